This design comes from an exercise in tuning for small area, a short achievable clock period and few clock cycles per item on the open sky130 flow, not from production work. RTL that was checked went through simulation tests only; none was proved equivalent to the original. Runs are listed by start time; runs that overlapped did not see each other's results, and the first one shown may already differ from the original design. The series may have gaps, and a smaller design here may also do less where the tests do not look. No functional check of the RTL was part of runs 8, 11 to 13, 15 to 17 and 23.

**design/flow/constraint.sdc**
```tcl
create_clock -name core_clock -period 16.0 [get_ports {clk}]
set_input_delay 3.2000 -clock core_clock [delete_from_list [all_inputs] [get_ports {clk}]]
set_output_delay 3.2000 -clock core_clock [all_outputs]
set_load 0.01 [all_outputs]
```
**design/flow/design.v**
```verilog
module seq_index (
    input  wire        clk,
    input  wire        rst,
    input  wire        in_valid,
    output wire        in_ready,
    input  wire [31:0] in_block,
    input  wire [31:0] in_num,
    input  wire [31:0] in_den,
    input  wire [12:0] in_len,
    output wire        out_valid,
    input  wire        out_ready,
    output wire [11:0] out_index
);
    localparam [10:0] BS = 11'd1814;
    localparam [15:0] FS = 16'd44100;
    localparam NW = 75;    
    localparam DW = 48;    
    localparam QW = 60;    
    localparam [2:0] S_IDLE = 3'd0,
                     S_MUL  = 3'd1,
                     S_DIV  = 3'd2,
                     S_MOD  = 3'd3,
                     S_OUT  = 3'd4;
    reg  [2:0]    state;
    reg  [31:0]   blk, num, den;
    reg  [12:0]   len;
    reg  [NW-1:0] nq;       
    reg  [DW-1:0] d;
    reg  [DW:0]   rem;
    reg  [12:0]   mrem;
    reg  [6:0]    cnt;
    reg  [11:0]   index;
    wire [DW:0]   rem_sh  = {rem[DW-1:0], nq[NW-1]};
    wire          rem_ge  = (rem_sh >= {1'b0, d});
    wire [DW:0]   rem_nx  = rem_ge ? rem_sh - {1'b0, d} : rem_sh;
    wire [13:0]   mrem_sh = {mrem, nq[QW-1]};
    wire          mrem_ge = (mrem_sh >= {1'b0, len});
    wire [13:0]   mrem_nx = mrem_ge ? mrem_sh - {1'b0, len} : mrem_sh;
    always @(posedge clk) begin
        if (rst) begin
            state <= S_IDLE;
        end else begin
            case (state)
                S_IDLE: if (in_valid) begin
                    blk   <= in_block;
                    num   <= in_num;
                    den   <= in_den;
                    len   <= in_len;
                    state <= S_MUL;
                end
                S_MUL: begin
                    nq    <= blk * BS * num;
                    d     <= FS * den;
                    rem   <= {(DW+1){1'b0}};
                    cnt   <= NW[6:0];
                    state <= S_DIV;
                end
                S_DIV: begin
                    rem <= rem_nx;
                    nq  <= {nq[NW-2:0], rem_ge};
                    cnt <= cnt - 7'd1;
                    if (cnt == 7'd1) begin
                        mrem  <= 13'd0;
                        cnt   <= QW[6:0];
                        state <= S_MOD;
                    end
                end
                S_MOD: begin
                    mrem <= mrem_nx[12:0];
                    nq   <= {nq[NW-2:0], 1'b0};
                    cnt  <= cnt - 7'd1;
                    if (cnt == 7'd1) begin
                        index <= mrem_nx[11:0];
                        state <= S_OUT;
                    end
                end
                S_OUT: if (out_ready)
                    state <= S_IDLE;
                default: state <= S_IDLE;
            endcase
        end
    end
    assign in_ready  = (state == S_IDLE);
    assign out_valid = (state == S_OUT);
    assign out_index = index;
endmodule
```
**design/flow/config.mk**
```make
export PLATFORM = sky130hd
export DESIGN_NAME = seq_index
export DESIGN_NICKNAME = seq_index
export VERILOG_FILES = /design/flow/design.v
export SDC_FILE = /design/flow/constraint.sdc
export NUM_CORES = 4
export LEC_CHECK = 0
export CAP_MARGIN = 20
export CORE_MARGIN = 2
export CORE_UTILIZATION = 40
export SLEW_MARGIN = 20
```
**design/flow/run.sh**
```bash
#!/bin/bash
# synth_recipe.tcl (not shown) runs the flow's synth.tcl, then flattens the netlist and writes it again
# the make line also repeats each setting of config.mk as NAME=value (left out here)
make -C /OpenROAD-flow-scripts/flow DESIGN_CONFIG=/design/flow/config.mk WORK_HOME=/design/flow/orfs CLKGATE_MAP_FILE= SYNTH_SCRIPT=/design/flow/synth_recipe.tcl finish
```
==> flow_metrics.py, run 1 <==
metrics = {
    "status": {
        "status": "timing/DRC/antenna clean",
    },
    "yosys": {
        "yosysSeqAreaShare_pct": 13.3,
        "ys_types": 77,
        "yosys-top-cells-count": "inv_1 (1703), fa_1 (1413), nand2_1 (909)",
        "synth_warnings": 1,
        "ys_ff_latch": 313,
        "synth_top_area_share_pct": 40.3,
        "synth_enable_flop_cells": 310,
        "synthFlopType": "edfxtp_1",
        "synth_area_mm2": 0.0703,
        "syn_area_per_cell_um2": 9.47,
        "synth_most_common_cell": "inv_1",
        "syn_inst": 7417,
        "synthTopCellsByArea": "fa_1 (40%), edfxtp_1 (13%), ha_1 (12%), inv_1 (9.1%), and2_1 (5.8%)",
        "yosys.area.top_type": "fa_1",
        "syn_nets": 9618,
        "async_reset_ff_share_pct": 0,
    },
    "sta": {
        "setup_tns_ns": 0,
        "finalMaxSlewViolations": 0,
        "tightestPinTransition_ns": 1.15,
        "relSlewSlack_pct": 23.1,
        "post-route-min-period_ns": 13.69,
        "hold_ws_ns": 0.514,
        "fin_skew_ns": 0.0426,
        "fmax_ghz": 0.0730,
        "fin_crit_sh_pct": 85.6,
        "setup_viol": 0,
        "hold_violations": 0,
        "grt_setup_unrepaired": "no",
    },
    "clock_network": {
        "path_clk_slew_ns": 0.06,
        "clk_latency_ns": 0.65,
        "cts_tree": "done",
        "cts_root_buffer": "clkbuf_16",
        "cts.sinks": 313,
        "cts_inserted_buffers": 43,
        "hold_buffers": 0,
        "postCtsResizedCells": 0,
        "ctsHtreeMaxLevel": 2,
        "post_cts_buffers": 0,
        "clk_path_buf_depth": 3,
    },
    "global_routing": {
        "grt_use_met2_pct": 34.4,
        "grt_usage_pct": 20.4,
        "grt-busiest-layer": "met2",
        "grt_max_degree": 76,
        "use_met1_pct": 27.6,
        "grt_pass1_vias": 53900,
        "grt_use_met3_pct": 2.67,
        "grt_overflow_total": 0,
        "grt_pass1_wl_um": 293000,
        "antenna_found_initial": 8,
    },
    "setup_path": {
        "startpoint_type": "flop",
        "arrival_ns": 14.05,
        "crit_required_ns": 16.36,
        "cpMaxStageDelayCell": "xor2_2",
        "crit_type": "reg -> reg",
        "crit_fanout": 19,
        "worst_path_largest_cell_delay_ns": 0.84,
        "end_kind": "flop",
        "cp_common_cell": "fa_1",
    },
    "final_layout": {
        "drive_above_1_share_pct": 3.15,
        "syn_to_final_growth_pct": 7.54,
        "finalInstanceArea_mm2": 0.0756,
        "final_nets": 9524,
    },
    "detailed_routing": {
        "wl_per_cell_um": 18.3,
        "drtPass1Iterations": 5,
        "drt_iter0_drc": 2493,
        "vias": 49000,
        "final_antenna_net_count": 0,
        "drc": 0,
        "finalWirelength_um": 177000,
        "viasPerCell": 5.06,
    },
    "place": {
        "place.gp.congestion": 0.920,
        "dpl.hpwl_um": 138000,
        "dpl_cell_area_mm2": 0.0741,
        "portBuffers": 126,
    },
    "floorplanning": {
        "dieArea_mm2": 0.179,
        "ios": 127,
        "placementRows": 153,
        "core_mm2": 0.174,
        "die_h_um": 423,
        "die_w_um": 423,
        "initial_core_util_pct": 40.3,
    },
    "worst_hold_path": {
        "hold_class": "reg -> reg",
    },
    "job": {
        "maxCapViolations": 0,
    },
}
metrics by stage:
step	cells	setup slack, ns	util [%]
after detailed placement	9603	2.29	42.5
final	9686	2.31	43.4
after global placement	9603	2.45	42.5
after floorplan	7417	3.92	-
after global routing	9683	1.68	43.4
after CTS	9683	2.26	43.4
final cells by class:
type | instances | area [um2]
fill | 16900 | 98600
multi-input combinational | 5049 | 53500
sequential | 313 | 9370
inverter | 1704 | 6400
tap | 2325 | 2910
timing repair buffer | 212 | 1910
clock buffer | 47 | 1090
clock inverter | 33 | 390
antenna | 3 | 7.51
layer usage:
metal	share of wire [%]	wire [um]
met3	5.1	9020
met1	44	78400
met2	48	85100
met4	2.7	4830
met5	0.0062	11
cell families (layout without fill, tap and decap cells):
family	after synthesis	after routing	share of synthesized area (%)
AO/OA/AOI/OAI	778	778	7.02
XOR/XNOR	199	199	2.48
adder cells (fa/ha/maj)	2088	2088	52.3
buffers and inverters	2055	1996	11.0
flip-flops	313	313	13.3
multiplexers	7	7	0.110
other	0	3	0
AND/OR/NAND/NOR	1977	1977	13.7
path summary, 6_finish.rpt:
| check | from | to | slack, ns | cells after the start |
|---|---|---|---|---|
| worst max-delay path | blk[12] | nq[71] | 2.31 | 40 |
| worst min-delay path | nq[3] | nq[4] | 0.51 | 2 |
| worst max register to register | blk[12] | nq[71] | 2.31 | 40 |
| worst min register to register | nq[3] | nq[4] | 0.51 | 2 |
state kept, by name, summed over array words and instances (netlist names):
| name | cells |
|---|---|
| rem | 48 |
| blk | 32 |
| nq | 75 |
| cnt | 7 |
| d | 46 |
| mrem | 13 |
| len | 13 |
| state | 3 |
| num | 32 |
| den | 32 |
| index | 12 |
critical path, delay by kind of cell, from the launching register on:
family | cells | cell delay, ns
buffers and inverters | 8 | 0.51
flip-flops | 1 | 0.38
adder cells (fa/ha/maj) | 15 | 7.04
XOR/XNOR | 1 | 0.84
AND/OR/NAND/NOR | 11 | 3.16
AO/OA/AOI/OAI | 5 | 1.44
layout by cell type, fill, tap and decap left out, types with 7 or more instances in the layout:
cell type,netlist,final
fa_1,1413,1413
clkinvlp_4,0,7
nor2b_1,22,21
nand4_1,43,43
xor2_1,69,57
a211o_1,9,9
nor2_1,156,155
o21bai_1,41,40
ha_1,675,675
a21boi_0,15,15
a221oi_1,12,12
and2_1,650,650
a21o_1,144,144
a21oi_1,290,290
o21a_1,18,18
nor3_1,34,32
clkbuf_16,0,43
o21ai_0,122,122
and3_1,34,34
inv_1,1703,1703
o211ai_1,8,8
xor2_2,0,12
xnor2_2,0,23
and4_1,11,11
edfxtp_1,310,310
o31ai_1,13,13
nand2b_1,24,23
xnor2_1,130,106
nand3_1,54,54
or3_1,10,10
buf_4,0,86
a211oi_1,19,18
a31oi_1,21,21
o21ai_1,7,7
nand2_1,909,909
nor4_1,10,9
clkdlybuf4s50_1,0,126
Testbench counts, summed over its fixed seeds: cycles 441,600, items 3,200.
Power of run 1 is not shown: default switching activity piles up to over one toggle a cycle in this logic, so the estimate is an artifact.
==> run 2, diff against run 1 <==
==> design/flow/design.v (replaced) <==
module seq_index (
    input  wire        clk,
    input  wire        rst,
    input  wire        in_valid,
    output wire        in_ready,
    input  wire [31:0] in_block,
    input  wire [31:0] in_num,
    input  wire [31:0] in_den,
    input  wire [12:0] in_len,
    output wire        out_valid,
    input  wire        out_ready,
    output wire [11:0] out_index
);
    localparam K = 2;                  
    localparam [16:0] F1 = 17'd22050;
    localparam [16:0] F2 = 17'd44100;
    reg         rdy;                   
    reg         ov;                    
    reg  [11:0] oidx;
    reg         busy1;                 
    reg  [5:0]  pos;                   
    reg         started;               
    reg  [31:0] scan;                  
    reg  [14:0] c1, r1;
    reg  [31:0] c2, r2;                
    reg  [11:0] c3, M;
    reg  [31:0] den;
    reg  [12:0] len;
    reg         t2v, t2st, t2ph, t2sw, t2fin;
    reg  [K-1:0] t2b;
    reg  [2*K-1:0] t2d;
    reg         t3v, t3st, t3ph, t3sw, t3fin;
    reg  [K-1:0] t3b;
    reg  [2*K-1:0] t3d;
    wire stall = t3v & t3fin & ov;
    wire adv   = ~stall;
    wire        ph1     = pos[5];
    wire [4:0]  ppos    = pos[4:0];
    wire        z16     = (scan[31:16] == 16'd0);
    wire        z8      = (scan[31:24] == 8'd0);
    wire        can16   = ~started & z16 & (ppos <= 5'd16);
    wire        can8    = ~started & z8  & (ppos <= 5'd24);
    wire        skip    = can16 | can8;
    wire [5:0]  inc     = can16 ? 6'd16 : can8 ? 6'd8 : K;
    wire [5:0]  pos_n   = pos + inc;
    wire        sw1     = (pos_n[5] != pos[5]) | (pos_n == 6'd0);   
    wire        fin1    = sw1 & ph1;
    reg  [14:0] s1r;
    reg  [2*K-1:0] s1d;
    integer i;
    reg  [16:0] x1;
    always @* begin
        s1r = r1;
        for (i = 0; i < K; i = i + 1) begin
            x1 = {1'b0, s1r, 1'b0} + (scan[31-i] ? {2'b0, c1} : 17'd0);
            if (x1 >= F2) begin
                s1r = x1 - F2; s1d[2*(K-1-i) +: 2] = 2'd2;
            end else if (x1 >= F1) begin
                s1r = x1 - F1; s1d[2*(K-1-i) +: 2] = 2'd1;
            end else begin
                s1r = x1[14:0]; s1d[2*(K-1-i) +: 2] = 2'd0;
            end
        end
    end
    reg  [31:0] s2r;
    reg  [2*K-1:0] s2d;
    reg  [33:0] x2, y2a, y2b;
    always @* begin
        s2r = r2;
        for (i = 0; i < K; i = i + 1) begin
            x2  = {1'b0, s2r, 1'b0} + ((t2b[K-1-i] & t2ph) ? {2'b0, c2} : 34'd0)
                  + {32'd0, t2d[2*(K-1-i) +: 2]};
            y2a = x2 - {2'b0, den};
            y2b = x2 - {1'b0, den, 1'b0};
            if (!y2b[33]) begin
                s2r = y2b[31:0]; s2d[2*(K-1-i) +: 2] = 2'd2;
            end else if (!y2a[33]) begin
                s2r = y2a[31:0]; s2d[2*(K-1-i) +: 2] = 2'd1;
            end else begin
                s2r = x2[31:0]; s2d[2*(K-1-i) +: 2] = 2'd0;
            end
        end
    end
    reg  [11:0] s3r;
    reg  [14:0] x3, y3a, y3b;
    always @* begin
        s3r = M;
        for (i = 0; i < K; i = i + 1) begin
            x3  = {2'b0, s3r, 1'b0} + ((t3b[K-1-i] & t3ph) ? {3'b0, c3} : 15'd0)
                  + {13'd0, t3d[2*(K-1-i) +: 2]};
            y3a = x3 - {2'b0, len};
            y3b = x3 - {1'b0, len, 1'b0};
            if (!y3b[14])      s3r = y3b[11:0];
            else if (!y3a[14]) s3r = y3a[11:0];
            else               s3r = x3[11:0];
        end
    end
    wire [14:0] r1_n = t1st ? s1r : r1;
    wire        t1st = ~skip;
    wire [31:0] r2_n = t2st ? s2r : r2;
    wire [11:0] M_n  = t3st ? s3r : M;
    always @(posedge clk) begin
        if (rst) begin
            rdy   <= 1'b1;
            ov    <= 1'b0;
            busy1 <= 1'b0;
            t2v   <= 1'b0;
            t3v   <= 1'b0;
        end else begin
            rdy <= rdy_n;
            if (ov & out_ready) ov <= 1'b0;
            if (adv & t3v & t3fin) begin
                ov   <= 1'b1;
                oidx <= M_n;
            end
            if (adv) begin
                if (t3v) begin
                    M <= M_n;
                    if (t3sw & ~t3fin) begin
                        c3 <= M_n;
                        M  <= 12'd0;
                    end
                end
                t3v   <= t2v;
                t3st  <= t2st;
                t3ph  <= t2ph;
                t3sw  <= t2sw;
                t3fin <= t2fin;
                t3b   <= t2b;
                t3d   <= s2d;
                if (t2v) begin
                    r2 <= r2_n;
                    if (t2sw & ~t2fin) begin
                        c2 <= r2_n;
                        r2 <= 32'd0;
                    end
                end
                t2v   <= busy1;
                t2st  <= t1st;
                t2ph  <= ph1;
                t2sw  <= sw1;
                t2fin <= fin1;
                t2b   <= scan[31:32-K];
                t2d   <= s1d;
                if (busy1) begin
                    pos  <= pos_n;
                    scan <= can16 ? {scan[15:0], 16'd0} :
                            can8  ? {scan[23:0], 8'd0} :
                                    {scan[31-K:0], {K{1'b0}}};
                    r1   <= r1_n;
                    if (~skip) started <= 1'b1;
                    if (sw1) begin
                        started <= 1'b0;
                        c1      <= r1_n;
                        r1      <= 15'd0;
                        scan    <= c2;
                    end
                    if (fin1) busy1 <= 1'b0;
                end
            end
            if (rdy) begin
                busy1   <= in_valid;
                pos     <= 6'd0;
                started <= 1'b0;
                scan    <= in_num;
                c2      <= in_block;
                c1      <= 15'd907;
                r1      <= 15'd0;
                r2      <= 32'd0;
                M       <= 12'd0;
                den     <= in_den;
                len     <= in_len;
            end
        end
    end
    wire busy1_n = rdy ? in_valid : (busy1 & ~(adv & fin1));
    wire t2v_n   = adv ? busy1 & ~rdy : t2v;
    wire t3v_n   = adv ? t2v : t3v;
    wire t3fin_n = adv ? t2fin : t3fin;
    wire ov_n    = (adv & t3v & t3fin) | (ov & ~out_ready);
    wire rdy_n   = ~busy1_n & ~t2v_n & (~t3v_n | (t3fin_n & ~ov_n));
    assign in_ready  = rdy;
    assign out_valid = ov;
    assign out_index = oidx;
endmodule
==> flow_metrics.py, run 2 <==
metrics = {
    "floorplanning": {
        "ios": 127,
        "die_w_um": 268,
        "placementRows": 96,
        "dieArea_mm2": 0.0718,
        "die_h_um": 268,
        "initial_core_util_pct": 40.5,
        "core_mm2": 0.0688,
    },
    "global_routing": {
        "grt_use_met3_pct": 2.30,
        "grt_overflow_total": 0,
        "use_met1_pct": 34.5,
        "grt_pass1_vias": 23400,
        "antenna_found_initial": 0,
        "grt_use_met2_pct": 36.1,
        "grt-busiest-layer": "met2",
        "grt_pass1_wl_um": 131000,
        "grt_usage_pct": 23.2,
        "grt_max_degree": 70,
    },
    "setup_path": {
        "crit_type": "reg -> reg",
        "cp_num_buf_inv": 2,
        "cp_common_cell": "a21oi_1",
        "end_kind": "flop",
        "r2r_slack_ns": 1.14,
        "arrival_ns": 15.19,
        "cpMaxStageDelayCell": "edfxtp_1",
        "crit_fanout": 40,
        "startpoint_type": "flop",
        "crit_required_ns": 16.33,
        "worst_path_largest_cell_delay_ns": 1.02,
        "cpLargestDelayFamily": "compound AO/OA/AOI/OAI gates",
    },
    "sta": {
        "post-route-min-period_ns": 14.86,
        "fin_skew_ns": 0.0144,
        "fmax_ghz": 0.0673,
        "relSlewSlack_pct": 31.8,
        "setup_tns_ns": 0,
        "tightestPinTransition_ns": 1.02,
        "grt_setup_unrepaired": "no",
        "finalMaxSlewViolations": 0,
        "hold_violations": 0,
        "setup_viol": 0,
        "fin_crit_sh_pct": 92.9,
    },
    "worst_hold_path": {
        "hold_class": "reg -> reg",
    },
    "place": {
        "portBuffers": 126,
        "dpl.hpwl_um": 67700,
        "place.gp.congestion": 0.935,
    },
    "detailed_routing": {
        "vias": 24700,
        "drtPass1Iterations": 6,
        "drc": 0,
        "finalWirelength_um": 85200,
        "drt_iter0_drc": 2079,
        "final_antenna_net_count": 0,
        "viasPerCell": 5.72,
        "wl_per_cell_um": 19.7,
    },
    "clock_network": {
        "post_cts_buffers": 0,
        "cts_inserted_buffers": 31,
        "postCtsResizedCells": 0,
        "cts_root_buffer": "clkbuf_16",
        "ctsHtreeMaxLevel": 1,
        "clk_latency_ns": 0.61,
        "cts.sinks": 238,
        "cts_tree": "done",
        "clk_path_buf_depth": 3,
        "hold_buffers": 0,
        "path_clk_slew_ns": 0.06,
    },
    "final_layout": {
        "final_nets": 3898,
        "layout_common_cells": "ha_1 (394), a21oi_1 (279), nand2_1 (259)",
        "post-route-util_pct": 45.4,
        "n_fill_cell": 6822,
        "drive_above_1_share_pct": 4.24,
        "layout_commonest_cell": "ha_1",
        "syn_to_final_growth_pct": 12.0,
        "seqCellArea_mm2": 0.00710,
        "multi_input_area_mm2": 0.0197,
    },
    "yosys": {
        "synthFlopType": "edfxtp_1",
        "synth_most_common_cell": "ha_1",
        "yosysSeqAreaShare_pct": 25.5,
        "synth_warnings": 1,
        "syn_nets": 3815,
        "synth_enable_flop_cells": 233,
        "yosys.area.top_type": "edfxtp_1",
        "synth_area_mm2": 0.0279,
        "ys_ff_latch": 238,
        "syn_inst": 3290,
        "async_reset_ff_share_pct": 0,
        "ys_types": 97,
        "syn_area_per_cell_um2": 8.47,
        "synthTopCellsByArea": "edfxtp_1 (25%), ha_1 (18%), xnor2_1 (5.1%), a21oi_1 (5.0%), o21ai_0 (4.1%)",
        "synth_top_area_share_pct": 25.1,
        "yosys-top-cells-count": "ha_1 (394), a21oi_1 (279), nand2_1 (260)",
    },
    "status": {
        "status": "timing/DRC/antenna clean",
    },
    "job": {
        "maxCapViolations": 0,
    },
}
run 2: cell count changes in the layout (fill, tap and decap cells not counted), sizes merged, moves of 37 or more:
cell | before | now
buf | 86 | 30
nor2 | 156 | 246
nor3 | 34 | 87
mux2i | 1 | 64
a21o | 144 | 98
inv | 1712 | 192
ha | 675 | 394
fa | 1413 | 18
nand4 | 43 | 6
and2 | 650 | 53
o21ai | 129 | 238
nand2 | 909 | 260
and3 | 34 | 117
edfxtp | 310 | 233
run 2: cells by family after synthesis:
| logic type | after synthesis | synth area share [%] |
|---|---|---|
| compound gates | 1018 | 23.4 |
| simple gates | 1010 | 17.7 |
| fa+ha+maj | 412 | 19.0 |
| buf+inv | 298 | 4.15 |
| xor+xnor | 244 | 7.75 |
| flops | 238 | 25.5 |
| mux | 70 | 2.55 |
run 2: layout make-up:
| cell class | count | share of cell area [%] |
|---|---|---|
| antenna | 1 | 0.00801 |
| clock buffer | 34 | 2.52 |
| clock inverter | 19 | 0.801 |
| inverter | 192 | 2.31 |
| multi-input combinational | 2754 | 63.1 |
| sequential | 238 | 22.7 |
| tap | 931 | 3.73 |
| timing repair buffer | 156 | 4.76 |
run 2: path summary, 6_finish.rpt:
| kind | from | endpoint | cells after the start |
|---|---|---|---|
| min | t2sw | t3sw | 0 |
| min reg2reg | t2sw | t3sw | 0 |
| max reg2reg | t2b[1] | c2[7] | 57 |
| max | t2b[1] | c2[7] | 57 |
run 2: routing by layer:
| metal | vias up | routed length, um |
|---|---|---|
| li1 | 12300 | - |
| met1 | 11700 | 41800 |
| met2 | 653 | 36900 |
| met3 | 91 | 4630 |
| met4 | 0 | 1910 |
| met5 | - | 0 |
run 2: metrics by stage:
stage	hold WS (ns)	cells	setup WS [ns]	instance area [um2]
after floorplan	0.418	3290	3.76	27900
after global placement	0.423	4270	1.56	30200
after detailed placement	0.436	4270	1.33	30200
after CTS	0.450	4323	1.25	31200
after global routing	0.484	4324	0.0456	31200
final	0.446	4325	1.14	31200
Testbench counts for the RTL of run 2, summed over its fixed seeds: cycles 83,315, items 3,200.
Power of run 2 is left out for the same reason.
==> run 3, diff against run 2 <==
==> design/flow/design.v (replaced) <==
module si_step #(parameter WR = 32, WM = 32, WX = 34) (
    input  wire [WR-1:0] r,
    input  wire [WM-1:0] c,
    input  wire          da,
    input  wire          db,
    input  wire [WM-1:0] m,
    output wire [WR-1:0] rn,
    output wire [1:0]    q
);
    wire [WX-1:0] a  = {{(WX-WR-1){1'b0}}, r, da};
    wire [WX-1:0] b  = {{(WX-WM){1'b0}}, c};
    wire [WX-1:0] n1 = ~{{(WX-WM){1'b0}}, m};
    wire [WX-1:0] n2 = ~{{(WX-WM-1){1'b0}}, m, 1'b0};
    wire [WX-1:0] s1 = a ^ b ^ n1;
    wire [WX-1:0] k1 = (a & b) | (a & n1) | (b & n1);
    wire [WX-1:0] s2 = a ^ b ^ n2;
    wire [WX-1:0] k2 = (a & b) | (a & n2) | (b & n2);
    wire [WX-1:0] x  = a + b + db;
    wire [WX-1:0] y1 = s1 + {k1[WX-2:0], 1'b1} + db;    
    wire [WX-1:0] y2 = s2 + {k2[WX-2:0], 1'b1} + db;    
    assign q  = !y2[WX-1] ? 2'd2 : !y1[WX-1] ? 2'd1 : 2'd0;
    assign rn = !y2[WX-1] ? y2[WR-1:0] : !y1[WX-1] ? y1[WR-1:0] : x[WR-1:0];
endmodule
module seq_index (
    input  wire        clk,
    input  wire        rst,
    input  wire        in_valid,
    output wire        in_ready,
    input  wire [31:0] in_block,
    input  wire [31:0] in_num,
    input  wire [31:0] in_den,
    input  wire [12:0] in_len,
    output wire        out_valid,
    input  wire        out_ready,
    output wire [11:0] out_index
);
    localparam K = 1;                  
    reg         rdy;                   
    reg         ov;                    
    reg  [11:0] oidx;
    reg         busy1;                 
    reg  [5:0]  pos;                   
    reg         started;               
    reg  [31:0] scan;                  
    reg  [14:0] c1, r1;
    reg  [31:0] c2, r2;                
    reg  [11:0] c3, M;
    reg  [31:0] den;
    reg  [12:0] len;
    reg         t2v, t2ph, t2sw, t2fin;
    reg  [K-1:0] t2b;
    reg  [2*K-1:0] t2d;
    reg         t3v, t3ph, t3sw, t3fin;
    reg  [K-1:0] t3b;
    reg  [2*K-1:0] t3d;
    wire stall = t3v & t3fin & ov;
    wire        ph1     = pos[5];
    wire [4:0]  ppos    = pos[4:0];
    wire        z16     = (scan[31:16] == 16'd0);
    wire        z8      = (scan[31:24] == 8'd0);
    wire        can16   = ~started & z16 & (ppos <= 5'd16);
    wire        can8    = ~started & z8  & (ppos <= 5'd24);
    wire        skip    = can16 | can8;
    wire [5:0]  inc     = can16 ? 6'd16 : can8 ? 6'd8 : K;
    wire [5:0]  pos_n   = pos + inc;
    wire        sw1     = (pos_n[5] != pos[5]);       
    wire        fin1    = sw1 & ph1;
    wire [14:0] s1r [0:K];
    wire [31:0] s2r [0:K];
    wire [11:0] s3r [0:K];
    wire [2*K-1:0] s1d, s2d;
    assign s1r[0] = r1;
    assign s2r[0] = r2;
    assign s3r[0] = M;
    genvar g;
    generate
        for (g = 0; g < K; g = g + 1) begin : st
            si_step #(.WR(15), .WM(15), .WX(18)) u1 (
                .r(s1r[g]), .c(scan[31-g] ? c1 : 15'd0), .da(1'b0), .db(1'b0),
                .m(15'd22050), .rn(s1r[g+1]), .q(s1d[2*(K-1-g) +: 2]));
            si_step #(.WR(32), .WM(32), .WX(34)) u2 (
                .r(s2r[g]), .c((t2b[K-1-g] & t2ph) ? c2 : 32'd0),
                .da(t2d[2*(K-1-g)+1]), .db(t2d[2*(K-1-g)+1] | t2d[2*(K-1-g)]), .m(den),
                .rn(s2r[g+1]), .q(s2d[2*(K-1-g) +: 2]));
            si_step #(.WR(12), .WM(13), .WX(15)) u3 (
                .r(s3r[g]), .c((t3b[K-1-g] & t3ph) ? {1'b0, c3} : 13'd0),
                .da(t3d[2*(K-1-g)+1]), .db(t3d[2*(K-1-g)+1] | t3d[2*(K-1-g)]), .m(len),
                .rn(s3r[g+1]), .q());
        end
    endgenerate
    wire fin3    = t3v & t3fin & ~ov;           
    wire busy1_n = rdy ? in_valid : (busy1 & ~fin1);
    wire t2v_n   = busy1;
    wire t3v_n   = stall ? t3v : t2v;
    wire t3fin_n = stall ? t3fin : t2fin;
    wire ov_n    = fin3 | (ov & ~out_ready);
    wire rdy_n   = ~busy1_n & ~t2v_n & (~t3v_n | (t3fin_n & ~ov_n));
    always @(posedge clk) begin
        if (rst) begin
            rdy   <= 1'b1;
            ov    <= 1'b0;
            busy1 <= 1'b0;
            t2v   <= 1'b0;
            t3v   <= 1'b0;
        end else begin
            rdy   <= rdy_n;
            ov    <= ov_n;
            busy1 <= busy1_n;
            t2v   <= t2v_n;
            t3v   <= t3v_n;
        end
    end
    always @(posedge clk) begin
        if (fin3) oidx <= s3r[K];
        if (!stall) begin
            M     <= (t3v & t3sw) ? 12'd0 : s3r[K];
            t3ph  <= t2v & t2ph;
            t3sw  <= t2sw;
            t3fin <= t2fin;
            t3b   <= t2v ? t2b : {K{1'b0}};
            t3d   <= t2v ? s2d : {2*K{1'b0}};
        end
        if (t3v & t3sw & ~t3fin) c3 <= s3r[K];
        r2 <= (t2v & t2sw) ? 32'd0 : s2r[K];
        if (t2v & t2sw & ~t2fin) c2 <= s2r[K];
        t2ph  <= busy1 & ph1;
        t2sw  <= busy1 & sw1;
        t2fin <= busy1 & fin1;
        t2b   <= busy1 ? scan[31:32-K] : {K{1'b0}};
        t2d   <= busy1 ? s1d : {2*K{1'b0}};
        pos   <= pos_n;
        scan  <= sw1   ? c2 :
                 can16 ? {scan[15:0], 16'd0} :
                 can8  ? {scan[23:0], 8'd0} :
                         {scan[31-K:0], {K{1'b0}}};
        r1    <= sw1 ? 15'd0 : s1r[K];
        if (~skip) started <= 1'b1;
        if (sw1) begin
            started <= 1'b0;
            c1      <= s1r[K];
        end
        if (rdy) begin
            pos     <= 6'd0;
            started <= 1'b0;
            scan    <= in_num;
            c2      <= in_block;
            c1      <= 15'd907;
            r1      <= 15'd0;
            r2      <= 32'd0;
            M       <= 12'd0;
            den     <= in_den;
            len     <= in_len;
        end
    end
    assign in_ready  = rdy;
    assign out_valid = ov;
    assign out_index = oidx;
endmodule
--- a/design/flow/config.mk
+++ b/design/flow/config.mk
@@ -7,5 +7,5 @@
 export LEC_CHECK = 0
 export CAP_MARGIN = 20
 export CORE_MARGIN = 2
-export CORE_UTILIZATION = 40
+export CORE_UTILIZATION = 65
 export SLEW_MARGIN = 20
==> flow_metrics.py, run 3 <==
metrics = {
    "final_layout": {
        "layout_commonest_cell": "inv_1",
        "syn_to_final_growth_pct": 12.1,
        "n_antenna_cell": 0,
        "finalInstanceArea_mm2": 0.0232,
        "final_nets": 2897,
        "drive_above_1_share_pct": 3.91,
        "layout_common_cells": "inv_1 (309), nand2_1 (226), ha_1 (199)",
        "multi_input_area_mm2": 0.0135,
        "seqCellArea_mm2": 0.00569,
        "fin_cells": 2906,
        "n_fill_cell": 2429,
    },
    "yosys": {
        "yosys.area.top_type": "edfxtp_1",
        "synth_area_mm2": 0.0207,
        "syn_nets": 2812,
        "syn_inst": 2397,
        "synth_top_area_share_pct": 15.4,
        "synth_most_common_cell": "inv_1",
        "ys_ff_latch": 231,
        "synthTopCellsByArea": "edfxtp_1 (15%), dfxtp_1 (12%), ha_1 (12%), fa_1 (10%), inv_1 (5.6%)",
        "synth_enable_flop_cells": 106,
        "yosysSeqAreaShare_pct": 27.5,
        "synthFlopType": "dfxtp_1",
        "syn_area_per_cell_um2": 8.62,
        "async_reset_ff_share_pct": 0,
        "synth_warnings": 1,
        "yosys-top-cells-count": "inv_1 (309), nand2_1 (226), ha_1 (199)",
        "ys_types": 89,
    },
    "worst_hold_path": {
        "min_from": "c1[11]",
        "hold_class": "reg -> reg",
    },
    "sta": {
        "hold_violations": 0,
        "hold_ws_ns": 0.453,
        "setup_tns_ns": 0,
        "relSlewSlack_pct": 25.0,
        "grt_setup_unrepaired": "no",
        "fin_skew_ns": 0.0251,
        "finalMaxSlewViolations": 0,
        "fmax_ghz": 0.157,
        "post-route-min-period_ns": 6.39,
        "fin_crit_sh_pct": 39.9,
        "tightestPinTransition_ns": 1.13,
        "setup_viol": 0,
    },
    "job": {
        "maxCapViolations": 0,
    },
    "clock_network": {
        "cts_tree": "done",
        "ctsHtreeMaxLevel": 1,
        "clk_path_buf_depth": 3,
        "cts.sinks": 231,
        "postCtsResizedCells": 0,
        "post_cts_buffers": 0,
        "cts_root_buffer": "clkbuf_16",
        "cts_inserted_buffers": 28,
        "clk_latency_ns": 0.57,
        "path_clk_slew_ns": 0.06,
        "hold_buffers": 0,
    },
    "floorplanning": {
        "die_h_um": 182,
        "initial_core_util_pct": 65.7,
        "dieArea_mm2": 0.0332,
        "core_mm2": 0.0315,
        "die_w_um": 182,
        "placementRows": 65,
        "ios": 127,
    },
    "detailed_routing": {
        "wl_per_cell_um": 20.3,
        "drt_iter0_drc": 1544,
        "final_antenna_net_count": 0,
        "vias": 18200,
        "viasPerCell": 6.26,
        "drtPass1Iterations": 7,
        "finalWirelength_um": 59100,
        "drc": 0,
    },
    "global_routing": {
        "grt_max_degree": 71,
        "grt_overflow_total": 0,
        "grt_pass1_vias": 18000,
        "grt_usage_pct": 35.3,
        "grt_pass1_wl_um": 93500,
        "antenna_found_initial": 1,
    },
    "place": {
        "placedCellCount": 2854,
        "portBuffers": 126,
        "dpl.hpwl_um": 45100,
        "dpl_cell_area_mm2": 0.0222,
        "place.gp.congestion": 0.992,
    },
    "setup_path": {
        "regToRegStartpoint": "t2ph",
        "r2r_slack_ns": 9.61,
        "crit_fanout": 23,
        "end_kind": "flop",
        "cp_cell_sequence": "and2_0 > nand2_1 > fa_1 > inv_1 > ha_1 > a21o_1 > a21oi_1 > nor2b_1 > o41ai_1 > a41oi_2 > nand4_1 > a311o_1 > nand3_2 > a2111oi_0 > nor3_1",
        "worst_path_largest_cell_delay_ns": 0.90,
        "arrival_ns": 6.69,
        "cp-startpoint": "t2ph",
        "startpoint_type": "flop",
        "crit_required_ns": 16.30,
        "cpMaxStageDelayCell": "and2_0",
        "crit_type": "reg -> reg",
    },
    "status": {
        "status": "timing/DRC/antenna clean",
    },
}
## run 3: changes by cell type after synthesis, moves of 69 or more
cell | previous run | this run
ha_1 | 394 | 199
nor2_1 | 244 | 161
and3_1 | 116 | 47
a21oi_1 | 279 | 173
o21ai_0 | 226 | 114
fa_1 | 18 | 103
inv_1 | 188 | 309
xnor2_1 | 162 | 85
dfxtp_1 | 5 | 125
edfxtp_1 | 233 | 106
## run 3: path summary, 6_finish.rpt
check / endpoint / depth (start not counted)
worst min-delay path: c1[11] / 2
worst max-delay path: c2[22] / 15
worst max register to register: c2[22] / 15
worst min register to register: c1[11] / 2
## run 3: cell families after synthesis
kind of cell / synth area share [%]
AOI/OAI and AO/OA: 20.1
and+or+nand+nor: 15.0
muxes: 2.66
adders and majority gates: 22.0
buffers and inverters: 7.37
DFF: 27.5
xor gates and xnor gates: 5.42
## run 3: critical path: cells and delay by family (launching register included)
kind | cells | cell delay [ns]
adder cells (fa/ha/maj) | 2 | 0.88
flip-flops | 1 | 0.75
AND/OR/NAND/NOR | 6 | 2.25
buffers and inverters | 1 | 0.04
AO/OA/AOI/OAI | 6 | 2.16
## run 3: area by class of cell
class                           instances  area share [%]
Multi-Input combinational cell       1769            58.3
Sequential cell                       231            24.5
Timing Repair Buffer                  141            5.93
Inverter                              311            5.04
Clock buffer                           45            3.88
Tap cell                              402            2.17
Clock inverter                          7           0.178
## run 3: metrics by stage
step	util [%]	setup slack (ns)
after floorplan	-	11.47
after global placement	70.7	10.02
after detailed placement	70.7	9.84
after CTS	73.6	9.78
after global routing	73.6	9.42
final	73.6	9.61
## run 3: layer usage
layer | global-route usage, % | part of all wire, % | wire length (um) | vias to the layer above
met3 | 4.01 | 7.0 | 4160 | 168
met5 | 0 | 0.022 | 13 | -
li1 | - | - | - | 8558
met4 | 14.0 | 4.2 | 2470 | 2
met2 | 60.6 | 47 | 28000 | 813
met1 | 45.9 | 41 | 24400 | 8657
Testbench counts for the RTL of run 3, summed over its fixed seeds: cycles 156,475, items 3,200.
Power of run 3 is not shown: the default activity estimate is doubtful for this run.
==> run 4, diff against run 3 <==
--- a/design/flow/config.mk
+++ b/design/flow/config.mk
@@ -7,5 +7,5 @@
 export LEC_CHECK = 0
 export CAP_MARGIN = 20
 export CORE_MARGIN = 2
-export CORE_UTILIZATION = 65
+export CORE_UTILIZATION = 40
 export SLEW_MARGIN = 20
==> flow_metrics.py, run 4 <==
metrics = {
    "status": {
        "status": "timing/DRC/antenna clean",
    },
    "floorplanning": {
        "core_mm2": 0.0512,
        "dieArea_mm2": 0.0535,
        "ios": 127,
        "die_h_um": 231,
        "placementRows": 83,
        "initial_core_util_pct": 40.4,
        "die_w_um": 231,
    },
    "yosys": {
        "synth_enable_flop_cells": 106,
        "yosys-top-cells-count": "inv_1 (309), nand2_1 (226), ha_1 (199)",
        "yosysSeqAreaShare_pct": 27.5,
        "synth_area_mm2": 0.0207,
        "yosys.area.top_type": "edfxtp_1",
        "ys_types": 89,
        "syn_area_per_cell_um2": 8.62,
        "synth_warnings": 1,
        "synth_most_common_cell": "inv_1",
        "syn_inst": 2397,
        "synthTopCellsByArea": "edfxtp_1 (15%), dfxtp_1 (12%), ha_1 (12%), fa_1 (10%), inv_1 (5.6%)",
        "synth_top_area_share_pct": 15.4,
        "ys_ff_latch": 231,
        "synthFlopType": "dfxtp_1",
        "async_reset_ff_share_pct": 0,
        "syn_nets": 2812,
    },
    "clock_network": {
        "postCtsResizedCells": 0,
        "cts_inserted_buffers": 30,
        "path_clk_slew_ns": 0.06,
        "post_cts_buffers": 0,
        "cts_root_buffer": "clkbuf_16",
        "cts_tree": "done",
        "clk_latency_ns": 0.60,
        "clk_path_buf_depth": 3,
        "hold_buffers": 0,
        "ctsHtreeMaxLevel": 1,
        "cts.sinks": 231,
    },
    "sta": {
        "post-route-min-period_ns": 5.86,
        "fin_crit_sh_pct": 36.6,
        "relSlewSlack_pct": 27.1,
        "setup_viol": 0,
        "grt_setup_unrepaired": "no",
        "fin_ws_ns": 10.14,
        "fmax_ghz": 0.171,
        "hold_violations": 0,
        "finalMaxSlewViolations": 0,
        "fin_skew_ns": 0.0315,
        "tightestPinTransition_ns": 1.09,
        "setup_tns_ns": 0,
    },
    "place": {
        "place.gp.congestion": 0.942,
        "dpl_cell_area_mm2": 0.0226,
        "dpl.hpwl_um": 48700,
        "placedCellCount": 3135,
        "dp_slack_ns": 10.22,
        "portBuffers": 126,
    },
    "setup_path": {
        "cpMaxStageDelayCell": "dfxtp_1",
        "end_kind": "flop",
        "r2r_slack_ns": 10.14,
        "arrival_ns": 6.19,
        "startpoint_type": "flop",
        "cp_cell_sequence": "and3_1 > fa_1 > ha_1 > a2111oi_1 > a21boi_2 > o21ai_2 > a41oi_2 > nand4_1 > a311o_1 > nand3_2 > a2111oi_0 > nor3_1",
        "worst_path_largest_cell_delay_ns": 0.89,
        "crit_fanout": 23,
        "crit_type": "reg -> reg",
        "crit_required_ns": 16.33,
    },
    "global_routing": {
        "antenna_found_initial": 1,
        "grt_usage_pct": 23.2,
        "grt_pass1_wl_um": 98200,
        "grt_max_degree": 84,
        "grt_pass1_vias": 17900,
        "grt_overflow_total": 0,
    },
    "detailed_routing": {
        "drc": 0,
        "drtPass1Iterations": 6,
        "wl_per_cell_um": 19.6,
        "viasPerCell": 5.55,
        "final_antenna_net_count": 0,
        "finalWirelength_um": 62600,
        "vias": 17700,
        "drt_iter0_drc": 1365,
    },
    "final_layout": {
        "layout_common_cells": "inv_1 (309), nand2_1 (226), ha_1 (199)",
        "drive_above_1_share_pct": 4.42,
        "layout_commonest_cell": "inv_1",
        "n_antenna_cell": 0,
        "n_fill_cell": 4984,
        "final_nets": 2902,
        "fin_cells": 3191,
        "finalInstanceArea_mm2": 0.0237,
        "syn_to_final_growth_pct": 14.6,
    },
    "job": {
        "maxCapViolations": 0,
    },
    "worst_hold_path": {
        "hold_class": "reg -> reg",
    },
}
[run 4: layout make-up]
cell class	count	area [um2]	share of cell area, %
Timing Repair Buffer	144	1400	5.89
Multi-Input combinational cell	1769	13500	57.0
Clock buffer	40	886	3.74
Sequential cell	231	5690	24.0
Tap cell	680	851	3.59
Inverter	311	1170	4.93
Clock inverter	16	194	0.819
[run 4: through the flow]
step	utilization, %	hold slack, ns
2_1_floorplan	-	0.428
3_3_place_gp	44.2	0.447
3_5_place_dp	44.2	0.452
4_1_cts	46.3	0.459
5_1_grt	46.3	0.481
6_report	46.3	0.460
[run 4: worst paths after layout]
check                             from     end  depth (start not counted)
worst max-delay path              t2ph  c2[22]                         12
worst min-delay path            c1[13]  c1[13]                          2
worst max register to register    t2ph  c2[22]                         12
worst min register to register  c1[13]  c1[13]                          2
[run 4: logic make-up after synthesis]
group                    count (synthesis)  synth area share (%)
flip-flops                             231                  27.5
buffers and inverters                  397                  7.37
AND/OR/NAND/NOR                        662                  15.0
multiplexers                            53                  2.66
XOR/XNOR                               128                  5.42
adder cells (fa/ha/maj)                302                  22.0
AO/OA/AOI/OAI                          624                  20.1
[run 4: worst max-delay path, delay by kind of cell, from the launching register on]
kind / cells / cell delay, ns
flip-flops: 1 / 0.89
adder cells (fa/ha/maj): 2 / 0.80
AO/OA/AOI/OAI: 6 / 2.51
AND/OR/NAND/NOR: 4 / 1.38
[run 4: per-layer routing]
layer	track usage, %	part of all wire [%]	routed length (um)
met2	39.2	47	29200
met1	30.6	44	27600
met4	9.01	4.1	2590
met5	0	0.021	13
met3	2.44	5.0	3150
Power of run 4 is not shown: the default activity estimate is doubtful for this run.
==> run 5, diff against run 4 <==
==> design/flow/config.mk (replaced) <==
export PLATFORM = sky130hd
export DESIGN_NAME = seq_index
export DESIGN_NICKNAME = seq_index
export VERILOG_FILES = /design/flow/design.v
export SDC_FILE = /design/flow/constraint.sdc
export NUM_CORES = 4
export LEC_CHECK = 0
export CAP_MARGIN = 60
export CORE_MARGIN = 2
export CORE_UTILIZATION = 50
export SLEW_MARGIN = 60
==> flow_metrics.py, run 5 <==
metrics = {
    "status": {
        "status": "timing/DRC/antenna clean",
    },
    "sta": {
        "post-route-min-period_ns": 5.55,
        "setup_tns_ns": 0,
        "tightestPinTransition_ns": 0.595,
        "setup_viol": 0,
        "fmax_ghz": 0.180,
        "fin_skew_ns": 0.0152,
        "relSlewSlack_pct": 60.1,
        "hold_violations": 0,
        "grt_setup_unrepaired": "no",
        "finalMaxSlewViolations": 0,
        "fin_crit_sh_pct": 34.7,
    },
    "setup_path": {
        "cpMaxStageDelayCell": "dfxtp_2",
        "arrival_ns": 5.88,
        "end_kind": "flop",
        "crit_type": "reg -> reg",
        "crit_required_ns": 16.33,
        "startpoint_type": "flop",
        "cp_num_buf_inv": 2,
        "cp_cell_sequence": "and2_2 > nand2_1 > fa_1 > inv_1 > ha_1 > nand3_2 > a2111oi_4 > a21boi_2 > o21ai_2 > a41oi_2 > nand4_1 > nand4_1 > and3_2 > buf_4 > mux2_4 > mux2_4",
        "worst_path_largest_cell_delay_ns": 0.55,
        "crit_fanout": 20,
        "cpLargestDelayFamily": "simple AND/OR/NAND/NOR gates",
    },
    "detailed_routing": {
        "viasPerCell": 5.83,
        "wl_per_cell_um": 20.5,
        "vias": 17800,
        "drtPass1Iterations": 7,
        "finalWirelength_um": 62400,
        "drc": 0,
        "final_antenna_net_count": 0,
        "drt_iter0_drc": 1217,
    },
    "yosys": {
        "syn_inst": 2397,
        "ys_types": 89,
        "synthTopCellsByArea": "edfxtp_1 (15%), dfxtp_1 (12%), ha_1 (12%), fa_1 (10%), inv_1 (5.6%)",
        "synth_most_common_cell": "inv_1",
        "synthFlopType": "dfxtp_1",
        "yosys.area.top_type": "edfxtp_1",
        "syn_nets": 2812,
        "async_reset_ff_share_pct": 0,
        "yosysSeqAreaShare_pct": 27.5,
        "syn_area_per_cell_um2": 8.62,
        "synth_enable_flop_cells": 106,
        "ys_ff_latch": 231,
        "yosys-top-cells-count": "inv_1 (309), nand2_1 (226), ha_1 (199)",
        "synth_top_area_share_pct": 15.4,
        "synth_area_mm2": 0.0207,
        "synth_warnings": 1,
    },
    "floorplanning": {
        "die_w_um": 207,
        "ios": 127,
        "placementRows": 74,
        "dieArea_mm2": 0.0430,
        "initial_core_util_pct": 50.6,
        "die_h_um": 207,
        "core_mm2": 0.0408,
    },
    "place": {
        "dpl.hpwl_um": 48500,
        "place.gp.congestion": 0.964,
        "portBuffers": 126,
    },
    "clock_network": {
        "cts_root_buffer": "clkbuf_16",
        "post_cts_buffers": 0,
        "cts_tree": "done",
        "ctsHtreeMaxLevel": 1,
        "cts.sinks": 231,
        "clk_path_buf_depth": 3,
        "path_clk_slew_ns": 0.06,
        "clk_latency_ns": 0.59,
        "cts_inserted_buffers": 30,
        "hold_buffers": 0,
        "postCtsResizedCells": 0,
    },
    "final_layout": {
        "n_fill_cell": 3754,
        "n_antenna_cell": 0,
        "seqCellArea_mm2": 0.00569,
        "syn_to_final_growth_pct": 14.5,
        "drive_above_1_share_pct": 5.37,
        "layout_commonest_cell": "inv_1",
        "layout_common_cells": "inv_1 (308), nand2_1 (225), ha_1 (199)",
        "final_nets": 2906,
        "multi_input_area_mm2": 0.0136,
    },
    "global_routing": {
        "antenna_found_initial": 0,
        "grt_pass1_wl_um": 97700,
        "grt_usage_pct": 28.4,
        "grt_pass1_vias": 17700,
        "grt_max_degree": 81,
        "grt_overflow_total": 0,
    },
    "worst_hold_path": {
        "hold_class": "reg -> reg",
    },
    "job": {
        "maxCapViolations": 0,
    },
}
[run 5: changes by cell type in the layout (fill, tap and decap cells not counted), sizes merged]
cell      change
inv           +1
bufinv        -3
buf           +2
clkinv        +3
clkbuf        +7
clkinvlp      -6
[run 5: worst paths after layout]
path	depth (start not counted)	startpoint	slack (ns)	end
setup reg to reg	16	t2b	10.45	c2[10]
hold reg to reg	2	c1[11]	0.46	c1[11]
setup / recovery	16	t2b	10.45	c2[10]
hold / removal	2	c1[11]	0.46	c1[11]
[run 5: final cells by class]
cell class,count,share of cell area [%]
clock buffers,45,4.12
clock inverters,11,0.439
inverters,311,4.93
multi-input cells,1769,57.5
flip-flops and latches,231,24.1
well taps,532,2.81
repair buffers,148,6.10
[run 5: through the flow]
stage | instances | util [%] | area (um2) | setup WS, ns | hold WS [ns]
after floorplan | 2397 | - | 20700 | 11.47 | 0.428
after global placement | 2984 | 54.9 | 22400 | 9.72 | 0.441
final | 3047 | 58.0 | 23700 | 10.45 | 0.458
after global routing | 3047 | 58.0 | 23700 | 10.21 | 0.487
after CTS | 3046 | 57.9 | 23600 | 10.03 | 0.460
after detailed placement | 2990 | 55.3 | 22600 | 10.16 | 0.452
[run 5: worst min-delay path, stage by stage, from the launching register on]
cell and delay (ns):
dfxtp_1 0.31, nand2_1 0.05, a21oi_1 0.05
[run 5: cell families (layout without fill, tap and decap cells)]
kind of cell / count (synthesis) / after routing / share of synthesized area (%)
flops: 231 / 231 / 27.5
mux: 53 / 53 / 2.66
buf+inv: 397 / 515 / 7.37
simple gates: 662 / 662 / 15.0
xor+xnor: 128 / 128 / 5.42
compound gates: 624 / 624 / 20.1
fa+ha+maj: 302 / 302 / 22.0
[run 5: per-layer routing]
| layer | GRT usage (%) | up-vias | share of wire [%] |
|---|---|---|---|
| met5 | 0 | - | 0 |
| met2 | 47.6 | 527 | 47 |
| met1 | 38.6 | 8539 | 45 |
| met4 | 9.24 | 0 | 3.2 |
| met3 | 3.01 | 115 | 5.1 |
| li1 | - | 8573 | - |
Power of run 5 is not shown: the default activity estimate is doubtful for this run.
==> run 6, diff against run 5 <==
==> design/flow/config.mk (replaced) <==
export PLATFORM = sky130hd
export DESIGN_NAME = seq_index
export DESIGN_NICKNAME = seq_index
export VERILOG_FILES = /design/flow/design.v
export SDC_FILE = /design/flow/constraint.sdc
export NUM_CORES = 4
export LEC_CHECK = 0
export CAP_MARGIN = 80
export CORE_MARGIN = 2
export CORE_UTILIZATION = 40
export SLEW_MARGIN = 80
==> flow_metrics.py, run 6 <==
metrics = {
    "setup_path": {
        "cpMaxStageDelayCell": "clkdlybuf4s50_1",
        "end_kind": "flop",
        "cpLargestDelayFamily": "buffers and inverters",
        "cp_common_cell": "clkdlybuf4s50_1",
        "crit_required_ns": 16.54,
        "arrival_ns": 6.87,
        "regToRegStartpoint": "t3b",
        "startpoint_type": "flop",
        "cp_cell_sequence": "and3_1 > fa_1 > inv_1 > ha_1 > inv_1 > fa_1 > a21o_1 > a21oi_1 > o21bai_1 > a2111oi_2 > clkdlybuf4s50_1 > clkdlybuf4s50_1 > clkdlybuf4s50_1 > clkdlybuf4s50_1 > o31ai_2 > o41a_2 > buf_4 > buf_6 > nor3_1 > a211oi_2 > a21oi_2 > a22o_1",
        "crit_fanout": 10,
        "cp_num_buf_inv": 8,
        "cp-startpoint": "t3b",
        "worst_path_largest_cell_delay_ns": 0.54,
        "crit_type": "reg -> reg",
    },
    "status": {
        "status": "timing/DRC/antenna clean",
    },
    "detailed_routing": {
        "final_antenna_net_count": 0,
        "wl_per_cell_um": 19.6,
        "drt_iter0_drc": 1247,
        "viasPerCell": 5.55,
        "finalWirelength_um": 63700,
        "drc": 0,
        "drtPass1Iterations": 5,
        "vias": 18100,
    },
    "clock_network": {
        "cts_inserted_buffers": 30,
        "ctsHtreeMaxLevel": 1,
        "clk_path_buf_depth": 3,
        "cts_root_buffer": "clkbuf_16",
        "hold_buffers": 0,
        "post_cts_buffers": 0,
        "path_clk_slew_ns": 0.06,
        "clk_latency_ns": 0.59,
        "cts_tree": "done",
        "postCtsResizedCells": 0,
        "cts.sinks": 231,
    },
    "yosys": {
        "synthFlopType": "dfxtp_1",
        "synth_most_common_cell": "inv_1",
        "synth_area_mm2": 0.0207,
        "yosys-mux-area-fraction_pct": 2.66,
        "yosysSeqAreaShare_pct": 27.5,
        "ys_types": 89,
        "syn_nets": 2812,
        "synth-simple-area-share_pct": 15.0,
        "synth_warnings": 1,
        "async_reset_ff_share_pct": 0,
        "syn_area_per_cell_um2": 8.62,
        "synthAdderAreaFrac_pct": 22.0,
        "synth_compound_area_share_pct": 20.1,
        "synth_top_area_share_pct": 15.4,
        "synth_comb_area_leader": "adder cells",
        "ys_ff_latch": 231,
        "syn_inst": 2397,
        "yosys-top-cells-count": "inv_1 (309), nand2_1 (226), ha_1 (199)",
        "synthTopCellsByArea": "edfxtp_1 (15%), dfxtp_1 (12%), ha_1 (12%), fa_1 (10%), inv_1 (5.6%)",
        "yosys.area.top_type": "edfxtp_1",
        "synth_enable_flop_cells": 106,
        "synth-xor-area-share_pct": 5.42,
    },
    "final_layout": {
        "n_antenna_cell": 0,
        "syn_to_final_growth_pct": 23.4,
        "finalInstanceArea_mm2": 0.0255,
        "layout_common_cells": "inv_1 (308), nand2_1 (222), ha_1 (183)",
        "final_nets": 2964,
        "drive_above_1_share_pct": 12.7,
        "layout_commonest_cell": "inv_1",
    },
    "floorplanning": {
        "dieArea_mm2": 0.0535,
        "die_w_um": 231,
        "ios": 127,
        "placementRows": 83,
        "initial_core_util_pct": 40.4,
        "core_mm2": 0.0512,
        "die_h_um": 231,
    },
    "sta": {
        "fin_skew_ns": 0.0209,
        "post-route-min-period_ns": 6.33,
        "fmax_ghz": 0.158,
        "setup_viol": 0,
        "relSlewSlack_pct": 78.8,
        "finalMaxSlewViolations": 0,
        "hold_violations": 0,
        "tightestPinTransition_ns": 0.314,
        "setup_tns_ns": 0,
        "fin_crit_sh_pct": 39.6,
        "grt_setup_unrepaired": "no",
    },
    "global_routing": {
        "grt_pass1_vias": 18500,
        "grt_max_degree": 37,
        "grt_overflow_total": 0,
        "antenna_found_initial": 1,
        "grt_usage_pct": 23.8,
        "grt_pass1_wl_um": 101000,
    },
    "place": {
        "portBuffers": 126,
        "dpl.hpwl_um": 50900,
        "dpl_cell_area_mm2": 0.0241,
        "place.gp.congestion": 0.942,
    },
    "worst_hold_path": {
        "hold_class": "reg -> reg",
        "min_from": "c1[11]",
    },
    "job": {
        "maxCapViolations": 0,
    },
}
-- run 6: final timing paths --
check            to  slack (ns)  cells after the start
max            M[6]        9.67                     22
min          c1[11]        0.46                      2
max reg2reg    M[6]        9.67                     22
min reg2reg  c1[11]        0.46                      2
-- run 6: worst min-delay path: cells and delay by family, from the launching register on --
| kind | cells | cell delay [ns] |
|---|---|---|
| AO/OA/AOI/OAI | 1 | 0.05 |
| flip-flops | 1 | 0.31 |
| AND/OR/NAND/NOR | 1 | 0.05 |
-- run 6: through the flow --
stage	std cells	worst slack [ns]	hold slack, ns	util, %
after floorplan	2397	11.47	0.428	-
after global placement	3135	10.44	0.447	44.2
after detailed placement	3193	9.68	0.452	47.0
after CTS	3249	9.66	0.460	49.1
after global routing	3253	9.31	0.492	49.8
final	3253	9.67	0.458	49.8
-- run 6: cell type report --
type	count	area [um2]
Fill cell	4803	25700
Timing Repair Buffer	206	2030
Tap cell	680	851
Inverter	311	1170
Multi-Input combinational cell	1769	14700
Clock inverter	19	233
Clock buffer	37	838
Sequential cell	231	5700
-- run 6: cell families after synthesis --
kind of cell,count (synthesis)
simple gates,662
compound gates,624
buf+inv,397
fa+ha+maj,302
flops,231
xor+xnor,128
mux,53
-- run 6: metal layers --
metal / global-route usage, % / wire length, um
met2: 39.9 / 29900
met5: 0 / 13
met1: 30.8 / 27700
met3: 2.98 / 3160
met4: 10.2 / 2880
Power of run 6 is not shown: the default activity estimate is doubtful for this run.
==> run 7, diff against run 6 <==
==> design/flow/flow/run.sh (new file) <==
#!/bin/bash
set -euo pipefail
bash standard.sh SETUP_SLACK_MARGIN=11 finish > standard_finish.log 2>&1
==> design/flow/standard.sh (new file) <==
#!/bin/bash
# synth_recipe.tcl (not shown) runs the flow's synth.tcl, then flattens the netlist and writes it again
# the make line also repeats each setting of config.mk as NAME=value (left out here)
make -C /OpenROAD-flow-scripts/flow DESIGN_CONFIG=/design/flow/config.mk WORK_HOME=/design/flow/orfs CLKGATE_MAP_FILE= SYNTH_SCRIPT=/design/flow/synth_recipe.tcl "${@:-finish}"
--- a/design/flow/config.mk
+++ b/design/flow/config.mk
@@ -5,7 +5,7 @@
 export SDC_FILE = /design/flow/constraint.sdc
 export NUM_CORES = 4
 export LEC_CHECK = 0
-export CAP_MARGIN = 80
+export CAP_MARGIN = 20
 export CORE_MARGIN = 2
 export CORE_UTILIZATION = 40
-export SLEW_MARGIN = 80
+export SLEW_MARGIN = 20
removed: design/flow/run.sh
==> flow_metrics.py, run 7 <==
metrics = {
    "status": {
        "status": "timing/DRC/antenna clean",
    },
    "clock_network": {
        "ctsHtreeMaxLevel": 1,
        "clk_path_buf_depth": 3,
        "cts_tree": "done",
        "cts.sinks": 231,
        "cts_root_buffer": "clkbuf_16",
        "cts_inserted_buffers": 30,
        "clk_latency_ns": 0.59,
        "path_clk_slew_ns": 0.06,
        "hold_buffers": 0,
    },
    "yosys": {
        "synthTopCellsByArea": "edfxtp_1 (15%), dfxtp_1 (12%), ha_1 (12%), fa_1 (10%), inv_1 (5.6%)",
        "yosys-top-cells-count": "inv_1 (309), nand2_1 (226), ha_1 (199)",
        "synth_most_common_cell": "inv_1",
        "synth_warnings": 1,
        "ys_types": 89,
        "syn_nets": 2812,
        "yosys.area.top_type": "edfxtp_1",
        "ys_ff_latch": 231,
        "synth_area_mm2": 0.0207,
        "syn_inst": 2397,
        "async_reset_ff_share_pct": 0,
        "yosysSeqAreaShare_pct": 27.5,
        "synth_enable_flop_cells": 106,
        "synth_top_area_share_pct": 15.4,
        "synthFlopType": "dfxtp_1",
        "syn_area_per_cell_um2": 8.62,
    },
    "sta": {
        "grt_setup_unrepaired": "no",
        "relSlewSlack_pct": 27.7,
        "setup_tns_ns": 0,
        "fmax_ghz": 0.204,
        "hold_violations": 0,
        "setup_viol": 0,
        "finalMaxSlewViolations": 0,
        "post-route-min-period_ns": 4.90,
        "tightestPinTransition_ns": 1.08,
        "fin_skew_ns": 0.0296,
        "fin_crit_sh_pct": 30.6,
    },
    "worst_hold_path": {
        "min_from": "c1[11]",
        "hold_class": "reg -> reg",
        "min_delay_path_depth": 2,
        "holdPathEnd": "c1[11]",
    },
    "final_layout": {
        "layout_commonest_cell": "inv_1",
        "final_nets": 2915,
        "layout_common_cells": "inv_1 (308), nand2_1 (225), ha_1 (197)",
        "syn_to_final_growth_pct": 15.7,
        "n_fill_cell": 4963,
        "drive_above_1_share_pct": 5.51,
    },
    "setup_path": {
        "crit_type": "reg -> out",
        "regToRegStartpoint": "t2ph",
        "crit_required_ns": 12.80,
        "r2r_slack_ns": 11.11,
        "r2r-end": "c2[30]",
        "cpMaxStageDelayCell": "clkdlybuf4s50_1",
        "cp_cell_sequence": "clkdlybuf4s50_1",
        "cp_num_buf_inv": 1,
        "startpoint_type": "flop",
        "crit_fanout": 15,
        "r2r_cells": 16,
        "arrival_ns": 1.70,
        "cp.depth": 1,
        "cpLargestDelayFamily": "buffers and inverters",
        "worst_path_largest_cell_delay_ns": 0.60,
        "end_kind": "primary output",
    },
    "detailed_routing": {
        "drc": 0,
        "final_antenna_net_count": 0,
        "drt_iter0_drc": 1375,
        "wl_per_cell_um": 19.8,
        "drtPass1Iterations": 5,
        "viasPerCell": 5.55,
        "finalWirelength_um": 63400,
        "vias": 17800,
    },
    "global_routing": {
        "grt_usage_pct": 23.5,
        "antenna_found_initial": 0,
        "grt_overflow_total": 0,
        "grt_pass1_wl_um": 99100,
        "grt_pass1_vias": 17900,
        "grt_max_degree": 84,
    },
    "place": {
        "dpl.hpwl_um": 48700,
        "place.gp.congestion": 0.942,
        "portBuffers": 126,
    },
    "floorplanning": {
        "die_h_um": 231,
        "initial_core_util_pct": 40.4,
        "core_mm2": 0.0512,
        "placementRows": 83,
        "ios": 127,
        "dieArea_mm2": 0.0535,
        "die_w_um": 231,
    },
    "job": {
        "maxCapViolations": 0,
    },
}
run 7: cell counts after synthesis:
Identical to the previous run, type by type.
run 7: cells by family after synthesis:
| family | Yosys count | synth area share [%] |
|---|---|---|
| flip-flops | 231 | 27.5 |
| AND/OR/NAND/NOR | 662 | 15.0 |
| XOR/XNOR | 128 | 5.42 |
| buffers and inverters | 397 | 7.37 |
| adder cells (fa/ha/maj) | 302 | 22.0 |
| multiplexers | 53 | 2.66 |
| AO/OA/AOI/OAI | 624 | 20.1 |
run 7: worst max path at each step:
stage	from	slack, ns	to
CTS	t2ph	11.04	c2[9]
finish	rdy	11.10	in_ready
floorplan	rdy	11.47	in_ready
global placement	t2b	10.44	c2[22]
global route	t2ph	11.00	c2[9]
detailed placement	t2b	10.22	c2[22]
run 7: timing repair:
item                                   4_1_cts  5_1_grt
endpoints found under the hold margin        0        0
cloned                                       0        1
pin swaps                                    2        6
resized for setup                           12       16
setup endpoints to repair                   67       51
setup buffers                                3        9
run 7: stage by stage:
| stage | utilization, % | cells | worst slack, ns | hold slack, ns | instance area, um2 |
|---|---|---|---|---|---|
| 2_1_floorplan | - | 2397 | 11.47 | 0.428 | 20700 |
| 3_3_place_gp | 44.2 | 3135 | 10.44 | 0.447 | 22600 |
| 3_5_place_dp | 44.2 | 3135 | 10.22 | 0.452 | 22600 |
| 4_1_cts | 46.4 | 3194 | 11.04 | 0.459 | 23800 |
| 5_1_grt | 46.7 | 3204 | 11.00 | 0.493 | 23900 |
| 6_report | 46.7 | 3206 | 11.10 | 0.463 | 23900 |
run 7: final cells by class:
| class | instances | area [um2] | area share (%) |
|---|---|---|---|
| multi-input combinational | 1769 | 13600 | 56.8 |
| sequential | 231 | 5700 | 23.8 |
| timing repair buffer | 156 | 1530 | 6.41 |
| inverter | 311 | 1170 | 4.90 |
| clock buffer | 40 | 886 | 3.70 |
| tap | 680 | 851 | 3.56 |
| clock inverter | 16 | 194 | 0.811 |
| timing repair inverter | 1 | 5.00 | 0.0209 |
| antenna | 2 | 5.00 | 0.0209 |
run 7: per-layer routing:
layer / wire length (um) / up-vias / part of all wire [%] / global-route usage [%]
met5: 0 / - / 0 / 0
met4: 2820 / 0 / 4.4 / 9.90
met3: 2820 / 125 / 4.4 / 2.15
met2: 29400 / 485 / 46 / 39.3
met1: 28400 / 8573 / 45 / 31.1
li1: - / 8603 / - / -
Power of run 7 is not shown: the default activity estimate is doubtful for this run.
==> run 8, diff against run 7 <==
--- a/design/flow/design.v
+++ b/design/flow/design.v
@@ -9,17 +9,24 @@
 );
     wire [WX-1:0] a  = {{(WX-WR-1){1'b0}}, r, da};
     wire [WX-1:0] b  = {{(WX-WM){1'b0}}, c};
-    wire [WX-1:0] n1 = ~{{(WX-WM){1'b0}}, m};
-    wire [WX-1:0] n2 = ~{{(WX-WM-1){1'b0}}, m, 1'b0};
+    wire [WX-1:0] m1 = {{(WX-WM){1'b0}}, m};
+    wire [WX-1:0] m2 = {{(WX-WM-1){1'b0}}, m, 1'b0};
+    wire [WX-1:0] n1 = ~m1;
+    wire [WX-1:0] n2 = ~m2;
     wire [WX-1:0] s1 = a ^ b ^ n1;
     wire [WX-1:0] k1 = (a & b) | (a & n1) | (b & n1);
     wire [WX-1:0] s2 = a ^ b ^ n2;
     wire [WX-1:0] k2 = (a & b) | (a & n2) | (b & n2);
-    wire [WX-1:0] x  = a + b + db;
     wire [WX-1:0] y1 = s1 + {k1[WX-2:0], 1'b1} + db;    
     wire [WX-1:0] y2 = s2 + {k2[WX-2:0], 1'b1} + db;    
-    assign q  = !y2[WX-1] ? 2'd2 : !y1[WX-1] ? 2'd1 : 2'd0;
-    assign rn = !y2[WX-1] ? y2[WR-1:0] : !y1[WX-1] ? y1[WR-1:0] : x[WR-1:0];
+    wire          ge1 = ~y1[WX-1];
+    wire          ge2 = ~y2[WX-1];
+    wire [WX-1:0] n3 = ~(ge2 ? m2 : ge1 ? m1 : {WX{1'b0}});
+    wire [WX-1:0] s3 = a ^ b ^ n3;
+    wire [WX-1:0] k3 = (a & b) | (a & n3) | (b & n3);
+    wire [WX-1:0] y3 = s3 + {k3[WX-2:0], 1'b1} + db;    
+    assign q  = {ge2, ge1 & ~ge2};
+    assign rn = y3[WR-1:0];
 endmodule
 module seq_index (
     input  wire        clk,
==> design/flow/flow/run.sh (replaced) <==
#!/bin/bash
set -euo pipefail
bash standard.sh SETUP_SLACK_MARGIN=12 finish > standard_finish.log 2>&1
==> flow_metrics.py, run 8 <==
metrics = {
    "yosys": {
        "synth_most_common_cell": "inv_1",
        "syn_area_per_cell_um2": 9.04,
        "async_reset_ff_share_pct": 0,
        "yosysSeqAreaShare_pct": 30.9,
        "synth_compound_area_share_pct": 14.9,
        "synth_warnings": 1,
        "synth-xor-area-share_pct": 3.02,
        "yosys-top-cells-count": "inv_1 (355), nand2_1 (214), ha_1 (204)",
        "syn_inst": 2038,
        "ys_types": 71,
        "synth_area_mm2": 0.0184,
        "synthFlopType": "dfxtp_1",
        "yosys.area.top_type": "edfxtp_1",
        "ys_ff_latch": 231,
        "syn_nets": 2489,
        "synth_top_area_share_pct": 17.3,
        "synth_enable_flop_cells": 106,
        "synthTopCellsByArea": "edfxtp_1 (17%), fa_1 (15%), ha_1 (14%), dfxtp_1 (14%), inv_1 (7.2%)",
        "synthAdderAreaFrac_pct": 28.7,
        "synth_comb_area_leader": "adder cells",
        "yosys-mux-area-fraction_pct": 0.536,
        "synth-simple-area-share_pct": 13.4,
    },
    "detailed_routing": {
        "vias": 15500,
        "wl_met1_um": 24200,
        "wl_per_cell_um": 19.1,
        "dr.max_layer_used": "met4",
        "viasPerCell": 5.32,
        "routed-wl-met3_um": 2730,
        "final_antenna_net_count": 0,
        "finalWirelength_um": 55800,
        "drtPass1Iterations": 6,
        "drc": 0,
        "dr_wl_met2_um": 26700,
        "drt_iter0_drc": 927,
    },
    "sta": {
        "setup_viol": 0,
        "relSlewSlack_pct": 25.2,
        "hold_violations": 0,
        "grt_setup_unrepaired": "yes",
        "tightestPinTransition_ns": 1.12,
        "fin_crit_sh_pct": 39.9,
        "fmax_ghz": 0.157,
        "fin_skew_ns": 0.0201,
        "post-route-min-period_ns": 6.38,
        "finalMaxSlewViolations": 0,
        "setup_tns_ns": 0,
    },
    "setup_path": {
        "arrival_ns": 6.66,
        "r2r_slack_ns": 9.62,
        "crit_type": "reg -> reg",
        "startpoint_type": "flop",
        "crit_required_ns": 16.28,
        "cpMaxStageDelayCell": "fa_1",
        "end_kind": "flop",
        "cp_common_cell": "buf_6",
        "worst_path_largest_cell_delay_ns": 0.55,
        "crit_fanout": 7,
    },
    "clock_network": {
        "ctsHtreeMaxLevel": 1,
        "clk_latency_ns": 0.57,
        "cts_inserted_buffers": 28,
        "cts_tree": "done",
        "cts.sinks": 231,
        "path_clk_slew_ns": 0.06,
        "hold_buffers": 0,
        "clk_path_buf_depth": 3,
        "cts_root_buffer": "clkbuf_16",
    },
    "floorplanning": {
        "core_mm2": 0.0454,
        "initial_core_util_pct": 40.6,
        "ios": 127,
        "die_w_um": 219,
        "die_h_um": 219,
        "placementRows": 78,
        "dieArea_mm2": 0.0478,
    },
    "final_layout": {
        "finalInstanceArea_mm2": 0.0249,
        "n_fill_cell": 3979,
        "drive_above_1_share_pct": 24.0,
        "n_antenna_cell": 0,
        "final_nets": 2754,
        "layout_common_cells": "inv_1 (330), nand2_1 (182), ha_1 (159)",
        "layout_commonest_cell": "inv_1",
        "syn_to_final_growth_pct": 35.1,
        "fin_cells": 2925,
    },
    "global_routing": {
        "grt_pass1_wl_um": 86200,
        "grt_pass1_vias": 15900,
        "grt_max_degree": 81,
        "grt_usage_pct": 23.2,
        "grt_overflow_total": 0,
        "antenna_found_initial": 0,
    },
    "place": {
        "placedCellCount": 2713,
        "portBuffers": 126,
        "dpl.hpwl_um": 38900,
        "dpl_cell_area_mm2": 0.0208,
        "place.gp.congestion": 0.876,
    },
    "job": {
        "maxCapViolations": 0,
    },
    "status": {
        "status": "timing/DRC/antenna clean",
    },
    "worst_hold_path": {
        "hold_class": "reg -> reg",
    },
}
[run 8: changes by cell type in the layout (fill, tap and decap cells not counted), moves of 26 or more]
cell,delta
ha_1,-38
xnor2_1,-67
xor2_1,-31
nor2_1,-42
buf_4,+81
nor3_1,-35
o21ai_0,-49
mux2i_1,-42
o21ai_2,+26
ha_4,+36
fa_1,+26
a21oi_1,-93
nand2_1,-43
buf_6,+51
[run 8: per-stage QoR]
stage          setup WS, ns  utilization, %  hold WS (ns)
2_1_floorplan         10.31               -         0.419
3_3_place_gp           9.10            45.8         0.444
3_5_place_dp           8.85            45.8         0.448
4_1_cts                9.75            52.1         0.456
5_1_grt                9.39            54.8         0.495
6_report               9.62            54.8         0.453
[run 8: final cells by class]
type / count / area (um2) / share of cell area, %
multi-input combinational: 1390 / 13200 / 53.2
sequential: 231 / 5700 / 22.9
timing repair buffer: 295 / 2840 / 11.4
inverter: 356 / 1350 / 5.43
clock buffer: 33 / 771 / 3.10
tap: 600 / 751 / 3.02
clock inverter: 19 / 235 / 0.945
timing repair inverter: 1 / 5.00 / 0.0201
[run 8: metal layers]
layer  vias to the layer above  global-route usage, %
met3                       112                   2.89
met1                      7622                   30.2
li1                       7381                      -
met4                         0                   8.19
met2                       433                   39.7
met5                         -                      0
[run 8: path summary, 6_finish.rpt]
path	startpoint	cells past startpoint	to
worst max-delay path	t2ph	29	c2[29]
worst min-delay path	c1[5]	2	c1[5]
worst max register to register	t2ph	29	c2[29]
worst min register to register	c1[5]	2	c1[5]
[run 8: cell families (layout without fill, tap and decap cells)]
kind of cell	count (synthesis)	count (layout)
flip-flops	231	231
AO/OA/AOI/OAI	438	438
multiplexers	9	9
adder cells (fa/ha/maj)	344	344
buffers and inverters	420	704
XOR/XNOR	62	62
AND/OR/NAND/NOR	534	537
[run 8: what timing repair did]
item,in CTS,in global routing
pin swaps,126,122
endpoints found under the setup margin,179,174
endpoints found under the hold margin,0,0
setup buffers,95,58
cloned,7,0
gates resized for setup,292,165
[run 8: critical path, delay by kind of cell (launching register included)]
family / cells / cell delay, ns
AND/OR/NAND/NOR: 6 / 0.61
buffers and inverters: 7 / 0.81
AO/OA/AOI/OAI: 11 / 2.56
adder cells (fa/ha/maj): 4 / 1.46
XOR/XNOR: 1 / 0.21
flip-flops: 1 / 0.38
Power of run 8 is not shown: the default activity estimate is doubtful for this run.
==> run 9, diff against run 8 <==
--- a/design/flow/design.v
+++ b/design/flow/design.v
@@ -9,24 +9,17 @@
 );
     wire [WX-1:0] a  = {{(WX-WR-1){1'b0}}, r, da};
     wire [WX-1:0] b  = {{(WX-WM){1'b0}}, c};
-    wire [WX-1:0] m1 = {{(WX-WM){1'b0}}, m};
-    wire [WX-1:0] m2 = {{(WX-WM-1){1'b0}}, m, 1'b0};
-    wire [WX-1:0] n1 = ~m1;
-    wire [WX-1:0] n2 = ~m2;
+    wire [WX-1:0] n1 = ~{{(WX-WM){1'b0}}, m};
+    wire [WX-1:0] n2 = ~{{(WX-WM-1){1'b0}}, m, 1'b0};
     wire [WX-1:0] s1 = a ^ b ^ n1;
     wire [WX-1:0] k1 = (a & b) | (a & n1) | (b & n1);
     wire [WX-1:0] s2 = a ^ b ^ n2;
     wire [WX-1:0] k2 = (a & b) | (a & n2) | (b & n2);
+    wire [WX-1:0] x  = a + b + db;
     wire [WX-1:0] y1 = s1 + {k1[WX-2:0], 1'b1} + db;    
     wire [WX-1:0] y2 = s2 + {k2[WX-2:0], 1'b1} + db;    
-    wire          ge1 = ~y1[WX-1];
-    wire          ge2 = ~y2[WX-1];
-    wire [WX-1:0] n3 = ~(ge2 ? m2 : ge1 ? m1 : {WX{1'b0}});
-    wire [WX-1:0] s3 = a ^ b ^ n3;
-    wire [WX-1:0] k3 = (a & b) | (a & n3) | (b & n3);
-    wire [WX-1:0] y3 = s3 + {k3[WX-2:0], 1'b1} + db;    
-    assign q  = {ge2, ge1 & ~ge2};
-    assign rn = y3[WR-1:0];
+    assign q  = !y2[WX-1] ? 2'd2 : !y1[WX-1] ? 2'd1 : 2'd0;
+    assign rn = !y2[WX-1] ? y2[WR-1:0] : !y1[WX-1] ? y1[WR-1:0] : x[WR-1:0];
 endmodule
 module seq_index (
     input  wire        clk,
==> design/flow/flow/run.sh (replaced) <==
#!/bin/bash
set -euo pipefail
bash standard.sh SETUP_SLACK_MARGIN=12.7 finish > standard_finish.log 2>&1
==> flow_metrics.py, run 9 <==
metrics = {
    "setup_path": {
        "r2r_slack_ns": 11.60,
        "arrival_ns": 4.73,
        "crit_type": "reg -> reg",
        "end_kind": "flop",
        "cp.depth": 17,
        "cp_cell_sequence": "and2_4 > buf_12 > nand2_2 > fa_1 > inv_1 > ha_4 > inv_2 > o21bai_1 > a21oi_2 > a21bo_2 > a41oi_4 > nand4_1 > a311o_1 > and3_4 > buf_12 > mux2_4 > mux2_4",
        "regToRegStartpoint": "t2b",
        "cp_num_buf_inv": 4,
        "worst_path_largest_cell_delay_ns": 0.51,
        "cpLargestDelayFamily": "compound AO/OA/AOI/OAI gates",
        "cpMaxStageDelayCell": "fa_1",
        "crit_required_ns": 16.33,
        "startpoint_type": "flop",
        "r2r-end": "c2[10]",
        "r2r_cells": 17,
        "crit_fanout": 10,
    },
    "clock_network": {
        "ctsHtreeMaxLevel": 1,
        "cts_tree": "done",
        "cts_inserted_buffers": 30,
        "cts.sinks": 231,
        "cts_root_buffer": "clkbuf_16",
        "path_clk_slew_ns": 0.06,
        "clk_latency_ns": 0.59,
        "clk_path_buf_depth": 3,
    },
    "place": {
        "place.gp.congestion": 0.960,
        "portBuffers": 126,
        "dpl.hpwl_um": 48200,
        "dp_slack_ns": 10.23,
    },
    "floorplanning": {
        "die_h_um": 231,
        "placementRows": 83,
        "core_mm2": 0.0512,
        "die_w_um": 231,
        "ios": 127,
        "dieArea_mm2": 0.0535,
        "initial_core_util_pct": 40.4,
    },
    "sta": {
        "fin_skew_ns": 0.0141,
        "post-route-min-period_ns": 4.40,
        "fin_ws_ns": 11.60,
        "fmax_ghz": 0.227,
        "hold_violations": 0,
        "setup_tns_ns": 0,
        "setup_viol": 0,
        "relSlewSlack_pct": 34.0,
        "grt_setup_unrepaired": "yes",
        "finalMaxSlewViolations": 0,
        "fin_crit_sh_pct": 27.5,
        "tightestPinTransition_ns": 0.990,
    },
    "yosys": {
        "async_reset_ff_share_pct": 0,
        "synth_top_area_share_pct": 15.4,
        "syn_nets": 2812,
        "yosys-top-cells-count": "inv_1 (309), nand2_1 (226), ha_1 (199)",
        "syn_area_per_cell_um2": 8.62,
        "ys_types": 89,
        "yosys.area.top_type": "edfxtp_1",
        "syn_inst": 2397,
        "synthTopCellsByArea": "edfxtp_1 (15%), dfxtp_1 (12%), ha_1 (12%), fa_1 (10%), inv_1 (5.6%)",
        "synthFlopType": "dfxtp_1",
        "yosysSeqAreaShare_pct": 27.5,
        "synth_enable_flop_cells": 106,
        "ys_ff_latch": 231,
        "synth_most_common_cell": "inv_1",
        "synth_warnings": 1,
        "synth_area_mm2": 0.0207,
    },
    "detailed_routing": {
        "drt_iter0_drc": 1486,
        "vias": 19200,
        "drtPass1Iterations": 8,
        "final_antenna_net_count": 0,
        "viasPerCell": 5.67,
        "wl_per_cell_um": 21.2,
        "drc": 0,
        "finalWirelength_um": 71700,
    },
    "final_layout": {
        "layout_common_cells": "inv_1 (298), nand2_1 (174), ha_1 (147)",
        "n_antenna_cell": 0,
        "layout_commonest_cell": "inv_1",
        "drive_above_1_share_pct": 25.5,
        "syn_to_final_growth_pct": 38.6,
        "n_fill_cell": 4327,
        "final_nets": 3090,
    },
    "status": {
        "status": "timing/DRC/antenna clean",
    },
    "worst_hold_path": {
        "min_delay_path_depth": 2,
        "min_from": "c1[11]",
        "hold_class": "reg -> reg",
        "holdPathEnd": "c1[11]",
    },
    "job": {
        "maxCapViolations": 0,
    },
    "global_routing": {
        "grt_pass1_wl_um": 108000,
        "grt_overflow_total": 0,
        "grt_pass1_vias": 19300,
        "grt_usage_pct": 26.0,
        "grt_max_degree": 70,
        "antenna_found_initial": 0,
    },
}
==> run 9: cell count changes after synthesis, moves of 13 or more <==
cell,delta
nor3_1,+28
a21oi_1,+60
a22oi_1,-13
o31ai_1,+15
fa_1,-31
nand3_1,+13
and3_1,+17
nor2_1,+30
xor2_1,+23
inv_1,-46
xnor2_1,+44
mux2i_1,+42
a21o_1,+14
==> run 9: layout make-up <==
type / count / area (um2) / share of cell area (%)
repair buffers: 330 / 3600 / 12.6
well taps: 680 / 851 / 2.97
inverters: 311 / 1190 / 4.14
clock buffers: 46 / 938 / 3.27
clock inverters: 10 / 111 / 0.389
multi-input cells: 1770 / 16300 / 56.7
repair inverters: 1 / 5.00 / 0.0175
flip-flops and latches: 231 / 5710 / 19.9
==> run 9: through the flow <==
step                      hold WS [ns]  instance area [um2]  util, %  instances
after CTS                        0.459                27400     53.4       3331
after detailed placement         0.452                23100     45.2       3131
after global placement           0.446                23100     45.2       3131
after floorplan                  0.428                21400        -       2397
final                            0.471                28700     56.0       3379
after global routing             0.490                28700     56.0       3379
==> run 9: routing by layer <==
layer | global-route usage [%] | share of wire (%)
met2 | 44.2 | 47
met4 | 12.4 | 5.6
met3 | 3.20 | 6.2
met1 | 32.8 | 41
met5 | 0 | 0
==> run 9: worst max path at each step <==
stage	startpoint	slack (ns)	end
5_1_grt	t2ph	11.53	c2[8]
3_3_place_gp	t2ph	10.51	c2[22]
4_1_cts	oidx[2]	11.65	out_index[2]
6_report	t2b	11.60	c2[10]
3_5_place_dp	t2ph	10.23	c2[22]
2_1_floorplan	t2ph	12.01	c2[10]
==> run 9: cells by family (layout without fill, tap and decap cells) <==
kind of cell / after synthesis / in the layout / synth area share [%]
AND/OR/NAND/NOR: 662 / 663 / 15.0
AO/OA/AOI/OAI: 624 / 624 / 20.1
buffers and inverters: 397 / 698 / 7.37
adder cells (fa/ha/maj): 302 / 302 / 22.0
flip-flops: 231 / 231 / 27.5
XOR/XNOR: 128 / 128 / 5.42
multiplexers: 53 / 53 / 2.66
==> run 9: what timing repair did <==
item | 4_1_cts | 5_1_grt
endpoints found under the hold margin | 0 | 0
resized for setup | 467 | 170
setup buffers | 127 | 44
pin swaps | 95 | 78
setup endpoints to repair | 187 | 180
hold buffers | 0 | 0
cloned | 17 | 4
==> run 9: worst reg2reg max path, cell delays in order (launching register included) <==
cell and delay [ns]:
dfxtp_4 0.47, and2_4 0.24, buf_12 0.15, nand2_2 0.09
fa_1 0.51, inv_1 0.08, ha_4 0.31, inv_2 0.06
o21bai_1 0.15, a21oi_2 0.10, a21bo_2 0.23, a41oi_4 0.23
nand4_1 0.18, a311o_1 0.45, and3_4 0.19, buf_12 0.15
mux2_4 0.31, mux2_4 0.26
Testbench counts for the RTL of run 9, summed over its fixed seeds: cycles 156,475, items 3,200.
Power of run 9 is not shown: the default activity estimate is doubtful for this run.
==> run 10, diff against run 9 <==
==> design/flow/flow/run.sh (replaced) <==
#!/bin/bash
set -euo pipefail
bash standard.sh SETUP_SLACK_MARGIN=12 finish > standard_finish.log 2>&1
==> flow_metrics.py, run 10 <==
metrics = {
    "sta": {
        "hold_violations": 0,
        "fin_ws_ns": 11.56,
        "fin_crit_sh_pct": 27.7,
        "finalMaxSlewViolations": 0,
        "post-route-min-period_ns": 4.44,
        "fin_skew_ns": 0.0203,
        "tightestPinTransition_ns": 1.34,
        "setup_tns_ns": 0,
        "relSlewSlack_pct": 10.4,
        "setup_viol": 0,
        "grt_setup_unrepaired": "yes",
        "fmax_ghz": 0.225,
    },
    "floorplanning": {
        "core_mm2": 0.0512,
        "die_h_um": 231,
        "placementRows": 83,
        "initial_core_util_pct": 40.4,
        "dieArea_mm2": 0.0535,
        "die_w_um": 231,
        "ios": 127,
    },
    "detailed_routing": {
        "finalWirelength_um": 68200,
        "dr.max_layer_used": "met4",
        "viasPerCell": 5.66,
        "wl_met1_um": 28900,
        "wl_per_cell_um": 20.6,
        "drt_iter0_drc": 1533,
        "drc": 0,
        "routed-wl-met3_um": 3700,
        "dr_wl_met2_um": 32900,
        "final_antenna_net_count": 0,
        "vias": 18800,
        "drtPass1Iterations": 6,
    },
    "setup_path": {
        "worst_path_largest_cell_delay_ns": 0.50,
        "crit_required_ns": 16.35,
        "cpLargestDelayFamily": "compound AO/OA/AOI/OAI gates",
        "r2r-end": "c2[10]",
        "arrival_ns": 4.79,
        "r2r_slack_ns": 11.56,
        "startpoint_type": "flop",
        "regToRegStartpoint": "t2b",
        "end_kind": "flop",
        "cpMaxStageDelayCell": "fa_1",
        "r2r_cells": 16,
        "cp_num_buf_inv": 3,
        "crit_fanout": 5,
        "crit_type": "reg -> reg",
        "cp_cell_sequence": "buf_12 > buf_16 > and3_4 > fa_1 > ha_4 > o21ai_4 > a2111oi_4 > a21boi_4 > o21ai_4 > a41oi_4 > nand4_1 > a311o_2 > and3_4 > buf_12 > mux2_4 > mux2_4",
    },
    "yosys": {
        "synth_top_area_share_pct": 15.4,
        "synthTopCellsByArea": "edfxtp_1 (15%), dfxtp_1 (12%), ha_1 (12%), fa_1 (10%), inv_1 (5.6%)",
        "syn_area_per_cell_um2": 8.62,
        "synthFlopType": "dfxtp_1",
        "yosys-top-cells-count": "inv_1 (309), nand2_1 (226), ha_1 (199)",
        "async_reset_ff_share_pct": 0,
        "ys_types": 89,
        "synth_area_mm2": 0.0207,
        "synth_enable_flop_cells": 106,
        "syn_inst": 2397,
        "synth_warnings": 1,
        "yosysSeqAreaShare_pct": 27.5,
        "yosys.area.top_type": "edfxtp_1",
        "ys_ff_latch": 231,
        "syn_nets": 2812,
        "synth_most_common_cell": "inv_1",
    },
    "final_layout": {
        "layout_common_cells": "inv_1 (303), nand2_1 (212), ha_1 (164)",
        "syn_to_final_growth_pct": 29.1,
        "layout_commonest_cell": "inv_1",
        "n_antenna_cell": 0,
        "finalInstanceArea_mm2": 0.0267,
        "final_nets": 3025,
        "drive_above_1_share_pct": 18.3,
    },
    "worst_hold_path": {
        "holdPathEnd": "c1[11]",
        "min_from": "c1[11]",
        "min_delay_path_depth": 2,
        "hold_class": "reg -> reg",
    },
    "global_routing": {
        "grt_max_degree": 93,
        "antenna_found_initial": 0,
        "grt_usage_pct": 24.6,
        "grt_pass1_wl_um": 104000,
        "grt_pass1_vias": 18700,
        "grt_overflow_total": 0,
    },
    "clock_network": {
        "clk_path_buf_depth": 3,
        "cts_root_buffer": "clkbuf_16",
        "ctsHtreeMaxLevel": 1,
        "clk_latency_ns": 0.61,
        "cts.sinks": 231,
        "hold_buffers": 0,
        "cts_inserted_buffers": 30,
        "path_clk_slew_ns": 0.06,
        "cts_tree": "done",
    },
    "job": {
        "maxCapViolations": 0,
    },
    "place": {
        "dpl.hpwl_um": 48200,
        "place.gp.congestion": 0.955,
        "dp_slack_ns": 9.81,
        "portBuffers": 126,
        "dpl_cell_area_mm2": 0.0227,
    },
    "status": {
        "status": "timing/DRC/antenna clean",
    },
}
[run 10: changes by cell type in the layout (fill, tap and decap cells not counted), moves of 19 or more]
cell and change:
o21ai_0 +35, nand2_4 -25, a21oi_1 +19, buf_6 -19
dlygate4sd2_1 -28, buf_4 -23, clkdlybuf4s50_1 +36, o21ai_1 -32
nand2_1 +38
[run 10: how the worst max path moves through the flow]
stage          slack [ns]  cells after the start  endpoint  startpoint
2_1_floorplan       11.99                     16    c2[10]        t2ph
3_3_place_gp        10.01                     14     c2[0]        t2ph
3_5_place_dp         9.81                     14     c2[0]        t2ph
4_1_cts             11.53                     16    c2[10]         t2b
5_1_grt             11.46                     19    c2[25]         t2b
6_report            11.56                     16    c2[10]         t2b
[run 10: worst register-to-register path, cell delays in order (launching register included)]
cell	delay [ns]
dfxtp_4	0.37
buf_12	0.13
buf_16	0.12
and3_4	0.16
fa_1	0.50
ha_4	0.31
o21ai_4	0.07
a2111oi_4	0.36
a21boi_4	0.32
o21ai_4	0.14
a41oi_4	0.25
nand4_1	0.18
a311o_2	0.39
and3_4	0.18
buf_12	0.15
mux2_4	0.31
mux2_4	0.25
[run 10: routing by layer]
metal	track usage (%)	vias to the layer above
met4	8.33	0
met5	0	-
met3	2.81	141
met2	42.4	675
li1	-	8824
met1	31.9	9118
[run 10: final cells by class]
| type | instances | area, um2 |
|---|---|---|
| timing repair buffer | 262 | 2650 |
| multi-input combinational | 1773 | 15300 |
| clock buffer | 36 | 783 |
| clock inverter | 20 | 250 |
| timing repair inverter | 1 | 5.00 |
| tap | 680 | 851 |
| fill | 4650 | 24500 |
| inverter | 311 | 1170 |
| sequential | 231 | 5700 |
[run 10: kinds of logic (layout without fill, tap and decap cells)]
family,after synthesis,count (layout),share of synthesized area [%]
multiplexers,53,53,2.66
AO/OA/AOI/OAI,624,627,20.1
buffers and inverters,397,630,7.37
flip-flops,231,231,27.5
AND/OR/NAND/NOR,662,663,15.0
adder cells (fa/ha/maj),302,302,22.0
XOR/XNOR,128,128,5.42
[run 10: metrics by stage]
step                      hold slack, ns  util, %  instances
after floorplan                    0.428        -       2397
after global placement             0.444     44.3       3133
after detailed placement           0.454     44.3       3133
after CTS                          0.463     49.6       3272
after global routing               0.490     52.1       3314
final                              0.458     52.1       3314
[run 10: what timing repair did]
action | 4_1_cts | 5_1_grt
gates resized for setup | 257 | 192
pin swaps | 59 | 41
setup endpoints to repair | 180 | 174
setup buffers | 72 | 40
gates cloned | 11 | 2
Power of run 10 is not shown: the default activity estimate is doubtful for this run.
==> run 11, diff against run 10 <==
==> design/flow/design.v (replaced) <==
module si_step #(parameter WR = 32, WM = 32, WX = 34) (
    input  wire [WR-1:0] r,
    input  wire [WM-1:0] c,
    input  wire          da,
    input  wire          db,
    input  wire [WM-1:0] m,
    output wire [WR-1:0] rn,
    output wire [1:0]    q
);
    wire [WX-1:0] a  = {{(WX-WR-1){1'b0}}, r, da};
    wire [WX-1:0] b  = {{(WX-WM){1'b0}}, c};
    wire [WX-1:0] n1 = ~{{(WX-WM){1'b0}}, m};
    wire [WX-1:0] n2 = ~{{(WX-WM-1){1'b0}}, m, 1'b0};
    wire [WX-1:0] s1 = a ^ b ^ n1;
    wire [WX-1:0] k1 = (a & b) | (a & n1) | (b & n1);
    wire [WX-1:0] s2 = a ^ b ^ n2;
    wire [WX-1:0] k2 = (a & b) | (a & n2) | (b & n2);
    wire [WX-1:0] x  = a + b + db;
    wire [WX-1:0] y1 = s1 + {k1[WX-2:0], 1'b1} + db;    
    wire [WX-1:0] y2 = s2 + {k2[WX-2:0], 1'b1} + db;    
    assign q  = !y2[WX-1] ? 2'd2 : !y1[WX-1] ? 2'd1 : 2'd0;
    assign rn = !y2[WX-1] ? y2[WR-1:0] : !y1[WX-1] ? y1[WR-1:0] : x[WR-1:0];
endmodule
module si_step1 (
    input  wire [14:0] r,
    input  wire [15:0] c,
    input  wire        off,
    output wire [14:0] rn,
    output wire [1:0]  q
);
    wire [17:0] a  = {2'b0, r, 1'b0};
    wire [17:0] b  = {2'b0, c};
    wire [17:0] n0 = off ? ~18'd22050 : ~18'd0;
    wire [17:0] n1 = off ? ~18'd44100 : ~18'd22050;
    wire [17:0] n2 = off ? ~18'd66150 : ~18'd44100;
    wire [17:0] s0 = a ^ b ^ n0;
    wire [17:0] k0 = (a & b) | (a & n0) | (b & n0);
    wire [17:0] s1 = a ^ b ^ n1;
    wire [17:0] k1 = (a & b) | (a & n1) | (b & n1);
    wire [17:0] s2 = a ^ b ^ n2;
    wire [17:0] k2 = (a & b) | (a & n2) | (b & n2);
    wire [17:0] y0 = s0 + {k0[16:0], 1'b1};    
    wire [17:0] y1 = s1 + {k1[16:0], 1'b1};    
    wire [17:0] y2 = s2 + {k2[16:0], 1'b1};    
    assign q  = !y2[17] ? 2'd2 : !y1[17] ? 2'd1 : 2'd0;
    assign rn = !y2[17] ? y2[14:0] : !y1[17] ? y1[14:0] : y0[14:0];
endmodule
module si_fast (
    input  wire [15:0] r,
    input  wire [3:0]  v,
    output wire [15:0] rn,
    output reg  [4:0]  q
);
    reg  [13:0] t;
    reg  [15:0] sub;
    integer j;
    always @* begin
        t = 14'd0;
        for (j = 0; j < 16; j = j + 1)
            if (v == j) t = j * 907;
        q = 5'd0;
        sub = 16'd0;
        for (j = 0; j < 128; j = j + 1)
            if (r[15:9] == j) begin
                q   = (j * 8192) / 22050;
                sub = ((j * 8192) / 22050) * 22050;
            end
    end
    wire [15:0] a  = {r[11:0], 4'd0};
    wire [15:0] b  = {2'd0, t};
    wire [15:0] n  = ~sub;
    wire [15:0] s  = a ^ b ^ n;
    wire [15:0] k  = (a & b) | (a & n) | (b & n);
    wire [15:0] d  = s + {k[14:0], 1'b1};
    assign rn = d;
endmodule
module seq_index (
    input  wire        clk,
    input  wire        rst,
    input  wire        in_valid,
    output wire        in_ready,
    input  wire [31:0] in_block,
    input  wire [31:0] in_num,
    input  wire [31:0] in_den,
    input  wire [12:0] in_len,
    output wire        out_valid,
    input  wire        out_ready,
    output wire [11:0] out_index
);
    reg         rdy;                   
    reg         ov;                    
    reg  [11:0] oidx;
    reg         busy1;                 
    reg         fast;                  
    reg  [5:0]  pos;                   
    reg         started;               
    reg  [31:0] scan;                  
    reg  [15:0] c1, r1;                 
    wire        e = (c1 >= 16'd22050);   
    reg  [31:0] c2, r2;                
    reg  [11:0] c3, M;
    reg  [31:0] den;
    reg  [12:0] len;
    reg         t2v, t2ph, t2sw, t2fin, t2b, t2f;
    reg  [1:0]  t2d;
    reg  [4:0]  t2q;
    reg         t3v, t3ph, t3sw, t3fin, t3b;
    reg  [1:0]  t3d;
    wire stall = t3v & t3fin & ov;
    wire        ph1     = pos[5];
    wire        fa      = fast & ~ph1;                
    wire [4:0]  ppos    = pos[4:0];
    wire        z16     = (scan[31:16] == 16'd0);
    wire        z8      = (scan[31:24] == 8'd0);
    wire        can16   = ~started & z16 & (ppos <= 5'd16);
    wire        can8    = ~started & z8  & (ppos <= 5'd24);
    wire        skip    = can16 | can8;
    wire [5:0]  inc     = can16 ? 6'd16 : can8 ? 6'd8 : fa ? 6'd4 : 6'd1;
    wire [5:0]  pos_n   = pos + inc;
    wire        sw1     = (pos_n[5] != pos[5]);       
    wire        fin1    = sw1 & ph1;
    wire [14:0] s1r;
    wire [15:0] f1r;
    wire [1:0]  s1d;
    wire [4:0]  f1q;
    si_step1 u1 (.r(r1[14:0]), .c(scan[31] ? c1 : 16'd0), .off(scan[31] & e),
                 .rn(s1r), .q(s1d));
    si_fast uf (.r(r1), .v(scan[31:28]), .rn(f1r), .q(f1q));
    wire [15:0] r1_n = fa ? f1r : {1'b0, s1r};
    wire [31:0] s2r;
    wire [1:0]  s2d;
    si_step #(.WR(32), .WM(32), .WX(34)) u2 (
        .r(r2), .c(((t2b & t2ph) ? c2 : 32'd0) | {27'd0, t2q}),
        .da(t2d[1] | (t2f & t2sw & e)), .db(t2d[1] | t2d[0]), .m(den),
        .rn(s2r), .q(s2d));
    wire [4:0]  acc_lo  = {1'b0, r2[3:0]} + {1'b0, t2q[4:1]};
    wire [23:0] acc_hi  = r2[27:4] + acc_lo[4];
    wire [31:0] acc     = {acc_hi, acc_lo[3:0], t2q[0], 3'd0};
    wire        t2acc   = t2f & ~t2sw;               
    wire [11:0] s3r;
    si_step #(.WR(12), .WM(13), .WX(15)) u3 (
        .r(M), .c((t3b & t3ph) ? {1'b0, c3} : 13'd0),
        .da(t3d[1]), .db(t3d[1] | t3d[0]), .m(len),
        .rn(s3r), .q());
    wire fin3    = t3v & t3fin & ~ov;           
    wire busy1_n = rdy ? in_valid : (busy1 & ~fin1);
    wire t2v_n   = busy1;
    wire t3v_n   = stall ? t3v : t2v;
    wire t3fin_n = stall ? t3fin : t2fin;
    wire ov_n    = fin3 | (ov & ~out_ready);
    wire rdy_n   = ~busy1_n & ~t2v_n & (~t3v_n | (t3fin_n & ~ov_n));
    wire fast_in = (in_den[31:26] != 6'd0) |
                   ((in_num[31:28] == 4'd0) & (in_den[31:22] != 10'd0)) |
                   ((in_num[31:24] == 8'd0) & (in_den[31:18] != 14'd0)) |
                   ((in_num[31:20] == 12'd0) & (in_den[31:14] != 18'd0)) |
                   ((in_num[31:16] == 16'd0) & (in_den[31:10] != 22'd0));
    always @(posedge clk) begin
        if (rst) begin
            rdy   <= 1'b1;
            ov    <= 1'b0;
            busy1 <= 1'b0;
            t2v   <= 1'b0;
            t3v   <= 1'b0;
        end else begin
            rdy   <= rdy_n;
            ov    <= ov_n;
            busy1 <= busy1_n;
            t2v   <= t2v_n;
            t3v   <= t3v_n;
        end
    end
    always @(posedge clk) begin
        if (fin3) oidx <= s3r;
        if (!stall) begin
            M     <= (t3v & t3sw) ? 12'd0 : s3r;
            t3ph  <= t2v & t2ph;
            t3sw  <= t2sw;
            t3fin <= t2fin;
            t3b   <= t2v & t2b;
            t3d   <= (t2v & ~t2acc) ? s2d : 2'd0;
        end
        if (t3v & t3sw & ~t3fin) c3 <= s3r;
        r2 <= (t2v & t2sw) ? 32'd0 : t2acc ? acc : s2r;
        if (t2v & t2sw & ~t2fin) c2 <= s2r;
        t2ph  <= busy1 & ph1;
        t2sw  <= busy1 & sw1;
        t2fin <= busy1 & fin1;
        t2b   <= busy1 & ~fa & scan[31];
        t2d   <= (busy1 & ~fa) ? s1d : 2'd0;
        t2f   <= busy1 & fa;
        t2q   <= (busy1 & fa) ? f1q : 5'd0;
        pos   <= pos_n;
        scan  <= sw1   ? c2 :
                 can16 ? {scan[15:0], 16'd0} :
                 can8  ? {scan[23:0], 8'd0} :
                 fa    ? {scan[27:0], 4'd0} :
                         {scan[30:0], 1'b0};
        r1    <= sw1 ? 16'd0 : r1_n;
        if (~skip) started <= 1'b1;
        if (sw1) begin
            started <= 1'b0;
            c1      <= r1_n;
        end
        if (rdy) begin
            fast    <= fast_in;
            pos     <= 6'd0;
            started <= 1'b0;
            scan    <= in_num;
            c2      <= in_block;
            c1      <= 16'd907;
            r1      <= 16'd0;
            r2      <= 32'd0;
            M       <= 12'd0;
            den     <= in_den;
            len     <= in_len;
        end
    end
    assign in_ready  = rdy;
    assign out_valid = ov;
    assign out_index = oidx;
endmodule
==> design/flow/flow/run.sh (replaced) <==
#!/bin/bash
set -euo pipefail
bash standard.sh SETUP_SLACK_MARGIN=11.5 finish > standard_finish.log 2>&1
==> flow_metrics.py, run 11 <==
metrics = {
    "yosys": {
        "yosysSeqAreaShare_pct": 23.4,
        "syn_nets": 3575,
        "async_reset_ff_share_pct": 0,
        "synth_top_area_share_pct": 12.8,
        "yosys-top-cells-count": "inv_1 (386), nand2_1 (340), nor2_1 (249)",
        "synth_area_mm2": 0.0251,
        "synth_enable_flop_cells": 107,
        "synthFlopType": "dfxtp_1",
        "yosys.area.top_type": "edfxtp_1",
        "ys_types": 99,
        "syn_area_per_cell_um2": 8.07,
        "synth_warnings": 2,
        "syn_inst": 3115,
        "ys_ff_latch": 240,
        "synth_most_common_cell": "inv_1",
        "synthTopCellsByArea": "edfxtp_1 (13%), ha_1 (11%), dfxtp_1 (11%), fa_1 (10%), inv_1 (5.8%)",
    },
    "floorplanning": {
        "dieArea_mm2": 0.0649,
        "initial_core_util_pct": 40.6,
        "placementRows": 91,
        "die_w_um": 255,
        "die_h_um": 255,
        "ios": 127,
        "core_mm2": 0.0619,
    },
    "status": {
        "status": "timing/DRC/antenna clean",
    },
    "detailed_routing": {
        "drt_iter0_drc": 2380,
        "viasPerCell": 5.89,
        "finalWirelength_um": 92900,
        "drtPass1Iterations": 6,
        "drc": 0,
        "vias": 24700,
        "wl_per_cell_um": 22.1,
        "final_antenna_net_count": 0,
    },
    "global_routing": {
        "grt_pass1_wl_um": 140000,
        "grt_max_degree": 83,
        "grt_overflow_total": 0,
        "grt_usage_pct": 28.1,
        "antenna_found_initial": 0,
        "grt_pass1_vias": 24100,
    },
    "place": {
        "portBuffers": 126,
        "dp_slack_ns": 10.18,
        "place.gp.congestion": 0.934,
        "dpl.hpwl_um": 66400,
        "placedCellCount": 3992,
    },
    "final_layout": {
        "syn_to_final_growth_pct": 27.4,
        "seqCellArea_mm2": 0.00590,
        "fin_cells": 4203,
        "layout_commonest_cell": "inv_1",
        "final_nets": 3800,
        "layout_common_cells": "inv_1 (375), nand2_1 (316), nor2_1 (224)",
        "n_fill_cell": 5831,
        "multi_input_area_mm2": 0.0191,
        "post-route-util_pct": 51.7,
        "drive_above_1_share_pct": 15.8,
        "n_antenna_cell": 0,
    },
    "setup_path": {
        "crit_fanout": 4,
        "startpoint_type": "flop",
        "cp_num_buf_inv": 7,
        "arrival_ns": 5.27,
        "crit_required_ns": 16.28,
        "cpLargestDelayFamily": "compound AO/OA/AOI/OAI gates",
        "end_kind": "flop",
        "cpMaxStageDelayCell": "fa_2",
        "crit_type": "reg -> reg",
        "worst_path_largest_cell_delay_ns": 0.45,
    },
    "sta": {
        "tightestPinTransition_ns": 1.13,
        "grt_setup_unrepaired": "yes",
        "setup_viol": 0,
        "fmax_ghz": 0.200,
        "relSlewSlack_pct": 24.5,
        "fin_crit_sh_pct": 31.2,
        "hold_violations": 0,
        "setup_tns_ns": 0,
        "post-route-min-period_ns": 4.99,
        "fin_skew_ns": 0.0325,
        "finalMaxSlewViolations": 0,
        "fin_ws_ns": 11.01,
    },
    "clock_network": {
        "cts_root_buffer": "clkbuf_16",
        "clk_latency_ns": 0.57,
        "cts_inserted_buffers": 35,
        "path_clk_slew_ns": 0.06,
        "cts_tree": "done",
        "clk_path_buf_depth": 3,
        "ctsHtreeMaxLevel": 2,
        "cts.sinks": 240,
    },
    "worst_hold_path": {
        "hold_class": "reg -> reg",
    },
    "job": {
        "maxCapViolations": 0,
    },
}
[run 11: changes by cell type after synthesis, sizes merged, moves of 23 or more]
cell    delta
nand2    +113
nor2      +89
inv       +78
a21oi     +74
xnor2     +44
o21ai     +27
nor3      +26
o21a      +25
ha        +23
o211ai    +23
[run 11: tightest hold or removal path, stage by stage, from the launching register on]
cell and delay [ns]:
dfxtp_1 0.32, nand2_1 0.06, o31ai_1 0.05
[run 11: path summary, 6_finish.rpt]
path | startpoint | to | slack [ns] | depth (start not counted)
worst min register to register | M[7] | M[7] | 0.49 | 2
worst min-delay path | M[7] | M[7] | 0.49 | 2
worst max register to register | c1[4] | c2[4] | 11.01 | 25
worst max-delay path | c1[4] | c2[4] | 11.01 | 25
[run 11: metrics by stage]
| stage | instance area [um2] | hold WS, ns |
|---|---|---|
| final | 32000 | 0.487 |
| after global routing | 32000 | 0.508 |
| after CTS | 31000 | 0.488 |
| after detailed placement | 27300 | 0.476 |
| after global placement | 27300 | 0.474 |
| after floorplan | 25200 | 0.425 |
[run 11: area by class of cell]
| type | instances | area share, % |
|---|---|---|
| multi-input combinational | 2371 | 59.7 |
| sequential | 240 | 18.4 |
| timing repair buffer | 301 | 10.0 |
| inverter | 391 | 4.70 |
| clock buffer | 49 | 3.39 |
| tap | 837 | 3.27 |
| clock inverter | 14 | 0.449 |
[run 11: routing by layer]
metal / global-route usage, % / share of wire [%] / vias up
li1: - / - / 11400
met1: 36.7 / 41 / 11900
met4: 12.1 / 4.6 / 0
met2: 46.5 / 47 / 1166
met3: 3.55 / 7.4 / 260
met5: 0 / 0 / -
[run 11: cells by family (layout without fill, tap and decap cells)]
group                    Yosys count  in the layout  synth area share [%]
flip-flops                       240            240                  23.4
AO/OA/AOI/OAI                    885            886                  23.5
buffers and inverters            506            755                  7.70
AND/OR/NAND/NOR                  919            919                  16.5
adder cells (fa/ha/maj)          347            347                  21.0
XOR/XNOR                         180            181                  6.34
multiplexers                      38             38                  1.57
[run 11: repair_timing]
item | in CTS | in global routing
cloned | 11 | 3
pin swaps | 124 | 71
setup buffers | 94 | 40
gates resized for setup | 356 | 148
setup endpoints to repair | 177 | 139
hold buffers | 0 | 0
Power of run 11 is not shown: the default activity estimate is doubtful for this run.
==> run 12, diff against run 11 <==
--- a/design/flow/design.v
+++ b/design/flow/design.v
@@ -100,7 +100,7 @@
     reg  [31:0] c2, r2;                
     reg  [11:0] c3, M;
     reg  [31:0] den;
-    reg  [12:0] len;
+    reg  [12:0] len, len3;            
     reg         t2v, t2ph, t2sw, t2fin, t2b, t2f;
     reg  [1:0]  t2d;
     reg  [4:0]  t2q;
@@ -140,7 +140,7 @@
     wire [11:0] s3r;
     si_step #(.WR(12), .WM(13), .WX(15)) u3 (
         .r(M), .c((t3b & t3ph) ? {1'b0, c3} : 13'd0),
-        .da(t3d[1]), .db(t3d[1] | t3d[0]), .m(len),
+        .da(t3d[1]), .db(t3d[1] | t3d[0]), .m(len3),
         .rn(s3r), .q());
     wire fin3    = t3v & t3fin & ~ov;           
     wire busy1_n = rdy ? in_valid : (busy1 & ~fin1);
@@ -148,7 +148,10 @@
     wire t3v_n   = stall ? t3v : t2v;
     wire t3fin_n = stall ? t3fin : t2fin;
     wire ov_n    = fin3 | (ov & ~out_ready);
-    wire rdy_n   = ~busy1_n & ~t2v_n & (~t3v_n | (t3fin_n & ~ov_n));
+    wire t2fin_n = busy1 & fin1;
+    wire rdy_n   = ~busy1_n &
+                   ((~t2v_n & (~t3v_n | (t3fin_n & ~ov_n))) |
+                    (t2v_n & t2fin_n & ~ov_n & ~(t3v_n & t3fin_n)));
     wire fast_in = (in_den[31:26] != 6'd0) |
                    ((in_num[31:28] == 4'd0) & (in_den[31:22] != 10'd0)) |
                    ((in_num[31:24] == 8'd0) & (in_den[31:18] != 14'd0)) |
@@ -172,7 +175,7 @@
     always @(posedge clk) begin
         if (fin3) oidx <= s3r;
         if (!stall) begin
-            M     <= (t3v & t3sw) ? 12'd0 : s3r;
+            M     <= (~t3v | t3sw) ? 12'd0 : s3r;
             t3ph  <= t2v & t2ph;
             t3sw  <= t2sw;
             t3fin <= t2fin;
@@ -180,8 +183,9 @@
             t3d   <= (t2v & ~t2acc) ? s2d : 2'd0;
         end
         if (t3v & t3sw & ~t3fin) c3 <= s3r;
-        r2 <= (t2v & t2sw) ? 32'd0 : t2acc ? acc : s2r;
+        r2 <= (~t2v | t2sw) ? 32'd0 : t2acc ? acc : s2r;
         if (t2v & t2sw & ~t2fin) c2 <= s2r;
+        len3  <= len;
         t2ph  <= busy1 & ph1;
         t2sw  <= busy1 & sw1;
         t2fin <= busy1 & fin1;
@@ -210,7 +214,6 @@
             c1      <= 16'd907;
             r1      <= 16'd0;
             r2      <= 32'd0;
-            M       <= 12'd0;
             den     <= in_den;
             len     <= in_len;
         end
==> flow_metrics.py, run 12 <==
metrics = {
    "yosys": {
        "syn_nets": 3665,
        "yosys.area.top_type": "edfxtp_1",
        "synth_enable_flop_cells": 119,
        "yosys-top-cells-count": "inv_1 (387), nand2_1 (353), a21oi_1 (287)",
        "yosysSeqAreaShare_pct": 24.2,
        "synth_warnings": 2,
        "synthFlopType": "dfxtp_1",
        "synthTopCellsByArea": "edfxtp_1 (14%), ha_1 (11%), dfxtp_1 (10%), fa_1 (9.7%), inv_1 (5.6%)",
        "ys_ff_latch": 253,
        "syn_area_per_cell_um2": 8.07,
        "ys_types": 103,
        "synth_area_mm2": 0.0259,
        "synth_most_common_cell": "inv_1",
        "syn_inst": 3205,
        "async_reset_ff_share_pct": 0,
        "synth_top_area_share_pct": 13.8,
    },
    "floorplanning": {
        "die_h_um": 258,
        "ios": 127,
        "dieArea_mm2": 0.0667,
        "core_mm2": 0.0642,
        "die_w_um": 258,
        "placementRows": 93,
        "initial_core_util_pct": 40.3,
    },
    "detailed_routing": {
        "drtPass1Iterations": 6,
        "vias": 25000,
        "viasPerCell": 5.77,
        "final_antenna_net_count": 0,
        "wl_per_cell_um": 21.6,
        "drc": 0,
        "finalWirelength_um": 93400,
        "drt_iter0_drc": 2173,
    },
    "setup_path": {
        "cp.depth": 16,
        "cpLargestDelayFamily": "compound AO/OA/AOI/OAI gates",
        "crit_fanout": 16,
        "crit_type": "reg -> reg",
        "r2r_cells": 16,
        "cp_num_buf_inv": 3,
        "cp_cell_sequence": "and2_2 > buf_12 > nand2_1 > fa_1 > inv_1 > ha_1 > a21o_1 > a21oi_1 > a21boi_1 > a211oi_1 > o21a_4 > buf_6 > o211a_4 > mux2i_2 > mux2i_2 > mux2_2",
        "cp-startpoint": "t2b",
        "arrival_ns": 5.20,
        "end_kind": "flop",
        "startpoint_type": "flop",
        "cpMaxStageDelayCell": "a211oi_1",
        "cp_common_cell": "mux2i_2",
        "regToRegStartpoint": "t2b",
        "r2r_slack_ns": 11.14,
        "worst_path_largest_cell_delay_ns": 0.84,
        "crit_required_ns": 16.34,
        "r2r-end": "c2[27]",
        "endpoint": "c2[27]",
    },
    "final_layout": {
        "seqCellArea_mm2": 0.00628,
        "multi_input_area_mm2": 0.0199,
        "n_fill_cell": 6062,
        "final_nets": 3908,
        "drive_above_1_share_pct": 18.1,
        "layout_common_cells": "inv_1 (372), nand2_1 (326), a21oi_1 (247)",
        "n_antenna_cell": 0,
        "layout_commonest_cell": "inv_1",
        "syn_to_final_growth_pct": 28.6,
    },
    "sta": {
        "post-route-min-period_ns": 4.86,
        "tightestPinTransition_ns": 1.09,
        "setup_tns_ns": 0,
        "fmax_ghz": 0.206,
        "fin_skew_ns": 0.0180,
        "setup_viol": 0,
        "relSlewSlack_pct": 27.3,
        "grt_setup_unrepaired": "yes",
        "fin_crit_sh_pct": 30.4,
        "hold_violations": 0,
        "finalMaxSlewViolations": 0,
    },
    "status": {
        "status": "timing/DRC/antenna clean",
    },
    "clock_network": {
        "clk_path_buf_depth": 3,
        "path_clk_slew_ns": 0.07,
        "cts_tree": "done",
        "clk_latency_ns": 0.59,
        "cts_root_buffer": "clkbuf_16",
        "cts.sinks": 253,
        "hold_buffers": 0,
        "cts_inserted_buffers": 31,
        "ctsHtreeMaxLevel": 1,
    },
    "place": {
        "dpl.hpwl_um": 65400,
        "portBuffers": 126,
        "place.gp.congestion": 0.955,
    },
    "job": {
        "maxCapViolations": 0,
    },
    "global_routing": {
        "grt_max_degree": 80,
        "grt_usage_pct": 26.7,
        "antenna_found_initial": 0,
        "grt_pass1_vias": 24000,
        "grt_pass1_wl_um": 140000,
        "grt_overflow_total": 0,
    },
    "worst_hold_path": {
        "hold_class": "reg -> reg",
    },
}
run 12: cell types whose count changed after synthesis, sizes merged, moves of 16 or more:
cell	delta
o21ai	+47
a21oi	+41
mux2i	+27
xnor2	-23
nor2	-20
or3	+17
o31ai	-16
run 12: cells by family (layout without fill, tap and decap cells):
| kind of cell | after synthesis | in the layout | synth area share (%) |
|---|---|---|---|
| multiplexers | 67 | 67 | 2.66 |
| XOR/XNOR | 160 | 161 | 5.42 |
| AO/OA/AOI/OAI | 904 | 904 | 22.4 |
| AND/OR/NAND/NOR | 964 | 966 | 17.3 |
| buffers and inverters | 510 | 775 | 7.57 |
| adder cells (fa/ha/maj) | 347 | 347 | 20.4 |
| flip-flops | 253 | 253 | 24.2 |
run 12: worst min path at each step:
stage,from,slack (ns),cells past startpoint,end
after floorplan,len[0],0.32,0,len3[0]
after global placement,len[8],0.33,0,len3[8]
after detailed placement,len[9],0.33,0,len3[9]
after CTS,len[9],0.34,0,len3[9]
after global routing,len[5],0.35,0,len3[5]
final,len[9],0.34,0,len3[9]
run 12: worst register-to-register path, stage by stage, from the launching register on:
cell and delay (ns):
dfxtp_1 0.32, and2_2 0.22, buf_12 0.20, nand2_1 0.18, fa_1 0.53, inv_1 0.05
ha_1 0.40, a21o_1 0.20, a21oi_1 0.15, a21boi_1 0.15, a211oi_1 0.85, o21a_4 0.30
buf_6 0.11, o211a_4 0.28, mux2i_2 0.31, mux2i_2 0.12, mux2_2 0.27
run 12: routing by layer:
metal | routed length (um) | vias to the layer above | track usage (%) | share of wire, %
met2 | 43300 | 1076 | 44.9 | 46
met1 | 39400 | 11900 | 35.8 | 42
li1 | - | 11800 | - | -
met4 | 4120 | 0 | 9.20 | 4.4
met5 | 0 | - | 0 | 0
met3 | 6650 | 235 | 2.90 | 7.1
run 12: timing repair:
item,4_1_cts,5_1_grt
pin swaps,113,133
setup buffers,85,66
resized for setup,360,232
endpoints found under the setup margin,182,166
gates cloned,13,7
run 12: area by class of cell:
| cell class | instances | share of cell area [%] |
|---|---|---|
| Tap cell | 855 | 3.22 |
| Inverter | 391 | 4.53 |
| Timing Repair Buffer | 326 | 10.6 |
| Multi-Input combinational cell | 2445 | 59.9 |
| Sequential cell | 253 | 18.9 |
| Clock inverter | 6 | 0.109 |
| Clock buffer | 52 | 2.75 |
run 12: through the flow:
stage	util, %	cell area (um2)	setup slack (ns)	hold WS, ns	std cells
6_report	51.8	33300	11.14	0.339	4328
5_1_grt	51.8	33300	10.93	0.348	4328
4_1_cts	49.1	31600	11.14	0.341	4255
3_5_place_dp	43.7	28100	9.93	0.328	4099
3_3_place_gp	43.7	28100	9.90	0.328	4099
2_1_floorplan	-	25900	11.47	0.323	3205
Power of run 12 is not shown: the default activity estimate is doubtful for this run.
==> run 13, diff against run 12 <==
--- a/design/flow/design.v
+++ b/design/flow/design.v
@@ -49,10 +49,11 @@
     input  wire [15:0] r,
     input  wire [3:0]  v,
     output wire [15:0] rn,
+    output wire        ge,
     output reg  [4:0]  q
 );
     reg  [13:0] t;
-    reg  [15:0] sub;
+    reg  [15:0] sub, sub1;
     integer j;
     always @* begin
         t = 14'd0;
@@ -60,10 +61,12 @@
             if (v == j) t = j * 907;
         q = 5'd0;
         sub = 16'd0;
+        sub1 = 16'd22050;
         for (j = 0; j < 128; j = j + 1)
             if (r[15:9] == j) begin
-                q   = (j * 8192) / 22050;
-                sub = ((j * 8192) / 22050) * 22050;
+                q    = (j * 8192) / 22050;
+                sub  = ((j * 8192) / 22050) * 22050;
+                sub1 = ((j * 8192) / 22050) * 22050 + 22050;
             end
     end
     wire [15:0] a  = {r[11:0], 4'd0};
@@ -72,7 +75,12 @@
     wire [15:0] s  = a ^ b ^ n;
     wire [15:0] k  = (a & b) | (a & n) | (b & n);
     wire [15:0] d  = s + {k[14:0], 1'b1};
+    wire [15:0] n1 = ~sub1;
+    wire [15:0] s1 = a ^ b ^ n1;
+    wire [15:0] k1 = (a & b) | (a & n1) | (b & n1);
+    wire [15:0] d1 = s1 + {k1[14:0], 1'b1};
     assign rn = d;
+    assign ge = ~d1[15];
 endmodule
 module seq_index (
     input  wire        clk,
@@ -101,7 +109,7 @@
     reg  [11:0] c3, M;
     reg  [31:0] den;
     reg  [12:0] len, len3;            
-    reg         t2v, t2ph, t2sw, t2fin, t2b, t2f;
+    reg         t2v, t2ph, t2sw, t2fin, t2b, t2f, t2e, t2g;
     reg  [1:0]  t2d;
     reg  [4:0]  t2q;
     reg         t3v, t3ph, t3sw, t3fin, t3b;
@@ -114,24 +122,26 @@
     wire        z8      = (scan[31:24] == 8'd0);
     wire        can16   = ~started & z16 & (ppos <= 5'd16);
     wire        can8    = ~started & z8  & (ppos <= 5'd24);
-    wire        skip    = can16 | can8;
-    wire [5:0]  inc     = can16 ? 6'd16 : can8 ? 6'd8 : fa ? 6'd4 : 6'd1;
+    wire        can4    = ~started & (scan[31:28] == 4'd0) & (ppos <= 5'd28);
+    wire        skip    = can16 | can8 | can4;
+    wire [5:0]  inc     = can16 ? 6'd16 : can8 ? 6'd8 : (can4 | fa) ? 6'd4 : 6'd1;
     wire [5:0]  pos_n   = pos + inc;
     wire        sw1     = (pos_n[5] != pos[5]);       
     wire        fin1    = sw1 & ph1;
     wire [14:0] s1r;
     wire [15:0] f1r;
+    wire        f1ge;
     wire [1:0]  s1d;
     wire [4:0]  f1q;
     si_step1 u1 (.r(r1[14:0]), .c(scan[31] ? c1 : 16'd0), .off(scan[31] & e),
                  .rn(s1r), .q(s1d));
-    si_fast uf (.r(r1), .v(scan[31:28]), .rn(f1r), .q(f1q));
+    si_fast uf (.r(r1), .v(scan[31:28]), .rn(f1r), .ge(f1ge), .q(f1q));
     wire [15:0] r1_n = fa ? f1r : {1'b0, s1r};
     wire [31:0] s2r;
     wire [1:0]  s2d;
     si_step #(.WR(32), .WM(32), .WX(34)) u2 (
-        .r(r2), .c(((t2b & t2ph) ? c2 : 32'd0) | {27'd0, t2q}),
-        .da(t2d[1] | (t2f & t2sw & e)), .db(t2d[1] | t2d[0]), .m(den),
+        .r(r2), .c((t2g ? c2 : 32'd0) | {27'd0, t2q}),
+        .da(t2d[1] | t2e), .db(t2d[1] | t2d[0]), .m(den),
         .rn(s2r), .q(s2d));
     wire [4:0]  acc_lo  = {1'b0, r2[3:0]} + {1'b0, t2q[4:1]};
     wire [23:0] acc_hi  = r2[27:4] + acc_lo[4];
@@ -193,11 +203,13 @@
         t2d   <= (busy1 & ~fa) ? s1d : 2'd0;
         t2f   <= busy1 & fa;
         t2q   <= (busy1 & fa) ? f1q : 5'd0;
+        t2e   <= busy1 & fa & sw1 & f1ge;
+        t2g   <= busy1 & ph1 & scan[31];
         pos   <= pos_n;
         scan  <= sw1   ? c2 :
                  can16 ? {scan[15:0], 16'd0} :
                  can8  ? {scan[23:0], 8'd0} :
-                 fa    ? {scan[27:0], 4'd0} :
+                 (can4 | fa) ? {scan[27:0], 4'd0} :
                          {scan[30:0], 1'b0};
         r1    <= sw1 ? 16'd0 : r1_n;
         if (~skip) started <= 1'b1;
==> design/flow/flow/run.sh (replaced) <==
#!/bin/bash
set -euo pipefail
bash standard.sh SETUP_SLACK_MARGIN=12 finish > standard_finish.log 2>&1
==> flow_metrics.py, run 13 <==
metrics = {
    "status": {
        "status": "timing/DRC/antenna clean",
    },
    "detailed_routing": {
        "final_antenna_net_count": 0,
        "drtPass1Iterations": 7,
        "finalWirelength_um": 107000,
        "wl_per_cell_um": 23.4,
        "vias": 27600,
        "drt_iter0_drc": 2925,
        "viasPerCell": 6.02,
        "drc": 0,
    },
    "setup_path": {
        "r2r-end": "c2[30]",
        "regToRegStartpoint": "t2g",
        "r2r_cells": 18,
        "crit_fanout": 7,
        "arrival_ns": 5.09,
        "crit_type": "reg -> reg",
        "end_kind": "flop",
        "r2r_slack_ns": 11.31,
        "startpoint_type": "flop",
        "crit_required_ns": 16.40,
    },
    "floorplanning": {
        "dieArea_mm2": 0.0696,
        "placementRows": 95,
        "die_h_um": 264,
        "die_w_um": 264,
        "core_mm2": 0.0670,
        "initial_core_util_pct": 40.3,
        "ios": 127,
    },
    "global_routing": {
        "grt_max_degree": 64,
        "antenna_found_initial": 1,
        "grt_pass1_vias": 26100,
        "grt_overflow_total": 0,
        "grt_usage_pct": 28.5,
        "grt_pass1_wl_um": 155000,
    },
    "clock_network": {
        "path_clk_slew_ns": 0.06,
        "cts_inserted_buffers": 34,
        "ctsHtreeMaxLevel": 2,
        "clk_path_buf_depth": 3,
        "cts_tree": "done",
        "cts_root_buffer": "clkbuf_16",
        "cts.sinks": 255,
        "clk_latency_ns": 0.57,
    },
    "place": {
        "dpl.hpwl_um": 69900,
        "portBuffers": 126,
        "place.gp.congestion": 0.959,
    },
    "sta": {
        "post-route-min-period_ns": 4.69,
        "hold_violations": 0,
        "tightestPinTransition_ns": 1.33,
        "setup_viol": 0,
        "grt_setup_unrepaired": "yes",
        "fmax_ghz": 0.213,
        "finalMaxSlewViolations": 0,
        "fin_skew_ns": 0.0389,
        "relSlewSlack_pct": 11.0,
        "fin_crit_sh_pct": 29.3,
        "setup_tns_ns": 0,
    },
    "yosys": {
        "synth_enable_flop_cells": 119,
        "synthFlopType": "dfxtp_1",
        "syn_area_per_cell_um2": 8.16,
        "synth_top_area_share_pct": 13.2,
        "syn_inst": 3309,
        "ys_ff_latch": 255,
        "async_reset_ff_share_pct": 0,
        "yosysSeqAreaShare_pct": 23.3,
        "ys_types": 101,
        "yosys-top-cells-count": "inv_1 (412), a21oi_1 (282), nand2_1 (275)",
        "synth_area_mm2": 0.0270,
        "synth_most_common_cell": "inv_1",
        "yosys.area.top_type": "edfxtp_1",
        "synth_warnings": 2,
        "syn_nets": 3797,
        "synthTopCellsByArea": "edfxtp_1 (13%), ha_1 (11%), dfxtp_1 (10%), fa_1 (10%), inv_1 (5.7%)",
    },
    "job": {
        "maxCapViolations": 0,
    },
    "final_layout": {
        "n_fill_cell": 6032,
        "final_nets": 4170,
        "layout_commonest_cell": "inv_1",
        "drive_above_1_share_pct": 25.5,
        "layout_common_cells": "inv_1 (399), nand2_1 (241), a21oi_1 (220)",
        "syn_to_final_growth_pct": 38.0,
    },
    "worst_hold_path": {
        "min_delay_path_depth": 0,
        "holdPathEnd": "len3[12]",
        "min_from": "len[12]",
        "hold_class": "reg -> reg",
    },
}
-- run 13: cell types whose count changed in the layout (fill, tap and decap cells not counted), sizes merged, moves of 18 or more --
| cell | change |
|---|---|
| nor2 | +19 |
| buf | +147 |
| nand2 | -78 |
| inv | +30 |
| xnor2 | +18 |
| ha | +18 |
| mux2i | -19 |
| a22oi | +28 |
-- run 13: routing by layer --
| metal | vias to the layer above | GRT usage [%] | routed length (um) |
|---|---|---|---|
| met5 | - | 0 | 0 |
| met4 | 0 | 12.0 | 6380 |
| met3 | 430 | 5.02 | 9120 |
| met2 | 1457 | 46.5 | 48600 |
| met1 | 13200 | 37.3 | 43100 |
| li1 | 12500 | - | - |
-- run 13: worst max-delay path by stage --
stage	start	end	slack, ns	cells after the start
5_1_grt	t2g	c2[30]	11.23	17
3_5_place_dp	t2g	c2[11]	10.23	15
2_1_floorplan	in_den[19]	fast	11.47	4
6_report	t2g	c2[30]	11.31	18
3_3_place_gp	scan[29]	scan[9]	10.28	16
4_1_cts	t2g	c2[14]	11.36	17
-- run 13: what timing repair did --
action | 4_1_cts | 5_1_grt
gates cloned | 20 | 12
setup endpoints to repair | 188 | 184
gates resized for setup | 526 | 347
hold buffers | 0 | 0
setup buffers | 155 | 116
pin swaps | 141 | 153
-- run 13: final cells by class --
cell class	count	area (um2)	area share, %
Multi-Input combinational cell	2515	22100	59.2
Sequential cell	255	6340	17.0
Timing Repair Buffer	458	4900	13.1
Inverter	417	1670	4.47
Tap cell	873	1090	2.93
Clock buffer	48	1060	2.85
Clock inverter	13	128	0.342
Timing Repair inverter	1	16.3	0.0436
Antenna cell	1	2.50	0.00671
-- run 13: critical path: stages, from the launching register on --
cell and delay, ns:
dfxtp_4 0.38, buf_12 0.16, a21o_4 0.22, fa_1 0.47
ha_1 0.31, nor2b_4 0.15, o31a_4 0.16, nor4_4 0.04
buf_4 0.15, o311ai_4 0.41, a21oi_4 0.16, a211oi_4 0.40
o21ai_2 0.11, buf_6 0.13, a211o_4 0.42, buf_12 0.19
nor4_4 0.40, a221oi_2 0.12, o21ai_1 0.12
-- run 13: metrics by stage --
step	instances	hold slack [ns]	setup WS, ns	utilization [%]	area (um2)
floorplan	3309	0.323	11.47	-	27600
global placement	4216	0.325	10.28	44.0	29500
detailed placement	4216	0.328	10.23	44.0	29500
CTS	4452	0.330	11.36	51.3	34400
global route	4580	0.344	11.23	55.6	37300
finish	4581	0.335	11.31	55.6	37300
-- run 13: logic make-up after synthesis --
logic type / Yosys count / share of synthesized area (%)
buffers and inverters: 545 / 7.77
adders and majority gates: 375 / 21.1
DFF: 255 / 23.3
and+or+nand+nor: 943 / 16.8
muxes: 42 / 1.59
xor gates and xnor gates: 165 / 5.35
AOI/OAI and AO/OA: 984 / 24.1
Power of run 13 is not shown: the default activity estimate is doubtful for this run.
==> run 14, diff against run 13 <==
--- a/design/flow/design.v
+++ b/design/flow/design.v
@@ -163,9 +163,7 @@
                    ((~t2v_n & (~t3v_n | (t3fin_n & ~ov_n))) |
                     (t2v_n & t2fin_n & ~ov_n & ~(t3v_n & t3fin_n)));
     wire fast_in = (in_den[31:26] != 6'd0) |
-                   ((in_num[31:28] == 4'd0) & (in_den[31:22] != 10'd0)) |
                    ((in_num[31:24] == 8'd0) & (in_den[31:18] != 14'd0)) |
-                   ((in_num[31:20] == 12'd0) & (in_den[31:14] != 18'd0)) |
                    ((in_num[31:16] == 16'd0) & (in_den[31:10] != 22'd0));
     always @(posedge clk) begin
         if (rst) begin
==> design/flow/flow/run.sh (replaced) <==
#!/bin/bash
set -euo pipefail
bash standard.sh SETUP_SLACK_MARGIN=11.6 finish > standard_finish.log 2>&1
==> flow_metrics.py, run 14 <==
metrics = {
    "global_routing": {
        "antenna_found_initial": 1,
        "grt_pass1_wl_um": 148000,
        "grt_max_degree": 74,
        "grt_pass1_vias": 24800,
        "grt_usage_pct": 27.9,
        "grt_overflow_total": 0,
    },
    "job": {
        "maxCapViolations": 0,
    },
    "yosys": {
        "yosysSeqAreaShare_pct": 23.7,
        "synth_warnings": 2,
        "syn_nets": 3715,
        "yosys.area.top_type": "edfxtp_1",
        "synth_top_area_share_pct": 13.4,
        "syn_inst": 3227,
        "async_reset_ff_share_pct": 0,
        "synthTopCellsByArea": "edfxtp_1 (13%), ha_1 (11%), dfxtp_1 (10%), fa_1 (10%), inv_1 (5.5%)",
        "synth_compound_area_share_pct": 23.4,
        "yosys-top-cells-count": "inv_1 (393), nand2_1 (303), a21oi_1 (249)",
        "synthAdderAreaFrac_pct": 21.4,
        "synth_area_mm2": 0.0266,
        "ys_types": 93,
        "synth-simple-area-share_pct": 15.8,
        "synth_enable_flop_cells": 119,
        "synth_comb_area_leader": "compound AO/OA/AOI/OAI gates",
        "yosys-mux-area-fraction_pct": 2.54,
        "synthFlopType": "dfxtp_1",
        "syn_area_per_cell_um2": 8.25,
        "ys_ff_latch": 255,
        "synth_most_common_cell": "inv_1",
        "synth-xor-area-share_pct": 5.85,
    },
    "floorplanning": {
        "die_h_um": 262,
        "placementRows": 94,
        "ios": 127,
        "core_mm2": 0.0659,
        "dieArea_mm2": 0.0686,
        "initial_core_util_pct": 40.4,
        "die_w_um": 262,
    },
    "detailed_routing": {
        "viasPerCell": 5.93,
        "drt_iter0_drc": 2525,
        "drtPass1Iterations": 6,
        "vias": 26100,
        "final_antenna_net_count": 0,
        "wl_per_cell_um": 22.5,
        "finalWirelength_um": 98800,
        "drc": 0,
    },
    "clock_network": {
        "cts_root_buffer": "clkbuf_16",
        "ctsHtreeMaxLevel": 1,
        "cts_inserted_buffers": 31,
        "cts_tree": "done",
        "path_clk_slew_ns": 0.06,
        "hold_buffers": 0,
        "clk_path_buf_depth": 3,
        "clk_latency_ns": 0.59,
        "cts.sinks": 255,
    },
    "sta": {
        "hold_ws_ns": 0.342,
        "finalMaxSlewViolations": 0,
        "fin_ws_ns": 11.35,
        "hold_violations": 0,
        "fmax_ghz": 0.215,
        "fin_crit_sh_pct": 29.0,
        "grt_setup_unrepaired": "yes",
        "tightestPinTransition_ns": 0.999,
        "post-route-min-period_ns": 4.65,
        "relSlewSlack_pct": 33.3,
        "fin_skew_ns": 0.0335,
        "setup_tns_ns": 0,
        "setup_viol": 0,
    },
    "final_layout": {
        "final_nets": 3993,
        "layout_commonest_cell": "inv_1",
        "syn_to_final_growth_pct": 29.2,
        "drive_above_1_share_pct": 20.2,
        "layout_common_cells": "inv_1 (381), nand2_1 (266), a21oi_1 (221)",
    },
    "setup_path": {
        "worst_path_largest_cell_delay_ns": 0.51,
        "cpLargestDelayFamily": "compound AO/OA/AOI/OAI gates",
        "r2r-end": "c1[4]",
        "arrival_ns": 5.09,
        "r2r_slack_ns": 11.35,
        "cp_num_buf_inv": 4,
        "crit_type": "reg -> reg",
        "r2r_cells": 21,
        "startpoint_type": "flop",
        "end_kind": "flop",
        "crit_required_ns": 16.45,
        "cp_cell_sequence": "o41ai_4 > nand2_1 > a31o_2 > a21oi_2 > o21a_4 > clkinvlp_4 > buf_6 > fa_1 > inv_2 > ha_4 > a21oi_2 > o21ai_2 > a41o_1 > o311ai_4 > o2111ai_4 > buf_6 > a221oi_4 > a31oi_2 > a211o_1 > a31oi_2 > a21oi_1",
        "cpMaxStageDelayCell": "fa_1",
        "regToRegStartpoint": "c1[4]",
        "crit_fanout": 4,
    },
    "place": {
        "portBuffers": 126,
        "place.gp.congestion": 0.958,
        "dpl.hpwl_um": 70400,
        "dp_slack_ns": 9.99,
    },
    "worst_hold_path": {
        "min_delay_path_depth": 0,
        "holdPathEnd": "len3[7]",
        "hold_class": "reg -> reg",
        "min_from": "len[7]",
    },
    "status": {
        "status": "timing/DRC/antenna clean",
    },
}
==> run 14: cell count changes after synthesis, moves of 9 or more <==
cell      before  now
a21o_1        50   69
nand2_1      275  303
inv_1        412  393
mux2_2         7   20
or2_2         16    7
o21ai_0      194  204
a21oi_1      282  249
nor2_1       249  197
o211ai_1      20   29
xor2_1        41   55
==> run 14: worst max path at each step <==
stage / startpoint / to / slack [ns] / cells after the start
3_3_place_gp: r1[13] / r1[13] / 10.02 / 19
4_1_cts: c1[4] / r1[13] / 11.43 / 18
3_5_place_dp: r1[13] / r1[13] / 9.99 / 19
5_1_grt: c1[4] / c1[4] / 11.17 / 21
6_report: c1[4] / c1[4] / 11.35 / 21
2_1_floorplan: c1[4] / c1[9] / 11.58 / 20
==> run 14: final cells by class <==
cell class | instances | area, um2
Inverter | 396 | 1540
Antenna cell | 1 | 2.50
Clock buffer | 41 | 863
Clock inverter | 16 | 164
Multi-Input combinational cell | 2464 | 20700
Tap cell | 864 | 1080
Fill cell | 6167 | 31500
Sequential cell | 255 | 6340
Timing Repair Buffer | 357 | 3670
==> run 14: kinds of logic after synthesis <==
group / after synthesis
buffers and inverters: 513
xor gates and xnor gates: 177
DFF: 255
and+or+nand+nor: 893
AOI/OAI and AO/OA: 950
adders and majority gates: 375
muxes: 64
==> run 14: stage by stage <==
step,instance area (um2),cells,util [%]
after floorplan,26700,3227,-
after global placement,28900,4133,43.8
after detailed placement,28900,4134,43.9
after CTS,32700,4326,49.6
after global routing,34400,4393,52.2
final,34400,4394,52.2
==> run 14: what timing repair did <==
action | in CTS | in global routing
gates cloned | 16 | 2
pin swaps | 80 | 111
setup buffers | 119 | 65
resized for setup | 382 | 266
hold endpoints to repair | 0 | 0
endpoints found under the setup margin | 186 | 139
==> run 14: metal layers <==
metal	track usage [%]	vias to the layer above	share of wire, %	routed length (um)
li1	-	12100	-	-
met1	38.6	12500	43	42600
met2	44.9	1228	45	44600
met3	3.98	262	8.1	7970
met4	8.43	2	3.8	3720
met5	0	-	0.013	13
Testbench counts for the RTL of run 14, summed over its fixed seeds: cycles 102,223, items 3,200.
Power of run 14 is not shown: the default activity estimate is doubtful for this run.
==> run 15, diff against run 14 <==
--- a/design/flow/design.v
+++ b/design/flow/design.v
@@ -52,32 +52,31 @@
     output wire        ge,
     output reg  [4:0]  q
 );
-    reg  [13:0] t;
-    reg  [15:0] sub, sub1;
+    reg  [15:0] t, tf, sub;
     integer j;
     always @* begin
-        t = 14'd0;
+        t  = 16'd0;
+        tf = 16'd0;
         for (j = 0; j < 16; j = j + 1)
-            if (v == j) t = j * 907;
+            if (v == j) begin
+                t  = j * 907;
+                tf = j * 907 - 22050;
+            end
         q = 5'd0;
         sub = 16'd0;
-        sub1 = 16'd22050;
         for (j = 0; j < 128; j = j + 1)
             if (r[15:9] == j) begin
-                q    = (j * 8192) / 22050;
-                sub  = ((j * 8192) / 22050) * 22050;
-                sub1 = ((j * 8192) / 22050) * 22050 + 22050;
+                q   = (j * 8192) / 22050;
+                sub = ((j * 8192) / 22050) * 22050;
             end
     end
     wire [15:0] a  = {r[11:0], 4'd0};
-    wire [15:0] b  = {2'd0, t};
     wire [15:0] n  = ~sub;
-    wire [15:0] s  = a ^ b ^ n;
-    wire [15:0] k  = (a & b) | (a & n) | (b & n);
+    wire [15:0] s  = a ^ t ^ n;
+    wire [15:0] k  = (a & t) | (a & n) | (t & n);
     wire [15:0] d  = s + {k[14:0], 1'b1};
-    wire [15:0] n1 = ~sub1;
-    wire [15:0] s1 = a ^ b ^ n1;
-    wire [15:0] k1 = (a & b) | (a & n1) | (b & n1);
+    wire [15:0] s1 = a ^ tf ^ n;
+    wire [15:0] k1 = (a & tf) | (a & n) | (tf & n);
     wire [15:0] d1 = s1 + {k1[14:0], 1'b1};
     assign rn = d;
     assign ge = ~d1[15];
@@ -109,7 +108,8 @@
     reg  [11:0] c3, M;
     reg  [31:0] den;
     reg  [12:0] len, len3;            
-    reg         t2v, t2ph, t2sw, t2fin, t2b, t2f, t2e, t2g;
+    reg         t2v, t2ph, t2sw, t2fin, t2b, t2f, t2e;
+    reg  [31:0] bc2;                   
     reg  [1:0]  t2d;
     reg  [4:0]  t2q;
     reg         t3v, t3ph, t3sw, t3fin, t3b;
@@ -140,13 +140,14 @@
     wire [31:0] s2r;
     wire [1:0]  s2d;
     si_step #(.WR(32), .WM(32), .WX(34)) u2 (
-        .r(r2), .c((t2g ? c2 : 32'd0) | {27'd0, t2q}),
+        .r(r2), .c(bc2),
         .da(t2d[1] | t2e), .db(t2d[1] | t2d[0]), .m(den),
         .rn(s2r), .q(s2d));
     wire [4:0]  acc_lo  = {1'b0, r2[3:0]} + {1'b0, t2q[4:1]};
     wire [23:0] acc_hi  = r2[27:4] + acc_lo[4];
     wire [31:0] acc     = {acc_hi, acc_lo[3:0], t2q[0], 3'd0};
     wire        t2acc   = t2f & ~t2sw;               
+    wire [31:0] c2n = (t2v & t2sw & ~t2fin) ? s2r : c2;
     wire [11:0] s3r;
     si_step #(.WR(12), .WM(13), .WX(15)) u3 (
         .r(M), .c((t3b & t3ph) ? {1'b0, c3} : 13'd0),
@@ -202,7 +203,7 @@
         t2f   <= busy1 & fa;
         t2q   <= (busy1 & fa) ? f1q : 5'd0;
         t2e   <= busy1 & fa & sw1 & f1ge;
-        t2g   <= busy1 & ph1 & scan[31];
+        bc2   <= (busy1 & ph1 & scan[31]) ? c2n : {27'd0, (busy1 & fa) ? f1q : 5'd0};
         pos   <= pos_n;
         scan  <= sw1   ? c2 :
                  can16 ? {scan[15:0], 16'd0} :
==> flow_metrics.py, run 15 <==
metrics = {
    "status": {
        "status": "timing/DRC/antenna clean",
    },
    "detailed_routing": {
        "final_antenna_net_count": 0,
        "drc": 0,
        "vias": 26000,
        "wl_per_cell_um": 21.7,
        "drt_iter0_drc": 2582,
        "viasPerCell": 5.84,
        "drtPass1Iterations": 7,
        "finalWirelength_um": 96700,
    },
    "yosys": {
        "synth_enable_flop_cells": 87,
        "ys_ff_latch": 286,
        "yosys-top-cells-count": "inv_1 (415), nand2_1 (303), a21oi_1 (261)",
        "synth_warnings": 2,
        "syn_inst": 3386,
        "synthFlopType": "dfxtp_1",
        "ys_types": 89,
        "syn_nets": 3873,
        "synth_most_common_cell": "inv_1",
        "synth_area_mm2": 0.0275,
        "synth_top_area_share_pct": 14.5,
        "async_reset_ff_share_pct": 0,
        "syn_area_per_cell_um2": 8.13,
        "yosysSeqAreaShare_pct": 24.0,
        "yosys.area.top_type": "dfxtp_1",
        "synthTopCellsByArea": "dfxtp_1 (14%), ha_1 (11%), fa_1 (9.9%), edfxtp_1 (9.5%), inv_1 (5.7%)",
    },
    "global_routing": {
        "grt_overflow_total": 0,
        "grt_pass1_vias": 24600,
        "antenna_found_initial": 1,
        "grt_max_degree": 170,
        "grt_pass1_wl_um": 147000,
        "grt_usage_pct": 26.6,
    },
    "sta": {
        "hold_violations": 0,
        "fin_crit_sh_pct": 28.7,
        "post-route-min-period_ns": 4.59,
        "grt_setup_unrepaired": "yes",
        "tightestPinTransition_ns": 1.04,
        "setup_tns_ns": 0,
        "fin_ws_ns": 11.41,
        "finalMaxSlewViolations": 0,
        "relSlewSlack_pct": 30.5,
        "fin_skew_ns": 0.0406,
        "setup_viol": 0,
        "fmax_ghz": 0.218,
    },
    "setup_path": {
        "r2r-end": "c1[8]",
        "endpoint": "c1[8]",
        "crit_type": "reg -> reg",
        "crit_fanout": 5,
        "arrival_ns": 5.02,
        "cp-startpoint": "c1[2]",
        "crit_required_ns": 16.43,
        "r2r_cells": 20,
        "end_kind": "flop",
        "r2r_slack_ns": 11.41,
        "regToRegStartpoint": "c1[2]",
        "startpoint_type": "flop",
    },
    "worst_hold_path": {
        "hold_class": "reg -> reg",
    },
    "place": {
        "place.gp.congestion": 0.990,
        "dpl_cell_area_mm2": 0.0297,
        "dp_slack_ns": 10.26,
        "dpl.hpwl_um": 71200,
        "portBuffers": 126,
    },
    "floorplanning": {
        "ios": 127,
        "initial_core_util_pct": 40.3,
        "die_w_um": 266,
        "die_h_um": 266,
        "core_mm2": 0.0683,
        "placementRows": 96,
        "dieArea_mm2": 0.0710,
    },
    "final_layout": {
        "final_nets": 4033,
        "multi_input_area_mm2": 0.0202,
        "post-route-util_pct": 49.2,
        "layout_commonest_cell": "inv_1",
        "n_fill_cell": 6549,
        "syn_to_final_growth_pct": 22.1,
        "seqCellArea_mm2": 0.00664,
        "drive_above_1_share_pct": 13.9,
        "finalInstanceArea_mm2": 0.0336,
        "layout_common_cells": "inv_1 (400), nand2_1 (291), a21oi_1 (239)",
    },
    "clock_network": {
        "cts_inserted_buffers": 36,
        "cts_root_buffer": "clkbuf_16",
        "clk_path_buf_depth": 3,
        "path_clk_slew_ns": 0.06,
        "ctsHtreeMaxLevel": 2,
        "clk_latency_ns": 0.57,
        "cts_tree": "done",
        "hold_buffers": 0,
        "cts.sinks": 286,
    },
    "job": {
        "maxCapViolations": 0,
    },
}
-- run 15: cell types whose count changed in the layout (fill, tap and decap cells not counted), sizes merged, moves of 13 or more --
cell and change:
or2 +13, a22oi -15, o21ai +17, inv +25, nor2 +39, o21a -19, buf -101, dfxtp +63
edfxtp -32
-- run 15: kinds of logic (layout without fill, tap and decap cells) --
| kind of cell | after synthesis | count (layout) | synth area share (%) |
|---|---|---|---|
| compound gates | 979 | 980 | 23.3 |
| fa+ha+maj | 374 | 374 | 20.7 |
| other cells | 0 | 2 | 0 |
| xor+xnor | 183 | 183 | 5.82 |
| simple gates | 942 | 942 | 16.1 |
| flops | 286 | 286 | 24.0 |
| mux | 64 | 64 | 2.38 |
| buf+inv | 558 | 744 | 7.73 |
-- run 15: worst min-delay path by stage --
stage	startpoint	end	slack, ns	cells after the start
3_3_place_gp	len[5]	len3[5]	0.33	0
2_1_floorplan	len[0]	len3[0]	0.32	0
5_1_grt	len[12]	len3[12]	0.35	0
3_5_place_dp	len[5]	len3[5]	0.33	0
4_1_cts	len[5]	len3[5]	0.34	0
6_report	len[5]	len3[5]	0.34	0
-- run 15: repair_timing --
| action | CTS | global route |
|---|---|---|
| endpoints found under the setup margin | 217 | 182 |
| setup buffers | 60 | 32 |
| pin swaps | 75 | 85 |
| resized for setup | 240 | 178 |
| gates cloned | 12 | 2 |
-- run 15: area by class of cell --
type | instances | share of cell area (%)
Clock inverter | 18 | 0.476
Clock buffer | 47 | 3.08
Timing Repair Buffer | 262 | 8.42
Sequential cell | 286 | 19.8
Multi-Input combinational cell | 2543 | 60.2
Antenna cell | 2 | 0.0149
Tap cell | 882 | 3.28
Inverter | 417 | 4.75
-- run 15: worst max-delay path, stage by stage (launching register included) --
cell	delay [ns]
dfxtp_4	0.36
o41ai_4	0.35
nand2_1	0.11
a31o_2	0.25
a21oi_2	0.15
o21a_4	0.19
clkinvlp_4	0.21
fa_1	0.60
inv_2	0.05
ha_4	0.28
and2_4	0.15
and4_4	0.23
a21oi_4	0.06
o21a_4	0.22
o311ai_4	0.26
buf_6	0.16
o211ai_1	0.10
a31oi_1	0.21
xnor2_1	0.17
o21ai_1	0.11
o31a_1	0.28
-- run 15: per-layer routing --
layer	track usage, %	vias to the layer above	share of wire [%]
met5	0	-	0
li1	-	12300	-
met2	40.0	1119	43
met4	6.50	0	2.5
met1	39.6	12500	47
met3	4.22	178	7.8
-- run 15: per-stage QoR --
step	cells	hold slack (ns)
after floorplan	3386	0.323
after global placement	4284	0.325
after detailed placement	4284	0.328
after CTS	4421	0.341
after global routing	4455	0.346
final	4457	0.339
Power of run 15 is not shown: the default activity estimate is doubtful for this run.
==> run 16, diff against run 15 <==
--- a/design/flow/design.v
+++ b/design/flow/design.v
@@ -102,14 +102,15 @@
     reg  [5:0]  pos;                   
     reg         started;               
     reg  [31:0] scan;                  
-    reg  [15:0] c1, r1;                 
-    wire        e = (c1 >= 16'd22050);   
+    reg  [14:0] c1, r1;
+    reg  [15:0] rf;                    
+    wire [15:0] c1e = fast ? rf : {1'b0, c1};
+    reg         e;                     
     reg  [31:0] c2, r2;                
     reg  [11:0] c3, M;
     reg  [31:0] den;
     reg  [12:0] len, len3;            
-    reg         t2v, t2ph, t2sw, t2fin, t2b, t2f, t2e;
-    reg  [31:0] bc2;                   
+    reg         t2v, t2ph, t2sw, t2fin, t2b, t2f, t2e, t2g;
     reg  [1:0]  t2d;
     reg  [4:0]  t2q;
     reg         t3v, t3ph, t3sw, t3fin, t3b;
@@ -133,21 +134,19 @@
     wire        f1ge;
     wire [1:0]  s1d;
     wire [4:0]  f1q;
-    si_step1 u1 (.r(r1[14:0]), .c(scan[31] ? c1 : 16'd0), .off(scan[31] & e),
+    si_step1 u1 (.r(r1), .c(scan[31] ? c1e : 16'd0), .off(scan[31] & e),
                  .rn(s1r), .q(s1d));
-    si_fast uf (.r(r1), .v(scan[31:28]), .rn(f1r), .ge(f1ge), .q(f1q));
-    wire [15:0] r1_n = fa ? f1r : {1'b0, s1r};
+    si_fast uf (.r(rf), .v(scan[31:28]), .rn(f1r), .ge(f1ge), .q(f1q));
     wire [31:0] s2r;
     wire [1:0]  s2d;
     si_step #(.WR(32), .WM(32), .WX(34)) u2 (
-        .r(r2), .c(bc2),
+        .r(r2), .c((t2g ? c2 : 32'd0) | {27'd0, t2q}),
         .da(t2d[1] | t2e), .db(t2d[1] | t2d[0]), .m(den),
         .rn(s2r), .q(s2d));
     wire [4:0]  acc_lo  = {1'b0, r2[3:0]} + {1'b0, t2q[4:1]};
     wire [23:0] acc_hi  = r2[27:4] + acc_lo[4];
     wire [31:0] acc     = {acc_hi, acc_lo[3:0], t2q[0], 3'd0};
     wire        t2acc   = t2f & ~t2sw;               
-    wire [31:0] c2n = (t2v & t2sw & ~t2fin) ? s2r : c2;
     wire [11:0] s3r;
     si_step #(.WR(12), .WM(13), .WX(15)) u3 (
         .r(M), .c((t3b & t3ph) ? {1'b0, c3} : 13'd0),
@@ -203,18 +202,20 @@
         t2f   <= busy1 & fa;
         t2q   <= (busy1 & fa) ? f1q : 5'd0;
         t2e   <= busy1 & fa & sw1 & f1ge;
-        bc2   <= (busy1 & ph1 & scan[31]) ? c2n : {27'd0, (busy1 & fa) ? f1q : 5'd0};
+        t2g   <= busy1 & ph1 & scan[31];
         pos   <= pos_n;
         scan  <= sw1   ? c2 :
                  can16 ? {scan[15:0], 16'd0} :
                  can8  ? {scan[23:0], 8'd0} :
                  (can4 | fa) ? {scan[27:0], 4'd0} :
                          {scan[30:0], 1'b0};
-        r1    <= sw1 ? 16'd0 : r1_n;
+        r1    <= sw1 ? 15'd0 : s1r;
+        if (fa) rf <= f1r;
         if (~skip) started <= 1'b1;
         if (sw1) begin
             started <= 1'b0;
-            c1      <= r1_n;
+            c1      <= s1r;
+            e       <= fa & f1ge;
         end
         if (rdy) begin
             fast    <= fast_in;
@@ -222,8 +223,10 @@
             started <= 1'b0;
             scan    <= in_num;
             c2      <= in_block;
-            c1      <= 16'd907;
-            r1      <= 16'd0;
+            c1      <= 15'd907;
+            r1      <= 15'd0;
+            rf      <= 16'd0;
+            e       <= 1'b0;
             r2      <= 32'd0;
             den     <= in_den;
             len     <= in_len;
==> design/flow/flow/run.sh (replaced) <==
#!/bin/bash
set -euo pipefail
bash standard.sh SETUP_SLACK_MARGIN=11 finish > standard_finish.log 2>&1
==> flow_metrics.py, run 16 <==
metrics = {
    "yosys": {
        "synth_enable_flop_cells": 119,
        "async_reset_ff_share_pct": 0,
        "synth-xor-area-share_pct": 6.11,
        "synth_most_common_cell": "inv_1",
        "synth_area_mm2": 0.0265,
        "synth_warnings": 2,
        "synthTopCellsByArea": "edfxtp_1 (13%), dfxtp_1 (11%), ha_1 (11%), fa_1 (10%), inv_1 (5.7%)",
        "synth_top_area_share_pct": 13.5,
        "synth_compound_area_share_pct": 20.7,
        "synth_comb_area_leader": "adder cells",
        "yosys-top-cells-count": "inv_1 (401), nand2_1 (318), nor2_1 (265)",
        "synthAdderAreaFrac_pct": 21.6,
        "synthFlopType": "dfxtp_1",
        "yosys-mux-area-fraction_pct": 2.81,
        "syn_inst": 3228,
        "ys_ff_latch": 270,
        "yosys.area.top_type": "edfxtp_1",
        "yosysSeqAreaShare_pct": 24.9,
        "ys_types": 83,
        "syn_nets": 3717,
        "syn_area_per_cell_um2": 8.22,
        "synth-simple-area-share_pct": 16.5,
    },
    "final_layout": {
        "layout_common_cells": "inv_1 (397), nand2_1 (307), nor2_1 (253)",
        "drive_above_1_share_pct": 8.40,
        "layout_commonest_cell": "inv_1",
        "final_nets": 3843,
        "syn_to_final_growth_pct": 17.0,
        "fin_cells": 4246,
    },
    "place": {
        "place.gp.congestion": 0.949,
        "dpl.hpwl_um": 62500,
        "placedCellCount": 4130,
        "portBuffers": 126,
    },
    "status": {
        "status": "timing/DRC/antenna clean",
    },
    "clock_network": {
        "cts.sinks": 270,
        "clk_latency_ns": 0.57,
        "cts_root_buffer": "clkbuf_16",
        "path_clk_slew_ns": 0.05,
        "clk_path_buf_depth": 3,
        "ctsHtreeMaxLevel": 2,
        "hold_buffers": 0,
        "cts_tree": "done",
        "cts_inserted_buffers": 36,
    },
    "floorplanning": {
        "die_w_um": 262,
        "ios": 127,
        "dieArea_mm2": 0.0684,
        "die_h_um": 262,
        "core_mm2": 0.0657,
        "initial_core_util_pct": 40.4,
        "placementRows": 94,
    },
    "sta": {
        "post-route-min-period_ns": 4.93,
        "setup_tns_ns": 0,
        "setup_viol": 0,
        "hold_violations": 0,
        "finalMaxSlewViolations": 0,
        "tightestPinTransition_ns": 1.19,
        "relSlewSlack_pct": 20.6,
        "fmax_ghz": 0.203,
        "grt_setup_unrepaired": "yes",
        "fin_crit_sh_pct": 30.8,
        "fin_skew_ns": 0.0351,
    },
    "worst_hold_path": {
        "hold_class": "reg -> reg",
        "holdPathEnd": "len3[2]",
        "min_delay_path_depth": 0,
        "min_from": "len[2]",
    },
    "setup_path": {
        "end_kind": "flop",
        "r2r_slack_ns": 11.07,
        "startpoint_type": "flop",
        "regToRegStartpoint": "rf[11]",
        "r2r-end": "rf[14]",
        "crit_fanout": 49,
        "r2r_cells": 20,
        "crit_required_ns": 16.43,
        "arrival_ns": 5.36,
        "crit_type": "reg -> reg",
    },
    "detailed_routing": {
        "final_antenna_net_count": 0,
        "finalWirelength_um": 84300,
        "drt_iter0_drc": 2071,
        "viasPerCell": 5.61,
        "drc": 0,
        "drtPass1Iterations": 6,
        "vias": 23800,
        "wl_per_cell_um": 19.9,
    },
    "global_routing": {
        "antenna_found_initial": 1,
        "grt_pass1_vias": 22700,
        "grt_pass1_wl_um": 127000,
        "grt_overflow_total": 0,
        "grt_usage_pct": 23.8,
        "grt_max_degree": 62,
    },
    "job": {
        "maxCapViolations": 0,
    },
}
[run 16: cells by family (layout without fill, tap and decap cells)]
kind of cell	after synthesis	after routing
other	0	1
multiplexers	70	70
AND/OR/NAND/NOR	950	951
AO/OA/AOI/OAI	855	855
XOR/XNOR	185	185
flip-flops	270	270
adder cells (fa/ha/maj)	376	376
buffers and inverters	522	674
[run 16: final cells by class]
class                           instances  area (um2)
Clock inverter                         14         115
Timing Repair Buffer                  206        2160
Sequential cell                       270        6620
Multi-Input combinational cell       2437       18500
Clock buffer                           51        1050
Antenna cell                            1        2.50
Tap cell                              864        1080
Fill cell                            6361       34700
Inverter                              403        1530
[run 16: through the flow]
stage	util (%)	worst slack [ns]	instance area [um2]	hold slack, ns
global route	47.2	10.95	31100	0.346
detailed placement	43.7	10.08	28700	0.328
CTS	46.0	10.80	30200	0.341
floorplan	-	11.05	26500	0.323
finish	47.2	11.07	31100	0.338
global placement	43.7	10.08	28700	0.326
[run 16: worst max-delay path by stage]
stage / from / to / slack, ns / depth (start not counted)
after floorplan: rf[11] / rf[14] / 11.05 / 23
after global placement: rf[9] / rf[14] / 10.08 / 21
after detailed placement: rf[9] / rf[14] / 10.08 / 21
after CTS: rf[11] / rf[14] / 10.80 / 20
after global routing: rf[9] / rf[14] / 10.95 / 21
final: rf[11] / rf[14] / 11.07 / 20
[run 16: timing repair]
item | CTS | global route
resized for setup | 56 | 109
endpoints found under the hold margin | 0 | 0
endpoints found under the setup margin | 146 | 124
pin swaps | 2 | 24
setup buffers | 8 | 34
cloned | 2 | 6
[run 16: critical path, stage by stage (launching register included)]
cell and delay (ns):
dfxtp_1 0.35, buf_12 0.24, nand2_2 0.18, and2_1 0.20
o21ai_0 0.15, o31ai_1 0.12, a22o_1 0.31, or4_4 0.58
fa_1 0.50, inv_1 0.04, ha_1 0.31, a21boi_1 0.17
o21a_1 0.22, o21ai_2 0.16, a21oi_1 0.09, a21o_1 0.20
a21o_1 0.20, a2111oi_1 0.40, nor3_1 0.12, mux2i_1 0.15
o21ai_0 0.09
[run 16: per-layer routing]
layer / part of all wire (%) / up-vias / GRT usage [%] / wire (um)
met5: 0 / - / 0 / 0
met3: 7.6 / 158 / 4.18 / 6400
met1: 45 / 11300 / 33.8 / 38000
met4: 3.1 / 0 / 7.23 / 2580
met2: 44 / 886 / 36.8 / 37400
li1: - / 11500 / - / -
Power of run 16 is not shown: the default activity estimate is doubtful for this run.
==> run 17, diff against run 16 <==
==> design/flow/design.v: back to that of run 15 <==
==> flow_metrics.py, run 17 <==
metrics = {
    "status": {
        "status": "timing/DRC/antenna clean",
    },
    "clock_network": {
        "ctsHtreeMaxLevel": 2,
        "cts_root_buffer": "clkbuf_16",
        "cts_tree": "done",
        "cts.sinks": 286,
        "path_clk_slew_ns": 0.06,
        "clk_path_buf_depth": 3,
        "cts_inserted_buffers": 36,
        "hold_buffers": 0,
        "clk_latency_ns": 0.56,
    },
    "global_routing": {
        "grt_max_degree": 93,
        "grt_pass1_wl_um": 139000,
        "grt_usage_pct": 25.2,
        "grt_overflow_total": 0,
        "grt_pass1_vias": 23500,
        "antenna_found_initial": 2,
    },
    "place": {
        "portBuffers": 126,
        "place.gp.congestion": 0.976,
        "dpl.hpwl_um": 70400,
    },
    "sta": {
        "hold_violations": 0,
        "setup_viol": 0,
        "post-route-min-period_ns": 4.89,
        "fin_skew_ns": 0.0331,
        "relSlewSlack_pct": 27.4,
        "fin_crit_sh_pct": 30.5,
        "setup_tns_ns": 0,
        "tightestPinTransition_ns": 1.09,
        "finalMaxSlewViolations": 0,
        "fmax_ghz": 0.205,
        "grt_setup_unrepaired": "yes",
    },
    "setup_path": {
        "arrival_ns": 5.28,
        "r2r_cells": 17,
        "cp.depth": 17,
        "cpMaxStageDelayCell": "or4_1",
        "crit_required_ns": 16.40,
        "worst_path_largest_cell_delay_ns": 0.48,
        "cpLargestDelayFamily": "compound AO/OA/AOI/OAI gates",
        "r2r_slack_ns": 11.11,
        "cp_cell_sequence": "o41ai_2 > nand2_1 > a31o_2 > a21oi_1 > o21a_4 > buf_4 > fa_1 > ha_1 > a21oi_1 > o21ba_2 > o311ai_2 > a311oi_1 > nor2_1 > or4_1 > a32oi_1 > a311o_1 > a21oi_1",
        "cp_common_cell": "a21oi_1",
        "crit_type": "reg -> reg",
        "crit_fanout": 7,
        "end_kind": "flop",
        "regToRegStartpoint": "c1[1]",
        "cp_num_buf_inv": 1,
        "r2r-end": "c1[14]",
        "startpoint_type": "flop",
    },
    "yosys": {
        "synth_top_area_share_pct": 14.5,
        "synthTopCellsByArea": "dfxtp_1 (14%), ha_1 (11%), fa_1 (9.9%), edfxtp_1 (9.5%), inv_1 (5.7%)",
        "yosysSeqAreaShare_pct": 24.0,
        "ys_ff_latch": 286,
        "synth_warnings": 2,
        "syn_area_per_cell_um2": 8.13,
        "yosys-top-cells-count": "inv_1 (415), nand2_1 (303), a21oi_1 (261)",
        "synth_enable_flop_cells": 87,
        "syn_inst": 3386,
        "synth_most_common_cell": "inv_1",
        "synthFlopType": "dfxtp_1",
        "ys_types": 89,
        "syn_nets": 3873,
        "async_reset_ff_share_pct": 0,
        "synth_area_mm2": 0.0275,
        "yosys.area.top_type": "dfxtp_1",
    },
    "job": {
        "maxCapViolations": 0,
    },
    "detailed_routing": {
        "final_antenna_net_count": 0,
        "vias": 25200,
        "routed-wl-met3_um": 7250,
        "viasPerCell": 5.76,
        "drtPass1Iterations": 6,
        "finalWirelength_um": 91400,
        "drt_iter0_drc": 2588,
        "dr_wl_met2_um": 38900,
        "drc": 0,
        "wl_per_cell_um": 20.8,
        "dr.max_layer_used": "met5",
        "wl_met1_um": 42500,
    },
    "worst_hold_path": {
        "min_delay_path_depth": 0,
        "min_from": "len[1]",
        "hold_class": "reg -> reg",
        "holdPathEnd": "len3[1]",
    },
    "final_layout": {
        "post-route-util_pct": 46.1,
        "layout_commonest_cell": "inv_1",
        "multi_input_area_mm2": 0.0191,
        "n_fill_cell": 6770,
        "layout_common_cells": "inv_1 (410), nand2_1 (299), a21oi_1 (257)",
        "seqCellArea_mm2": 0.00661,
        "drive_above_1_share_pct": 6.86,
        "syn_to_final_growth_pct": 14.4,
        "final_nets": 3960,
    },
    "floorplanning": {
        "initial_core_util_pct": 40.3,
        "core_mm2": 0.0683,
        "dieArea_mm2": 0.0710,
        "die_w_um": 266,
        "ios": 127,
        "die_h_um": 266,
        "placementRows": 96,
    },
}
[run 17: logic make-up (layout without fill, tap and decap cells)]
group | after synthesis | in the layout | share of synthesized area [%]
and+or+nand+nor | 942 | 942 | 16.1
muxes | 64 | 64 | 2.38
other | 0 | 1 | 0
DFF | 286 | 286 | 24.0
adders and majority gates | 374 | 374 | 20.7
buffers and inverters | 558 | 672 | 7.73
AOI/OAI and AO/OA | 979 | 979 | 23.3
xor gates and xnor gates | 183 | 183 | 5.82
[run 17: layer usage]
metal / GRT usage (%) / vias up
met1: 37.3 / 11900
met3: 3.48 / 177
met4: 7.05 / 4
met5: 0 / -
li1: - / 12100
met2: 38.0 / 1003
[run 17: how the worst max path moves through the flow]
| stage | startpoint | to | slack, ns |
|---|---|---|---|
| 2_1_floorplan | c1[1] | c1[1] | 11.20 |
| 3_3_place_gp | c1[1] | c1[1] | 10.00 |
| 3_5_place_dp | c1[1] | c1[1] | 9.96 |
| 4_1_cts | c1[1] | c1[1] | 10.99 |
| 5_1_grt | c1[1] | c1[14] | 10.93 |
| 6_report | c1[1] | c1[14] | 11.11 |
[run 17: metrics by stage]
step                      instances  area (um2)  setup slack, ns  hold WS [ns]
after floorplan                3386       27500            11.20         0.323
after global placement         4283       29600            10.00         0.326
after detailed placement       4283       29600             9.96         0.327
after CTS                      4368       31100            10.99         0.340
after global routing           4382       31500            10.93         0.345
final                          4383       31500            11.11         0.339
[run 17: area by class of cell]
type,count,share of cell area [%]
Tap cell,882,3.50
Timing Repair Buffer,190,6.05
Multi-Input combinational cell,2542,60.7
Sequential cell,286,21.0
Antenna cell,1,0.00795
Inverter,417,5.06
Clock buffer,46,3.18
Clock inverter,19,0.465
[run 17: timing repair]
action / 4_1_cts / 5_1_grt
setup buffers: 20 / 12
endpoints found under the hold margin: 0 / 0
endpoints found under the setup margin: 77 / 97
pin swaps: 3 / 6
resized for setup: 48 / 49
gates cloned: 0 / 2
Power of run 17 is not shown: the default activity estimate is doubtful for this run.
==> run 18, diff against run 17 <==
==> design/flow/design.v: back to that of run 14 <==
==> design/flow/flow/run.sh (replaced) <==
#!/bin/bash
set -euo pipefail
bash standard.sh SETUP_SLACK_MARGIN=11 CORE_UTILIZATION=55 finish > standard_finish.log 2>&1
==> flow_metrics.py, run 18 <==
metrics = {
    "final_layout": {
        "syn_to_final_growth_pct": 15.4,
        "finalInstanceArea_mm2": 0.0307,
        "final_nets": 3838,
        "n_antenna_cell": 0,
        "multi_input_area_mm2": 0.0190,
        "drive_above_1_share_pct": 8.89,
        "layout_common_cells": "inv_1 (390), nand2_1 (289), a21oi_1 (244)",
        "layout_commonest_cell": "inv_1",
        "seqCellArea_mm2": 0.00630,
        "n_fill_cell": 4095,
        "fin_cells": 3990,
    },
    "setup_path": {
        "cp_num_buf_inv": 1,
        "startpoint_type": "flop",
        "end_kind": "primary output",
        "crit_required_ns": 12.80,
        "crit_type": "reg -> out",
        "cp_cell_sequence": "clkdlybuf4s50_1",
        "cpLargestDelayFamily": "buffers and inverters",
        "r2r_slack_ns": 11.12,
        "r2r_cells": 15,
        "worst_path_largest_cell_delay_ns": 0.61,
        "cpMaxStageDelayCell": "clkdlybuf4s50_1",
        "arrival_ns": 1.69,
        "regToRegStartpoint": "t2g",
        "crit_fanout": 13,
        "r2r-end": "c2[27]",
    },
    "sta": {
        "fmax_ghz": 0.204,
        "post-route-min-period_ns": 4.89,
        "tightestPinTransition_ns": 0.993,
        "relSlewSlack_pct": 33.6,
        "fin_crit_sh_pct": 30.6,
        "hold_violations": 0,
        "fin_skew_ns": 0.0311,
        "setup_tns_ns": 0,
        "setup_viol": 0,
        "finalMaxSlewViolations": 0,
        "grt_setup_unrepaired": "yes",
    },
    "status": {
        "status": "timing/DRC/antenna clean",
    },
    "yosys": {
        "synth_warnings": 2,
        "ys_ff_latch": 255,
        "synth_most_common_cell": "inv_1",
        "yosys-top-cells-count": "inv_1 (393), nand2_1 (303), a21oi_1 (249)",
        "ys_types": 93,
        "yosys.area.top_type": "edfxtp_1",
        "synthTopCellsByArea": "edfxtp_1 (13%), ha_1 (11%), dfxtp_1 (10%), fa_1 (10%), inv_1 (5.5%)",
        "async_reset_ff_share_pct": 0,
        "synth_enable_flop_cells": 119,
        "synth_area_mm2": 0.0266,
        "syn_nets": 3715,
        "synthFlopType": "dfxtp_1",
        "yosysSeqAreaShare_pct": 23.7,
        "syn_inst": 3227,
        "synth_top_area_share_pct": 13.4,
        "syn_area_per_cell_um2": 8.25,
    },
    "detailed_routing": {
        "drt_iter0_drc": 2837,
        "wl_per_cell_um": 23.3,
        "vias": 25700,
        "finalWirelength_um": 92800,
        "dr_wl_met2_um": 43000,
        "drc": 0,
        "drtPass1Iterations": 6,
        "routed-wl-met3_um": 7630,
        "wl_met1_um": 38000,
        "final_antenna_net_count": 0,
        "viasPerCell": 6.43,
        "dr.max_layer_used": "met4",
    },
    "global_routing": {
        "grt_usage_pct": 36.2,
        "grt_pass1_vias": 25300,
        "antenna_found_initial": 0,
        "grt_overflow_total": 0,
        "grt_max_degree": 63,
        "grt_pass1_wl_um": 142000,
    },
    "place": {
        "portBuffers": 126,
        "dpl_cell_area_mm2": 0.0285,
        "dpl.hpwl_um": 71100,
        "placedCellCount": 3887,
        "place.gp.congestion": 1.00,
    },
    "clock_network": {
        "ctsHtreeMaxLevel": 2,
        "cts_root_buffer": "clkbuf_16",
        "cts.sinks": 255,
        "path_clk_slew_ns": 0.06,
        "clk_path_buf_depth": 3,
        "cts_inserted_buffers": 34,
        "cts_tree": "done",
        "clk_latency_ns": 0.55,
        "hold_buffers": 0,
    },
    "floorplanning": {
        "initial_core_util_pct": 55.8,
        "core_mm2": 0.0477,
        "placementRows": 80,
        "die_h_um": 224,
        "dieArea_mm2": 0.0502,
        "ios": 127,
        "die_w_um": 224,
    },
    "worst_hold_path": {
        "min_from": "len[8]",
        "hold_class": "reg -> reg",
        "holdPathEnd": "len3[8]",
        "min_delay_path_depth": 0,
    },
    "job": {
        "maxCapViolations": 0,
    },
}
-- run 18: cell count changes after synthesis, sizes merged, moves of 12 or more --
| cell | previous run | this run |
|---|---|---|
| inv | 415 | 393 |
| nor2 | 239 | 199 |
| or2 | 21 | 8 |
| dfxtp | 199 | 136 |
| a21oi | 261 | 249 |
| o21ai | 225 | 208 |
| edfxtp | 87 | 119 |
| a22oi | 18 | 33 |
| clkbuf | 110 | 95 |
| o21a | 33 | 52 |
-- run 18: how the worst max path moves through the flow --
stage	start	endpoint	slack [ns]	depth (start not counted)
floorplan	c1[1]	c1[9]	11.08	20
finish	rdy	in_ready	11.11	1
CTS	t2g	c2[0]	11.00	16
detailed placement	r1[13]	c1[15]	9.81	19
global placement	r1[13]	c1[15]	9.79	19
global route	r1[13]	c1[14]	10.95	20
-- run 18: cells by family (layout without fill, tap and decap cells) --
logic type / count (synthesis) / count (layout) / synth area share, %
xor+xnor: 177 / 177 / 5.85
mux: 64 / 64 / 2.54
fa+ha+maj: 375 / 375 / 21.4
buf+inv: 513 / 660 / 7.32
flops: 255 / 255 / 23.7
compound gates: 950 / 950 / 23.4
simple gates: 893 / 894 / 15.8
-- run 18: final cells by class --
type / count / area share, %
clock inverter: 9 / 0.195
sequential: 255 / 20.5
timing repair buffer: 203 / 6.58
tap: 615 / 2.50
multi-input combinational: 2460 / 61.8
clock buffer: 52 / 3.46
inverter: 396 / 4.93
-- run 18: per-layer routing --
metal / vias up / global-route usage (%)
met5: - / 0
met4: 0 / 15.4
met3: 294 / 5.44
met2: 1375 / 60.0
met1: 12300 / 47.0
li1: 11700 / -
-- run 18: per-stage QoR --
step	setup WS [ns]	hold slack (ns)	util [%]
after floorplan	11.08	0.323	-
after CTS	11.00	0.353	63.0
final	11.11	0.349	64.4
after global routing	10.95	0.354	64.4
after global placement	9.79	0.326	59.7
after detailed placement	9.81	0.332	59.8
-- run 18: timing repair --
action	4_1_cts	5_1_grt
pin swaps	6	27
setup endpoints to repair	110	111
gates resized for setup	75	92
cloned	0	2
setup buffers	12	28
Testbench counts for the RTL of run 18, summed over its fixed seeds: cycles 102,223, items 3,200.
Power of run 18 is not shown: the default activity estimate is doubtful for this run.
==> run 19, diff against run 18 <==
==> design/flow/flow/run.sh (replaced) <==
#!/bin/bash
set -euo pipefail
bash standard.sh SETUP_SLACK_MARGIN=11 finish > standard_finish.log 2>&1
==> flow_metrics.py, run 19 <==
metrics = {
    "status": {
        "status": "timing/DRC/antenna clean",
    },
    "clock_network": {
        "ctsHtreeMaxLevel": 1,
        "path_clk_slew_ns": 0.07,
        "cts_root_buffer": "clkbuf_16",
        "cts_tree": "done",
        "clk_latency_ns": 0.59,
        "hold_buffers": 0,
        "cts.sinks": 255,
        "clk_path_buf_depth": 3,
        "cts_inserted_buffers": 30,
    },
    "global_routing": {
        "grt_usage_pct": 26.2,
        "grt_pass1_wl_um": 140000,
        "grt_max_degree": 73,
        "grt_pass1_vias": 23600,
        "grt_use_met2_pct": 42.0,
        "grt-busiest-layer": "met2",
        "antenna_found_initial": 0,
        "grt_overflow_total": 0,
        "grt_use_met3_pct": 3.00,
        "use_met1_pct": 37.2,
    },
    "detailed_routing": {
        "drtPass1Iterations": 7,
        "final_antenna_net_count": 0,
        "viasPerCell": 5.84,
        "wl_per_cell_um": 21.6,
        "finalWirelength_um": 91500,
        "drt_iter0_drc": 2540,
        "drc": 0,
        "vias": 24700,
    },
    "sta": {
        "fmax_ghz": 0.205,
        "setup_viol": 0,
        "finalMaxSlewViolations": 0,
        "grt_setup_unrepaired": "yes",
        "fin_skew_ns": 0.0219,
        "relSlewSlack_pct": 32.6,
        "post-route-min-period_ns": 4.89,
        "fin_crit_sh_pct": 30.6,
        "fin_ws_ns": 11.11,
        "setup_tns_ns": 0,
        "hold_violations": 0,
        "tightestPinTransition_ns": 1.01,
        "hold_ws_ns": 0.326,
    },
    "floorplanning": {
        "dieArea_mm2": 0.0686,
        "die_w_um": 262,
        "core_mm2": 0.0659,
        "ios": 127,
        "die_h_um": 262,
        "initial_core_util_pct": 40.4,
        "placementRows": 94,
    },
    "setup_path": {
        "crit_type": "reg -> reg",
        "cp_num_buf_inv": 3,
        "cp_cell_sequence": "buf_8 > nand2_1 > fa_1 > inv_1 > ha_1 > o21a_1 > o21ai_0 > or4_4 > a211oi_4 > nor2_2 > o311ai_4 > buf_12 > nand3_4 > nand2_8 > mux2_4 > mux2_2",
        "end_kind": "flop",
        "cpMaxStageDelayCell": "fa_1",
        "cp.depth": 16,
        "r2r_cells": 16,
        "crit_required_ns": 16.33,
        "cp-startpoint": "t2g",
        "regToRegStartpoint": "t2g",
        "crit_fanout": 32,
        "cpLargestDelayFamily": "simple AND/OR/NAND/NOR gates",
        "worst_path_largest_cell_delay_ns": 0.52,
        "startpoint_type": "flop",
        "arrival_ns": 5.22,
    },
    "yosys": {
        "ys_ff_latch": 255,
        "synth_compound_area_share_pct": 23.4,
        "synthFlopType": "dfxtp_1",
        "synth_enable_flop_cells": 119,
        "synth_most_common_cell": "inv_1",
        "synthTopCellsByArea": "edfxtp_1 (13%), ha_1 (11%), dfxtp_1 (10%), fa_1 (10%), inv_1 (5.5%)",
        "syn_area_per_cell_um2": 8.25,
        "synth_top_area_share_pct": 13.4,
        "syn_inst": 3227,
        "yosys-top-cells-count": "inv_1 (393), nand2_1 (303), a21oi_1 (249)",
        "synth-xor-area-share_pct": 5.85,
        "async_reset_ff_share_pct": 0,
        "syn_nets": 3715,
        "synth-simple-area-share_pct": 15.8,
        "synth_comb_area_leader": "compound AO/OA/AOI/OAI gates",
        "yosys.area.top_type": "edfxtp_1",
        "yosysSeqAreaShare_pct": 23.7,
        "synthAdderAreaFrac_pct": 21.4,
        "yosys-mux-area-fraction_pct": 2.54,
        "synth_warnings": 2,
        "synth_area_mm2": 0.0266,
        "ys_types": 93,
    },
    "job": {
        "maxCapViolations": 0,
    },
    "worst_hold_path": {
        "hold_class": "reg -> reg",
        "min_delay_path_depth": 0,
        "min_from": "len[1]",
    },
    "final_layout": {
        "finalInstanceArea_mm2": 0.0307,
        "n_fill_cell": 6599,
        "layout_commonest_cell": "inv_1",
        "multi_input_area_mm2": 0.0188,
        "syn_to_final_growth_pct": 15.2,
        "seqCellArea_mm2": 0.00630,
        "drive_above_1_share_pct": 7.98,
        "n_antenna_cell": 0,
        "final_nets": 3836,
        "layout_common_cells": "inv_1 (390), nand2_1 (292), a21oi_1 (243)",
    },
    "place": {
        "dpl_cell_area_mm2": 0.0289,
        "portBuffers": 126,
        "dpl.hpwl_um": 70300,
        "place.gp.congestion": 0.977,
        "dp_slack_ns": 9.81,
    },
}
[run 19: changes by cell type in the layout (fill, tap and decap cells not counted), sizes merged]
| cell | previous run | this run |
|---|---|---|
| and2 | 16 | 17 |
| nor2 | 199 | 200 |
| clkbuf | 53 | 48 |
[run 19: kinds of logic after synthesis]
family                   after synthesis
AND/OR/NAND/NOR                      893
flip-flops                           255
XOR/XNOR                             177
AO/OA/AOI/OAI                        950
adder cells (fa/ha/maj)              375
multiplexers                          64
buffers and inverters                513
[run 19: timing repair]
item                       in CTS  in global routing
pin swaps                       8                 19
setup buffers                  16                 18
resized for setup              66                 67
setup endpoints to repair     106                114
gates cloned                    2                  2
[run 19: worst paths after layout]
check / to / slack, ns
setup / recovery: c2[27] / 11.11
hold / removal: len3[1] / 0.33
setup reg to reg: c2[27] / 11.11
hold reg to reg: len3[1] / 0.33
[run 19: area by class of cell]
| class | instances | area share (%) |
|---|---|---|
| Clock buffer | 47 | 2.96 |
| Clock inverter | 9 | 0.163 |
| Inverter | 396 | 4.95 |
| Multi-Input combinational cell | 2462 | 61.3 |
| Sequential cell | 255 | 20.5 |
| Tap cell | 864 | 3.52 |
| Timing Repair Buffer | 203 | 6.50 |
[run 19: worst reg2reg max path, delay by kind of cell, from the launching register on]
family	cells	cell delay, ns
fa+ha+maj	2	0.94
flops	1	0.34
simple gates	5	1.41
mux	2	0.61
buf+inv	3	0.44
compound gates	4	0.93
[run 19: through the flow]
stage,utilization [%],instances
after floorplan,-,3227
after CTS,45.9,4216
after detailed placement,43.8,4142
final,46.6,4236
after global placement,43.8,4142
after global routing,46.6,4236
[run 19: metal layers]
metal	wire [um]	vias to the layer above
li1	-	11700
met1	40900	11800
met2	41100	1018
met3	6350	199
met4	3170	0
met5	0	-
Power of run 19 is not shown: the default activity estimate is doubtful for this run.
==> run 20, diff against run 19 <==
==> design/flow/flow/run.sh (replaced) <==
#!/bin/bash
set -euo pipefail
bash standard.sh SETUP_SLACK_MARGIN=10.5 finish > standard_finish.log 2>&1
==> flow_metrics.py, run 20 <==
metrics = {
    "detailed_routing": {
        "vias": 24500,
        "final_antenna_net_count": 0,
        "drtPass1Iterations": 6,
        "drc": 0,
        "viasPerCell": 5.82,
        "finalWirelength_um": 90100,
        "drt_iter0_drc": 2359,
        "wl_per_cell_um": 21.4,
    },
    "setup_path": {
        "worst_path_largest_cell_delay_ns": 0.59,
        "crit_required_ns": 16.33,
        "crit_type": "reg -> reg",
        "regToRegStartpoint": "t2g",
        "startpoint_type": "flop",
        "crit_fanout": 32,
        "cpMaxStageDelayCell": "or4_4",
        "cp-startpoint": "t2g",
        "cp_cell_sequence": "buf_4 > nand2_1 > fa_1 > inv_1 > ha_1 > o211a_1 > a211oi_1 > or4_4 > a211oi_4 > nor2_2 > o311ai_4 > a21o_2 > nand2_8 > mux2_4 > mux2_2",
        "arrival_ns": 5.64,
        "end_kind": "flop",
    },
    "clock_network": {
        "clk_latency_ns": 0.59,
        "path_clk_slew_ns": 0.08,
        "cts_inserted_buffers": 30,
        "cts_tree": "done",
        "ctsHtreeMaxLevel": 1,
        "cts_root_buffer": "clkbuf_16",
        "clk_path_buf_depth": 3,
        "hold_buffers": 0,
        "cts.sinks": 255,
    },
    "floorplanning": {
        "ios": 127,
        "core_mm2": 0.0659,
        "die_w_um": 262,
        "initial_core_util_pct": 40.4,
        "dieArea_mm2": 0.0686,
        "placementRows": 94,
        "die_h_um": 262,
    },
    "yosys": {
        "syn_inst": 3227,
        "syn_area_per_cell_um2": 8.25,
        "async_reset_ff_share_pct": 0,
        "synth_enable_flop_cells": 119,
        "syn_nets": 3715,
        "synth_warnings": 2,
        "yosys-top-cells-count": "inv_1 (393), nand2_1 (303), a21oi_1 (249)",
        "yosysSeqAreaShare_pct": 23.7,
        "synth_area_mm2": 0.0266,
        "synth_top_area_share_pct": 13.4,
        "synthFlopType": "dfxtp_1",
        "synthTopCellsByArea": "edfxtp_1 (13%), ha_1 (11%), dfxtp_1 (10%), fa_1 (10%), inv_1 (5.5%)",
        "synth_most_common_cell": "inv_1",
        "ys_types": 93,
        "ys_ff_latch": 255,
        "yosys.area.top_type": "edfxtp_1",
    },
    "global_routing": {
        "use_met1_pct": 36.9,
        "grt_use_met3_pct": 2.92,
        "grt_overflow_total": 0,
        "grt_max_degree": 73,
        "grt_pass1_vias": 23400,
        "grt_use_met2_pct": 41.6,
        "antenna_found_initial": 2,
        "grt_usage_pct": 26.0,
        "grt-busiest-layer": "met2",
        "grt_pass1_wl_um": 138000,
    },
    "worst_hold_path": {
        "min_from": "len[1]",
        "hold_class": "reg -> reg",
    },
    "job": {
        "maxCapViolations": 0,
    },
    "sta": {
        "setup_tns_ns": 0,
        "hold_violations": 0,
        "grt_setup_unrepaired": "no",
        "relSlewSlack_pct": 28.8,
        "fmax_ghz": 0.188,
        "fin_skew_ns": 0.0242,
        "tightestPinTransition_ns": 1.06,
        "finalMaxSlewViolations": 0,
        "fin_crit_sh_pct": 33.2,
        "setup_viol": 0,
        "post-route-min-period_ns": 5.32,
    },
    "place": {
        "dpl.hpwl_um": 70300,
        "placedCellCount": 4142,
        "portBuffers": 126,
        "place.gp.congestion": 0.977,
    },
    "final_layout": {
        "layout_common_cells": "inv_1 (390), nand2_1 (298), a21oi_1 (247)",
        "n_antenna_cell": 0,
        "drive_above_1_share_pct": 5.95,
        "post-route-util_pct": 45.7,
        "layout_commonest_cell": "inv_1",
        "syn_to_final_growth_pct": 13.1,
        "final_nets": 3808,
        "fin_cells": 4208,
    },
    "status": {
        "status": "timing/DRC/antenna clean",
    },
}
==> run 20: per-stage QoR <==
step / cell area (um2) / hold slack (ns) / worst slack, ns
floorplan: 26600 / 0.323 / 11.08
global placement: 28900 / 0.326 / 9.90
detailed placement: 28900 / 0.329 / 9.81
CTS: 29900 / 0.329 / 10.50
global route: 30100 / 0.343 / 10.45
finish: 30100 / 0.324 / 10.68
==> run 20: cell families (layout without fill, tap and decap cells) <==
group           Yosys count  in the layout  share of synthesized area [%]
simple gates            893            894                           15.8
flops                   255            255                           23.7
compound gates          950            950                           23.4
mux                      64             64                           2.54
xor+xnor                177            177                           5.85
fa+ha+maj               375            375                           21.4
buf+inv                 513            629                           7.32
==> run 20: per-layer routing <==
layer  part of all wire, %  up-vias  routed length [um]
met5                 0.012        -                  11
met4                   3.0        2                2710
met3                   6.4      165                5750
met2                    45      951               40800
met1                    45    11700               40800
li1                      -    11600                   -
==> run 20: area by class of cell <==
class	count	area [um2]
tap	864	1080
clock buffer	47	908
sequential	255	6300
clock inverter	9	50.0
multi-input combinational	2460	18600
inverter	396	1510
fill	6655	35800
timing repair buffer	177	1680
==> run 20: worst paths after layout <==
check                  to  slack, ns  cells after the start
setup / recovery   c2[27]      10.68                     15
hold / removal    len3[1]       0.32                      0
setup reg to reg   c2[27]      10.68                     15
hold reg to reg   len3[1]       0.32                      0
==> run 20: repair_timing <==
action / 4_1_cts / 5_1_grt
setup buffers: 5 / 4
endpoints found under the setup margin: 40 / 71
cloned: 0 / 1
pin swaps: 0 / 1
gates resized for setup: 15 / 37
==> run 20: worst max-delay path: cells and delay by family (launching register included) <==
family,cells,cell delay [ns]
adders and majority gates,2,0.90
and+or+nand+nor,4,1.23
AOI/OAI and AO/OA,5,1.54
DFF,1,0.30
muxes,2,0.64
buffers and inverters,2,0.38
Power of run 20 is not shown: the default activity estimate is doubtful for this run.
==> run 21, diff against run 20 <==
==> design/flow/flow/run.sh (replaced) <==
#!/bin/bash
set -euo pipefail
bash standard.sh SETUP_SLACK_MARGIN=10 finish > standard_finish.log 2>&1
==> flow_metrics.py, run 21 <==
metrics = {
    "final_layout": {
        "finalInstanceArea_mm2": 0.0299,
        "seqCellArea_mm2": 0.00630,
        "layout_common_cells": "inv_1 (391), nand2_1 (302), a21oi_1 (248)",
        "drive_above_1_share_pct": 5.21,
        "n_antenna_cell": 0,
        "final_nets": 3802,
        "layout_commonest_cell": "inv_1",
        "multi_input_area_mm2": 0.0184,
        "syn_to_final_growth_pct": 12.3,
        "n_fill_cell": 6670,
    },
    "detailed_routing": {
        "vias": 24400,
        "drt_iter0_drc": 2390,
        "viasPerCell": 5.80,
        "drtPass1Iterations": 6,
        "wl_per_cell_um": 21.3,
        "drc": 0,
        "finalWirelength_um": 89700,
        "final_antenna_net_count": 0,
    },
    "sta": {
        "setup_tns_ns": 0,
        "tightestPinTransition_ns": 1.15,
        "fmax_ghz": 0.172,
        "fin_crit_sh_pct": 36.4,
        "post-route-min-period_ns": 5.82,
        "relSlewSlack_pct": 23.1,
        "setup_viol": 0,
        "fin_ws_ns": 10.18,
        "finalMaxSlewViolations": 0,
        "grt_setup_unrepaired": "no",
        "hold_violations": 0,
        "fin_skew_ns": 0.0176,
    },
    "setup_path": {
        "crit_required_ns": 16.34,
        "startpoint_type": "flop",
        "cp_num_buf_inv": 3,
        "crit_fanout": 32,
        "cpLargestDelayFamily": "compound AO/OA/AOI/OAI gates",
        "crit_type": "reg -> reg",
        "cp_common_cell": "buf_4",
        "arrival_ns": 6.16,
        "cp_cell_sequence": "buf_4 > nand2_1 > fa_1 > inv_1 > ha_1 > o211a_1 > a211oi_1 > o31ai_1 > a32o_1 > nor2_2 > o311ai_4 > a21oi_1 > buf_4 > nor2_4 > o31a_1 > mux2_2",
        "worst_path_largest_cell_delay_ns": 0.91,
        "cpMaxStageDelayCell": "a21oi_1",
        "end_kind": "flop",
    },
    "floorplanning": {
        "initial_core_util_pct": 40.4,
        "dieArea_mm2": 0.0686,
        "die_w_um": 262,
        "die_h_um": 262,
        "ios": 127,
        "placementRows": 94,
        "core_mm2": 0.0659,
    },
    "yosys": {
        "syn_nets": 3715,
        "yosys-top-cells-count": "inv_1 (393), nand2_1 (303), a21oi_1 (249)",
        "synth_top_area_share_pct": 13.4,
        "syn_area_per_cell_um2": 8.25,
        "syn_inst": 3227,
        "yosysSeqAreaShare_pct": 23.7,
        "synth_most_common_cell": "inv_1",
        "async_reset_ff_share_pct": 0,
        "synth_area_mm2": 0.0266,
        "synth_warnings": 2,
        "ys_types": 93,
        "synthTopCellsByArea": "edfxtp_1 (13%), ha_1 (11%), dfxtp_1 (10%), fa_1 (10%), inv_1 (5.5%)",
        "yosys.area.top_type": "edfxtp_1",
        "synthFlopType": "dfxtp_1",
        "synth_enable_flop_cells": 119,
        "ys_ff_latch": 255,
    },
    "global_routing": {
        "grt_pass1_wl_um": 138000,
        "antenna_found_initial": 2,
        "grt_overflow_total": 0,
        "grt_max_degree": 73,
        "grt_pass1_vias": 23400,
        "grt_usage_pct": 26.0,
    },
    "clock_network": {
        "clk_path_buf_depth": 3,
        "cts_root_buffer": "clkbuf_16",
        "cts.sinks": 255,
        "ctsHtreeMaxLevel": 1,
        "path_clk_slew_ns": 0.07,
        "cts_tree": "done",
        "clk_latency_ns": 0.59,
        "hold_buffers": 0,
        "cts_inserted_buffers": 30,
    },
    "status": {
        "status": "timing/DRC/antenna clean",
    },
    "place": {
        "place.gp.congestion": 0.977,
        "dpl_cell_area_mm2": 0.0289,
        "dp_slack_ns": 9.81,
        "dpl.hpwl_um": 70300,
        "portBuffers": 126,
    },
    "job": {
        "maxCapViolations": 0,
    },
    "worst_hold_path": {
        "hold_class": "reg -> reg",
    },
}
==> run 21: cell types whose count changed in the layout (fill, tap and decap cells not counted), sizes merged <==
cell	delta
nor2	-1
clkinv	-1
buf	-5
clkinvlp	+1
==> run 21: repair_timing <==
action / 4_1_cts / 5_1_grt
resized for setup: 3 / 8
endpoints found under the setup margin: 15 / 30
setup buffers: 2 / 2
==> run 21: final cells by class <==
class                      count  area share [%]
multi-input combinational   2459            61.7
sequential                   255            21.1
timing repair buffer         172            5.37
inverter                     396            5.03
tap                          864            3.62
clock buffer                  47            3.04
clock inverter                 9           0.167
==> run 21: cell families after synthesis <==
| group | count (synthesis) | synth area share, % |
|---|---|---|
| compound gates | 950 | 23.4 |
| fa+ha+maj | 375 | 21.4 |
| buf+inv | 513 | 7.32 |
| flops | 255 | 23.7 |
| simple gates | 893 | 15.8 |
| xor+xnor | 177 | 5.85 |
| mux | 64 | 2.54 |
==> run 21: path summary, 6_finish.rpt <==
kind,depth (start not counted),start,endpoint,slack (ns)
min,0,len[1],len3[1],0.33
min reg2reg,0,len[1],len3[1],0.33
max reg2reg,16,t2g,c2[16],10.18
max,16,t2g,c2[16],10.18
==> run 21: worst reg2reg max path, stage by stage (launching register included) <==
cell      delay, ns
dfxtp_1        0.30
buf_4          0.34
nand2_1        0.27
fa_1           0.54
inv_1          0.04
ha_1           0.36
o211a_1        0.25
a211oi_1       0.39
o31ai_1        0.22
a32o_1         0.37
nor2_2         0.27
o311ai_4       0.17
a21oi_1        0.92
buf_4          0.36
nor2_4         0.14
o31a_1         0.37
mux2_2         0.27
==> run 21: metal layers <==
layer  wire length (um)  GRT usage, %  vias to the layer above
met5                 11             0                        -
li1                   -             -                    11600
met1              40800          36.9                    11700
met3               5510          2.91                      162
met4               2700          7.25                        2
met2              40600          41.7                      892
==> run 21: through the flow <==
step	utilization, %	hold slack, ns	std cells
5_1_grt	45.4	0.343	4202
3_5_place_dp	43.8	0.329	4142
3_3_place_gp	43.8	0.326	4142
4_1_cts	45.3	0.329	4200
6_report	45.4	0.325	4202
2_1_floorplan	-	0.323	3227
Power of run 21 is not shown: the default activity estimate is doubtful for this run.
==> run 22, diff against run 21 <==
==> design/flow/flow/run.sh (replaced) <==
#!/bin/bash
set -euo pipefail
bash standard.sh SETUP_SLACK_MARGIN=11 RECOVER_POWER=100 finish > standard_finish.log 2>&1
==> flow_metrics.py, run 22 <==
metrics = {
    "clock_network": {
        "cts_inserted_buffers": 30,
        "clk_path_buf_depth": 3,
        "cts_root_buffer": "clkbuf_16",
        "clk_latency_ns": 0.59,
        "cts.sinks": 255,
        "hold_buffers": 0,
        "cts_tree": "done",
        "path_clk_slew_ns": 0.08,
        "ctsHtreeMaxLevel": 1,
    },
    "place": {
        "dpl_cell_area_mm2": 0.0289,
        "portBuffers": 126,
        "place.gp.congestion": 0.977,
        "dpl.hpwl_um": 70300,
        "placedCellCount": 4142,
    },
    "final_layout": {
        "n_fill_cell": 6642,
        "finalInstanceArea_mm2": 0.0304,
        "layout_common_cells": "inv_1 (390), nand2_1 (296), a21oi_1 (244)",
        "final_nets": 3836,
        "n_antenna_cell": 0,
        "layout_commonest_cell": "inv_1",
        "drive_above_1_share_pct": 6.52,
        "syn_to_final_growth_pct": 14.3,
        "fin_cells": 4236,
    },
    "setup_path": {
        "crit_type": "reg -> reg",
        "startpoint_type": "flop",
        "crit_fanout": 50,
        "crit_required_ns": 16.35,
        "r2r_cells": 16,
        "arrival_ns": 8.54,
        "end_kind": "flop",
    },
    "yosys": {
        "syn_area_per_cell_um2": 8.25,
        "synth-xor-area-share_pct": 5.85,
        "synthAdderAreaFrac_pct": 21.4,
        "synth_compound_area_share_pct": 23.4,
        "synth-simple-area-share_pct": 15.8,
        "synth_comb_area_leader": "compound AO/OA/AOI/OAI gates",
        "ys_types": 93,
        "yosysSeqAreaShare_pct": 23.7,
        "yosys-top-cells-count": "inv_1 (393), nand2_1 (303), a21oi_1 (249)",
        "synth_enable_flop_cells": 119,
        "async_reset_ff_share_pct": 0,
        "synth_warnings": 2,
        "synthFlopType": "dfxtp_1",
        "synthTopCellsByArea": "edfxtp_1 (13%), ha_1 (11%), dfxtp_1 (10%), fa_1 (10%), inv_1 (5.5%)",
        "ys_ff_latch": 255,
        "synth_most_common_cell": "inv_1",
        "syn_nets": 3715,
        "synth_top_area_share_pct": 13.4,
        "synth_area_mm2": 0.0266,
        "syn_inst": 3227,
        "yosys.area.top_type": "edfxtp_1",
        "yosys-mux-area-fraction_pct": 2.54,
    },
    "global_routing": {
        "grt_usage_pct": 26.2,
        "antenna_found_initial": 0,
        "grt_max_degree": 73,
        "grt_pass1_wl_um": 140000,
        "grt_pass1_vias": 23600,
        "grt_overflow_total": 0,
    },
    "sta": {
        "post-route-min-period_ns": 8.19,
        "fin_crit_sh_pct": 51.2,
        "tightestPinTransition_ns": 3.28,
        "finalMaxSlewViolations": 443,
        "relSlewSlack_pct": -119,
        "hold_violations": 0,
        "setup_viol": 0,
        "grt_setup_unrepaired": "yes",
        "hold_ws_ns": 0.326,
        "setup_tns_ns": 0,
        "fmax_ghz": 0.122,
        "fin_skew_ns": 0.0213,
    },
    "floorplanning": {
        "placementRows": 94,
        "initial_core_util_pct": 40.4,
        "die_w_um": 262,
        "ios": 127,
        "die_h_um": 262,
        "dieArea_mm2": 0.0686,
        "core_mm2": 0.0659,
    },
    "status": {
        "status": "finished with violations",
        "check.faults": "capacitance limit, slew limit",
    },
    "detailed_routing": {
        "final_antenna_net_count": 0,
        "drtPass1Iterations": 7,
        "drc": 0,
        "finalWirelength_um": 91400,
        "vias": 24700,
        "drt_iter0_drc": 2519,
        "wl_per_cell_um": 21.6,
        "viasPerCell": 5.83,
    },
    "worst_hold_path": {
        "min_delay_path_depth": 0,
        "hold_class": "reg -> reg",
    },
    "job": {
        "maxCapViolations": 11,
    },
}
run 22: cell counts after synthesis:
Identical to the previous run, type by type.
run 22: layer usage:
metal	global-route usage [%]	vias to the layer above	share of wire, %
met2	42.0	1038	45
met1	37.2	11800	45
met5	0	-	0
met4	7.93	0	3.4
li1	-	11700	-
met3	3.00	184	6.9
run 22: final cells by class:
class	count	area [um2]	share of cell area (%)
repair buffers	203	1880	6.18
multi-input cells	2462	18700	61.4
clock inverters	9	50.0	0.164
inverters	396	1520	4.99
flip-flops and latches	255	6300	20.7
well taps	864	1080	3.55
clock buffers	47	908	2.99
run 22: path summary, 6_finish.rpt:
path              slack, ns      end      from
hold / removal         0.33  len3[1]    len[1]
setup / recovery       7.81  scan[7]  scan[31]
setup reg to reg       7.81  scan[7]  scan[31]
hold reg to reg        0.33  len3[1]    len[1]
run 22: cell families (layout without fill, tap and decap cells):
group / count (synthesis) / in the layout
AOI/OAI and AO/OA: 950 / 950
muxes: 64 / 64
and+or+nand+nor: 893 / 896
DFF: 255 / 255
adders and majority gates: 375 / 375
buffers and inverters: 513 / 655
xor gates and xnor gates: 177 / 177
run 22: what timing repair did:
action	in CTS	in global routing
gates cloned	2	2
gates resized for setup	66	67
setup endpoints to repair	106	114
setup buffers	16	18
pin swaps	8	19
run 22: per-stage QoR:
| stage | util (%) | worst slack [ns] |
|---|---|---|
| 2_1_floorplan | - | 11.08 |
| 3_3_place_gp | 43.8 | 9.90 |
| 3_5_place_dp | 43.8 | 9.81 |
| 4_1_cts | 45.9 | 11.00 |
| 5_1_grt | 46.2 | 7.03 |
| 6_report | 46.2 | 7.81 |
run 22: worst max-delay path, stage by stage (launching register included):
cell and delay, ns:
dfxtp_1 0.30, clkbuf_1 1.10, nor3_1 0.29, a21oi_2 0.20
clkbuf_1 1.14, nor2_1 0.19, ha_1 0.40, a31oi_1 0.24
nor2b_1 0.07, o21ai_0 0.15, nand2b_1 0.08, ha_1 0.39
xor2_1 0.90, clkbuf_1 1.61, nor2_1 0.36, a221oi_1 0.41
a21oi_1 0.07
Power of run 22 is not shown: the default activity estimate is doubtful for this run.
==> run 23, diff against run 22 <==
--- a/design/flow/design.v
+++ b/design/flow/design.v
@@ -1,3 +1,30 @@
+module si_add #(parameter W = 34) (
+    input  wire [W-1:0] a,
+    input  wire [W-1:0] b,
+    input  wire         ci,
+    output wire [W-1:0] s
+);
+    wire [W-1:0] p = a ^ b;
+    wire [W-1:0] g0 = a & b;
+    localparam integer TOPD = 1 << ($clog2(W) - 1);    
+    reg  [W-1:0] G, P;
+    integer d, i;
+    always @* begin
+        G = {g0[W-1:1], g0[0] | (p[0] & ci)};
+        P = p;
+        for (d = 1; d < W; d = d * 2)
+            for (i = 2 * d - 1; i < W; i = i + 2 * d) begin
+                G[i] = G[i] | (P[i] & G[i - d]);
+                P[i] = P[i] & P[i - d];
+            end
+        for (d = TOPD / 2; d >= 1; d = d / 2)
+            for (i = 3 * d - 1; i < W; i = i + 2 * d) begin
+                G[i] = G[i] | (P[i] & G[i - d]);
+                P[i] = P[i] & P[i - d];
+            end
+    end
+    assign s = p ^ {G[W-2:0], ci};
+endmodule
 module si_step #(parameter WR = 32, WM = 32, WX = 34) (
     input  wire [WR-1:0] r,
     input  wire [WM-1:0] c,
@@ -15,9 +42,10 @@
     wire [WX-1:0] k1 = (a & b) | (a & n1) | (b & n1);
     wire [WX-1:0] s2 = a ^ b ^ n2;
     wire [WX-1:0] k2 = (a & b) | (a & n2) | (b & n2);
-    wire [WX-1:0] x  = a + b + db;
-    wire [WX-1:0] y1 = s1 + {k1[WX-2:0], 1'b1} + db;    
-    wire [WX-1:0] y2 = s2 + {k2[WX-2:0], 1'b1} + db;    
+    wire [WX-1:0] x, y1, y2;
+    si_add #(WX) ax (.a(a),  .b(b),                    .ci(db), .s(x));
+    si_add #(WX) a1 (.a(s1), .b({k1[WX-2:0], 1'b1}),   .ci(db), .s(y1));    
+    si_add #(WX) a2 (.a(s2), .b({k2[WX-2:0], 1'b1}),   .ci(db), .s(y2));    
     assign q  = !y2[WX-1] ? 2'd2 : !y1[WX-1] ? 2'd1 : 2'd0;
     assign rn = !y2[WX-1] ? y2[WR-1:0] : !y1[WX-1] ? y1[WR-1:0] : x[WR-1:0];
 endmodule
@@ -39,9 +67,10 @@
     wire [17:0] k1 = (a & b) | (a & n1) | (b & n1);
     wire [17:0] s2 = a ^ b ^ n2;
     wire [17:0] k2 = (a & b) | (a & n2) | (b & n2);
-    wire [17:0] y0 = s0 + {k0[16:0], 1'b1};    
-    wire [17:0] y1 = s1 + {k1[16:0], 1'b1};    
-    wire [17:0] y2 = s2 + {k2[16:0], 1'b1};    
+    wire [17:0] y0, y1, y2;
+    si_add #(18) a0 (.a(s0), .b({k0[16:0], 1'b1}), .ci(1'b0), .s(y0));    
+    si_add #(18) a1 (.a(s1), .b({k1[16:0], 1'b1}), .ci(1'b0), .s(y1));    
+    si_add #(18) a2 (.a(s2), .b({k2[16:0], 1'b1}), .ci(1'b0), .s(y2));    
     assign q  = !y2[17] ? 2'd2 : !y1[17] ? 2'd1 : 2'd0;
     assign rn = !y2[17] ? y2[14:0] : !y1[17] ? y1[14:0] : y0[14:0];
 endmodule
@@ -74,11 +103,13 @@
     wire [15:0] n  = ~sub;
     wire [15:0] s  = a ^ b ^ n;
     wire [15:0] k  = (a & b) | (a & n) | (b & n);
-    wire [15:0] d  = s + {k[14:0], 1'b1};
+    wire [15:0] d;
+    si_add #(16) ad (.a(s), .b({k[14:0], 1'b1}), .ci(1'b0), .s(d));
     wire [15:0] n1 = ~sub1;
     wire [15:0] s1 = a ^ b ^ n1;
     wire [15:0] k1 = (a & b) | (a & n1) | (b & n1);
-    wire [15:0] d1 = s1 + {k1[14:0], 1'b1};
+    wire [15:0] d1;
+    si_add #(16) ad1 (.a(s1), .b({k1[14:0], 1'b1}), .ci(1'b0), .s(d1));
     assign rn = d;
     assign ge = ~d1[15];
 endmodule
==> design/flow/flow/run.sh (replaced) <==
#!/bin/bash
set -euo pipefail
bash standard.sh SETUP_SLACK_MARGIN=11 finish > standard_finish.log 2>&1
==> flow_metrics.py, run 23 <==
metrics = {
    "status": {
        "status": "timing/DRC/antenna clean",
    },
    "setup_path": {
        "cpMaxStageDelayCell": "or4_4",
        "crit_required_ns": 16.43,
        "r2r_slack_ns": 10.89,
        "cp_cell_sequence": "buf_12 > buf_4 > nand2_1 > nor2_1 > a21boi_2 > nand2_1 > or4_4 > o21ai_4 > ha_4 > ha_4 > a21o_1 > a21o_1 > a21o_1 > a21o_1 > a21oi_2 > o21ai_2 > o41a_1 > a31o_2 > fa_2 > xnor2_2 > xnor2_1 > xnor2_1 > nor2_1 > a22o_1",
        "cp_common_cell": "a21o_1",
        "worst_path_largest_cell_delay_ns": 0.55,
        "crit_fanout": 7,
        "crit_type": "reg -> reg",
        "end_kind": "flop",
        "arrival_ns": 5.54,
        "startpoint_type": "flop",
    },
    "detailed_routing": {
        "drtPass1Iterations": 9,
        "drt_iter0_drc": 2145,
        "drc": 0,
        "viasPerCell": 5.88,
        "finalWirelength_um": 92700,
        "wl_per_cell_um": 23.0,
        "vias": 23700,
        "final_antenna_net_count": 0,
    },
    "global_routing": {
        "grt_overflow_total": 0,
        "grt_usage_pct": 27.2,
        "grt_pass1_vias": 24000,
        "antenna_found_initial": 1,
        "grt_pass1_wl_um": 141000,
        "grt_max_degree": 178,
    },
    "sta": {
        "finalMaxSlewViolations": 0,
        "fmax_ghz": 0.196,
        "tightestPinTransition_ns": 1.04,
        "fin_crit_sh_pct": 31.9,
        "fin_skew_ns": 0.0214,
        "setup_viol": 0,
        "fin_ws_ns": 10.89,
        "post-route-min-period_ns": 5.11,
        "hold_violations": 0,
        "setup_tns_ns": 0,
        "grt_setup_unrepaired": "yes",
        "relSlewSlack_pct": 30.3,
    },
    "yosys": {
        "synth_area_mm2": 0.0260,
        "async_reset_ff_share_pct": 0,
        "syn_nets": 3521,
        "synth_enable_flop_cells": 119,
        "yosys.area.top_type": "fa_1",
        "synthFlopType": "dfxtp_1",
        "ys_ff_latch": 255,
        "synth_warnings": 6,
        "synth_top_area_share_pct": 17.0,
        "ys_types": 84,
        "syn_inst": 2959,
        "yosysSeqAreaShare_pct": 24.2,
        "synthTopCellsByArea": "fa_1 (17%), edfxtp_1 (14%), ha_1 (11%), dfxtp_1 (10%), inv_1 (5.8%)",
        "synth_most_common_cell": "inv_1",
        "syn_area_per_cell_um2": 8.78,
        "yosys-top-cells-count": "inv_1 (404), nand2_1 (278), ha_1 (229)",
    },
    "floorplanning": {
        "dieArea_mm2": 0.0670,
        "core_mm2": 0.0643,
        "initial_core_util_pct": 40.4,
        "die_w_um": 259,
        "placementRows": 93,
        "die_h_um": 259,
        "ios": 127,
    },
    "clock_network": {
        "cts_inserted_buffers": 35,
        "clk_path_buf_depth": 3,
        "path_clk_slew_ns": 0.06,
        "clk_latency_ns": 0.55,
        "cts_tree": "done",
        "hold_buffers": 0,
        "ctsHtreeMaxLevel": 2,
        "cts.sinks": 255,
        "cts_root_buffer": "clkbuf_16",
    },
    "place": {
        "place.gp.congestion": 0.978,
        "portBuffers": 126,
        "dpl.hpwl_um": 68100,
        "dp_slack_ns": 9.71,
    },
    "final_layout": {
        "drive_above_1_share_pct": 13.3,
        "final_nets": 3711,
        "syn_to_final_growth_pct": 22.7,
        "layout_common_cells": "inv_1 (395), nand2_1 (254), ha_1 (219)",
        "layout_commonest_cell": "inv_1",
    },
    "job": {
        "maxCapViolations": 0,
    },
    "worst_hold_path": {
        "hold_class": "reg -> reg",
    },
}
==> run 23: layout make-up <==
class / instances / area [um2]
Tap cell: 855 / 1070
Fill cell: 5992 / 32500
Clock inverter: 12 / 77.6
Sequential cell: 255 / 6340
Inverter: 409 / 1560
Multi-Input combinational cell: 2168 / 18700
Timing Repair Buffer: 280 / 3030
Antenna cell: 1 / 2.50
Clock buffer: 51 / 1080
==> run 23: cells by family (layout without fill, tap and decap cells) <==
logic type	after synthesis	after routing	share of synthesized area, %
adder cells (fa/ha/maj)	449	449	28.0
flip-flops	255	255	24.2
multiplexers	60	60	2.35
AND/OR/NAND/NOR	764	764	13.5
other	0	1	0
AO/OA/AOI/OAI	772	773	19.8
buffers and inverters	537	752	7.92
XOR/XNOR	122	122	4.17
==> run 23: final timing paths <==
kind,from,to,depth (start not counted)
hold / removal,len[8],len3[8],0
hold reg to reg,len[8],len3[8],0
setup reg to reg,r1[13],c1[15],24
setup / recovery,r1[13],c1[15],24
==> run 23: worst max-delay path: cells and delay by family, from the launching register on <==
family                   cells  cell delay, ns
adder cells (fa/ha/maj)      3            0.71
buffers and inverters        2            0.28
flip-flops                   1            0.35
XOR/XNOR                     3            0.47
AO/OA/AOI/OAI               11            2.11
AND/OR/NAND/NOR              5            1.08
==> run 23: repair_timing <==
| action | in CTS | in global routing |
|---|---|---|
| setup buffers | 77 | 25 |
| gates resized for setup | 156 | 124 |
| pin swaps | 44 | 51 |
| endpoints found under the setup margin | 134 | 118 |
| gates cloned | 10 | 5 |
==> run 23: routing by layer <==
layer  global-route usage (%)  up-vias  part of all wire, %
met3                     4.25      220                  7.5
li1                         -    10700                    -
met1                     36.3    11700                   42
met4                     9.15        0                  3.3
met5                        0        -                    0
met2                     45.0     1069                   47
==> run 23: through the flow <==
stage | util [%] | hold slack, ns | cells | area, um2
after floorplan | - | 0.323 | 2959 | 26100
after global placement | 43.9 | 0.329 | 3849 | 28300
after detailed placement | 43.9 | 0.331 | 3849 | 28300
after CTS | 48.1 | 0.338 | 3999 | 30900
after global routing | 49.5 | 0.347 | 4031 | 31900
final | 49.5 | 0.339 | 4031 | 31900
Power of run 23 is not shown: the default activity estimate is doubtful for this run.
==> run 24, diff against run 23 <==
==> design/flow/design.v: back to that of run 14 <==
==> design/flow/flow/run.sh (replaced) <==
#!/bin/bash
set -euo pipefail
bash standard.sh SETUP_SLACK_MARGIN=11 CTS_CLUSTER_SIZE=20 CTS_CLUSTER_DIAMETER=180 finish > standard_finish.log 2>&1
==> flow_metrics.py, run 24 <==
metrics = {
    "floorplanning": {
        "ios": 127,
        "placementRows": 94,
        "core_mm2": 0.0659,
        "die_w_um": 262,
        "die_h_um": 262,
        "dieArea_mm2": 0.0686,
        "initial_core_util_pct": 40.4,
    },
    "setup_path": {
        "arrival_ns": 5.31,
        "crit_required_ns": 16.42,
        "r2r_cells": 20,
        "cp-startpoint": "r1[10]",
        "cp_num_buf_inv": 3,
        "startpoint_type": "flop",
        "crit_type": "reg -> reg",
        "cpLargestDelayFamily": "compound AO/OA/AOI/OAI gates",
        "worst_path_largest_cell_delay_ns": 0.44,
        "regToRegStartpoint": "r1[10]",
        "cp_common_cell": "a21oi_1",
        "cp_cell_sequence": "buf_12 > clkinvlp_4 > buf_4 > nand3_1 > nor2_1 > a21oi_1 > a21oi_1 > o2111ai_1 > nor3_1 > ha_1 > ha_1 > a21o_1 > a21oi_1 > o21ai_0 > a41oi_1 > a21oi_2 > a31oi_1 > xnor2_1 > a22oi_1 > a21oi_1",
        "r2r-end": "c1[14]",
        "end_kind": "flop",
        "crit_fanout": 16,
        "cpMaxStageDelayCell": "nor2_1",
        "endpoint": "c1[14]",
        "cp.depth": 20,
        "r2r_slack_ns": 11.11,
    },
    "global_routing": {
        "antenna_found_initial": 0,
        "grt_pass1_wl_um": 139000,
        "grt_max_degree": 73,
        "grt_pass1_vias": 23500,
        "grt_usage_pct": 26.1,
        "grt_overflow_total": 0,
    },
    "sta": {
        "post-route-min-period_ns": 4.89,
        "setup_tns_ns": 0,
        "fin_crit_sh_pct": 30.6,
        "setup_viol": 0,
        "tightestPinTransition_ns": 1.12,
        "grt_setup_unrepaired": "yes",
        "relSlewSlack_pct": 24.9,
        "hold_ws_ns": 0.348,
        "fmax_ghz": 0.204,
        "finalMaxSlewViolations": 0,
        "hold_violations": 0,
        "fin_skew_ns": 0.0227,
    },
    "final_layout": {
        "fin_cells": 4221,
        "layout_common_cells": "inv_1 (390), nand2_1 (295), a21oi_1 (244)",
        "syn_to_final_growth_pct": 14.1,
        "layout_commonest_cell": "inv_1",
        "drive_above_1_share_pct": 7.60,
        "n_fill_cell": 6644,
        "post-route-util_pct": 46.1,
        "final_nets": 3835,
        "n_antenna_cell": 0,
    },
    "yosys": {
        "synth_comb_area_leader": "compound AO/OA/AOI/OAI gates",
        "ys_ff_latch": 255,
        "synthAdderAreaFrac_pct": 21.4,
        "synthTopCellsByArea": "edfxtp_1 (13%), ha_1 (11%), dfxtp_1 (10%), fa_1 (10%), inv_1 (5.5%)",
        "synth_most_common_cell": "inv_1",
        "synth-simple-area-share_pct": 15.8,
        "yosys-mux-area-fraction_pct": 2.54,
        "synth_top_area_share_pct": 13.4,
        "yosysSeqAreaShare_pct": 23.7,
        "synth-xor-area-share_pct": 5.85,
        "ys_types": 93,
        "synth_area_mm2": 0.0266,
        "synth_warnings": 2,
        "yosys-top-cells-count": "inv_1 (393), nand2_1 (303), a21oi_1 (249)",
        "synthFlopType": "dfxtp_1",
        "syn_inst": 3227,
        "async_reset_ff_share_pct": 0,
        "synth_compound_area_share_pct": 23.4,
        "yosys.area.top_type": "edfxtp_1",
        "syn_nets": 3715,
        "synth_enable_flop_cells": 119,
        "syn_area_per_cell_um2": 8.25,
    },
    "detailed_routing": {
        "drt_iter0_drc": 2557,
        "vias": 24700,
        "drtPass1Iterations": 6,
        "wl_per_cell_um": 21.7,
        "drc": 0,
        "final_antenna_net_count": 0,
        "finalWirelength_um": 91800,
        "viasPerCell": 5.85,
    },
    "clock_network": {
        "cts_root_buffer": "clkbuf_16",
        "path_clk_slew_ns": 0.09,
        "cts.sinks": 255,
        "ctsHtreeMaxLevel": 1,
        "hold_buffers": 0,
        "clk_latency_ns": 0.54,
        "cts_tree": "done",
        "cts_inserted_buffers": 16,
        "clk_path_buf_depth": 3,
    },
    "place": {
        "placedCellCount": 4142,
        "dpl.hpwl_um": 70300,
        "place.gp.congestion": 0.977,
        "portBuffers": 126,
    },
    "status": {
        "status": "timing/DRC/antenna clean",
    },
    "job": {
        "maxCapViolations": 0,
    },
    "worst_hold_path": {
        "hold_class": "reg -> reg",
    },
}
[run 24: cell count changes in the layout (fill, tap and decap cells not counted), sizes merged, moves of 26 or more]
cell   before  now
buf       141   86
xnor2      50  122
o21ai     181  208
a32oi      30    4
nand2     278  305
a21oi     181  249
fa        220  135
[run 24: metrics by stage]
step / worst slack (ns) / area [um2]
finish: 11.11 / 30400
global route: 10.98 / 30400
CTS: 11.00 / 29800
detailed placement: 9.81 / 28900
global placement: 9.90 / 28900
floorplan: 11.08 / 26600
[run 24: logic make-up after synthesis]
kind of cell,Yosys count
DFF,255
xor gates and xnor gates,177
muxes,64
AOI/OAI and AO/OA,950
adders and majority gates,375
and+or+nand+nor,893
buffers and inverters,513
[run 24: cell type report]
| type | instances | area, um2 | area share, % |
|---|---|---|---|
| inverter | 396 | 1520 | 4.99 |
| timing repair buffer | 216 | 2170 | 7.16 |
| tap | 864 | 1080 | 3.56 |
| clock buffer | 27 | 463 | 1.52 |
| clock inverter | 1 | 6.26 | 0.0206 |
| sequential | 255 | 6310 | 20.8 |
| multi-input combinational | 2462 | 18800 | 62.0 |
[run 24: worst min-delay path by stage]
stage                        from       end  slack, ns  cells after the start
after floorplan            len[0]   len3[0]       0.32                      0
after global placement    len[10]  len3[10]       0.33                      0
after detailed placement   len[6]   len3[6]       0.33                      0
after CTS                 len[10]  len3[10]       0.35                      0
after global routing      len[10]  len3[10]       0.36                      0
final                      len[6]   len3[6]       0.35                      0
[run 24: what timing repair did]
item / CTS / global route
setup endpoints to repair: 106 / 99
setup buffers: 20 / 23
resized for setup: 65 / 74
pin swaps: 8 / 22
cloned: 2 / 5
[run 24: per-layer routing]
layer,vias to the layer above,GRT usage [%],part of all wire (%)
li1,11700,-,-
met1,11900,37.4,45
met2,964,41.6,45
met3,184,2.69,6.6
met4,0,8.00,3.5
met5,-,0,0
[run 24: worst reg2reg max path, delay by kind of cell (launching register included)]
family / cells / cell delay (ns)
compound gates: 11 / 2.06
simple gates: 3 / 1.08
fa+ha+maj: 2 / 0.66
buf+inv: 3 / 0.50
flops: 1 / 0.38
xor+xnor: 1 / 0.10
Testbench counts for the RTL of run 24, summed over its fixed seeds: cycles 102,223, items 3,200.
Power of run 24 is not shown: the default activity estimate is doubtful for this run.
==> run 25, diff against run 24 <==
--- a/design/flow/design.v
+++ b/design/flow/design.v
@@ -49,38 +49,28 @@
     input  wire [15:0] r,
     input  wire [3:0]  v,
     output wire [15:0] rn,
-    output wire        ge,
     output reg  [4:0]  q
 );
-    reg  [13:0] t;
-    reg  [15:0] sub, sub1;
+    reg  [15:0] t, sub;
     integer j;
     always @* begin
-        t = 14'd0;
+        t  = 16'd0;
         for (j = 0; j < 16; j = j + 1)
             if (v == j) t = j * 907;
         q = 5'd0;
         sub = 16'd0;
-        sub1 = 16'd22050;
         for (j = 0; j < 128; j = j + 1)
             if (r[15:9] == j) begin
-                q    = (j * 8192) / 22050;
-                sub  = ((j * 8192) / 22050) * 22050;
-                sub1 = ((j * 8192) / 22050) * 22050 + 22050;
+                q   = (j * 8192) / 22050;
+                sub = ((j * 8192) / 22050) * 22050;
             end
     end
     wire [15:0] a  = {r[11:0], 4'd0};
-    wire [15:0] b  = {2'd0, t};
     wire [15:0] n  = ~sub;
-    wire [15:0] s  = a ^ b ^ n;
-    wire [15:0] k  = (a & b) | (a & n) | (b & n);
+    wire [15:0] s  = a ^ t ^ n;
+    wire [15:0] k  = (a & t) | (a & n) | (t & n);
     wire [15:0] d  = s + {k[14:0], 1'b1};
-    wire [15:0] n1 = ~sub1;
-    wire [15:0] s1 = a ^ b ^ n1;
-    wire [15:0] k1 = (a & b) | (a & n1) | (b & n1);
-    wire [15:0] d1 = s1 + {k1[14:0], 1'b1};
     assign rn = d;
-    assign ge = ~d1[15];
 endmodule
 module seq_index (
     input  wire        clk,
@@ -109,7 +99,7 @@
     reg  [11:0] c3, M;
     reg  [31:0] den;
     reg  [12:0] len, len3;            
-    reg         t2v, t2ph, t2sw, t2fin, t2b, t2f, t2e, t2g;
+    reg         t2v, t2ph, t2sw, t2fin, t2b, t2f, t2g;
     reg  [1:0]  t2d;
     reg  [4:0]  t2q;
     reg         t3v, t3ph, t3sw, t3fin, t3b;
@@ -130,18 +120,17 @@
     wire        fin1    = sw1 & ph1;
     wire [14:0] s1r;
     wire [15:0] f1r;
-    wire        f1ge;
     wire [1:0]  s1d;
     wire [4:0]  f1q;
     si_step1 u1 (.r(r1[14:0]), .c(scan[31] ? c1 : 16'd0), .off(scan[31] & e),
                  .rn(s1r), .q(s1d));
-    si_fast uf (.r(r1), .v(scan[31:28]), .rn(f1r), .ge(f1ge), .q(f1q));
+    si_fast uf (.r(r1), .v(scan[31:28]), .rn(f1r), .q(f1q));
     wire [15:0] r1_n = fa ? f1r : {1'b0, s1r};
     wire [31:0] s2r;
     wire [1:0]  s2d;
     si_step #(.WR(32), .WM(32), .WX(34)) u2 (
         .r(r2), .c((t2g ? c2 : 32'd0) | {27'd0, t2q}),
-        .da(t2d[1] | t2e), .db(t2d[1] | t2d[0]), .m(den),
+        .da(t2d[1] | (t2f & t2sw & e)), .db(t2d[1] | t2d[0]), .m(den),
         .rn(s2r), .q(s2d));
     wire [4:0]  acc_lo  = {1'b0, r2[3:0]} + {1'b0, t2q[4:1]};
     wire [23:0] acc_hi  = r2[27:4] + acc_lo[4];
@@ -201,7 +190,6 @@
         t2d   <= (busy1 & ~fa) ? s1d : 2'd0;
         t2f   <= busy1 & fa;
         t2q   <= (busy1 & fa) ? f1q : 5'd0;
-        t2e   <= busy1 & fa & sw1 & f1ge;
         t2g   <= busy1 & ph1 & scan[31];
         pos   <= pos_n;
         scan  <= sw1   ? c2 :
==> design/flow/flow/run.sh (replaced) <==
#!/bin/bash
set -euo pipefail
bash standard.sh SETUP_SLACK_MARGIN=11.3 finish > standard_finish.log 2>&1
==> flow_metrics.py, run 25 <==
metrics = {
    "place": {
        "placedCellCount": 4035,
        "portBuffers": 126,
        "place.gp.congestion": 0.968,
        "dpl.hpwl_um": 64900,
    },
    "sta": {
        "tightestPinTransition_ns": 1.01,
        "fin_crit_sh_pct": 30.6,
        "fin_skew_ns": 0.0305,
        "fmax_ghz": 0.204,
        "hold_violations": 0,
        "grt_setup_unrepaired": "yes",
        "setup_viol": 0,
        "relSlewSlack_pct": 32.9,
        "post-route-min-period_ns": 4.89,
        "finalMaxSlewViolations": 0,
        "hold_ws_ns": 0.339,
        "setup_tns_ns": 0,
    },
    "final_layout": {
        "multi_input_area_mm2": 0.0188,
        "layout_commonest_cell": "inv_1",
        "post-route-util_pct": 49.5,
        "layout_common_cells": "inv_1 (364), nand2_1 (277), a21oi_1 (228)",
        "final_nets": 3800,
        "n_antenna_cell": 0,
        "fin_cells": 4221,
        "syn_to_final_growth_pct": 23.0,
        "drive_above_1_share_pct": 13.6,
        "n_fill_cell": 6165,
        "seqCellArea_mm2": 0.00631,
    },
    "clock_network": {
        "cts_root_buffer": "clkbuf_16",
        "cts_inserted_buffers": 34,
        "cts_tree": "done",
        "path_clk_slew_ns": 0.06,
        "clk_path_buf_depth": 3,
        "ctsHtreeMaxLevel": 2,
        "cts.sinks": 254,
        "clk_latency_ns": 0.56,
    },
    "worst_hold_path": {
        "min_from": "len[7]",
        "hold_class": "reg -> reg",
    },
    "yosys": {
        "ys_ff_latch": 254,
        "synthTopCellsByArea": "edfxtp_1 (14%), ha_1 (11%), dfxtp_1 (10%), fa_1 (9.7%), inv_1 (5.4%)",
        "yosysSeqAreaShare_pct": 24.4,
        "synth_most_common_cell": "inv_1",
        "synth_enable_flop_cells": 119,
        "syn_nets": 3602,
        "yosys.area.top_type": "edfxtp_1",
        "synth_top_area_share_pct": 13.9,
        "async_reset_ff_share_pct": 0,
        "ys_types": 89,
        "syn_inst": 3142,
        "synth_area_mm2": 0.0258,
        "yosys-top-cells-count": "inv_1 (372), nand2_1 (292), a21oi_1 (245)",
        "syn_area_per_cell_um2": 8.20,
        "synth_warnings": 2,
        "synthFlopType": "dfxtp_1",
    },
    "floorplanning": {
        "placementRows": 93,
        "initial_core_util_pct": 40.2,
        "ios": 127,
        "dieArea_mm2": 0.0665,
        "die_w_um": 258,
        "core_mm2": 0.0641,
        "die_h_um": 258,
    },
    "job": {
        "maxCapViolations": 0,
    },
    "detailed_routing": {
        "finalWirelength_um": 90300,
        "final_antenna_net_count": 0,
        "drtPass1Iterations": 7,
        "drc": 0,
        "viasPerCell": 5.78,
        "drt_iter0_drc": 2214,
        "wl_per_cell_um": 21.4,
        "vias": 24400,
    },
    "global_routing": {
        "grt_pass1_wl_um": 135000,
        "grt_usage_pct": 25.9,
        "grt_max_degree": 69,
        "antenna_found_initial": 0,
        "grt_pass1_vias": 23300,
        "grt_overflow_total": 0,
    },
    "setup_path": {
        "crit_type": "reg -> reg",
        "startpoint_type": "flop",
        "arrival_ns": 5.20,
        "crit_fanout": 5,
        "crit_required_ns": 16.31,
        "end_kind": "flop",
        "regToRegStartpoint": "c1[1]",
        "cp-startpoint": "c1[1]",
    },
    "status": {
        "status": "timing/DRC/antenna clean",
    },
}
-- run 25: through the flow --
stage          cell area, um2  setup slack (ns)
6_report                31700             11.11
5_1_grt                 31700             10.98
4_1_cts                 30500             11.10
3_5_place_dp            27900              9.66
3_3_place_gp            27900              9.74
2_1_floorplan           25800             11.31
-- run 25: logic make-up after synthesis --
family,count (synthesis),share of synthesized area (%)
compound gates,895,22.5
xor+xnor,177,6.01
fa+ha+maj,347,20.5
buf+inv,503,7.47
flops,254,24.4
mux,68,2.73
simple gates,898,16.4
-- run 25: cell type report --
| type | instances | area share (%) |
|---|---|---|
| clock buffers | 53 | 3.27 |
| clock inverters | 9 | 0.355 |
| inverters | 378 | 4.61 |
| multi-input cells | 2387 | 59.4 |
| flip-flops and latches | 254 | 19.9 |
| well taps | 855 | 3.37 |
| repair buffers | 285 | 9.10 |
-- run 25: worst paths after layout --
path                            endpoint  slack [ns]  cells past startpoint
worst max-delay path               c2[4]       11.11                     22
worst min-delay path             len3[7]        0.34                      0
worst max register to register     c2[4]       11.11                     22
worst min register to register   len3[7]        0.34                      0
-- run 25: what timing repair did --
item	4_1_cts	5_1_grt
pin swaps	45	66
resized for setup	209	146
setup endpoints to repair	129	136
gates cloned	7	9
setup buffers	49	59
hold buffers	0	0
endpoints found under the hold margin	0	0
-- run 25: critical path: stages (launching register included) --
cell and delay [ns]:
dfxtp_2 0.34, o41ai_4 0.35, a21oi_2 0.11, o21ai_1 0.14
nand2b_1 0.08, a21oi_2 0.13, inv_2 0.08, a31o_4 0.25
inv_4 0.06, fa_1 0.41, ha_2 0.23, nor2b_4 0.17
o2111ai_4 0.16, a31o_4 0.29, o21ai_4 0.24, a21oi_4 0.15
o311a_4 0.37, nor3_4 0.14, buf_6 0.17, buf_12 0.16
mux2i_4 0.26, o21ai_4 0.09, mux2_2 0.27
-- run 25: metal layers --
metal / track usage (%) / vias to the layer above / routed length, um
met5: 0 / - / 0
met4: 9.23 / 0 / 3920
met3: 3.06 / 227 / 6390
met2: 42.8 / 999 / 41400
met1: 34.8 / 11600 / 38500
li1: - / 11600 / -
Testbench counts for the RTL of run 25, summed over its fixed seeds: cycles 102,223, items 3,200.
Power of run 25 is not shown: the default activity estimate is doubtful for this run.
==> run 26, diff against run 25 <==
==> design/flow/flow/run.sh (replaced) <==
#!/bin/bash
set -euo pipefail
bash standard.sh SETUP_SLACK_MARGIN=11 finish > standard_finish.log 2>&1
==> flow_metrics.py, run 26 <==
metrics = {
    "setup_path": {
        "arrival_ns": 5.21,
        "worst_path_largest_cell_delay_ns": 0.41,
        "r2r-end": "c2[4]",
        "r2r_slack_ns": 11.09,
        "cp_cell_sequence": "o41ai_4 > a21oi_2 > o21ai_1 > nand2b_1 > a21oi_2 > inv_2 > a31o_4 > inv_4 > fa_1 > ha_2 > nor2b_4 > o2111ai_4 > a31o_4 > o21ai_4 > a21oi_4 > o311a_4 > nor3_4 > buf_6 > buf_12 > mux2i_2 > o21ai_2 > mux2_2",
        "end_kind": "flop",
        "crit_required_ns": 16.31,
        "regToRegStartpoint": "c1[4]",
        "cp-startpoint": "c1[4]",
        "cpMaxStageDelayCell": "fa_1",
        "crit_type": "reg -> reg",
        "startpoint_type": "flop",
        "crit_fanout": 5,
        "r2r_cells": 22,
        "endpoint": "c2[4]",
    },
    "sta": {
        "fmax_ghz": 0.204,
        "fin_crit_sh_pct": 30.7,
        "post-route-min-period_ns": 4.91,
        "relSlewSlack_pct": 40.1,
        "setup_tns_ns": 0,
        "tightestPinTransition_ns": 0.899,
        "finalMaxSlewViolations": 0,
        "fin_skew_ns": 0.0287,
        "grt_setup_unrepaired": "yes",
        "hold_violations": 0,
        "fin_ws_ns": 11.09,
        "setup_viol": 0,
    },
    "final_layout": {
        "layout_commonest_cell": "inv_1",
        "fin_cells": 4170,
        "n_antenna_cell": 0,
        "syn_to_final_growth_pct": 18.9,
        "final_nets": 3749,
        "layout_common_cells": "inv_1 (366), nand2_1 (283), a21oi_1 (235)",
        "drive_above_1_share_pct": 9.89,
    },
    "floorplanning": {
        "die_w_um": 258,
        "dieArea_mm2": 0.0665,
        "initial_core_util_pct": 40.2,
        "die_h_um": 258,
        "core_mm2": 0.0641,
        "placementRows": 93,
        "ios": 127,
    },
    "yosys": {
        "yosys.area.top_type": "edfxtp_1",
        "syn_nets": 3602,
        "yosys-mux-area-fraction_pct": 2.73,
        "synth_warnings": 2,
        "yosys-top-cells-count": "inv_1 (372), nand2_1 (292), a21oi_1 (245)",
        "yosysSeqAreaShare_pct": 24.4,
        "async_reset_ff_share_pct": 0,
        "syn_area_per_cell_um2": 8.20,
        "synth_comb_area_leader": "compound AO/OA/AOI/OAI gates",
        "ys_types": 89,
        "synth-xor-area-share_pct": 6.01,
        "synth_top_area_share_pct": 13.9,
        "synth_area_mm2": 0.0258,
        "synth_compound_area_share_pct": 22.5,
        "ys_ff_latch": 254,
        "synth_enable_flop_cells": 119,
        "synthTopCellsByArea": "edfxtp_1 (14%), ha_1 (11%), dfxtp_1 (10%), fa_1 (9.7%), inv_1 (5.4%)",
        "syn_inst": 3142,
        "synthFlopType": "dfxtp_1",
        "synth-simple-area-share_pct": 16.4,
        "synth_most_common_cell": "inv_1",
        "synthAdderAreaFrac_pct": 20.5,
    },
    "global_routing": {
        "grt_usage_pct": 25.5,
        "grt_overflow_total": 0,
        "antenna_found_initial": 1,
        "grt_pass1_wl_um": 133000,
        "grt_max_degree": 69,
        "grt_pass1_vias": 22900,
    },
    "detailed_routing": {
        "drt_iter0_drc": 2126,
        "vias": 24000,
        "final_antenna_net_count": 0,
        "viasPerCell": 5.76,
        "drtPass1Iterations": 6,
        "drc": 0,
        "wl_per_cell_um": 21.2,
        "finalWirelength_um": 88200,
    },
    "clock_network": {
        "cts_tree": "done",
        "clk_path_buf_depth": 3,
        "path_clk_slew_ns": 0.06,
        "cts_root_buffer": "clkbuf_16",
        "ctsHtreeMaxLevel": 2,
        "hold_buffers": 0,
        "cts_inserted_buffers": 34,
        "cts.sinks": 254,
        "clk_latency_ns": 0.56,
    },
    "job": {
        "maxCapViolations": 0,
    },
    "status": {
        "status": "timing/DRC/antenna clean",
    },
    "place": {
        "place.gp.congestion": 0.968,
        "portBuffers": 126,
        "placedCellCount": 4035,
        "dpl.hpwl_um": 64900,
        "dp_slack_ns": 9.66,
    },
    "worst_hold_path": {
        "hold_class": "reg -> reg",
    },
}
-- run 26: cells by family after synthesis --
kind of cell / after synthesis
AND/OR/NAND/NOR: 898
AO/OA/AOI/OAI: 895
buffers and inverters: 503
adder cells (fa/ha/maj): 347
flip-flops: 254
XOR/XNOR: 177
multiplexers: 68
-- run 26: metal layers --
layer  routed length (um)  vias up  track usage, %  part of all wire [%]
li1                     -    11500               -                     -
met2                40500     1024            42.1                    46
met5                   11        -               0                 0.012
met1                37800    11400            34.5                    43
met3                 6610      191            2.97                   7.5
met4                 3330        2            8.67                   3.8
-- run 26: how the worst min path moves through the flow --
| stage | start | end | depth (start not counted) |
|---|---|---|---|
| finish | len[7] | len3[7] | 0 |
| global placement | len[10] | len3[10] | 0 |
| detailed placement | len[10] | len3[10] | 0 |
| global route | len[5] | len3[5] | 0 |
| floorplan | len[0] | len3[0] | 0 |
| CTS | len[5] | len3[5] | 0 |
-- run 26: final cells by class --
| class | instances | area (um2) |
|---|---|---|
| clock buffers | 53 | 1040 |
| multi-input cells | 2386 | 18300 |
| repair buffers | 235 | 2410 |
| clock inverters | 9 | 113 |
| flip-flops and latches | 254 | 6300 |
| inverters | 378 | 1460 |
| fillers | 6263 | 33500 |
| well taps | 855 | 1070 |
-- run 26: timing repair --
action	in CTS	in global routing
setup endpoints to repair	99	119
pin swaps	23	28
gates resized for setup	102	107
cloned	5	6
setup buffers	27	35
-- run 26: worst max-delay path: cells and delay by family, from the launching register on --
kind                     cells  cell delay (ns)
AO/OA/AOI/OAI               11             2.30
AND/OR/NAND/NOR              3             0.39
multiplexers                 2             0.50
adder cells (fa/ha/maj)      2             0.64
flip-flops                   1             0.34
buffers and inverters        4             0.48
-- run 26: per-stage QoR --
step	hold WS, ns	area, um2	utilization (%)
after detailed placement	0.328	27900	43.6
after global routing	0.338	30600	47.8
final	0.338	30600	47.8
after global placement	0.325	27900	43.6
after floorplan	0.323	25800	-
after CTS	0.339	29800	46.5
Power of run 26 is not shown: the default activity estimate is doubtful for this run.
==> run 27, diff against run 26 <==
==> design/flow/flow/run.sh (replaced) <==
#!/bin/bash
set -euo pipefail
bash standard.sh SETUP_SLACK_MARGIN=11 CTS_CLUSTER_SIZE=20 CTS_CLUSTER_DIAMETER=180 finish > standard_finish.log 2>&1
==> flow_metrics.py, run 27 <==
metrics = {
    "floorplanning": {
        "core_mm2": 0.0641,
        "die_w_um": 258,
        "dieArea_mm2": 0.0665,
        "ios": 127,
        "die_h_um": 258,
        "initial_core_util_pct": 40.2,
        "placementRows": 93,
    },
    "final_layout": {
        "layout_common_cells": "inv_1 (366), nand2_1 (282), a21oi_1 (235)",
        "final_nets": 3719,
        "syn_to_final_growth_pct": 16.7,
        "layout_commonest_cell": "inv_1",
        "fin_cells": 4123,
        "drive_above_1_share_pct": 9.21,
        "post-route-util_pct": 46.9,
        "n_antenna_cell": 0,
    },
    "clock_network": {
        "path_clk_slew_ns": 0.10,
        "hold_buffers": 0,
        "cts.sinks": 254,
        "cts_root_buffer": "clkbuf_16",
        "clk_path_buf_depth": 3,
        "cts_inserted_buffers": 16,
        "ctsHtreeMaxLevel": 1,
        "clk_latency_ns": 0.53,
        "cts_tree": "done",
    },
    "detailed_routing": {
        "finalWirelength_um": 88100,
        "drt_iter0_drc": 2147,
        "drtPass1Iterations": 8,
        "vias": 23700,
        "drc": 0,
        "viasPerCell": 5.75,
        "wl_per_cell_um": 21.4,
        "final_antenna_net_count": 0,
    },
    "yosys": {
        "synth_most_common_cell": "inv_1",
        "yosys-mux-area-fraction_pct": 2.73,
        "syn_area_per_cell_um2": 8.20,
        "ys_ff_latch": 254,
        "synthAdderAreaFrac_pct": 20.5,
        "synthFlopType": "dfxtp_1",
        "syn_inst": 3142,
        "synthTopCellsByArea": "edfxtp_1 (14%), ha_1 (11%), dfxtp_1 (10%), fa_1 (9.7%), inv_1 (5.4%)",
        "yosysSeqAreaShare_pct": 24.4,
        "yosys.area.top_type": "edfxtp_1",
        "syn_nets": 3602,
        "synth_compound_area_share_pct": 22.5,
        "synth-xor-area-share_pct": 6.01,
        "synth_comb_area_leader": "compound AO/OA/AOI/OAI gates",
        "async_reset_ff_share_pct": 0,
        "synth_area_mm2": 0.0258,
        "synth_top_area_share_pct": 13.9,
        "ys_types": 89,
        "synth_warnings": 2,
        "synth-simple-area-share_pct": 16.4,
        "yosys-top-cells-count": "inv_1 (372), nand2_1 (292), a21oi_1 (245)",
        "synth_enable_flop_cells": 119,
    },
    "global_routing": {
        "grt_max_degree": 69,
        "grt_usage_pct": 25.2,
        "grt_pass1_vias": 22600,
        "grt_pass1_wl_um": 132000,
        "antenna_found_initial": 2,
        "grt_overflow_total": 0,
    },
    "setup_path": {
        "crit_fanout": 7,
        "worst_path_largest_cell_delay_ns": 0.53,
        "cp_num_buf_inv": 2,
        "r2r_slack_ns": 11.02,
        "startpoint_type": "flop",
        "cp_cell_sequence": "o41ai_4 > a21oi_2 > o21ai_1 > nand2b_1 > a21oi_2 > inv_2 > a31o_4 > inv_4 > fa_1 > ha_2 > nor2b_4 > o2111ai_4 > a31o_4 > o21ai_4 > a21oi_4 > o311a_4 > or3_4 > mux2i_2 > o21ai_2 > mux2_2",
        "cpMaxStageDelayCell": "or3_4",
        "crit_type": "reg -> reg",
        "end_kind": "flop",
        "crit_required_ns": 16.29,
        "cpLargestDelayFamily": "compound AO/OA/AOI/OAI gates",
        "arrival_ns": 5.27,
    },
    "place": {
        "place.gp.congestion": 0.968,
        "placedCellCount": 4035,
        "portBuffers": 126,
        "dpl.hpwl_um": 64900,
    },
    "sta": {
        "fin_skew_ns": 0.0188,
        "grt_setup_unrepaired": "yes",
        "fin_crit_sh_pct": 31.1,
        "setup_viol": 0,
        "fmax_ghz": 0.201,
        "tightestPinTransition_ns": 0.903,
        "hold_violations": 0,
        "finalMaxSlewViolations": 0,
        "post-route-min-period_ns": 4.98,
        "relSlewSlack_pct": 39.8,
        "setup_tns_ns": 0,
    },
    "worst_hold_path": {
        "hold_class": "reg -> reg",
    },
    "status": {
        "status": "timing/DRC/antenna clean",
    },
    "job": {
        "maxCapViolations": 0,
    },
}
==> run 27: changes by cell type in the layout (fill, tap and decap cells not counted), sizes merged <==
cell | previous run | this run
clkinv | 11 | 5
clkbuf | 59 | 31
bufinv | 2 | 0
buf | 102 | 91
==> run 27: routing by layer <==
metal / up-vias / part of all wire [%] / track usage, %
met5: - / 0.031 / 0
met4: 4 / 3.6 / 8.11
met3: 175 / 7.3 / 3.27
met2: 971 / 46 / 41.6
met1: 11200 / 43 / 34.2
li1: 11400 / - / -
==> run 27: logic make-up after synthesis <==
logic type | Yosys count
AND/OR/NAND/NOR | 898
flip-flops | 254
AO/OA/AOI/OAI | 895
buffers and inverters | 503
XOR/XNOR | 177
multiplexers | 68
adder cells (fa/ha/maj) | 347
==> run 27: path summary, 6_finish.rpt <==
| check | start | endpoint | depth (start not counted) |
|---|---|---|---|
| worst max-delay path | c1[1] | c2[15] | 20 |
| worst min-delay path | len[1] | len3[1] | 0 |
| worst max register to register | c1[1] | c2[15] | 20 |
| worst min register to register | len[1] | len3[1] | 0 |
==> run 27: per-stage QoR <==
step           cell area (um2)  hold WS [ns]  worst slack, ns
3_3_place_gp             27900         0.325             9.74
3_5_place_dp             27900         0.328             9.66
5_1_grt                  30100         0.355            10.86
6_report                 30100         0.345            11.02
4_1_cts                  29100         0.348            10.92
2_1_floorplan            25800         0.323            11.31
==> run 27: final cells by class <==
cell class	instances	area (um2)
clock inverters	1	8.76
clock buffers	26	459
multi-input cells	2386	18500
well taps	855	1070
flip-flops and latches	254	6300
fillers	6307	34100
inverters	378	1450
repair buffers	223	2320
==> run 27: timing repair <==
item | CTS | global route
pin swaps | 18 | 43
gates cloned | 4 | 6
setup buffers | 23 | 28
endpoints found under the setup margin | 100 | 122
resized for setup | 99 | 147
Power of run 27 is not shown: the default activity estimate is doubtful for this run.
==> run 28, diff against run 27 <==
--- a/design/flow/design.v
+++ b/design/flow/design.v
@@ -118,6 +118,8 @@
     wire [5:0]  pos_n   = pos + inc;
     wire        sw1     = (pos_n[5] != pos[5]);       
     wire        fin1    = sw1 & ph1;
+    wire        nz16    = (in_num[31:16] == 16'd0);
+    wire        c2z16   = (c2[31:16] == 16'd0);
     wire [14:0] s1r;
     wire [15:0] f1r;
     wire [1:0]  s1d;
@@ -191,8 +193,8 @@
         t2f   <= busy1 & fa;
         t2q   <= (busy1 & fa) ? f1q : 5'd0;
         t2g   <= busy1 & ph1 & scan[31];
-        pos   <= pos_n;
-        scan  <= sw1   ? c2 :
+        pos   <= (sw1 & ~ph1 & c2z16) ? 6'd48 : pos_n;
+        scan  <= sw1   ? (c2z16 ? {c2[15:0], 16'd0} : c2) :
                  can16 ? {scan[15:0], 16'd0} :
                  can8  ? {scan[23:0], 8'd0} :
                  (can4 | fa) ? {scan[27:0], 4'd0} :
@@ -205,9 +207,9 @@
         end
         if (rdy) begin
             fast    <= fast_in;
-            pos     <= 6'd0;
+            pos     <= nz16 ? 6'd16 : 6'd0;
             started <= 1'b0;
-            scan    <= in_num;
+            scan    <= nz16 ? {in_num[15:0], 16'd0} : in_num;
             c2      <= in_block;
             c1      <= 16'd907;
             r1      <= 16'd0;
==> design/flow/flow/run.sh (replaced) <==
#!/bin/bash
set -euo pipefail
bash standard.sh SETUP_SLACK_MARGIN=11 finish > standard_finish.log 2>&1
==> flow_metrics.py, run 28 <==
metrics = {
    "sta": {
        "fin_skew_ns": 0.0266,
        "grt_setup_unrepaired": "yes",
        "fmax_ghz": 0.202,
        "relSlewSlack_pct": 24.0,
        "tightestPinTransition_ns": 1.14,
        "fin_crit_sh_pct": 31.0,
        "finalMaxSlewViolations": 0,
        "setup_tns_ns": 0,
        "post-route-min-period_ns": 4.96,
        "setup_viol": 0,
        "hold_violations": 0,
    },
    "setup_path": {
        "cpMaxStageDelayCell": "o311ai_4",
        "r2r-end": "c2[21]",
        "cp_cell_sequence": "o41ai_4 > a21oi_2 > o21ai_1 > nand2b_1 > a21oi_2 > inv_2 > a31o_4 > inv_4 > ha_4 > inv_4 > ha_4 > nor2b_4 > o31ai_2 > buf_4 > a21oi_4 > o311ai_4 > o211ai_4 > a41oi_2 > a31oi_4 > buf_12 > mux2i_4 > buf_12 > nor2_4 > a221o_1",
        "worst_path_largest_cell_delay_ns": 0.40,
        "crit_required_ns": 16.30,
        "startpoint_type": "flop",
        "arrival_ns": 5.25,
        "r2r_slack_ns": 11.04,
        "crit_type": "reg -> reg",
        "regToRegStartpoint": "c1[1]",
        "end_kind": "flop",
        "crit_fanout": 8,
        "r2r_cells": 24,
    },
    "place": {
        "placedCellCount": 4025,
        "portBuffers": 126,
        "place.gp.congestion": 0.979,
        "dpl_cell_area_mm2": 0.0281,
        "dpl.hpwl_um": 65000,
    },
    "detailed_routing": {
        "drc": 0,
        "final_antenna_net_count": 0,
        "vias": 24000,
        "routed-wl-met3_um": 7350,
        "dr_wl_met2_um": 39800,
        "wl_per_cell_um": 21.1,
        "dr.max_layer_used": "met4",
        "finalWirelength_um": 87700,
        "wl_met1_um": 37400,
        "drtPass1Iterations": 9,
        "viasPerCell": 5.78,
        "drt_iter0_drc": 2145,
    },
    "final_layout": {
        "final_nets": 3737,
        "post-route-util_pct": 47.8,
        "fin_cells": 4157,
        "n_fill_cell": 6406,
        "drive_above_1_share_pct": 10.3,
        "n_antenna_cell": 0,
        "finalInstanceArea_mm2": 0.0307,
        "layout_common_cells": "inv_1 (366), nand2_1 (271), a21oi_1 (244)",
        "syn_to_final_growth_pct": 18.4,
        "layout_commonest_cell": "inv_1",
    },
    "yosys": {
        "syn_inst": 3128,
        "synth_enable_flop_cells": 119,
        "syn_area_per_cell_um2": 8.29,
        "async_reset_ff_share_pct": 0,
        "synth_top_area_share_pct": 13.8,
        "synthFlopType": "dfxtp_1",
        "synth_warnings": 2,
        "ys_ff_latch": 254,
        "synthTopCellsByArea": "edfxtp_1 (14%), ha_1 (11%), dfxtp_1 (10%), fa_1 (9.6%), inv_1 (5.4%)",
        "ys_types": 100,
        "yosysSeqAreaShare_pct": 24.2,
        "syn_nets": 3589,
        "synth_area_mm2": 0.0259,
        "yosys.area.top_type": "edfxtp_1",
        "yosys-top-cells-count": "inv_1 (375), nand2_1 (277), a21oi_1 (258)",
        "synth_most_common_cell": "inv_1",
    },
    "floorplanning": {
        "die_w_um": 259,
        "die_h_um": 259,
        "ios": 127,
        "initial_core_util_pct": 40.4,
        "placementRows": 93,
        "core_mm2": 0.0642,
        "dieArea_mm2": 0.0669,
    },
    "worst_hold_path": {
        "min_delay_path_depth": 0,
        "hold_class": "reg -> reg",
        "holdPathEnd": "len3[9]",
        "min_from": "len[9]",
    },
    "global_routing": {
        "grt_overflow_total": 0,
        "grt_usage_pct": 25.6,
        "grt_max_degree": 73,
        "antenna_found_initial": 0,
        "grt_pass1_vias": 23100,
        "grt_pass1_wl_um": 134000,
    },
    "clock_network": {
        "cts_tree": "done",
        "ctsHtreeMaxLevel": 2,
        "cts_inserted_buffers": 34,
        "path_clk_slew_ns": 0.06,
        "cts_root_buffer": "clkbuf_16",
        "cts.sinks": 254,
        "hold_buffers": 0,
        "clk_latency_ns": 0.55,
        "clk_path_buf_depth": 3,
    },
    "status": {
        "status": "timing/DRC/antenna clean",
    },
    "job": {
        "maxCapViolations": 0,
    },
}
## run 28: cell count changes in the layout (fill, tap and decap cells not counted), sizes merged, moves of 11 or more
cell,change
a22oi,-13
a21oi,+17
nand2,-15
a221o,+11
a211oi,-17
nor2,-32
clkbuf,+21
o21ai,-12
o221ai,+12
nor3,+14
a22o,+20
## run 28: timing repair
action                                  4_1_cts  5_1_grt
endpoints found under the setup margin      103      124
setup buffers                                33       31
hold endpoints to repair                      0        0
gates cloned                                  3        3
pin swaps                                    22       43
gates resized for setup                      75      138
## run 28: worst max-delay path by stage
stage / slack (ns) / to / from / cells after the start
final: 11.04 / c2[21] / c1[1] / 24
after global routing: 10.86 / c2[21] / c1[1] / 24
after CTS: 10.92 / c1[14] / r1[11] / 21
after detailed placement: 9.93 / c1[14] / r1[11] / 21
after global placement: 9.93 / c1[2] / c1[1] / 21
after floorplan: 11.28 / c1[8] / c1[1] / 20
## run 28: kinds of logic after synthesis
group           share of synthesized area, %
simple gates                            16.1
flops                                   24.2
mux                                     2.89
compound gates                          23.1
xor+xnor                                5.81
fa+ha+maj                               20.4
buf+inv                                 7.46
## run 28: routing by layer
metal  global-route usage (%)  up-vias
met4                     8.32        0
met1                     34.5    11400
met2                     41.6     1025
met5                        0        -
li1                         -    11400
met3                     4.40      194
## run 28: through the flow
stage	setup slack, ns	hold slack, ns
2_1_floorplan	11.28	0.323
3_3_place_gp	9.93	0.324
3_5_place_dp	9.93	0.327
4_1_cts	10.92	0.334
5_1_grt	10.86	0.341
6_report	11.04	0.334
## run 28: cell type report
class,instances,area [um2],share of cell area [%]
clock buffer,49,968,3.15
clock inverter,13,109,0.354
inverter,379,1450,4.73
multi-input combinational,2378,18600,60.5
sequential,254,6280,20.5
tap,855,1070,3.48
timing repair buffer,229,2260,7.36
## run 28: critical path: cells and delay by family, from the launching register on
kind            cells  cell delay, ns
mux                 1            0.36
compound gates     12            2.52
buf+inv             6            0.84
simple gates        3            0.28
flops               1            0.36
fa+ha+maj           2            0.36
Testbench counts for the RTL of run 28, summed over its fixed seeds: cycles 98,652, items 3,200.
Power of run 28 is not shown: the default activity estimate is doubtful for this run.
==> run 29, diff against run 28 <==
--- a/design/flow/design.v
+++ b/design/flow/design.v
@@ -108,13 +108,11 @@
     wire        ph1     = pos[5];
     wire        fa      = fast & ~ph1;                
     wire [4:0]  ppos    = pos[4:0];
-    wire        z16     = (scan[31:16] == 16'd0);
     wire        z8      = (scan[31:24] == 8'd0);
-    wire        can16   = ~started & z16 & (ppos <= 5'd16);
     wire        can8    = ~started & z8  & (ppos <= 5'd24);
     wire        can4    = ~started & (scan[31:28] == 4'd0) & (ppos <= 5'd28);
-    wire        skip    = can16 | can8 | can4;
-    wire [5:0]  inc     = can16 ? 6'd16 : can8 ? 6'd8 : (can4 | fa) ? 6'd4 : 6'd1;
+    wire        skip    = can8 | can4;
+    wire [5:0]  inc     = can8 ? 6'd8 : (can4 | fa) ? 6'd4 : 6'd1;
     wire [5:0]  pos_n   = pos + inc;
     wire        sw1     = (pos_n[5] != pos[5]);       
     wire        fin1    = sw1 & ph1;
@@ -195,7 +193,6 @@
         t2g   <= busy1 & ph1 & scan[31];
         pos   <= (sw1 & ~ph1 & c2z16) ? 6'd48 : pos_n;
         scan  <= sw1   ? (c2z16 ? {c2[15:0], 16'd0} : c2) :
-                 can16 ? {scan[15:0], 16'd0} :
                  can8  ? {scan[23:0], 8'd0} :
                  (can4 | fa) ? {scan[27:0], 4'd0} :
                          {scan[30:0], 1'b0};
==> design/flow/flow/run.sh (replaced) <==
#!/bin/bash
set -euo pipefail
bash standard.sh SETUP_SLACK_MARGIN=11 CTS_CLUSTER_SIZE=20 CTS_CLUSTER_DIAMETER=180 finish > standard_finish.log 2>&1
==> flow_metrics.py, run 29 <==
metrics = {
    "status": {
        "status": "timing/DRC/antenna clean",
    },
    "clock_network": {
        "clk_path_buf_depth": 3,
        "cts_root_buffer": "clkbuf_16",
        "cts.sinks": 254,
        "clk_latency_ns": 0.55,
        "ctsHtreeMaxLevel": 1,
        "path_clk_slew_ns": 0.09,
        "cts_tree": "done",
        "hold_buffers": 0,
        "cts_inserted_buffers": 16,
    },
    "place": {
        "dpl.hpwl_um": 67600,
        "place.gp.congestion": 0.987,
        "portBuffers": 126,
    },
    "global_routing": {
        "grt_pass1_wl_um": 138000,
        "grt_overflow_total": 0,
        "grt_usage_pct": 26.2,
        "grt_pass1_vias": 23800,
        "grt_max_degree": 79,
        "antenna_found_initial": 2,
    },
    "yosys": {
        "syn_area_per_cell_um2": 8.24,
        "synth_warnings": 2,
        "async_reset_ff_share_pct": 0,
        "ys_types": 93,
        "syn_inst": 3108,
        "synth_most_common_cell": "inv_1",
        "yosys.area.top_type": "edfxtp_1",
        "synthFlopType": "dfxtp_1",
        "syn_nets": 3568,
        "yosysSeqAreaShare_pct": 24.5,
        "yosys-top-cells-count": "inv_1 (386), a21oi_1 (282), nand2_1 (274)",
        "synthTopCellsByArea": "edfxtp_1 (14%), ha_1 (11%), dfxtp_1 (11%), fa_1 (9.8%), inv_1 (5.7%)",
        "synth_top_area_share_pct": 14.0,
        "synth_area_mm2": 0.0256,
        "synth_enable_flop_cells": 119,
        "ys_ff_latch": 254,
    },
    "floorplanning": {
        "ios": 127,
        "die_w_um": 257,
        "core_mm2": 0.0632,
        "dieArea_mm2": 0.0661,
        "die_h_um": 257,
        "initial_core_util_pct": 40.5,
        "placementRows": 92,
    },
    "detailed_routing": {
        "drtPass1Iterations": 6,
        "drt_iter0_drc": 2341,
        "drc": 0,
        "final_antenna_net_count": 0,
        "finalWirelength_um": 90800,
        "vias": 24400,
        "viasPerCell": 5.92,
        "wl_per_cell_um": 22.0,
    },
    "final_layout": {
        "syn_to_final_growth_pct": 17.1,
        "layout_common_cells": "inv_1 (379), a21oi_1 (270), nand2_1 (264)",
        "drive_above_1_share_pct": 9.56,
        "final_nets": 3723,
        "layout_commonest_cell": "inv_1",
    },
    "sta": {
        "tightestPinTransition_ns": 0.991,
        "relSlewSlack_pct": 34.0,
        "setup_tns_ns": 0,
        "fin_crit_sh_pct": 31.4,
        "fin_skew_ns": 0.0347,
        "fmax_ghz": 0.199,
        "setup_viol": 0,
        "grt_setup_unrepaired": "yes",
        "hold_violations": 0,
        "finalMaxSlewViolations": 0,
        "post-route-min-period_ns": 5.02,
    },
    "setup_path": {
        "r2r_slack_ns": 10.98,
        "crit_required_ns": 16.35,
        "arrival_ns": 5.37,
        "r2r_cells": 22,
        "end_kind": "flop",
        "r2r-end": "c2[30]",
        "crit_fanout": 4,
        "regToRegStartpoint": "c1[4]",
        "crit_type": "reg -> reg",
        "startpoint_type": "flop",
    },
    "job": {
        "maxCapViolations": 0,
    },
    "worst_hold_path": {
        "hold_class": "reg -> reg",
        "min_from": "len[9]",
        "holdPathEnd": "len3[9]",
        "min_delay_path_depth": 0,
    },
}
==> run 29: cell count changes after synthesis, moves of 13 or more <==
cell / change
clkbuf_1: -13
mux2i_1: -13
nor3_1: -23
a21o_1: +24
nor2b_1: -19
a211oi_1: +14
nor2_1: +18
a21oi_1: +24
==> run 29: timing repair <==
item	CTS	global route
setup buffers	31	46
gates cloned	4	6
pin swaps	26	52
setup endpoints to repair	142	123
gates resized for setup	99	106
==> run 29: through the flow <==
stage               instances  instance area, um2  hold slack [ns]  utilization, %  setup WS, ns
detailed placement       4004               27800            0.328            44.0          9.49
floorplan                3108               25600            0.323               -         11.39
global placement         4003               27800            0.327            43.9          9.10
CTS                      4067               29000            0.351            46.0         10.96
finish                   4120               30000            0.345            47.4         10.98
global route             4119               30000            0.356            47.4         10.84
==> run 29: layer usage <==
metal / vias up / global-route usage [%] / part of all wire (%)
li1: 11300 / - / -
met1: 11800 / 36.2 / 43
met3: 179 / 2.43 / 7.0
met2: 1112 / 43.8 / 46
met5: - / 0 / 0
met4: 0 / 7.12 / 3.5
==> run 29: final cells by class <==
type,instances,area [um2]
inverters,391,1490
clock inverters,1,8.76
multi-input cells,2353,18200
repair buffers,247,2500
diodes,1,2.50
fillers,6104,33200
well taps,846,1060
clock buffers,27,463
flip-flops and latches,254,6280
==> run 29: critical path, stage by stage (launching register included) <==
cell and delay, ns:
dfxtp_2 0.35, o41ai_4 0.40, a21oi_2 0.10, o21ai_1 0.14, nand2b_1 0.08, a21oi_2 0.16
inv_2 0.08, a31o_4 0.27, inv_4 0.07, fa_2 0.44, ha_4 0.19, inv_2 0.06
fa_2 0.24, a211oi_4 0.08, o21a_1 0.22, or4b_4 0.58, o211ai_4 0.31, and3_4 0.27
nor3_2 0.05, nor3_2 0.21, xor2_1 0.19, a21oi_2 0.10, o31ai_2 0.25
==> run 29: how the worst max path moves through the flow <==
stage               start       end  depth (start not counted)
2_1_floorplan       c1[1]     c1[3]                         23
3_3_place_gp   in_num[24]  scan[13]                          9
3_5_place_dp   in_num[25]  scan[13]                          9
4_1_cts             c1[4]     c2[0]                         23
5_1_grt             c1[4]    c2[30]                         22
6_report            c1[4]    c2[30]                         22
==> run 29: cells by family after synthesis <==
group                    after synthesis  share of synthesized area, %
adder cells (fa/ha/maj)              347                          20.6
buffers and inverters                502                          7.50
AND/OR/NAND/NOR                      819                          14.9
AO/OA/AOI/OAI                        961                          24.5
XOR/XNOR                             172                          5.88
flip-flops                           254                          24.5
multiplexers                          53                          2.13
Testbench counts for the RTL of run 29, summed over its fixed seeds: cycles 98,652, items 3,200.
Power of run 29 is not shown: the default activity estimate is doubtful for this run.

afterwards: timing with drivers on the ports:
The results above use ideal ports. As a check the final layouts listed here were re-extracted and re-timed, cells and wires unchanged. Step 1: set_driving_cell puts a clkbuf_16 on clk and a buf_2 on each other input, an assumption about the parent block. Step 2 times the ports against the registers' clock, not the clock port: input delays grow and output delays shrink by t, the midpoint of the rising clock arrivals with the driver on. a / b / c = ideal ports / drivers / drivers and shift; a / b = the first two.
run	t, ns	setup slack, ns	pins driven straight from the clock port
run 1	0.704	2.310 / 2.310 / 2.310	1
run 2	0.667	1.139 / 1.139 / 1.139	1
run 3	0.611	9.611 / 9.611 / 9.611	1
run 4	0.639	10.136 / 10.136 / 10.136	1
run 5	0.641	10.454 / 10.454 / 10.454	1
run 6	0.638	9.666 / 9.666 / 9.666	1
run 7	0.639	11.101 / 11.042 / 11.114	1
run 8	0.621	9.621 / 9.621 / 9.621	1
run 9	0.637	11.598 / 11.598 / 11.598	1
run 10	0.656	11.562 / 11.562 / 11.562	1
run 11	0.619	11.005 / 11.005 / 10.971	1
run 12	0.638	11.141 / 11.141 / 10.793	1
run 13	0.609	11.307 / 11.307 / 11.097	1
run 14	0.640	11.353 / 11.353 / 11.060	1
run 15	0.613	11.410 / 11.410 / 11.064	1
run 16	0.615	11.073 / 11.073 / 10.855	1
run 17	0.613	11.115 / 11.115 / 10.622	1
run 18	0.598	11.108 / 11.045 / 10.754	1
run 19	0.647	11.111 / 11.066 / 10.911	1
run 20	0.647	10.685 / 10.685 / 10.685	1
run 21	0.649	10.179 / 10.179 / 10.179	1
run 22	0.645	7.808 / 7.808 / 7.808	1
run 23	0.603	10.889 / 10.889 / 10.887	1
run 24	0.597	11.106 / 11.106 / 10.929	1
run 25	0.601	11.107 / 11.107 / 10.979	1
run 26	0.603	11.094 / 11.094 / 10.990	1
run 27	0.585	11.019 / 11.019 / 10.928	1
run 28	0.600	11.044 / 11.044 / 10.519	1
run 29	0.593	10.979 / 10.979 / 10.479	1
For run 28, which loses most, drivers alone change the setup slack by 0.000 ns; drivers and shift together by -0.525 ns.
